This is an optimization exercise on Yosys and OpenROAD, whose aim is small area, a short achievable clock period and few clock cycles, not a production implementation.
Only simulation tests tie the RTL to the original design; equivalence was not proved.
Runs are listed by start time; runs that overlapped did not see each other's results, and the first one shown may already differ from the original design.
Some runs may be left out. An edit can pass the tests and still lose a function that they never use.
Power figures rest on the tool's default switching activity, not on a simulated workload.

File: flow/config.mk
export PLATFORM = sky130hd
export DESIGN_NAME = fcv_top
export DESIGN_NICKNAME = fcv_top
export VERILOG_FILES = /design/flow/design.v
export SDC_FILE = /design/flow/constraint.sdc
export NUM_CORES = 4
export LEC_CHECK = 0
export CAP_MARGIN = 20
export CORE_MARGIN = 2
export CORE_UTILIZATION = 25
export PLACE_DENSITY = 0.45
export SLEW_MARGIN = 20
File: flow/constraint.sdc
create_clock -name core_clock -period 5.0 [get_ports {clk}]
set_input_delay 1.0000 -clock core_clock [delete_from_list [all_inputs] [get_ports {clk}]]
set_output_delay 1.0000 -clock core_clock [all_outputs]
set_load 0.01 [all_outputs]
File: flow/design.v
module fcv_crc8 (
    input  wire [7:0] crc_in,
    input  wire [7:0] data,
    output wire [7:0] crc_out
);
    reg [7:0] c;
    integer i;
    always @(*) begin
        c = crc_in ^ data;
        for (i = 0; i < 8; i = i + 1)
            c = c[0] ? ((c >> 1) ^ 8'h8C) : (c >> 1);
    end
    assign crc_out = c;
endmodule
module fcv_fifo #(
    parameter DEPTH = 32,
    parameter AW    = 5
) (
    input  wire        clk,
    input  wire        rst,
    input  wire        clear,
    input  wire        push,
    input  wire [7:0]  din,
    input  wire        pop,
    output wire [7:0]  dout,
    output reg  [15:0] count
);
    reg [7:0]    mem [0:DEPTH-1];
    reg [AW-1:0] rd_ptr;
    reg [AW-1:0] wr_ptr;
    wire do_push = push && (count < DEPTH);
    wire do_pop  = pop && (count != 0);
    assign dout = mem[rd_ptr];
    always @(posedge clk) begin
        if (do_push)
            mem[wr_ptr] <= din;
    end
    always @(posedge clk) begin
        if (rst || clear) begin
            rd_ptr <= 0;
            wr_ptr <= 0;
            count  <= 16'd0;
        end else begin
            if (do_push)
                wr_ptr <= (wr_ptr == DEPTH-1) ? {AW{1'b0}} : wr_ptr + 1'b1;
            if (do_pop)
                rd_ptr <= (rd_ptr == DEPTH-1) ? {AW{1'b0}} : rd_ptr + 1'b1;
            count <= count + {15'd0, do_push} - {15'd0, do_pop};
        end
    end
endmodule
module fcv_top (
    input  wire        clk,
    input  wire        rst,
    input  wire        req,
    input  wire        we,
    input  wire [3:0]  addr,
    input  wire [31:0] wdata,
    output wire        ack,
    output reg  [31:0] rdata,
    input  wire        rx_valid,
    input  wire [7:0]  rx_data,
    output wire        tx_valid,
    output wire [7:0]  tx_data,
    input  wire        tx_ready
);
    localparam RXQ_DEPTH     = 32;
    localparam TXQ_DEPTH     = 32;
    localparam RESET_VARIANT = 1'b1;    
    localparam [71:0] T115_STOP    = 72'h00_00_00_00_00_00_00_64_00;
    localparam [71:0] T115_CONTROL = 72'h00_00_00_00_00_00_00_00_00;
    localparam [71:0] T115_CHGID   = 72'h00_00_00_00_00_00_00_55_00;
    localparam [71:0] T115_CHGMODE = 72'h00_00_00_00_00_00_00_A0_00;
    localparam [71:0] T115_IDCHECK = 72'h00_00_00_00_00_00_00_64_C8;
    localparam [71:0] T115_REQINFO = 72'h00_00_00_00_00_00_00_74_00;
    localparam [71:0] T210_STOP    = 72'h00_02_00_00_00_00_00_64_00;
    localparam [71:0] T210_CONTROL = 72'h00_0A_00_00_00_00_00_00_00;
    localparam [71:0] T210_CHGID   = 72'h00_00_00_00_00_00_53_55_AA;
    localparam [71:0] T210_CHGMODE = 72'h00_00_00_00_00_00_00_A0_00;
    localparam [71:0] T210_IDCHECK = 72'h00_00_00_00_00_00_00_64_FF;
    localparam [71:0] T210_REQINFO = 72'h00_00_00_00_00_01_00_74_00;
    localparam A_CMD = 4'd0, A_ARG = 4'd1, A_STATUS = 4'd2, A_QSTAT = 4'd3,
               A_CAP = 4'd4, A_CRCR = 4'd5, A_DECR = 4'd6, A_FB0 = 4'd7,
               A_FB1 = 4'd8, A_FB2 = 4'd9, A_RF0 = 4'd10, A_RF1 = 4'd11,
               A_RF2 = 4'd12, A_RF3 = 4'd13, A_RF4 = 4'd14, A_RF5 = 4'd15;
    localparam OP_NOP = 8'h00, OP_CRCCLR = 8'h01, OP_CRCUPD = 8'h02,
               OP_CRCFB = 8'h03, OP_VALIDATE = 8'h04, OP_DECS16 = 8'h05,
               OP_DECS32 = 8'h06, OP_STOP = 8'h10, OP_CONTROL = 8'h11,
               OP_CHGID = 8'h12, OP_CHGMODE = 8'h13, OP_IDCHECK = 8'h14,
               OP_REQINFO = 8'h15, OP_SETVAR = 8'h18, OP_POLL = 8'h20,
               OP_RXFLUSH = 8'h21;
    localparam S_IDLE = 3'd0, S_ACK = 3'd1, S_CRC = 3'd2, S_ENC = 3'd3,
               S_POLL = 3'd4, S_PDEC = 3'd5;
    reg [2:0]  state;
    reg [3:0]  idx;
    reg        is_validate;
    reg        is_reqinfo;
    reg [31:0] arg;
    reg [79:0] fb;           
    reg [7:0]  crcr;
    reg [31:0] decr;
    reg [31:0] rf0, rf1, rf2, rf3, rf4, rf5;
    reg [3:0]  kind;
    reg        valid;
    reg        pending;
    reg        variant;
    reg        rxovf;
    reg [3:0]  err;
    wire [7:0] opc = wdata[7:0];
    wire [7:0] a8  = wdata[15:8];
    wire [7:0] b8  = wdata[23:16];
    wire [15:0] rx_count, tx_count;
    wire [7:0]  rx_dout;
    reg         rx_pop, rx_clear;
    reg         tx_push;
    reg  [7:0]  tx_din;
    fcv_fifo #(.DEPTH(RXQ_DEPTH), .AW(5)) u_rxq (
        .clk(clk), .rst(rst), .clear(rx_clear),
        .push(rx_valid), .din(rx_data),
        .pop(rx_pop), .dout(rx_dout), .count(rx_count)
    );
    fcv_fifo #(.DEPTH(TXQ_DEPTH), .AW(5)) u_txq (
        .clk(clk), .rst(rst), .clear(1'b0),
        .push(tx_push), .din(tx_din),
        .pop(tx_valid && tx_ready), .dout(tx_data), .count(tx_count)
    );
    assign tx_valid = (tx_count != 16'd0);
    assign ack      = (state == S_ACK);
    wire [7:0] fb_byte = fb[idx*8 +: 8];
    reg  [7:0] crc_data;
    wire [7:0] crc_next;
    fcv_crc8 u_crc (.crc_in(crcr), .data(crc_data), .crc_out(crc_next));
    always @(*) begin
        case (state)
            S_IDLE:  crc_data = a8;
            S_POLL:  crc_data = rx_dout;
            default: crc_data = fb_byte;
        endcase
    end
    function [7:0] fbyte(input [79:0] f, input [3:0] k);
        fbyte = f[k*8 +: 8];
    endfunction
    function [31:0] dec16(input [7:0] hi, input [7:0] lo);
        dec16 = {{16{hi[7]}}, hi, lo};
    endfunction
    reg [71:0] tpl;
    always @(*) begin
        case ({variant, opc})
            {1'b0, OP_STOP}:    tpl = T115_STOP;
            {1'b0, OP_CONTROL}: tpl = T115_CONTROL;
            {1'b0, OP_CHGID}:   tpl = T115_CHGID;
            {1'b0, OP_CHGMODE}: tpl = T115_CHGMODE;
            {1'b0, OP_IDCHECK}: tpl = T115_IDCHECK;
            {1'b0, OP_REQINFO}: tpl = T115_REQINFO;
            {1'b1, OP_STOP}:    tpl = T210_STOP;
            {1'b1, OP_CONTROL}: tpl = T210_CONTROL;
            {1'b1, OP_CHGID}:   tpl = T210_CHGID;
            {1'b1, OP_CHGMODE}: tpl = T210_CHGMODE;
            {1'b1, OP_IDCHECK}: tpl = T210_IDCHECK;
            {1'b1, OP_REQINFO}: tpl = T210_REQINFO;
            default:            tpl = 72'd0;
        endcase
    end
    reg [71:0] frame;
    always @(*) begin
        frame = tpl;
        if (opc != OP_IDCHECK)
            frame[7:0] = a8;
        if (opc == OP_CONTROL) begin
            frame[15:8]  = b8;
            frame[23:16] = arg[15:8];
            frame[31:24] = arg[7:0];
        end
        if (opc == OP_CHGMODE)
            frame[23:16] = b8;
    end
    reg [31:0] rmux;
    always @(*) begin
        case (addr)
            A_ARG:    rmux = arg;
            A_STATUS: rmux = {20'd0, err, rxovf, variant, pending, valid, kind};
            A_QSTAT:  rmux = {tx_count, rx_count};
            A_CAP:    rmux = {TXQ_DEPTH[15:0], RXQ_DEPTH[15:0]};
            A_CRCR:   rmux = {24'd0, crcr};
            A_DECR:   rmux = decr;
            A_FB0:    rmux = fb[31:0];
            A_FB1:    rmux = fb[63:32];
            A_FB2:    rmux = {16'd0, fb[79:64]};
            A_RF0:    rmux = rf0;
            A_RF1:    rmux = rf1;
            A_RF2:    rmux = rf2;
            A_RF3:    rmux = rf3;
            A_RF4:    rmux = rf4;
            A_RF5:    rmux = rf5;
            default:  rmux = 32'd0;
        endcase
    end
    always @(*) begin
        rx_pop   = (state == S_POLL);
        rx_clear = (state == S_IDLE) && req && we && (addr == A_CMD) && (opc == OP_RXFLUSH);
        tx_push  = (state == S_ENC);
        tx_din   = (idx == 4'd9) ? crcr : fb_byte;
    end
    wire [7:0] f1 = fb[15:8],  f2 = fb[23:16], f3 = fb[31:24], f4 = fb[39:32];
    wire [7:0] f5 = fb[47:40], f6 = fb[55:48], f7 = fb[63:56], f8 = fb[71:64];
    wire [7:0] f9 = fb[79:72];
    always @(posedge clk) begin
        if (rst) begin
            state       <= S_IDLE;
            idx         <= 4'd0;
            is_validate <= 1'b0;
            is_reqinfo  <= 1'b0;
            rdata       <= 32'd0;
            arg         <= 32'd0;
            fb          <= 80'd0;
            crcr        <= 8'd0;
            decr        <= 32'd0;
            rf0 <= 32'd0; rf1 <= 32'd0; rf2 <= 32'd0;
            rf3 <= 32'd0; rf4 <= 32'd0; rf5 <= 32'd0;
            kind        <= 4'd0;
            valid       <= 1'b0;
            pending     <= 1'b0;
            variant     <= RESET_VARIANT;
            rxovf       <= 1'b0;
            err         <= 4'd0;
        end else begin
            if (rx_valid && (rx_count == RXQ_DEPTH))
                rxovf <= 1'b1;
            case (state)
            S_IDLE: if (req) begin
                state <= S_ACK;
                if (!we) begin
                    rdata <= rmux;
                end else begin
                    case (addr)
                    A_ARG: arg <= wdata;
                    A_FB0: fb[31:0]  <= wdata;
                    A_FB1: fb[63:32] <= wdata;
                    A_FB2: fb[79:64] <= wdata[15:0];
                    A_CMD: begin
                        case (opc)
                        OP_NOP: err <= 4'd0;
                        OP_CRCCLR: begin
                            crcr <= 8'd0;
                            err  <= 4'd0;
                        end
                        OP_CRCUPD: begin
                            crcr <= crc_next;
                            err  <= 4'd0;
                        end
                        OP_CRCFB, OP_VALIDATE: begin
                            crcr        <= 8'd0;
                            idx         <= 4'd0;
                            is_validate <= (opc == OP_VALIDATE);
                            state       <= S_CRC;
                        end
                        OP_DECS16: begin
                            if (a8 > 8'd8) begin
                                err <= 4'd2;
                            end else begin
                                decr <= dec16(fbyte(fb, a8[3:0]), fbyte(fb, a8[3:0] + 4'd1));
                                err  <= 4'd0;
                            end
                        end
                        OP_DECS32: begin
                            if (a8 > 8'd6) begin
                                err <= 4'd2;
                            end else begin
                                decr <= {fbyte(fb, a8[3:0]), fbyte(fb, a8[3:0] + 4'd1),
                                         fbyte(fb, a8[3:0] + 4'd2), fbyte(fb, a8[3:0] + 4'd3)};
                                err  <= 4'd0;
                            end
                        end
                        OP_STOP, OP_CONTROL, OP_CHGID, OP_CHGMODE, OP_IDCHECK, OP_REQINFO: begin
                            if (TXQ_DEPTH - tx_count < 10) begin
                                err <= 4'd1;
                            end else begin
                                fb[71:0]   <= frame;
                                crcr       <= 8'd0;
                                idx        <= 4'd0;
                                is_reqinfo <= (opc == OP_REQINFO);
                                state      <= S_ENC;
                            end
                        end
                        OP_SETVAR: begin
                            if (arg == 32'd115)
                                variant <= 1'b0;
                            else if (arg == 32'd210)
                                variant <= 1'b1;
                            err <= 4'd0;
                        end
                        OP_POLL: begin
                            err <= 4'd0;
                            if (rx_count < 16'd10) begin
                                kind <= 4'd0;
                            end else begin
                                crcr  <= 8'd0;
                                idx   <= 4'd0;
                                state <= S_POLL;
                            end
                        end
                        OP_RXFLUSH: begin
                            rxovf <= 1'b0;
                            err   <= 4'd0;
                        end
                        default: ;   
                        endcase
                    end
                    default: ;   
                    endcase
                end
            end
            S_CRC: begin
                crcr <= crc_next;
                idx  <= idx + 4'd1;
                if (idx == 4'd8) begin
                    if (is_validate)
                        valid <= (crc_next == f9);
                    err   <= 4'd0;
                    state <= S_ACK;
                end
            end
            S_ENC: begin
                idx <= idx + 4'd1;
                if (idx != 4'd9) begin
                    crcr <= crc_next;
                end else begin
                    fb[79:72] <= crcr;
                    if (is_reqinfo)
                        pending <= 1'b1;
                    err   <= 4'd0;
                    state <= S_ACK;
                end
            end
            S_POLL: begin
                fb[idx*8 +: 8] <= rx_dout;
                idx <= idx + 4'd1;
                if (idx != 4'd9)
                    crcr <= crc_next;
                else
                    state <= S_PDEC;
            end
            S_PDEC: begin
                state <= S_ACK;
                valid <= (crcr == f9);
                rf0 <= 32'd0; rf1 <= 32'd0; rf2 <= 32'd0;
                rf3 <= 32'd0; rf4 <= 32'd0; rf5 <= 32'd0;
                if (crcr != f9) begin
                    kind <= 4'd5;                     
                end else if (variant) begin
                    if (f1 == 8'h64) begin            
                        kind    <= 4'd1;
                        rf0     <= dec16(f2, f3);
                        rf1     <= dec16(f4, f5);
                        rf2     <= {24'd0, f6};
                        rf3     <= {24'd0, f7};
                        rf4     <= {24'd0, f8};
                        pending <= 1'b0;
                    end else if (f1 == 8'h74) begin   
                        kind    <= 4'd2;
                        rf0     <= {f2, f3, f4, f5};
                        rf1     <= dec16(f6, f7);
                        rf2     <= {24'd0, f8};
                        pending <= 1'b0;
                    end else begin
                        kind    <= 4'd6;              
                    end
                end else begin
                    rf0     <= {24'd0, f1};
                    rf1     <= dec16(f2, f3);
                    rf2     <= dec16(f4, f5);
                    rf3     <= {24'd0, f6};
                    if (pending) begin                
                        kind <= 4'd4;
                        rf4  <= {24'd0, f7};
                        rf5  <= {24'd0, f8};
                    end else begin                    
                        kind <= 4'd3;
                        rf4  <= {24'd0, f8};
                    end
                    pending <= 1'b0;
                end
            end
            S_ACK: state <= S_IDLE;
            default: state <= S_IDLE;
            endcase
        end
    end
endmodule
File: flow/run.sh
#!/bin/bash
# synth_recipe.tcl (not shown) runs the flow's synth.tcl, then flattens the netlist and writes it again
# the make line also repeats each setting of config.mk as NAME=value (left out here)
make -C /OpenROAD-flow-scripts/flow DESIGN_CONFIG=/design/flow/config.mk WORK_HOME=/design/flow/orfs CLKGATE_MAP_FILE= SYNTH_SCRIPT=/design/flow/synth_recipe.tcl finish
==> reports/results.md, run 1 <==
Drt
- **number of nets with antenna violations after routing** 0
- **sum of routed wire length over all layers** 177,000 um
- **via-per-instance ratio** 5.38
- **vias** 34,500
- **uppermost signal routing layer after detailed routing** met5
- **drt drc** 0
- **routed length on met1** 74,200 um
- **detailed-routed wire length on met3** 16,700 um
- **met2 routed WL** 76,300 um
- **average wire per cell in the routed design** 27.7 um
- **Iter 0 DRT Violations** 4,460
- **first drt pass iteration count** 8

Finish
- **fraction of layout cells with a size suffix above 1** 15.1%
- **most common cell after layout, fill and taps aside** sky130_fd_sc_hd__edfxtp_1
- **final core utilization** 29.6%
- **commonest cells after routing, fill and taps aside** sky130_fd_sc_hd__edfxtp_1 (512), sky130_fd_sc_hd__nor2_1 (417), sky130_fd_sc_hd__nand2_1 (349)
- **register area** 22,400 sq um
- **net total in the final layout** 4,140
- **Layout Cell Area excl Fill** 50,800 sq um
- **multi-input combinational cell area** 19,200 sq um
- **fill cell instance count of the final layout** 17,800
- **area growth from synthesis to layout** 17.3%

Worst hold path
- **beginning of the worst hold path** rf0[28]
- **hold path cells** 2
- **worst hold path endpoint** rf0[28]
- **worst min-delay path category** reg -> reg

Global routing
- **total global routing overflow** 0
- **number of global-route vias before repair** 33,000
- **global routing usage summed across all routing layers** 19.6%
- **wire length of the first global-routing pass** 250,000 um
- **antenna violations before repair** 11
- **maximum number of pins on one net before global-route repair** 136

Worst setup path
- **arrival time of data at the critical path endpoint** 3.59 ns
- **depth of the worst register-to-register path** 22
- **Slowest-stage cell, CP** sky130_fd_sc_hd__mux4_2
- **Critical Path Most Common Cell** sky130_fd_sc_hd__mux4_2
- **beginning of the worst register-to-register path** u_rxq.count[12]
- **worst path cell trace** buf_12, mux4_2, mux4_2, mux2_2, clkdlybuf4s50_1
- **kind of start point of the critical path** register
- **endpoint kind of the worst setup timing path** primary output
- **end of the worst register-to-register path** u_rxq.count[15]
- **Worst path top cell family by delay** multiplexers
- **CP Buf/Inv Count** 2
- **slowest stage delay, CP** 0.61 ns
- **crit path kind** reg -> out
- **internal reg-to-reg setup slack** 0.55 ns
- **maximum net fanout on the critical path** 40
- **required time reported for the critical path endpoint** 4.00 ns

Floorplanning
- **initial core utilization** 25.2%
- **die area** 177,000 sq um
- **number of placement rows** 152
- **Die Height** 420 um
- **number of I/O pins** 92
- **die extent in x** 420 um
- **floorplan core area** 172,000 sq um

Clocking
- **TritonCTS Buffers** 99
- **total setup buffers inserted after CTS** 0
- **CTS tree** done
- **hold-fix buffers at CTS** 0
- **clock slew seen by the registers of the worst setup and hold paths** 0.06 ns
- **post_cts resized** 0
- **clock network latency to the later pin of the worst-skew pair** 0.76 ns
- **TritonCTS sink count** 864
- **number of H-tree levels** 3
- **Root Buffer** sky130_fd_sc_hd__clkbuf_16
- **maximum clock insertion buffer count** 3

Power
- **power after layout** 18.0 mW
- **PD cells** 355 nW/um^2
- **Leak** 16.3 nW
- **worst voltage drop across the vdd grid** 324 uV

Timing
- **final worst-path setup slack** 0.410 ns
- **final number of setup-violating endpoints** 0
- **RSZ-0062 raised after global routing** no
- **post-route clock period utilization** 91.8%
- **clock period minus worst slack** 4.59 ns
- **Max Slew Vio Count** 0
- **Setup Total Neg Slack** 0 ns
- **slew margin rel.** 22.4%
- **transition time at the pin with the least slew margin** 1.16 ns
- **Hold Fails Final Rpt** 0
- **worst setup skew after layout** 0.0817 ns
- **highest clock rate** 218 MHz

Synth
- **Netlist Area Pre-Place** 43,300 sq um
- **share of flip-flops with an asynchronous set or reset after synthesis** 0%
- **flops & latches, synth** 864
- **Post-Synthesis Net Count** 4,091
- **number of enable flip-flop cells after synthesis** 512
- **Avg Cell Area, Syn** 11.0 sq um
- **number of distinct library cells after synthesis** 86
- **part of the Yosys area used for sequential elements** 51.7%
- **commonest register cell after synthesis** sky130_fd_sc_hd__edfxtp_1
- **gate count after technology mapping** 3,956
- **Warnings, synthesis** 3

Placement
- **number of buffer cells added on primary ports** 91
- **Cell Area, Placed** 47,500 sq um
- **Detailed Place HPWL** 121,000 um
- **weighted congestion reported at the end of routability-driven placement** 0.997
- **Post-Place Worst Slack** 0.423 ns

Run status
- **outcome** finished clean

Flow run
- **max-cap check violation count** 0

worst register-to-register path: cells and delay by family (launching register included):
family / cells / cell delay [ns]
adders and majority gates: 3 / 0.62
buffers and inverters: 3 / 0.21
AOI/OAI and AO/OA: 10 / 2.27
and+or+nand+nor: 6 / 0.85
DFF: 1 / 0.37
state kept, by name (all words and copies together), names as in the netlist, 5 cells and up, named ones only:
signal        count
u_rxq.wr_ptr      5
u_txq.count      16
rf2              16
fb               80
u_rxq.rd_ptr      5
u_txq.wr_ptr      5
rf1              16
u_txq.rd_ptr      5
rf3               8
rf0              32
u_rxq.count      16
rf5               8
arg              32
u_txq.mem       256
decr             32
rdata            32
u_rxq.mem       256
crcr              8
rf4               8
logic make-up after synthesis:
logic type / after synthesis / share of synthesized area (%)
AOI/OAI and AO/OA: 1015 / 15.7
xor gates and xnor gates: 79 / 1.77
adders and majority gates: 85 / 2.49
buffers and inverters: 466 / 4.27
DFF: 864 / 51.7
muxes: 314 / 12.4
and+or+nand+nor: 1133 / 11.6
synth_stat cells, drive strengths merged (69+ instances only):
cell type,n,share of area [%]
nor3,69,0.80
inv,116,1.0
mux4,177,9.2
a21oi,294,3.4
dfxtp,352,16
nand2,349,3.0
nor2,430,3.7
nand3,95,1.1
clkbuf,282,2.4
ha,83,2.4
mux2i,115,2.7
a221oi,72,1.5
o21ai,146,1.7
edfxtp,512,35
a22oi,178,3.1
how the worst max path moves through the flow:
stage / start / cells after the start / slack (ns) / endpoint
2_1_floorplan: wdata[8] / 14 / 0.76 / decr[5]
3_3_place_gp: tx_ready / 20 / 0.39 / u_txq.count[14]
3_5_place_dp: tx_ready / 20 / 0.42 / u_txq.count[14]
4_1_cts: register / 5 / 0.31 / tx_data[1]
5_1_grt: u_rxq.count[12] / 22 / 0.01 / u_rxq.count[15]
6_report: register / 5 / 0.41 / tx_data[1]
final cells by class:
type / instances / share of cell area [%]
Timing Repair Buffer: 296 / 4.98
Inverter: 118 / 0.871
Sequential cell: 864 / 44.1
Clock inverter: 43 / 1.07
Tap cell: 2310 / 5.69
Clock buffer: 141 / 5.46
Antenna cell: 6 / 0.0295
Multi-Input combinational cell: 2626 / 37.8
metrics by stage:
| stage | hold slack [ns] | std cells |
|---|---|---|
| after floorplan | 0.431 | 3956 |
| after global placement | 0.439 | 6214 |
| after detailed placement | 0.444 | 6214 |
| after CTS | 0.452 | 6398 |
| after global routing | 0.464 | 6398 |
| final | 0.452 | 6404 |
report_power, final:
part | internal, mW | switching [mW] | leakage [nW] | total (mW)
Combinational | 1.17 | 1.63 | 7.10 | 2.80
Sequential | 7.64 | 0.171 | 7.57 | 7.81
Clock | 4.22 | 3.20 | 1.60 | 7.42
Total | 13.0 | 5.01 | 16.3 | 18.0
per-layer routing:
metal	GRT usage, %	vias to the layer above
li1	-	15000
met5	0	-
met3	4.83	430
met2	29.1	1818
met1	26.2	17200
met4	10.0	4
Testbench counts, summed over its fixed seeds: cycles 40,686.
==> run 2, diff against run 1 <==
==> flow/design.v (replaced) <==
module fcv_crc8 (
    input  wire [7:0] crc_in,
    input  wire [7:0] data,
    output wire [7:0] crc_out
);
    wire [7:0] x = crc_in ^ data;
    assign crc_out[0] = x[2] ^ x[4] ^ x[5];
    assign crc_out[1] = x[0] ^ x[3] ^ x[5] ^ x[6];
    assign crc_out[2] = x[0] ^ x[1] ^ x[4] ^ x[6] ^ x[7];
    assign crc_out[3] = x[0] ^ x[1] ^ x[4] ^ x[7];
    assign crc_out[4] = x[0] ^ x[1] ^ x[4];
    assign crc_out[5] = x[1] ^ x[2] ^ x[5];
    assign crc_out[6] = x[0] ^ x[2] ^ x[3] ^ x[6];
    assign crc_out[7] = x[1] ^ x[3] ^ x[4] ^ x[7];
endmodule
module fcv_crc72 (
    input  wire [71:0] d,
    output wire [7:0]  crc
);
    assign crc[0] = d[1] ^ d[3] ^ d[5] ^ d[7] ^ d[8] ^ d[10] ^ d[14] ^ d[16] ^ d[19] ^ d[20] ^ d[21] ^ d[22] ^ d[23] ^ d[24] ^ d[27] ^ d[28] ^ d[30] ^ d[32] ^ d[33] ^ d[34] ^ d[38] ^ d[39] ^ d[40] ^ d[41] ^ d[47] ^ d[48] ^ d[49] ^ d[51] ^ d[54] ^ d[57] ^ d[58] ^ d[61] ^ d[62] ^ d[63] ^ d[66] ^ d[68] ^ d[69];
    assign crc[1] = d[2] ^ d[4] ^ d[6] ^ d[8] ^ d[9] ^ d[11] ^ d[15] ^ d[17] ^ d[20] ^ d[21] ^ d[22] ^ d[23] ^ d[24] ^ d[25] ^ d[28] ^ d[29] ^ d[31] ^ d[33] ^ d[34] ^ d[35] ^ d[39] ^ d[40] ^ d[41] ^ d[42] ^ d[48] ^ d[49] ^ d[50] ^ d[52] ^ d[55] ^ d[58] ^ d[59] ^ d[62] ^ d[63] ^ d[64] ^ d[67] ^ d[69] ^ d[70];
    assign crc[2] = d[0] ^ d[3] ^ d[5] ^ d[7] ^ d[9] ^ d[10] ^ d[12] ^ d[16] ^ d[18] ^ d[21] ^ d[22] ^ d[23] ^ d[24] ^ d[25] ^ d[26] ^ d[29] ^ d[30] ^ d[32] ^ d[34] ^ d[35] ^ d[36] ^ d[40] ^ d[41] ^ d[42] ^ d[43] ^ d[49] ^ d[50] ^ d[51] ^ d[53] ^ d[56] ^ d[59] ^ d[60] ^ d[63] ^ d[64] ^ d[65] ^ d[68] ^ d[70] ^ d[71];
    assign crc[3] = d[3] ^ d[4] ^ d[5] ^ d[6] ^ d[7] ^ d[11] ^ d[13] ^ d[14] ^ d[16] ^ d[17] ^ d[20] ^ d[21] ^ d[25] ^ d[26] ^ d[28] ^ d[31] ^ d[32] ^ d[34] ^ d[35] ^ d[36] ^ d[37] ^ d[38] ^ d[39] ^ d[40] ^ d[42] ^ d[43] ^ d[44] ^ d[47] ^ d[48] ^ d[49] ^ d[50] ^ d[52] ^ d[58] ^ d[60] ^ d[62] ^ d[63] ^ d[64] ^ d[65] ^ d[68] ^ d[71];
    assign crc[4] = d[1] ^ d[3] ^ d[4] ^ d[6] ^ d[10] ^ d[12] ^ d[15] ^ d[16] ^ d[17] ^ d[18] ^ d[19] ^ d[20] ^ d[23] ^ d[24] ^ d[26] ^ d[28] ^ d[29] ^ d[30] ^ d[34] ^ d[35] ^ d[36] ^ d[37] ^ d[43] ^ d[44] ^ d[45] ^ d[47] ^ d[50] ^ d[53] ^ d[54] ^ d[57] ^ d[58] ^ d[59] ^ d[62] ^ d[64] ^ d[65] ^ d[68];
    assign crc[5] = d[0] ^ d[2] ^ d[4] ^ d[5] ^ d[7] ^ d[11] ^ d[13] ^ d[16] ^ d[17] ^ d[18] ^ d[19] ^ d[20] ^ d[21] ^ d[24] ^ d[25] ^ d[27] ^ d[29] ^ d[30] ^ d[31] ^ d[35] ^ d[36] ^ d[37] ^ d[38] ^ d[44] ^ d[45] ^ d[46] ^ d[48] ^ d[51] ^ d[54] ^ d[55] ^ d[58] ^ d[59] ^ d[60] ^ d[63] ^ d[65] ^ d[66] ^ d[69];
    assign crc[6] = d[1] ^ d[3] ^ d[5] ^ d[6] ^ d[8] ^ d[12] ^ d[14] ^ d[17] ^ d[18] ^ d[19] ^ d[20] ^ d[21] ^ d[22] ^ d[25] ^ d[26] ^ d[28] ^ d[30] ^ d[31] ^ d[32] ^ d[36] ^ d[37] ^ d[38] ^ d[39] ^ d[45] ^ d[46] ^ d[47] ^ d[49] ^ d[52] ^ d[55] ^ d[56] ^ d[59] ^ d[60] ^ d[61] ^ d[64] ^ d[66] ^ d[67] ^ d[70];
    assign crc[7] = d[0] ^ d[2] ^ d[4] ^ d[6] ^ d[7] ^ d[9] ^ d[13] ^ d[15] ^ d[18] ^ d[19] ^ d[20] ^ d[21] ^ d[22] ^ d[23] ^ d[26] ^ d[27] ^ d[29] ^ d[31] ^ d[32] ^ d[33] ^ d[37] ^ d[38] ^ d[39] ^ d[40] ^ d[46] ^ d[47] ^ d[48] ^ d[50] ^ d[53] ^ d[56] ^ d[57] ^ d[60] ^ d[61] ^ d[62] ^ d[65] ^ d[67] ^ d[68] ^ d[71];
endmodule
module fcv_rxq (
    input  wire        clk,
    input  wire        rst,
    input  wire        clear,
    input  wire        push,
    input  wire [7:0]  din,
    input  wire        pop10,
    output wire [79:0] head,      
    output reg  [5:0]  count,
    output wire        full
);
    reg [7:0] mem [0:31];
    assign full = count[5];
    genvar g;
    generate
        for (g = 0; g < 10; g = g + 1) begin : h
            assign head[g*8 +: 8] = mem[g];
        end
    endgenerate
    integer i;
    always @(posedge clk) begin
        for (i = 0; i < 32; i = i + 1) begin
            if (pop10) begin
                if (i < 22)
                    mem[i] <= mem[i + 10];
            end else if (push && count == i) begin
                mem[i] <= din;
            end
        end
    end
    always @(posedge clk) begin
        if (rst || clear)
            count <= 6'd0;
        else if (pop10)
            count <= count - 6'd10;
        else if (push && !full)
            count <= count + 6'd1;
    end
endmodule
module fcv_txq (
    input  wire        clk,
    input  wire        rst,
    input  wire        push,
    input  wire [41:0] din,       
    input  wire        pop,
    output wire [7:0]  dout,
    output reg  [5:0]  count
);
    reg [41:0] slot [0:3];
    reg [1:0]  hslot, tslot;
    reg [3:0]  hidx;
    always @(posedge clk) begin
        if (push)
            slot[tslot] <= din;
    end
    wire        do_pop = pop && (count != 6'd0);
    always @(posedge clk) begin
        if (rst) begin
            count <= 6'd0;
            hslot <= 2'd0;
            tslot <= 2'd0;
            hidx  <= 4'd0;
        end else begin
            if (push) begin
                tslot <= tslot + 2'd1;
                count <= count + 6'd10;
            end else if (do_pop) begin
                count <= count - 6'd1;
                if (hidx == 4'd9) begin
                    hidx  <= 4'd0;
                    hslot <= hslot + 2'd1;
                end else begin
                    hidx <= hidx + 4'd1;
                end
            end
        end
    end
    wire [41:0] h = slot[hslot];
    reg  [7:0]  b;
    always @(*) begin
        case (hidx)
            4'd0:    b = h[7:0];
            4'd1:    b = h[15:8];
            4'd2:    b = h[23:16];
            4'd3:    b = h[31:24];
            4'd7:    b = {4'd0, h[33], 1'b0, h[32] | h[33], 1'b0};
            4'd9:    b = h[41:34];
            default: b = 8'd0;
        endcase
    end
    assign dout = b;
endmodule
module fcv_top (
    input  wire        clk,
    input  wire        rst,
    input  wire        req,
    input  wire        we,
    input  wire [3:0]  addr,
    input  wire [31:0] wdata,
    output wire        ack,
    output reg  [31:0] rdata,
    input  wire        rx_valid,
    input  wire [7:0]  rx_data,
    output wire        tx_valid,
    output wire [7:0]  tx_data,
    input  wire        tx_ready
);
    localparam A_CMD = 4'd0, A_ARG = 4'd1, A_STATUS = 4'd2, A_QSTAT = 4'd3,
               A_CAP = 4'd4, A_CRCR = 4'd5, A_DECR = 4'd6, A_FB0 = 4'd7,
               A_FB1 = 4'd8, A_FB2 = 4'd9, A_RF0 = 4'd10, A_RF1 = 4'd11,
               A_RF2 = 4'd12, A_RF3 = 4'd13, A_RF4 = 4'd14, A_RF5 = 4'd15;
    reg [31:0] arg;
    reg [79:0] fb;           
    reg [7:0]  crcr;
    reg [15:0] decr_hi, decr_lo;
    reg        decr_s16;     
    reg [63:0] rfb;          
    reg        m_st210, m_in210, m_115, m_in115;    
    reg [2:0]  kind;
    reg        valid;
    reg        pending;
    reg        variant;
    reg        rxovf;
    reg [1:0]  err;
    reg        src_fb;       
    wire [7:0] opc = wdata[7:0];
    wire [7:0] a8  = wdata[15:8];
    wire [7:0] b8  = wdata[23:16];
    wire wr  = req && we;
    wire cmd = wr && (addr == A_CMD);
    wire op_nop   = (opc == 8'h00);
    wire op_clr   = (opc == 8'h01);
    wire op_upd   = (opc == 8'h02);
    wire op_crcfb = (opc == 8'h03);
    wire op_valid = (opc == 8'h04);
    wire op_d16   = (opc == 8'h05);
    wire op_d32   = (opc == 8'h06);
    wire op_stop  = (opc == 8'h10);
    wire op_ctrl  = (opc == 8'h11);
    wire op_chgid = (opc == 8'h12);
    wire op_chgmd = (opc == 8'h13);
    wire op_idchk = (opc == 8'h14);
    wire op_reqin = (opc == 8'h15);
    wire op_setv  = (opc == 8'h18);
    wire op_poll  = (opc == 8'h20);
    wire op_flush = (opc == 8'h21);
    wire op_enc   = op_stop | op_ctrl | op_chgid | op_chgmd | op_idchk | op_reqin;
    wire [79:0] rxh;
    wire [5:0]  rx_count, tx_count;
    wire        rx_full;
    wire        rx_ge10 = (rx_count >= 6'd10);
    wire need_fb = cmd && (op_crcfb || op_valid);
    wire need_rx = cmd && op_poll && rx_ge10;
    wire stall   = (need_fb && !src_fb) || (need_rx && src_fb);
    assign ack   = req && !stall;
    wire go   = wr && !stall;
    wire gcmd = cmd && !stall;
    wire enc_ok   = gcmd && op_enc && (tx_count <= 6'd22);
    wire poll_ok  = gcmd && op_poll && rx_ge10;
    wire rx_push  = rx_valid && !rx_full;
    wire [7:0] crc_t;
    fcv_crc72 u_crct (.d(src_fb ? fb[71:0] : rxh[71:0]), .crc(crc_t));
    wire [7:0] crc_u;
    fcv_crc8 u_crcu (.crc_in(crcr), .data(a8), .crc_out(crc_u));
    wire [7:0] e0 = op_idchk ? (variant ? 8'hFF : 8'hC8) : a8;
    wire [7:0] e1 = op_ctrl ? b8 :
                    (op_stop | op_idchk) ? 8'h64 :
                    op_chgid ? 8'h55 : op_chgmd ? 8'hA0 : op_reqin ? 8'h74 : 8'h00;
    wire [7:0] e2 = op_ctrl ? arg[15:8] : op_chgmd ? b8 :
                    (op_chgid && variant) ? 8'h53 : 8'h00;
    wire [7:0] e3 = op_ctrl ? arg[7:0] : (op_reqin && variant) ? 8'h01 : 8'h00;
    wire [1:0] c7 = {variant && op_ctrl, variant && op_stop};    
    wire [7:0] e7 = {4'd0, c7[1], 1'b0, c7[1] | c7[0], 1'b0};
    wire [7:0] crc_e;
    fcv_crc72 u_crce (.d({8'd0, e7, 24'd0, e3, e2, e1, e0}), .crc(crc_e));
    fcv_rxq u_rxq (
        .clk(clk), .rst(rst), .clear(gcmd && op_flush),
        .push(rx_valid), .din(rx_data), .pop10(poll_ok),
        .head(rxh), .count(rx_count), .full(rx_full)
    );
    fcv_txq u_txq (
        .clk(clk), .rst(rst), .push(enc_ok),
        .din({crc_e, c7, e3, e2, e1, e0}),
        .pop(tx_ready), .dout(tx_data), .count(tx_count)
    );
    assign tx_valid = (tx_count != 6'd0);
    wire [7:0] f1 = rxh[15:8], f9 = rxh[79:72];
    wire crc_ok = (crc_t == f9);
    wire is64 = (f1 == 8'h64);
    wire is74 = (f1 == 8'h74);
    wire [3:0] k = a8[3:0];
    wire [15:0] win_k  = {fb[k*8 +: 8], fb[(k+4'd1)*8 +: 8]};
    wire [15:0] win_k2 = {fb[(k+4'd2)*8 +: 8], fb[(k+4'd3)*8 +: 8]};
    wire [7:0] F1 = rfb[7:0],   F2 = rfb[15:8],  F3 = rfb[23:16], F4 = rfb[31:24];
    wire [7:0] F5 = rfb[39:32], F6 = rfb[47:40], F7 = rfb[55:48], F8 = rfb[63:56];
    wire [31:0] s23 = {{16{F2[7]}}, F2, F3};
    wire [31:0] s45 = {{16{F4[7]}}, F4, F5};
    wire [31:0] s67 = {{16{F6[7]}}, F6, F7};
    wire [31:0] rf0v = m_st210 ? s23 : m_in210 ? {F2, F3, F4, F5} : m_115 ? {24'd0, F1} : 32'd0;
    wire [31:0] rf1v = m_st210 ? s45 : m_in210 ? s67 : m_115 ? s23 : 32'd0;
    wire [31:0] rf2v = m_st210 ? {24'd0, F6} : m_in210 ? {24'd0, F8} : m_115 ? s45 : 32'd0;
    wire [7:0]  rf3v = m_st210 ? F7 : m_115 ? F6 : 8'd0;
    wire [7:0]  rf4v = (m_st210 || (m_115 && !m_in115)) ? F8 : m_in115 ? F7 : 8'd0;
    wire [7:0]  rf5v = m_in115 ? F8 : 8'd0;
    always @(*) begin
        case (addr)
            A_ARG:    rdata = arg;
            A_STATUS: rdata = {20'd0, 2'd0, err, rxovf, variant, pending, valid, 1'b0, kind};
            A_QSTAT:  rdata = {10'd0, tx_count, 10'd0, rx_count};
            A_CAP:    rdata = 32'h0020_0020;
            A_CRCR:   rdata = {24'd0, crcr};
            A_DECR:   rdata = {decr_s16 ? {16{decr_lo[15]}} : decr_hi, decr_lo};
            A_FB0:    rdata = fb[31:0];
            A_FB1:    rdata = fb[63:32];
            A_FB2:    rdata = {16'd0, fb[79:64]};
            A_RF0:    rdata = rf0v;
            A_RF1:    rdata = rf1v;
            A_RF2:    rdata = rf2v;
            A_RF3:    rdata = {24'd0, rf3v};
            A_RF4:    rdata = {24'd0, rf4v};
            A_RF5:    rdata = {24'd0, rf5v};
            default:  rdata = 32'd0;
        endcase
    end
    always @(posedge clk) begin
        if (rst) begin
            arg      <= 32'd0;
            fb       <= 80'd0;
            crcr     <= 8'd0;
            decr_hi  <= 16'd0;
            decr_lo  <= 16'd0;
            decr_s16 <= 1'b0;
            m_st210  <= 1'b0;
            m_in210  <= 1'b0;
            m_115    <= 1'b0;
            m_in115  <= 1'b0;
            kind     <= 3'd0;
            valid    <= 1'b0;
            pending  <= 1'b0;
            variant  <= 1'b1;
            rxovf    <= 1'b0;
            err      <= 2'd0;
            src_fb   <= 1'b0;
        end else begin
            if (rx_valid && rx_full)
                rxovf <= 1'b1;
            if (stall)
                src_fb <= !src_fb;
            else if (rx_valid)
                src_fb <= 1'b0;
            else if (go && (addr == A_FB0 || addr == A_FB1 || addr == A_FB2))
                src_fb <= 1'b1;
            else if (enc_ok || poll_ok)
                src_fb <= 1'b1;
            if (go) begin
                case (addr)
                A_ARG: arg <= wdata;
                A_FB0: fb[31:0]  <= wdata;
                A_FB1: fb[63:32] <= wdata;
                A_FB2: fb[79:64] <= wdata[15:0];
                default: ;
                endcase
            end
            if (gcmd) begin
                if (op_nop || op_clr || op_upd || op_crcfb || op_valid ||
                    op_setv || op_poll || op_flush)
                    err <= 2'd0;
                if (op_clr)
                    crcr <= 8'd0;
                if (op_upd)
                    crcr <= crc_u;
                if (op_crcfb || op_valid)
                    crcr <= crc_t;
                if (op_valid)
                    valid <= (crc_t == fb[79:72]);
                if (op_d16) begin
                    if (a8 > 8'd8) begin
                        err <= 2'd2;
                    end else begin
                        decr_lo  <= win_k;
                        decr_s16 <= 1'b1;
                        err      <= 2'd0;
                    end
                end
                if (op_d32) begin
                    if (a8 > 8'd6) begin
                        err <= 2'd2;
                    end else begin
                        decr_hi  <= win_k;
                        decr_lo  <= win_k2;
                        decr_s16 <= 1'b0;
                        err      <= 2'd0;
                    end
                end
                if (op_enc) begin
                    if (enc_ok) begin
                        fb      <= {crc_e, 8'd0, e7, 24'd0, e3, e2, e1, e0};
                        crcr    <= crc_e;
                        err     <= 2'd0;
                        if (op_reqin)
                            pending <= 1'b1;
                    end else begin
                        err <= 2'd1;
                    end
                end
                if (op_setv) begin
                    if (arg == 32'd115)
                        variant <= 1'b0;
                    else if (arg == 32'd210)
                        variant <= 1'b1;
                end
                if (op_poll) begin
                    if (!rx_ge10) begin
                        kind <= 3'd0;
                    end else begin
                        fb    <= rxh;
                        crcr  <= crc_t;
                        valid <= crc_ok;
                        m_st210 <= crc_ok && variant && is64;
                        m_in210 <= crc_ok && variant && is74;
                        m_115   <= crc_ok && !variant;
                        m_in115 <= crc_ok && !variant && pending;
                        if (!crc_ok) begin
                            kind <= 3'd5;
                        end else if (variant) begin
                            kind <= is64 ? 3'd1 : is74 ? 3'd2 : 3'd6;
                            if (is64 || is74)
                                pending <= 1'b0;
                        end else begin
                            kind    <= pending ? 3'd4 : 3'd3;
                            pending <= 1'b0;
                        end
                    end
                end
                if (op_flush)
                    rxovf <= 1'b0;
            end
        end
    end
    always @(posedge clk) begin
        if (poll_ok)
            rfb <= rxh[71:8];
    end
endmodule
==> run 2 against run 1 <==
Global-route usage is 3.9 points higher; clock power is 19% lower; clock-buffer cell count is 32 lower; die area is 15% lower; design area is 12% lower; flip-flop and latch count is 187 lower; setup slack worse by 0.38 ns; fmax is 7.6% lower; synthesized cell count is 19% lower; critical path type unchanged; critical endpoint is now ack; largest cell class unchanged.
==> reports/results.md, run 2 <==
Timing
- **post-route clock period utilization** 99.3%, was 91.8%
- **slew margin rel.** 31.2%, was 22.4%
- **transition time at the pin with the least slew margin** 1.02 ns, was 1.16 ns
- **Max Slew Vio Count** 0, unchanged
- **Hold Fails Final Rpt** 0, unchanged
- **final worst-path setup slack** 0.0332 ns, was 0.410 ns
- **highest clock rate** 201 MHz, was 218 MHz
- **final number of setup-violating endpoints** 0, unchanged
- **clock period minus worst slack** 4.97 ns, was 4.59 ns
- **RSZ-0062 raised after global routing** no, unchanged
- **Setup Total Neg Slack** 0 ns, unchanged
- **worst setup skew after layout** 0.0671 ns, was 0.0817 ns

Floorplanning
- **initial core utilization** 25.2%, about the same
- **number of placement rows** 140, was 152
- **Die Height** 388 um, was 420 um
- **floorplan core area** 146,000 sq um, was 172,000 sq um
- **die extent in x** 388 um, was 420 um
- **die area** 150,000 sq um, was 177,000 sq um
- **number of I/O pins** 92, unchanged

Finish
- **area growth from synthesis to layout** 21.3%, was 17.3%
- **final core utilization** 30.6%, was 29.6%
- **Top reg by flops** u_rxq.mem
- **Largest regs** u_rxq.mem x256, u_txq.slot x168, fb x80, was u_rxq.mem x256, u_txq.mem x256, fb x80
- **most common cell after layout, fill and taps aside** sky130_fd_sc_hd__edfxtp_1, unchanged
- **commonest cells after routing, fill and taps aside** sky130_fd_sc_hd__edfxtp_1 (488), sky130_fd_sc_hd__buf_4 (315), sky130_fd_sc_hd__a21oi_1 (218), was sky130_fd_sc_hd__edfxtp_1 (512), sky130_fd_sc_hd__nor2_1 (417), sky130_fd_sc_hd__nand2_1 (349)
- **max reg flops** 256
- **Layout Cell Area excl Fill** 44,600 sq um, was 50,800 sq um
- **fraction of layout cells with a size suffix above 1** 17.2%, was 15.1%
- **net total in the final layout** 3,496, was 4,140
- **fill cell instance count of the final layout** 14,900, was 17,800

Global routing
- **number of global-route vias before repair** 27,700, was 33,000
- **wire length of the first global-routing pass** 245,000 um, was 250,000 um
- **maximum number of pins on one net before global-route repair** 112, was 136
- **total global routing overflow** 0, unchanged
- **antenna violations before repair** 11, unchanged
- **global routing usage summed across all routing layers** 23.5%, was 19.6%

Power
- **worst voltage drop across the vdd grid** 246 uV, was 324 uV
- **power share of the combinational group** 13.8%, was 15.5%
- **Sw Ratio** 27.4%, was 27.8%
- **PD cells** 318 nW/um^2, was 355 nW/um^2
- **Leak** 16.7 nW, was 16.3 nW
- **power after layout** 14.2 mW, was 18.0 mW
- **Internal Power** 10.3 mW, was 13.0 mW
- **proportion of power drawn by the clock network** 42.5%, was 41.1%
- **sequential group share of total power** 43.8%, was 43.3%
- **power spent charging and discharging nets** 3.88 mW, was 5.01 mW

Synth
- **share of Yosys cell area claimed by the top area cell type** 39.8%, was 35.5%
- **Warnings, synthesis** 4, was 3
- **part of the Yosys area used for sequential elements** 50.1%, was 51.7%
- **post-synth top area cell** sky130_fd_sc_hd__edfxtp_1, unchanged
- **commonest register cell after synthesis** sky130_fd_sc_hd__edfxtp_1, unchanged
- **leading post-synthesis cells by instance count** sky130_fd_sc_hd__edfxtp_1 (488), sky130_fd_sc_hd__clkbuf_1 (245), sky130_fd_sc_hd__a21oi_1 (219), sky130_fd_sc_hd__nand2_1 (209), sky130_fd_sc_hd__mux2i_1 (203), was sky130_fd_sc_hd__edfxtp_1 (512), sky130_fd_sc_hd__nor2_1 (430), sky130_fd_sc_hd__dfxtp_1 (352), sky130_fd_sc_hd__nand2_1 (349), sky130_fd_sc_hd__a21oi_1 (292)
- **cell with the most instances after synthesis** sky130_fd_sc_hd__edfxtp_1, unchanged
- **number of enable flip-flop cells after synthesis** 488, was 512
- **Netlist Area Pre-Place** 36,800 sq um, was 43,300 sq um
- **Area contributors post-synth** sky130_fd_sc_hd__edfxtp_1 (40%), sky130_fd_sc_hd__dfxtp_1 (10%), sky130_fd_sc_hd__mux2i_1 (5.5%), was sky130_fd_sc_hd__edfxtp_1 (35%), sky130_fd_sc_hd__dfxtp_1 (16%), sky130_fd_sc_hd__mux4_2 (9.2%)
- **share of flip-flops with an asynchronous set or reset after synthesis** 0%, unchanged
- **Avg Cell Area, Syn** 11.4 sq um, was 11.0 sq um
- **number of distinct library cells after synthesis** 83, was 86
- **gate count after technology mapping** 3,219, was 3,956
- **flops & latches, synth** 677, was 864
- **Post-Synthesis Net Count** 3,285, was 4,091

Drt
- **sum of routed wire length over all layers** 181,000 um, was 177,000 um
- **first drt pass iteration count** 6, was 8
- **average wire per cell in the routed design** 33.4 um, was 27.7 um
- **drt drc** 0, unchanged
- **Iter 0 DRT Violations** 4,241, was 4,460
- **number of nets with antenna violations after routing** 0, unchanged
- **vias** 29,200, was 34,500
- **via-per-instance ratio** 5.39, was 5.38

Clocking
- **maximum clock insertion buffer count** 3, unchanged
- **total setup buffers inserted after CTS** 0, unchanged
- **clock network latency to the later pin of the worst-skew pair** 0.74 ns, was 0.76 ns
- **TritonCTS sink count** 677, was 864
- **CTS tree** done, unchanged
- **number of H-tree levels** 3, unchanged
- **TritonCTS Buffers** 81, was 99
- **Root Buffer** sky130_fd_sc_hd__clkbuf_16, unchanged
- **clock slew seen by the registers of the worst setup and hold paths** 0.06 ns, about the same

Worst setup path
- **end of the worst register-to-register path** m_st210, was u_rxq.count[15]
- **origin of the worst setup path** u_rxq.count[0]
- **internal reg-to-reg setup slack** 0.64 ns, was 0.55 ns
- **maximum net fanout on the critical path** 6, was 40
- **required time reported for the critical path endpoint** 4.00 ns, about the same
- **arrival time of data at the critical path endpoint** 3.97 ns, was 3.59 ns
- **crit path kind** reg -> out, unchanged
- **beginning of the worst register-to-register path** fb[50], was u_rxq.count[12]
- **kind of start point of the critical path** register, unchanged
- **depth of the worst register-to-register path** 9, was 22
- **capturing instance or port of the critical path** ack, was tx_data[1]
- **endpoint kind of the worst setup timing path** primary output, unchanged

Flow run
- **max-cap check violation count** 0, unchanged

Worst hold path
- **worst min-delay path category** reg -> reg, unchanged

Placement
- **Cell Area, Placed** 41,800 sq um, was 47,500 sq um
- **weighted congestion reported at the end of routability-driven placement** 1.01, was 0.997
- **Post-Place Worst Slack** -0.0566 ns, was 0.423 ns
- **Detailed Place HPWL** 137,000 um, was 121,000 um
- **number of buffer cells added on primary ports** 91, unchanged

Run status
- **outcome** finished clean, unchanged

==> run 2: cell count changes in the layout (fill, tap and decap cells not counted), sizes merged, moves of 65 or more <==
cell / before / now
buf: 211 / 341
nor2: 430 / 181
xor2: 23 / 110
mux4: 177 / 66
a22oi: 178 / 68
dfxtp: 352 / 189
a21o: 12 / 185
nand2: 349 / 209
mux2i: 115 / 205
inv: 117 / 52
a21oi: 294 / 219
xnor2: 54 / 177
ha: 83 / 16
==> run 2: how the worst min path moves through the flow <==
| stage | startpoint | depth (start not counted) | endpoint | slack (ns) |
|---|---|---|---|---|
| 2_1_floorplan | decr_hi[15] | 2 | decr_hi[15] | 0.43 |
| 3_3_place_gp | decr_hi[0] | 2 | decr_hi[0] | 0.45 |
| 3_5_place_dp | decr_hi[13] | 2 | decr_hi[13] | 0.45 |
| 4_1_cts | decr_hi[13] | 2 | decr_hi[13] | 0.46 |
| 5_1_grt | decr_hi[13] | 2 | decr_hi[13] | 0.48 |
| 6_report | decr_hi[13] | 2 | decr_hi[13] | 0.46 |
==> run 2: timing repair <==
item / in CTS / in global routing
pin swaps: 0 / 4
setup endpoints to repair: 2 / 9
hold buffers: 0 / 0
gates cloned: 0 / 0
resized for setup: 3 / 11
==> run 2: power groups by stage <==
| stage | clock network (mW) | logic, mW | registers [mW] |
|---|---|---|---|
| after CTS | 6.14 | 1.94 | 6.19 |
| after detailed placement | 0 | 1.93 | 6.31 |
| after global placement | 0 | 1.94 | 6.31 |
| final | 6.02 | 1.95 | 6.20 |
| after global routing | 6.34 | 2.04 | 6.19 |
| after floorplan | 0 | 1.14 | 6.20 |
==> run 2: cell families (layout without fill, tap and decap cells) <==
kind of cell,count (synthesis),count (layout),share of synthesized area [%]
AND/OR/NAND/NOR,645,645,8.19
AO/OA/AOI/OAI,884,884,16.1
buffers and inverters,351,626,3.71
adder cells (fa/ha/maj),16,16,0.544
XOR/XNOR,354,354,11.0
multiplexers,292,292,10.3
flip-flops,677,677,50.1
other,0,5,0
==> run 2: per-stage QoR <==
stage,hold WS (ns),std cells
after floorplan,0.431,3219
after global placement,0.448,5264
after detailed placement,0.446,5264
after CTS,0.459,5411
after global routing,0.482,5412
final,0.460,5416
==> run 2: per-layer routing <==
metal | vias up | share of wire, % | track usage, %
met4 | 6 | 5.0 | 10.5
li1 | 12500 | - | -
met2 | 1551 | 44 | 35.6
met1 | 14900 | 43 | 32.4
met3 | 297 | 8.1 | 4.59
met5 | - | 0.025 | 0
==> run 2: worst max-delay path, stage by stage (launching register included) <==
cell                              delay (ns)
sky130_fd_sc_hd__dfxtp_1                0.54
sky130_fd_sc_hd__inv_1                  0.15
sky130_fd_sc_hd__ha_1                   0.37
sky130_fd_sc_hd__o31a_1                 0.45
sky130_fd_sc_hd__o2111ai_4              0.28
sky130_fd_sc_hd__o21ai_0                0.21
sky130_fd_sc_hd__a21boi_0               0.60
sky130_fd_sc_hd__clkdlybuf4s50_1        0.66
==> run 2: layout make-up <==
| class | count | area [sq um] | share of cell area, % |
|---|---|---|---|
| clock buffers | 109 | 2290 | 5.13 |
| multi-input cells | 2191 | 17100 | 38.3 |
| repair buffers | 428 | 3740 | 8.39 |
| flip-flops and latches | 677 | 18400 | 41.3 |
| inverters | 51 | 201 | 0.452 |
| clock inverters | 38 | 417 | 0.934 |
| diodes | 5 | 12.5 | 0.0280 |
| well taps | 1917 | 2400 | 5.38 |
Testbench counts for the RTL of run 2, summed over its fixed seeds: cycles 19,071.
==> run 3, diff against run 2 <==
--- a/flow/design.v
+++ b/flow/design.v
@@ -17,14 +17,409 @@
     input  wire [71:0] d,
     output wire [7:0]  crc
 );
-    assign crc[0] = d[1] ^ d[3] ^ d[5] ^ d[7] ^ d[8] ^ d[10] ^ d[14] ^ d[16] ^ d[19] ^ d[20] ^ d[21] ^ d[22] ^ d[23] ^ d[24] ^ d[27] ^ d[28] ^ d[30] ^ d[32] ^ d[33] ^ d[34] ^ d[38] ^ d[39] ^ d[40] ^ d[41] ^ d[47] ^ d[48] ^ d[49] ^ d[51] ^ d[54] ^ d[57] ^ d[58] ^ d[61] ^ d[62] ^ d[63] ^ d[66] ^ d[68] ^ d[69];
-    assign crc[1] = d[2] ^ d[4] ^ d[6] ^ d[8] ^ d[9] ^ d[11] ^ d[15] ^ d[17] ^ d[20] ^ d[21] ^ d[22] ^ d[23] ^ d[24] ^ d[25] ^ d[28] ^ d[29] ^ d[31] ^ d[33] ^ d[34] ^ d[35] ^ d[39] ^ d[40] ^ d[41] ^ d[42] ^ d[48] ^ d[49] ^ d[50] ^ d[52] ^ d[55] ^ d[58] ^ d[59] ^ d[62] ^ d[63] ^ d[64] ^ d[67] ^ d[69] ^ d[70];
-    assign crc[2] = d[0] ^ d[3] ^ d[5] ^ d[7] ^ d[9] ^ d[10] ^ d[12] ^ d[16] ^ d[18] ^ d[21] ^ d[22] ^ d[23] ^ d[24] ^ d[25] ^ d[26] ^ d[29] ^ d[30] ^ d[32] ^ d[34] ^ d[35] ^ d[36] ^ d[40] ^ d[41] ^ d[42] ^ d[43] ^ d[49] ^ d[50] ^ d[51] ^ d[53] ^ d[56] ^ d[59] ^ d[60] ^ d[63] ^ d[64] ^ d[65] ^ d[68] ^ d[70] ^ d[71];
-    assign crc[3] = d[3] ^ d[4] ^ d[5] ^ d[6] ^ d[7] ^ d[11] ^ d[13] ^ d[14] ^ d[16] ^ d[17] ^ d[20] ^ d[21] ^ d[25] ^ d[26] ^ d[28] ^ d[31] ^ d[32] ^ d[34] ^ d[35] ^ d[36] ^ d[37] ^ d[38] ^ d[39] ^ d[40] ^ d[42] ^ d[43] ^ d[44] ^ d[47] ^ d[48] ^ d[49] ^ d[50] ^ d[52] ^ d[58] ^ d[60] ^ d[62] ^ d[63] ^ d[64] ^ d[65] ^ d[68] ^ d[71];
-    assign crc[4] = d[1] ^ d[3] ^ d[4] ^ d[6] ^ d[10] ^ d[12] ^ d[15] ^ d[16] ^ d[17] ^ d[18] ^ d[19] ^ d[20] ^ d[23] ^ d[24] ^ d[26] ^ d[28] ^ d[29] ^ d[30] ^ d[34] ^ d[35] ^ d[36] ^ d[37] ^ d[43] ^ d[44] ^ d[45] ^ d[47] ^ d[50] ^ d[53] ^ d[54] ^ d[57] ^ d[58] ^ d[59] ^ d[62] ^ d[64] ^ d[65] ^ d[68];
-    assign crc[5] = d[0] ^ d[2] ^ d[4] ^ d[5] ^ d[7] ^ d[11] ^ d[13] ^ d[16] ^ d[17] ^ d[18] ^ d[19] ^ d[20] ^ d[21] ^ d[24] ^ d[25] ^ d[27] ^ d[29] ^ d[30] ^ d[31] ^ d[35] ^ d[36] ^ d[37] ^ d[38] ^ d[44] ^ d[45] ^ d[46] ^ d[48] ^ d[51] ^ d[54] ^ d[55] ^ d[58] ^ d[59] ^ d[60] ^ d[63] ^ d[65] ^ d[66] ^ d[69];
-    assign crc[6] = d[1] ^ d[3] ^ d[5] ^ d[6] ^ d[8] ^ d[12] ^ d[14] ^ d[17] ^ d[18] ^ d[19] ^ d[20] ^ d[21] ^ d[22] ^ d[25] ^ d[26] ^ d[28] ^ d[30] ^ d[31] ^ d[32] ^ d[36] ^ d[37] ^ d[38] ^ d[39] ^ d[45] ^ d[46] ^ d[47] ^ d[49] ^ d[52] ^ d[55] ^ d[56] ^ d[59] ^ d[60] ^ d[61] ^ d[64] ^ d[66] ^ d[67] ^ d[70];
-    assign crc[7] = d[0] ^ d[2] ^ d[4] ^ d[6] ^ d[7] ^ d[9] ^ d[13] ^ d[15] ^ d[18] ^ d[19] ^ d[20] ^ d[21] ^ d[22] ^ d[23] ^ d[26] ^ d[27] ^ d[29] ^ d[31] ^ d[32] ^ d[33] ^ d[37] ^ d[38] ^ d[39] ^ d[40] ^ d[46] ^ d[47] ^ d[48] ^ d[50] ^ d[53] ^ d[56] ^ d[57] ^ d[60] ^ d[61] ^ d[62] ^ d[65] ^ d[67] ^ d[68] ^ d[71];
+    wire t0 = d[20] ^ d[21];
+    wire t1 = d[3] ^ d[5];
+    wire t2 = d[4] ^ d[6];
+    wire t3 = d[7] ^ d[16];
+    wire t4 = d[17] ^ d[25];
+    wire t5 = d[18] ^ d[19];
+    wire t6 = d[22] ^ d[23];
+    wire t7 = d[24] ^ d[29];
+    wire t8 = d[26] ^ d[32];
+    wire t9 = d[28] ^ d[34];
+    wire t10 = d[30] ^ d[36];
+    wire t11 = d[31] ^ d[37];
+    wire t12 = d[35] ^ d[50];
+    wire t13 = d[38] ^ d[39];
+    wire t14 = d[40] ^ d[48];
+    wire t15 = d[47] ^ d[62];
+    wire t16 = d[49] ^ d[63];
+    wire t17 = d[59] ^ d[64];
+    wire t18 = d[60] ^ d[65];
+    wire t19 = d[10] ^ d[68];
+    wire t20 = d[11] ^ d[58];
+    wire t21 = d[0] ^ d[2];
+    wire t22 = d[1] ^ d[8];
+    wire t23 = d[9] ^ d[15];
+    wire t24 = d[12] ^ d[43];
+    wire t25 = d[13] ^ d[27];
+    wire t26 = d[14] ^ d[52];
+    wire t27 = d[33] ^ d[41];
+    wire t28 = d[42] ^ d[70];
+    wire t29 = d[44] ^ d[45];
+    wire t30 = d[46] ^ d[55];
+    wire t31 = d[51] ^ d[54];
+    wire t32 = d[53] ^ d[56];
+    wire t33 = d[57] ^ d[58];
+    wire t34 = d[61] ^ d[66];
+    wire t35 = d[68] ^ d[71];
+    wire t36 = d[0] ^ d[9];
+    wire t37 = d[1] ^ d[3];
+    wire t38 = d[2] ^ d[8];
+    wire t39 = d[4] ^ d[5];
+    wire t40 = d[6] ^ d[12];
+    wire t41 = d[7] ^ d[29];
+    wire t42 = d[13] ^ d[36];
+    wire t43 = d[14] ^ d[19];
+    wire t44 = d[15] ^ d[16];
+    wire t45 = d[17] ^ d[20];
+    wire t46 = d[18] ^ d[21];
+    wire t47 = d[22] ^ d[28];
+    wire t48 = d[23] ^ d[26];
+    wire t49 = d[24] ^ d[27];
+    wire t50 = d[25] ^ d[34];
+    wire t51 = d[30] ^ d[32];
+    wire t52 = d[31] ^ d[39];
+    wire t53 = d[33] ^ d[46];
+    wire t54 = d[35] ^ d[38];
+    wire t55 = d[37] ^ d[53];
+    wire t56 = d[40] ^ d[41];
+    wire t57 = d[42] ^ d[43];
+    wire t58 = d[44] ^ d[64];
+    wire t59 = d[45] ^ d[47];
+    wire t60 = d[48] ^ d[59];
+    wire t61 = d[49] ^ d[56];
+    wire t62 = d[50] ^ d[57];
+    wire t63 = d[51] ^ d[71];
+    wire t64 = d[52] ^ d[55];
+    wire t65 = d[54] ^ d[65];
+    wire t66 = d[60] ^ d[67];
+    wire t67 = d[61] ^ d[67];
+    wire t68 = d[62] ^ d[67];
+    wire t69 = d[63] ^ d[66];
+    wire t70 = t0 ^ t4;
+    wire t71 = t1 ^ t3;
+    wire t72 = t2 ^ t9;
+    wire t73 = t5 ^ t10;
+    wire t74 = t6 ^ t14;
+    wire t75 = t7 ^ t12;
+    wire t76 = t8 ^ t11;
+    wire t77 = t13 ^ t15;
+    wire t78 = d[69] ^ t16;
+    wire t79 = t16 ^ t18;
+    wire t80 = t17 ^ t19;
+    wire t81 = t18 ^ t21;
+    wire t82 = t22 ^ t34;
+    wire t83 = d[69] ^ t3;
+    wire t84 = d[70] ^ t1;
+    wire t85 = t0 ^ t2;
+    wire t86 = t0 ^ t9;
+    wire t87 = t5 ^ t23;
+    wire t88 = t6 ^ t8;
+    wire t89 = t7 ^ t11;
+    wire t90 = t10 ^ t24;
+    wire t91 = t12 ^ t14;
+    wire t92 = t13 ^ t17;
+    wire t93 = t15 ^ t24;
+    wire t94 = t17 ^ t20;
+    wire t95 = t19 ^ t27;
+    wire t96 = t20 ^ t25;
+    wire t97 = t20 ^ t26;
+    wire t98 = t23 ^ t27;
+    wire t99 = t25 ^ t32;
+    wire t100 = t26 ^ t30;
+    wire t101 = t28 ^ t32;
+    wire t102 = t28 ^ t38;
+    wire t103 = t29 ^ t30;
+    wire t104 = t29 ^ t33;
+    wire t105 = t31 ^ t33;
+    wire t106 = t31 ^ t39;
+    wire t107 = t35 ^ t41;
+    wire t108 = t35 ^ t42;
+    wire t109 = t36 ^ t46;
+    wire t110 = t37 ^ t44;
+    wire t111 = t40 ^ t47;
+    wire t112 = t43 ^ t49;
+    wire t113 = t45 ^ t48;
+    wire t114 = t50 ^ t56;
+    wire t115 = t52 ^ t64;
+    wire t116 = t53 ^ t62;
+    wire t117 = t54 ^ t60;
+    wire t118 = t55 ^ t65;
+    wire t119 = t57 ^ t58;
+    wire t120 = t59 ^ t61;
+    wire t121 = t70 ^ t72;
+    wire t122 = t70 ^ t73;
+    wire t123 = t71 ^ t77;
+    wire t124 = t74 ^ t78;
+    wire t125 = t75 ^ t80;
+    wire t126 = t51 ^ t82;
+    wire t127 = t63 ^ t71;
+    wire t128 = t66 ^ t76;
+    wire t129 = t67 ^ t74;
+    wire t130 = t68 ^ t75;
+    wire t131 = t69 ^ t81;
+    wire t132 = t72 ^ t73;
+    wire t133 = t76 ^ t77;
+    wire t134 = t76 ^ t79;
+    wire t135 = t79 ^ t88;
+    wire t136 = t81 ^ t85;
+    wire t137 = t82 ^ t84;
+    wire t138 = t83 ^ t89;
+    wire t139 = t86 ^ t95;
+    wire t140 = t87 ^ t99;
+    wire t141 = t90 ^ t101;
+    wire t142 = t91 ^ t97;
+    wire t143 = t92 ^ t100;
+    wire t144 = t93 ^ t104;
+    wire t145 = t94 ^ t98;
+    wire t146 = t96 ^ t103;
+    wire t147 = t102 ^ t115;
+    wire t148 = t105 ^ t112;
+    wire t149 = t106 ^ t117;
+    wire t150 = t107 ^ t116;
+    wire t151 = t108 ^ t119;
+    wire t152 = t109 ^ t114;
+    wire t153 = t110 ^ t113;
+    wire t154 = t111 ^ t120;
+    wire t155 = t118 ^ t125;
+    wire t156 = t121 ^ t123;
+    wire t157 = t121 ^ t124;
+    wire t158 = t122 ^ t128;
+    wire t159 = t122 ^ t131;
+    wire t160 = t123 ^ t124;
+    wire t161 = t125 ^ t127;
+    wire t162 = t126 ^ t139;
+    wire t163 = t129 ^ t133;
+    wire t164 = t130 ^ t145;
+    wire t165 = t132 ^ t144;
+    wire t166 = t134 ^ t142;
+    wire t167 = t135 ^ t141;
+    wire t168 = t136 ^ t140;
+    wire t169 = t137 ^ t143;
+    wire t170 = t138 ^ t146;
+    wire t171 = t147 ^ t157;
+    wire t172 = t148 ^ t160;
+    wire t173 = t149 ^ t159;
+    wire t174 = t150 ^ t163;
+    wire t175 = t151 ^ t156;
+    wire t176 = t152 ^ t161;
+    wire t177 = t153 ^ t155;
+    wire t178 = t154 ^ t158;
+    wire t179 = t162 ^ t172;
+    wire t180 = t164 ^ t171;
+    wire t181 = t165 ^ t177;
+    wire t182 = t166 ^ t175;
+    wire t183 = t167 ^ t176;
+    wire t184 = t168 ^ t174;
+    wire t185 = t169 ^ t178;
+    wire t186 = t170 ^ t173;
+    assign crc[0] = t179;
+    assign crc[1] = t180;
+    assign crc[2] = t183;
+    assign crc[3] = t182;
+    assign crc[4] = t181;
+    assign crc[5] = t186;
+    assign crc[6] = t185;
+    assign crc[7] = t184;
+endmodule
+module fcv_crc80z (
+    input  wire [79:0] d,
+    output wire [7:0]  z
+);
+    wire t0 = d[20] ^ d[21];
+    wire t1 = d[3] ^ d[5];
+    wire t2 = d[4] ^ d[6];
+    wire t3 = d[7] ^ d[16];
+    wire t4 = d[17] ^ d[25];
+    wire t5 = d[18] ^ d[19];
+    wire t6 = d[22] ^ d[23];
+    wire t7 = d[24] ^ d[29];
+    wire t8 = d[26] ^ d[32];
+    wire t9 = d[28] ^ d[34];
+    wire t10 = d[30] ^ d[36];
+    wire t11 = d[31] ^ d[37];
+    wire t12 = d[35] ^ d[50];
+    wire t13 = d[38] ^ d[39];
+    wire t14 = d[40] ^ d[48];
+    wire t15 = d[47] ^ d[62];
+    wire t16 = d[49] ^ d[63];
+    wire t17 = d[59] ^ d[64];
+    wire t18 = d[60] ^ d[65];
+    wire t19 = d[10] ^ d[68];
+    wire t20 = d[11] ^ d[58];
+    wire t21 = d[0] ^ d[2];
+    wire t22 = d[1] ^ d[8];
+    wire t23 = d[9] ^ d[15];
+    wire t24 = d[12] ^ d[43];
+    wire t25 = d[13] ^ d[27];
+    wire t26 = d[14] ^ d[52];
+    wire t27 = d[33] ^ d[41];
+    wire t28 = d[42] ^ d[70];
+    wire t29 = d[44] ^ d[45];
+    wire t30 = d[46] ^ d[55];
+    wire t31 = d[51] ^ d[54];
+    wire t32 = d[53] ^ d[56];
+    wire t33 = d[57] ^ d[58];
+    wire t34 = d[61] ^ d[66];
+    wire t35 = d[68] ^ d[71];
+    wire t36 = d[0] ^ d[9];
+    wire t37 = d[1] ^ d[3];
+    wire t38 = d[2] ^ d[8];
+    wire t39 = d[4] ^ d[5];
+    wire t40 = d[6] ^ d[12];
+    wire t41 = d[7] ^ d[29];
+    wire t42 = d[13] ^ d[36];
+    wire t43 = d[14] ^ d[19];
+    wire t44 = d[15] ^ d[16];
+    wire t45 = d[17] ^ d[20];
+    wire t46 = d[18] ^ d[21];
+    wire t47 = d[22] ^ d[28];
+    wire t48 = d[23] ^ d[26];
+    wire t49 = d[24] ^ d[27];
+    wire t50 = d[25] ^ d[34];
+    wire t51 = d[30] ^ d[32];
+    wire t52 = d[31] ^ d[39];
+    wire t53 = d[33] ^ d[46];
+    wire t54 = d[35] ^ d[38];
+    wire t55 = d[37] ^ d[53];
+    wire t56 = d[40] ^ d[41];
+    wire t57 = d[42] ^ d[43];
+    wire t58 = d[44] ^ d[64];
+    wire t59 = d[45] ^ d[47];
+    wire t60 = d[48] ^ d[59];
+    wire t61 = d[49] ^ d[56];
+    wire t62 = d[50] ^ d[57];
+    wire t63 = d[51] ^ d[71];
+    wire t64 = d[52] ^ d[55];
+    wire t65 = d[54] ^ d[65];
+    wire t66 = d[60] ^ d[67];
+    wire t67 = d[61] ^ d[67];
+    wire t68 = d[62] ^ d[67];
+    wire t69 = d[63] ^ d[66];
+    wire t70 = d[69] ^ d[72];
+    wire t71 = d[69] ^ d[73];
+    wire t72 = d[69] ^ d[77];
+    wire t73 = d[70] ^ d[78];
+    wire t74 = t0 ^ t4;
+    wire t75 = t1 ^ t3;
+    wire t76 = t2 ^ t9;
+    wire t77 = t5 ^ t10;
+    wire t78 = t6 ^ t14;
+    wire t79 = t7 ^ t12;
+    wire t80 = t8 ^ t11;
+    wire t81 = t13 ^ t15;
+    wire t82 = t16 ^ t17;
+    wire t83 = t18 ^ t20;
+    wire t84 = t18 ^ t32;
+    wire t85 = t19 ^ t24;
+    wire t86 = t21 ^ t25;
+    wire t87 = t22 ^ t34;
+    wire t88 = d[74] ^ t6;
+    wire t89 = d[75] ^ t12;
+    wire t90 = d[76] ^ t15;
+    wire t91 = d[79] ^ t0;
+    wire t92 = t0 ^ t9;
+    wire t93 = t1 ^ t13;
+    wire t94 = t2 ^ t5;
+    wire t95 = t3 ^ t7;
+    wire t96 = t8 ^ t10;
+    wire t97 = t11 ^ t29;
+    wire t98 = t14 ^ t16;
+    wire t99 = t16 ^ t19;
+    wire t100 = t17 ^ t26;
+    wire t101 = t17 ^ t29;
+    wire t102 = t20 ^ t23;
+    wire t103 = t23 ^ t35;
+    wire t104 = t26 ^ t35;
+    wire t105 = t27 ^ t28;
+    wire t106 = t27 ^ t31;
+    wire t107 = t28 ^ t36;
+    wire t108 = t30 ^ t31;
+    wire t109 = t30 ^ t40;
+    wire t110 = t33 ^ t37;
+    wire t111 = t33 ^ t43;
+    wire t112 = t38 ^ t52;
+    wire t113 = t39 ^ t54;
+    wire t114 = t41 ^ t53;
+    wire t115 = t42 ^ t57;
+    wire t116 = t44 ^ t45;
+    wire t117 = t46 ^ t50;
+    wire t118 = t47 ^ t59;
+    wire t119 = t48 ^ t55;
+    wire t120 = t49 ^ t51;
+    wire t121 = t56 ^ t63;
+    wire t122 = t60 ^ t69;
+    wire t123 = t61 ^ t66;
+    wire t124 = t62 ^ t67;
+    wire t125 = t64 ^ t68;
+    wire t126 = t74 ^ t76;
+    wire t127 = t74 ^ t77;
+    wire t128 = t75 ^ t81;
+    wire t129 = t79 ^ t82;
+    wire t130 = t58 ^ t80;
+    wire t131 = t65 ^ t76;
+    wire t132 = t70 ^ t78;
+    wire t133 = t71 ^ t78;
+    wire t134 = t72 ^ t83;
+    wire t135 = t73 ^ t80;
+    wire t136 = t75 ^ t84;
+    wire t137 = t77 ^ t79;
+    wire t138 = t78 ^ t80;
+    wire t139 = t81 ^ t84;
+    wire t140 = t83 ^ t89;
+    wire t141 = t85 ^ t88;
+    wire t142 = t85 ^ t90;
+    wire t143 = t86 ^ t91;
+    wire t144 = t86 ^ t95;
+    wire t145 = t87 ^ t92;
+    wire t146 = t87 ^ t93;
+    wire t147 = t94 ^ t103;
+    wire t148 = t96 ^ t107;
+    wire t149 = t97 ^ t108;
+    wire t150 = t98 ^ t104;
+    wire t151 = t99 ^ t106;
+    wire t152 = t100 ^ t109;
+    wire t153 = t101 ^ t110;
+    wire t154 = t102 ^ t105;
+    wire t155 = t111 ^ t120;
+    wire t156 = t112 ^ t125;
+    wire t157 = t113 ^ t122;
+    wire t158 = t114 ^ t124;
+    wire t159 = t116 ^ t119;
+    wire t160 = t117 ^ t121;
+    wire t161 = t118 ^ t123;
+    wire t162 = t115 ^ t126;
+    wire t163 = t126 ^ t129;
+    wire t164 = t127 ^ t134;
+    wire t165 = t127 ^ t135;
+    wire t166 = t128 ^ t130;
+    wire t167 = t128 ^ t132;
+    wire t168 = t129 ^ t136;
+    wire t169 = t131 ^ t137;
+    wire t170 = t133 ^ t154;
+    wire t171 = t138 ^ t139;
+    wire t172 = t140 ^ t150;
+    wire t173 = t141 ^ t148;
+    wire t174 = t142 ^ t153;
+    wire t175 = t143 ^ t147;
+    wire t176 = t144 ^ t149;
+    wire t177 = t145 ^ t151;
+    wire t178 = t146 ^ t152;
+    wire t179 = t155 ^ t167;
+    wire t180 = t156 ^ t163;
+    wire t181 = t157 ^ t164;
+    wire t182 = t158 ^ t171;
+    wire t183 = t159 ^ t169;
+    wire t184 = t160 ^ t168;
+    wire t185 = t161 ^ t165;
+    wire t186 = t162 ^ t166;
+    wire t187 = t170 ^ t180;
+    wire t188 = t172 ^ t186;
+    wire t189 = t173 ^ t184;
+    wire t190 = t174 ^ t183;
+    wire t191 = t175 ^ t182;
+    wire t192 = t176 ^ t181;
+    wire t193 = t177 ^ t179;
+    wire t194 = t178 ^ t185;
+    assign z[0] = t193;
+    assign z[1] = t187;
+    assign z[2] = t189;
+    assign z[3] = t188;
+    assign z[4] = t190;
+    assign z[5] = t192;
+    assign z[6] = t194;
+    assign z[7] = t191;
 endmodule
 module fcv_rxq (
     input  wire        clk,
@@ -103,10 +498,12 @@
             end
         end
     end
-    wire [41:0] h = slot[hslot];
+    wire        last  = (hidx == 4'd9);
+    wire [41:0] h     = slot[last ? hslot + 2'd1 : hslot];
+    wire [3:0]  nidx  = last ? 4'd0 : hidx + 4'd1;
     reg  [7:0]  b;
     always @(*) begin
-        case (hidx)
+        case (nidx)
             4'd0:    b = h[7:0];
             4'd1:    b = h[15:8];
             4'd2:    b = h[23:16];
@@ -116,7 +513,14 @@
             default: b = 8'd0;
         endcase
     end
-    assign dout = b;
+    reg [7:0] dq;
+    always @(posedge clk) begin
+        if (push && count == 6'd0)
+            dq <= din[7:0];
+        else if (do_pop)
+            dq <= b;
+    end
+    assign dout = dq;
 endmodule
 module fcv_top (
     input  wire        clk,
@@ -186,8 +590,11 @@
     wire enc_ok   = gcmd && op_enc && (tx_count <= 6'd22);
     wire poll_ok  = gcmd && op_poll && rx_ge10;
     wire rx_push  = rx_valid && !rx_full;
-    wire [7:0] crc_t;
-    fcv_crc72 u_crct (.d(src_fb ? fb[71:0] : rxh[71:0]), .crc(crc_t));
+    wire [79:0] crc_src = src_fb ? fb : rxh;
+    wire [7:0]  crc_z;
+    fcv_crc80z u_crct (.d(crc_src), .z(crc_z));
+    wire [7:0]  crc_t  = crc_z ^ crc_src[79:72];
+    wire        crc_ok = (crc_z == 8'd0);
     wire [7:0] crc_u;
     fcv_crc8 u_crcu (.crc_in(crcr), .data(a8), .crc_out(crc_u));
     wire [7:0] e0 = op_idchk ? (variant ? 8'hFF : 8'hC8) : a8;
@@ -212,13 +619,28 @@
         .pop(tx_ready), .dout(tx_data), .count(tx_count)
     );
     assign tx_valid = (tx_count != 6'd0);
-    wire [7:0] f1 = rxh[15:8], f9 = rxh[79:72];
-    wire crc_ok = (crc_t == f9);
+    wire [7:0] f1 = rxh[15:8];
     wire is64 = (f1 == 8'h64);
     wire is74 = (f1 == 8'h74);
     wire [3:0] k = a8[3:0];
-    wire [15:0] win_k  = {fb[k*8 +: 8], fb[(k+4'd1)*8 +: 8]};
-    wire [15:0] win_k2 = {fb[(k+4'd2)*8 +: 8], fb[(k+4'd3)*8 +: 8]};
+    wire [7:0] B0 = fb[7:0],   B1 = fb[15:8],  B2 = fb[23:16], B3 = fb[31:24], B4 = fb[39:32];
+    wire [7:0] B5 = fb[47:40], B6 = fb[55:48], B7 = fb[63:56], B8 = fb[71:64], B9 = fb[79:72];
+    reg  [7:0] m0, m1, m2, m3;
+    always @(*) begin
+        case (k)
+            4'd0: begin m0 = B0; m1 = B1; m2 = B2; m3 = B3; end
+            4'd1: begin m0 = B1; m1 = B2; m2 = B3; m3 = B4; end
+            4'd2: begin m0 = B2; m1 = B3; m2 = B4; m3 = B5; end
+            4'd3: begin m0 = B3; m1 = B4; m2 = B5; m3 = B6; end
+            4'd4: begin m0 = B4; m1 = B5; m2 = B6; m3 = B7; end
+            4'd5: begin m0 = B5; m1 = B6; m2 = B7; m3 = B8; end
+            4'd6: begin m0 = B6; m1 = B7; m2 = B8; m3 = B9; end
+            4'd7: begin m0 = B7; m1 = B8; m2 = 8'bx; m3 = 8'bx; end
+            default: begin m0 = B8; m1 = B9; m2 = 8'bx; m3 = 8'bx; end
+        endcase
+    end
+    wire [15:0] win_k  = {m0, m1};
+    wire [15:0] win_k2 = {m2, m3};
     wire [7:0] F1 = rfb[7:0],   F2 = rfb[15:8],  F3 = rfb[23:16], F4 = rfb[31:24];
     wire [7:0] F5 = rfb[39:32], F6 = rfb[47:40], F7 = rfb[55:48], F8 = rfb[63:56];
     wire [31:0] s23 = {{16{F2[7]}}, F2, F3};
@@ -300,7 +722,7 @@
                 if (op_crcfb || op_valid)
                     crcr <= crc_t;
                 if (op_valid)
-                    valid <= (crc_t == fb[79:72]);
+                    valid <= crc_ok;
                 if (op_d16) begin
                     if (a8 > 8'd8) begin
                         err <= 2'd2;
--- a/flow/config.mk
+++ b/flow/config.mk
@@ -7,6 +7,7 @@
 export LEC_CHECK = 0
 export CAP_MARGIN = 20
 export CORE_MARGIN = 2
-export CORE_UTILIZATION = 25
-export PLACE_DENSITY = 0.45
+export CORE_UTILIZATION = 50
+export PLACE_DENSITY = 0.65
+export SETUP_SLACK_MARGIN = 2
 export SLEW_MARGIN = 20
==> run 3 against run 2 <==
Setup slack gained 1.1 ns; non-clock buffer count grew 222; still clean on timing, DRC and antenna; area after synthesis shrank 0.18%; critical endpoint is now rdata[3]; first-iteration DRC count grew 43%; utilization grew 36 points; global-route usage grew 22 points; design area grew 8.5%; clock power shrank 2%.
==> reports/results.md, run 3 <==
Run status
- **outcome** finished clean, unchanged

Clocking
- **Root Buffer** sky130_fd_sc_hd__clkbuf_16, unchanged
- **CTS tree** done, unchanged
- **clock network latency to the later pin of the worst-skew pair** 0.66 ns, was 0.74 ns
- **maximum clock insertion buffer count** 3, unchanged
- **clock slew seen by the registers of the worst setup and hold paths** 0.06 ns, about the same
- **TritonCTS sink count** 683, was 677
- **number of H-tree levels** 3, unchanged
- **hold-fix buffers at CTS** 0, unchanged
- **TritonCTS Buffers** 76, was 81

Synth
- **share of Yosys cell area claimed by the top area cell type** 40.6%, was 39.8%
- **Area contributors post-synth** sky130_fd_sc_hd__edfxtp_1 (41%), sky130_fd_sc_hd__dfxtp_1 (10%), sky130_fd_sc_hd__nand2_1 (5.9%), was sky130_fd_sc_hd__edfxtp_1 (40%), sky130_fd_sc_hd__dfxtp_1 (10%), sky130_fd_sc_hd__mux2i_1 (5.5%)
- **post-synth top area cell** sky130_fd_sc_hd__edfxtp_1, unchanged
- **leading post-synthesis cells by instance count** sky130_fd_sc_hd__nand2_1 (575), sky130_fd_sc_hd__edfxtp_1 (496), sky130_fd_sc_hd__clkbuf_1 (256), sky130_fd_sc_hd__nor2_1 (242), sky130_fd_sc_hd__a21oi_1 (214), was sky130_fd_sc_hd__edfxtp_1 (488), sky130_fd_sc_hd__clkbuf_1 (245), sky130_fd_sc_hd__a21oi_1 (219), sky130_fd_sc_hd__nand2_1 (209), sky130_fd_sc_hd__mux2i_1 (203)
- **number of distinct library cells after synthesis** 88, was 83
- **gate count after technology mapping** 3,493, was 3,219
- **flops & latches, synth** 683, was 677
- **post-synthesis compound-gate area fraction** 13.6%, was 16.1%
- **XOR/XNOR Fraction of Synth Area** 10.0%, was 11.0%
- **Post-Synthesis Net Count** 3,562, was 3,285
- **Avg Cell Area, Syn** 10.5 sq um, was 11.4 sq um
- **portion of netlist area occupied by mux cells** 7.72%, was 10.3%
- **share of flip-flops with an asynchronous set or reset after synthesis** 0%, unchanged
- **number of enable flip-flop cells after synthesis** 496, was 488
- **simple-gate area share of the yosys netlist** 13.2%, was 8.19%
- **cell with the most instances after synthesis** sky130_fd_sc_hd__nand2_1, was sky130_fd_sc_hd__edfxtp_1
- **part of the Yosys area used for sequential elements** 50.8%, was 50.1%
- **Netlist Area Pre-Place** 36,700 sq um, was 36,800 sq um
- **commonest register cell after synthesis** sky130_fd_sc_hd__edfxtp_1, unchanged
- **Warnings, synthesis** 4, unchanged
- **post-synthesis share of cell area spent on full adders, half adders and majority gates** 0.647%, was 0.544%
- **largest family of logic cells by synthesized area** compound AO/OA/AOI/OAI gates, unchanged

Drt
- **drt drc** 0, unchanged
- **sum of routed wire length over all layers** 182,000 um, was 181,000 um
- **Iter 0 DRT Violations** 6,063, was 4,241
- **first drt pass iteration count** 10, was 6
- **vias** 34,200, was 29,200
- **average wire per cell in the routed design** 36.8 um, was 33.4 um
- **via-per-instance ratio** 6.93, was 5.39
- **number of nets with antenna violations after routing** 0, unchanged

Finish
- **most common cell after layout, fill and taps aside** sky130_fd_sc_hd__nand2_1, was sky130_fd_sc_hd__edfxtp_1
- **multi-input combinational cell area** 19,000 sq um, was 17,100 sq um
- **fill cell instance count of the final layout** 5,276, was 14,900
- **net total in the final layout** 3,972, was 3,496
- **Largest regs** u_rxq.mem x256, u_txq.slot x168, fb x80, unchanged
- **Top reg by flops** u_rxq.mem, unchanged
- **commonest cells after routing, fill and taps aside** sky130_fd_sc_hd__nand2_1 (550), sky130_fd_sc_hd__edfxtp_1 (496), sky130_fd_sc_hd__buf_4 (401), was sky130_fd_sc_hd__edfxtp_1 (488), sky130_fd_sc_hd__buf_4 (315), sky130_fd_sc_hd__a21oi_1 (218)
- **fraction of layout cells with a size suffix above 1** 30.8%, was 17.2%
- **area growth from synthesis to layout** 31.8%, was 21.3%
- **register area** 18,700 sq um, was 18,400 sq um
- **max reg flops** 256, unchanged

Placement
- **weighted congestion reported at the end of routability-driven placement** 1.07, was 1.01
- **Post-Place Worst Slack** 0.156 ns, was -0.0566 ns
- **Detailed Place HPWL** 121,000 um, was 137,000 um
- **number of buffer cells added on primary ports** 91, unchanged

Global routing
- **global routing usage summed across all routing layers** 45.3%, was 23.5%
- **number of global-route vias before repair** 31,300, was 27,700
- **wire length of the first global-routing pass** 239,000 um, was 245,000 um
- **antenna violations before repair** 13, was 11
- **maximum number of pins on one net before global-route repair** 109, was 112
- **total global routing overflow** 0, unchanged

Timing
- **transition time at the pin with the least slew margin** 1.03 ns, was 1.02 ns
- **highest clock rate** 257 MHz, was 201 MHz
- **worst setup skew after layout** 0.0316 ns, was 0.0671 ns
- **slew margin rel.** 30.9%, was 31.2%
- **final worst-path setup slack** 1.11 ns, was 0.0332 ns
- **Max Slew Vio Count** 0, unchanged
- **final number of setup-violating endpoints** 0, unchanged
- **post-route clock period utilization** 77.9%, was 99.3%
- **RSZ-0062 raised after global routing** yes, was no
- **clock period minus worst slack** 3.89 ns, was 4.97 ns
- **final worst hold slack** 0.496 ns, was 0.460 ns
- **Hold Fails Final Rpt** 0, unchanged
- **Setup Total Neg Slack** 0 ns, unchanged

Flow run
- **max-cap check violation count** 0, unchanged

Floorplanning
- **number of I/O pins** 92, unchanged
- **Die Height** 275 um, was 388 um
- **number of placement rows** 99, was 140
- **die extent in x** 275 um, was 388 um
- **floorplan core area** 72,800 sq um, was 146,000 sq um
- **initial core utilization** 50.4%, was 25.2%
- **die area** 75,600 sq um, was 150,000 sq um

Power
- **power after layout** 15.2 mW, was 14.2 mW
- **worst voltage drop across the vdd grid** 400 uV, was 246 uV
- **Leak** 18.0 nW, was 16.7 nW
- **PD cells** 313 nW/um^2, was 318 nW/um^2

Worst setup path
- **kind of start point of the critical path** input port, was register
- **depth of the worst register-to-register path** 11, was 9
- **crit path kind** in -> out, was reg -> out
- **required time reported for the critical path endpoint** 4.00 ns, about the same
- **beginning of the worst register-to-register path** u_rxq.mem[3][4], was fb[50]
- **maximum net fanout on the critical path** 4, was 6
- **arrival time of data at the critical path endpoint** 2.89 ns, was 3.97 ns
- **end of the worst register-to-register path** m_in210, was m_st210
- **internal reg-to-reg setup slack** 1.77 ns, was 0.64 ns
- **endpoint kind of the worst setup timing path** primary output, unchanged

Worst hold path
- **worst min-delay path category** reg -> reg, unchanged
- **hold path cells** 2, unchanged
- **worst hold path endpoint** decr_hi[6], was decr_hi[13]
- **beginning of the worst hold path** decr_hi[6], was decr_hi[13]

run 3: cell types whose count changed in the layout (fill, tap and decap cells not counted), sizes merged, moves of 37 or more:
cell / before / now
a21o: 185 / 6
a22oi: 68 / 204
buf: 341 / 591
clkdlybuf4s50: 82 / 26
mux2i: 205 / 168
nand2: 209 / 575
nor2: 181 / 244
o21ai: 132 / 91
o22ai: 57 / 20
run 3: how the worst max path moves through the flow:
| stage | startpoint | endpoint | slack (ns) | depth (start not counted) |
|---|---|---|---|---|
| final | addr[2] | rdata[3] | 1.11 | 11 |
| after global routing | addr[2] | rdata[3] | 1.15 | 11 |
| after CTS | addr[2] | rdata[3] | 1.20 | 11 |
| after detailed placement | addr[0] | rdata[3] | 0.16 | 9 |
| after global placement | addr[0] | rdata[3] | 0.20 | 9 |
| after floorplan | wdata[6] | crcr[5] | 1.48 | 10 |
run 3: final cells by class:
class | count | area share (%)
Antenna cell | 8 | 0.0414
Clock inverter | 52 | 1.25
Inverter | 46 | 0.442
Tap cell | 959 | 2.48
Timing Repair inverter | 2 | 0.0672
Multi-Input combinational cell | 2444 | 39.3
Timing Repair Buffer | 650 | 13.6
Clock buffer | 90 | 4.17
Sequential cell | 683 | 38.7
run 3: metrics by stage:
stage / util [%] / cell area [sq um] / instances
after floorplan: - / 37400 / 3493
final: 66.4 / 48400 / 4934
after global routing: 66.4 / 48400 / 4927
after detailed placement: 55.0 / 40000 / 4460
after CTS: 63.0 / 45900 / 4804
after global placement: 55.0 / 40000 / 4460
run 3: cells by family (layout without fill, tap and decap cells):
logic type	Yosys count	count (layout)
other cells	0	8
flops	683	683
simple gates	1109	1111
fa+ha+maj	19	19
mux	226	226
buf+inv	369	840
compound gates	735	735
xor+xnor	352	353
run 3: metal layers:
metal,vias up,track usage [%],share of wire (%)
li1,13600,-,-
met1,16600,58.0,35
met2,3195,66.4,42
met3,823,13.6,14
met4,6,30.5,8.9
met5,-,0,0.021
run 3: critical path: stages:
cell	delay [ns]
sky130_fd_sc_hd__buf_8	0.08
sky130_fd_sc_hd__nand2b_4	0.13
sky130_fd_sc_hd__buf_8	0.11
sky130_fd_sc_hd__nor3_4	0.04
sky130_fd_sc_hd__buf_12	0.12
sky130_fd_sc_hd__buf_16	0.13
sky130_fd_sc_hd__a222oi_1	0.64
sky130_fd_sc_hd__o21ai_1	0.18
sky130_fd_sc_hd__nor2_1	0.15
sky130_fd_sc_hd__nand3_1	0.13
sky130_fd_sc_hd__buf_2	0.17
run 3: timing repair:
item / in CTS / in global routing
pin swaps: 126 / 128
gates resized for setup: 561 / 297
cloned: 12 / 17
setup endpoints to repair: 913 / 557
setup buffers: 190 / 105
run 3: report_power, final:
part | leakage, nW | switching [mW] | internal [mW]
Sequential | 5.98 | 0.141 | 6.18
Clock | 1.29 | 2.55 | 3.37
Combinational | 10.8 | 1.58 | 1.34
Total | 18.0 | 4.28 | 10.9
Testbench counts for the RTL of run 3, summed over its fixed seeds: cycles 19,071.
==> run 4, diff against run 3 <==
--- a/flow/design.v
+++ b/flow/design.v
@@ -464,12 +464,14 @@
     input  wire        clk,
     input  wire        rst,
     input  wire        push,
-    input  wire [41:0] din,       
+    input  wire [33:0] din,       
     input  wire        pop,
     output wire [7:0]  dout,
+    output wire [33:0] nxt,
+    input  wire [7:0]  nxt_crc,
     output reg  [5:0]  count
 );
-    reg [41:0] slot [0:3];
+    reg [33:0] slot [0:3];
     reg [1:0]  hslot, tslot;
     reg [3:0]  hidx;
     always @(posedge clk) begin
@@ -499,7 +501,8 @@
         end
     end
     wire        last  = (hidx == 4'd9);
-    wire [41:0] h     = slot[last ? hslot + 2'd1 : hslot];
+    wire [33:0] h     = slot[last ? hslot + 2'd1 : hslot];
+    assign nxt = h;
     wire [3:0]  nidx  = last ? 4'd0 : hidx + 4'd1;
     reg  [7:0]  b;
     always @(*) begin
@@ -509,7 +512,7 @@
             4'd2:    b = h[23:16];
             4'd3:    b = h[31:24];
             4'd7:    b = {4'd0, h[33], 1'b0, h[32] | h[33], 1'b0};
-            4'd9:    b = h[41:34];
+            4'd9:    b = nxt_crc;
             default: b = 8'd0;
         endcase
     end
@@ -606,8 +609,11 @@
     wire [7:0] e3 = op_ctrl ? arg[7:0] : (op_reqin && variant) ? 8'h01 : 8'h00;
     wire [1:0] c7 = {variant && op_ctrl, variant && op_stop};    
     wire [7:0] e7 = {4'd0, c7[1], 1'b0, c7[1] | c7[0], 1'b0};
-    wire [7:0] crc_e;
-    fcv_crc72 u_crce (.d({8'd0, e7, 24'd0, e3, e2, e1, e0}), .crc(crc_e));
+    wire [33:0] tx_nxt;
+    wire [33:0] cf   = req ? {c7, e3, e2, e1, e0} : tx_nxt;
+    wire [7:0]  cf7  = {4'd0, cf[33], 1'b0, cf[33] | cf[32], 1'b0};
+    wire [7:0]  crc_e;
+    fcv_crc72 u_crce (.d({8'd0, cf7, 24'd0, cf[31:0]}), .crc(crc_e));
     fcv_rxq u_rxq (
         .clk(clk), .rst(rst), .clear(gcmd && op_flush),
         .push(rx_valid), .din(rx_data), .pop10(poll_ok),
@@ -615,8 +621,9 @@
     );
     fcv_txq u_txq (
         .clk(clk), .rst(rst), .push(enc_ok),
-        .din({crc_e, c7, e3, e2, e1, e0}),
-        .pop(tx_ready), .dout(tx_data), .count(tx_count)
+        .din({c7, e3, e2, e1, e0}),
+        .pop(tx_ready), .dout(tx_data), .count(tx_count),
+        .nxt(tx_nxt), .nxt_crc(crc_e)
     );
     assign tx_valid = (tx_count != 6'd0);
     wire [7:0] f1 = rxh[15:8];
--- a/flow/config.mk
+++ b/flow/config.mk
@@ -8,6 +8,9 @@
 export CAP_MARGIN = 20
 export CORE_MARGIN = 2
 export CORE_UTILIZATION = 50
+export CTS_BUF_LIST = sky130_fd_sc_hd__clkbuf_16
+export CTS_CLUSTER_DIAMETER = 100
+export CTS_CLUSTER_SIZE = 20
 export PLACE_DENSITY = 0.65
-export SETUP_SLACK_MARGIN = 2
+export SETUP_SLACK_MARGIN = 1.5
 export SLEW_MARGIN = 20
==> run 4 against run 3 <==
Die area increased by 0.98%; clock skew decreased by 0.0078 ns; sequential power decreased by 4.7%; fmax increased by 0.28%; design area decreased by 9.1%; non-clock buffer count decreased by 206; via count decreased by 4.7%; final cell count decreased by 5.7%; sequential share of layout area increased by 1.6 points; area after synthesis increased by 0.99%; synthesized cell count increased by 0.26%; combinational power increased by 12%; critical path type unchanged; highest routed layer unchanged.
==> reports/results.md, run 4 <==
Worst setup path
- **beginning of the worst register-to-register path** u_txq.hidx[1], was u_rxq.mem[3][4]
- **maximum net fanout on the critical path** 5, was 4
- **slowest stage delay, CP** 0.76 ns, was 0.64 ns
- **Worst path top cell family by delay** compound AO/OA/AOI/OAI gates, unchanged
- **worst path cell trace** buf_8, buf_8, nand2b_4, buf_6, nor2_4, a222oi_1, o21ai_1, nor3_2, nand3_1, buf_6, was buf_8, nand2b_4, buf_8, nor3_4, buf_12, buf_16, a222oi_1, o21ai_1, nor2_1, nand3_1, buf_2
- **kind of start point of the critical path** input port, unchanged
- **Slowest-stage cell, CP** sky130_fd_sc_hd__a222oi_1, unchanged
- **endpoint kind of the worst setup timing path** primary output, unchanged
- **crit path kind** in -> out, unchanged
- **origin of the worst setup path** addr[1], was addr[2]
- **arrival time of data at the critical path endpoint** 2.88 ns, was 2.89 ns
- **CP Buf/Inv Count** 4, was 5
- **required time reported for the critical path endpoint** 4.00 ns, about the same

Timing
- **worst setup skew after layout** 0.0238 ns, was 0.0316 ns
- **clock period minus worst slack** 3.88 ns, was 3.89 ns
- **final number of setup-violating endpoints** 0, unchanged
- **post-route clock period utilization** 77.7%, was 77.9%
- **Max Slew Vio Count** 0, unchanged
- **Hold Fails Final Rpt** 0, unchanged
- **Setup Total Neg Slack** 0 ns, unchanged
- **slew margin rel.** 33.8%, was 30.9%
- **transition time at the pin with the least slew margin** 0.993 ns, was 1.03 ns
- **RSZ-0062 raised after global routing** yes, unchanged
- **final worst-path setup slack** 1.12 ns, was 1.11 ns
- **highest clock rate** 257 MHz, about the same

Synth
- **number of distinct library cells after synthesis** 94, was 88
- **Post-Synthesis Net Count** 3,571, was 3,562
- **share of flip-flops with an asynchronous set or reset after synthesis** 0%, unchanged
- **number of enable flip-flop cells after synthesis** 464, was 496
- **share of Yosys cell area claimed by the top area cell type** 37.6%, was 40.6%
- **commonest register cell after synthesis** sky130_fd_sc_hd__edfxtp_1, unchanged
- **leading post-synthesis cells by instance count** sky130_fd_sc_hd__edfxtp_1 (464), sky130_fd_sc_hd__a21oi_1 (259), sky130_fd_sc_hd__nand2_1 (256), sky130_fd_sc_hd__mux2i_1 (252), sky130_fd_sc_hd__xnor2_1 (251), was sky130_fd_sc_hd__nand2_1 (575), sky130_fd_sc_hd__edfxtp_1 (496), sky130_fd_sc_hd__clkbuf_1 (256), sky130_fd_sc_hd__nor2_1 (242), sky130_fd_sc_hd__a21oi_1 (214)
- **post-synth top area cell** sky130_fd_sc_hd__edfxtp_1, unchanged
- **cell with the most instances after synthesis** sky130_fd_sc_hd__edfxtp_1, was sky130_fd_sc_hd__nand2_1
- **flops & latches, synth** 651, was 683
- **gate count after technology mapping** 3,502, was 3,493
- **part of the Yosys area used for sequential elements** 47.7%, was 50.8%
- **Netlist Area Pre-Place** 37,100 sq um, was 36,700 sq um
- **Warnings, synthesis** 4, unchanged
- **Avg Cell Area, Syn** 10.6 sq um, was 10.5 sq um
- **Area contributors post-synth** sky130_fd_sc_hd__edfxtp_1 (38%), sky130_fd_sc_hd__dfxtp_1 (10%), sky130_fd_sc_hd__mux2i_1 (6.8%), was sky130_fd_sc_hd__edfxtp_1 (41%), sky130_fd_sc_hd__dfxtp_1 (10%), sky130_fd_sc_hd__nand2_1 (5.9%)

Placement
- **Detailed Place HPWL** 121,000 um, about the same
- **Post-Place Worst Slack** -0.0187 ns, was 0.156 ns
- **Cell Area, Placed** 39,800 sq um, was 40,000 sq um
- **weighted congestion reported at the end of routability-driven placement** 1.08, was 1.07
- **number of buffer cells added on primary ports** 91, unchanged

Clocking
- **clock network latency to the later pin of the worst-skew pair** 0.63 ns, was 0.66 ns
- **number of H-tree levels** 2, was 3
- **hold-fix buffers at CTS** 0, unchanged
- **CTS tree** done, unchanged
- **Root Buffer** sky130_fd_sc_hd__clkbuf_16, unchanged
- **TritonCTS Buffers** 41, was 76
- **maximum clock insertion buffer count** 3, unchanged
- **clock slew seen by the registers of the worst setup and hold paths** 0.08 ns, was 0.06 ns
- **TritonCTS sink count** 651, was 683

Finish
- **multi-input combinational cell area** 19,400 sq um, was 19,000 sq um
- **most common cell after layout, fill and taps aside** sky130_fd_sc_hd__edfxtp_1, was sky130_fd_sc_hd__nand2_1
- **register area** 17,700 sq um, was 18,700 sq um
- **Top reg by flops** u_rxq.mem, unchanged
- **area growth from synthesis to layout** 18.6%, was 31.8%
- **net total in the final layout** 3,727, was 3,972
- **fill cell instance count of the final layout** 5,946, was 5,276
- **max reg flops** 256, unchanged
- **Layout Cell Area excl Fill** 44,000 sq um, was 48,400 sq um
- **fraction of layout cells with a size suffix above 1** 22.0%, was 30.8%
- **Largest regs** u_rxq.mem x256, u_txq.slot x136, fb x80, was u_rxq.mem x256, u_txq.slot x168, fb x80
- **commonest cells after routing, fill and taps aside** sky130_fd_sc_hd__edfxtp_1 (464), sky130_fd_sc_hd__buf_4 (276), sky130_fd_sc_hd__a21oi_1 (237), was sky130_fd_sc_hd__nand2_1 (550), sky130_fd_sc_hd__edfxtp_1 (496), sky130_fd_sc_hd__buf_4 (401)

Global routing
- **number of global-route vias before repair** 30,500, was 31,300
- **total global routing overflow** 0, unchanged
- **maximum number of pins on one net before global-route repair** 105, was 109
- **wire length of the first global-routing pass** 233,000 um, was 239,000 um
- **global routing usage summed across all routing layers** 42.7%, was 45.3%
- **antenna violations before repair** 5, was 13

Floorplanning
- **number of placement rows** 99, unchanged
- **die extent in x** 276 um, was 275 um
- **die area** 76,400 sq um, was 75,600 sq um
- **Die Height** 276 um, was 275 um
- **initial core utilization** 50.7%, was 50.4%
- **floorplan core area** 73,200 sq um, was 72,800 sq um
- **number of I/O pins** 92, unchanged

Worst hold path
- **worst min-delay path category** reg -> reg, unchanged
- **beginning of the worst hold path** arg[21], was decr_hi[6]

Power
- **worst voltage drop across the vdd grid** 343 uV, was 400 uV
- **Leak** 16.1 nW, was 18.0 nW
- **PD cells** 293 nW/um^2, was 313 nW/um^2
- **power after layout** 12.9 mW, was 15.2 mW

Drt
- **number of nets with antenna violations after routing** 0, unchanged
- **vias** 32,600, was 34,200
- **Iter 0 DRT Violations** 5,010, was 6,063
- **average wire per cell in the routed design** 36.3 um, was 36.8 um
- **via-per-instance ratio** 7.00, was 6.93
- **sum of routed wire length over all layers** 169,000 um, was 182,000 um
- **first drt pass iteration count** 10, unchanged
- **drt drc** 0, unchanged

Flow run
- **max-cap check violation count** 0, unchanged

Run status
- **outcome** finished clean, unchanged

run 4: worst paths after layout:
path / end / slack [ns] / cells past startpoint
hold reg to reg: arg[21] / 0.48 / 2
setup / recovery: rdata[3] / 1.12 / 10
setup reg to reg: u_txq.dq[4] / 1.30 / 15
hold / removal: arg[21] / 0.48 / 2
run 4: metal layers:
metal | vias to the layer above | track usage, % | share of wire, %
met1 | 16100 | 56.2 | 38
met3 | 572 | 12.2 | 13
met5 | - | 0 | 0.015
met2 | 2530 | 63.0 | 42
li1 | 13300 | - | -
met4 | 4 | 25.1 | 7.1
run 4: metrics by stage:
step	cells	hold slack (ns)	util, %
6_report	4652	0.482	60.1
5_1_grt	4649	0.495	60.1
4_1_cts	4620	0.478	58.9
3_5_place_dp	4423	0.466	54.4
3_3_place_gp	4423	0.464	54.4
2_1_floorplan	3502	0.436	-
run 4: logic make-up after synthesis:
logic type	share of synthesized area (%)
flip-flops	47.7
XOR/XNOR	10.1
AO/OA/AOI/OAI	18.9
buffers and inverters	4.31
multiplexers	9.00
adder cells (fa/ha/maj)	0.641
AND/OR/NAND/NOR	9.37
run 4: worst reg2reg max path: cells and delay by family (launching register included):
family	cells	cell delay, ns
DFF	1	0.37
xor gates and xnor gates	5	1.07
buffers and inverters	4	0.48
adders and majority gates	1	0.15
muxes	2	0.61
and+or+nand+nor	1	0.21
AOI/OAI and AO/OA	2	0.57
run 4: area by class of cell:
type | count | area share, %
multi-input combinational | 2472 | 44.2
antenna | 3 | 0.0171
clock inverter | 33 | 0.518
clock buffer | 42 | 2.39
timing repair buffer | 444 | 9.44
sequential | 651 | 40.3
tap | 959 | 2.73
inverter | 48 | 0.441
run 4: where the power goes:
part           leakage [nW]  total [mW]  internal [mW]  switching (mW)
logic                  9.60        3.26           1.45            1.81
clock network         0.709        3.61           1.63            1.98
registers              5.78        6.02           5.86           0.158
run 4: timing repair:
item | in CTS | in global routing
setup buffers | 116 | 29
resized for setup | 423 | 142
endpoints found under the setup margin | 611 | 86
endpoints found under the hold margin | 0 | 0
pin swaps | 79 | 64
cloned | 6 | 0
Testbench counts for the RTL of run 4, summed over its fixed seeds: cycles 19,071.
==> run 5, diff against run 4 <==
--- a/flow/design.v
+++ b/flow/design.v
@@ -466,6 +466,7 @@
     input  wire        push,
     input  wire [33:0] din,       
     input  wire        pop,
+    input  wire        sel,       
     output wire [7:0]  dout,
     output wire [33:0] nxt,
     input  wire [7:0]  nxt_crc,
@@ -518,10 +519,8 @@
     end
     reg [7:0] dq;
     always @(posedge clk) begin
-        if (push && count == 6'd0)
-            dq <= din[7:0];
-        else if (do_pop)
-            dq <= b;
+        if ((push && count == 6'd0) || do_pop)
+            dq <= sel ? din[7:0] : b;
     end
     assign dout = dq;
 endmodule
@@ -588,10 +587,9 @@
     wire need_rx = cmd && op_poll && rx_ge10;
     wire stall   = (need_fb && !src_fb) || (need_rx && src_fb);
     assign ack   = req && !stall;
-    wire go   = wr && !stall;
-    wire gcmd = cmd && !stall;
-    wire enc_ok   = gcmd && op_enc && (tx_count <= 6'd22);
-    wire poll_ok  = gcmd && op_poll && rx_ge10;
+    wire enc_ok   = cmd && op_enc && (tx_count <= 6'd22);
+    wire poll_ok  = need_rx && !src_fb;
+    wire fbcrc_ok = need_fb && src_fb;
     wire rx_push  = rx_valid && !rx_full;
     wire [79:0] crc_src = src_fb ? fb : rxh;
     wire [7:0]  crc_z;
@@ -609,21 +607,33 @@
     wire [7:0] e3 = op_ctrl ? arg[7:0] : (op_reqin && variant) ? 8'h01 : 8'h00;
     wire [1:0] c7 = {variant && op_ctrl, variant && op_stop};    
     wire [7:0] e7 = {4'd0, c7[1], 1'b0, c7[1] | c7[0], 1'b0};
+    wire [7:0] k0 = op_idchk ? (variant ? 8'hFF : 8'hC8) : 8'h00;
+    wire [7:0] k1 = op_ctrl ? 8'h00 : e1;
+    wire [7:0] k2 = (op_chgid && variant) ? 8'h53 : 8'h00;
+    wire [7:0] k3 = (op_reqin && variant) ? 8'h01 : 8'h00;
+    wire [7:0] l_a8, l_b8_1, l_b8_2, l_arg, l_k;
+    fcv_crc72 u_la8  (.d({64'd0, a8}),                        .crc(l_a8));
+    fcv_crc72 u_lb81 (.d({56'd0, b8, 8'd0}),                  .crc(l_b8_1));
+    fcv_crc72 u_lb82 (.d({48'd0, b8, 16'd0}),                 .crc(l_b8_2));
+    fcv_crc72 u_larg (.d({40'd0, arg[7:0], arg[15:8], 16'd0}), .crc(l_arg));
+    fcv_crc72 u_lk   (.d({8'd0, e7, 24'd0, k3, k2, k1, k0}),  .crc(l_k));
+    wire [7:0] crc_e = ({8{!op_idchk}} & l_a8) ^
+                       ({8{op_ctrl}}   & (l_b8_1 ^ l_arg)) ^
+                       ({8{op_chgmd}}  & l_b8_2) ^ l_k;
     wire [33:0] tx_nxt;
-    wire [33:0] cf   = req ? {c7, e3, e2, e1, e0} : tx_nxt;
-    wire [7:0]  cf7  = {4'd0, cf[33], 1'b0, cf[33] | cf[32], 1'b0};
-    wire [7:0]  crc_e;
-    fcv_crc72 u_crce (.d({8'd0, cf7, 24'd0, cf[31:0]}), .crc(crc_e));
+    wire [7:0]  nx7 = {4'd0, tx_nxt[33], 1'b0, tx_nxt[33] | tx_nxt[32], 1'b0};
+    wire [7:0]  crc_x;
+    fcv_crc72 u_crcx (.d({8'd0, nx7, 24'd0, tx_nxt[31:0]}), .crc(crc_x));
     fcv_rxq u_rxq (
-        .clk(clk), .rst(rst), .clear(gcmd && op_flush),
+        .clk(clk), .rst(rst), .clear(cmd && op_flush),
         .push(rx_valid), .din(rx_data), .pop10(poll_ok),
         .head(rxh), .count(rx_count), .full(rx_full)
     );
     fcv_txq u_txq (
         .clk(clk), .rst(rst), .push(enc_ok),
         .din({c7, e3, e2, e1, e0}),
-        .pop(tx_ready), .dout(tx_data), .count(tx_count),
-        .nxt(tx_nxt), .nxt_crc(crc_e)
+        .pop(tx_ready), .sel(req), .dout(tx_data), .count(tx_count),
+        .nxt(tx_nxt), .nxt_crc(crc_x)
     );
     assign tx_valid = (tx_count != 6'd0);
     wire [7:0] f1 = rxh[15:8];
@@ -684,9 +694,8 @@
             arg      <= 32'd0;
             fb       <= 80'd0;
             crcr     <= 8'd0;
-            decr_hi  <= 16'd0;
             decr_lo  <= 16'd0;
-            decr_s16 <= 1'b0;
+            decr_s16 <= 1'b1;
             m_st210  <= 1'b0;
             m_in210  <= 1'b0;
             m_115    <= 1'b0;
@@ -705,11 +714,11 @@
                 src_fb <= !src_fb;
             else if (rx_valid)
                 src_fb <= 1'b0;
-            else if (go && (addr == A_FB0 || addr == A_FB1 || addr == A_FB2))
+            else if (wr && (addr == A_FB0 || addr == A_FB1 || addr == A_FB2))
                 src_fb <= 1'b1;
             else if (enc_ok || poll_ok)
                 src_fb <= 1'b1;
-            if (go) begin
+            if (wr) begin
                 case (addr)
                 A_ARG: arg <= wdata;
                 A_FB0: fb[31:0]  <= wdata;
@@ -718,17 +727,17 @@
                 default: ;
                 endcase
             end
-            if (gcmd) begin
-                if (op_nop || op_clr || op_upd || op_crcfb || op_valid ||
-                    op_setv || op_poll || op_flush)
+            if (cmd) begin
+                if (op_nop || op_clr || op_upd || op_setv || op_flush ||
+                    (op_poll && !rx_ge10) || poll_ok || fbcrc_ok)
                     err <= 2'd0;
                 if (op_clr)
                     crcr <= 8'd0;
                 if (op_upd)
                     crcr <= crc_u;
-                if (op_crcfb || op_valid)
+                if (fbcrc_ok)
                     crcr <= crc_t;
-                if (op_valid)
+                if (fbcrc_ok && op_valid)
                     valid <= crc_ok;
                 if (op_d16) begin
                     if (a8 > 8'd8) begin
@@ -769,7 +778,7 @@
                 if (op_poll) begin
                     if (!rx_ge10) begin
                         kind <= 3'd0;
-                    end else begin
+                    end else if (!src_fb) begin
                         fb    <= rxh;
                         crcr  <= crc_t;
                         valid <= crc_ok;
--- a/flow/config.mk
+++ b/flow/config.mk
@@ -7,10 +7,10 @@
 export LEC_CHECK = 0
 export CAP_MARGIN = 20
 export CORE_MARGIN = 2
-export CORE_UTILIZATION = 50
+export CORE_UTILIZATION = 65
 export CTS_BUF_LIST = sky130_fd_sc_hd__clkbuf_16
 export CTS_CLUSTER_DIAMETER = 100
 export CTS_CLUSTER_SIZE = 20
-export PLACE_DENSITY = 0.65
+export PLACE_DENSITY = 0.8
 export SETUP_SLACK_MARGIN = 1.5
 export SLEW_MARGIN = 20
==> run 5 against run 4 <==
Still clean on timing, DRC and antenna; design area rose by 1.2%; setup slack improved by 0.054 ns; clock-buffer cell count fell by 3; synthesized cell count rose by 1.4%; global-route usage rose by 14 points; final cell count fell by 1.6%; area after synthesis fell by 0.57%; clock power fell by 3%; total power rose by 0.72%; critical path type unchanged; critical endpoint is now rdata[12].
==> reports/results.md, run 5 <==
Run status
- **outcome** finished clean, unchanged

Timing
- **slew margin rel.** 25.8%, was 33.8%
- **highest clock rate** 261 MHz, was 257 MHz
- **transition time at the pin with the least slew margin** 1.11 ns, was 0.993 ns
- **Setup Total Neg Slack** 0 ns, unchanged
- **Max Slew Vio Count** 0, unchanged
- **post-route clock period utilization** 76.6%, was 77.7%
- **RSZ-0062 raised after global routing** yes, unchanged
- **clock period minus worst slack** 3.83 ns, was 3.88 ns
- **worst setup skew after layout** 0.0375 ns, was 0.0238 ns
- **final worst-path setup slack** 1.17 ns, was 1.12 ns
- **Hold Fails Final Rpt** 0, unchanged
- **final number of setup-violating endpoints** 0, unchanged
- **final worst hold slack** 0.473 ns, was 0.482 ns

Finish
- **final core utilization** 79.1%, was 60.1%
- **most common cell after layout, fill and taps aside** sky130_fd_sc_hd__nand2_1, was sky130_fd_sc_hd__edfxtp_1
- **Layout Cell Area excl Fill** 44,500 sq um, was 44,000 sq um
- **commonest cells after routing, fill and taps aside** sky130_fd_sc_hd__nand2_1 (614), sky130_fd_sc_hd__edfxtp_1 (480), sky130_fd_sc_hd__buf_4 (307), was sky130_fd_sc_hd__edfxtp_1 (464), sky130_fd_sc_hd__buf_4 (276), sky130_fd_sc_hd__a21oi_1 (237)
- **max reg flops** 256, unchanged
- **area growth from synthesis to layout** 20.7%, was 18.6%
- **post-route insts no fill** 4,579, was 4,652
- **multi-input combinational cell area** 19,300 sq um, was 19,400 sq um
- **register area** 17,900 sq um, was 17,700 sq um
- **net total in the final layout** 3,850, was 3,727
- **fraction of layout cells with a size suffix above 1** 22.7%, was 22.0%
- **Largest regs** u_rxq.mem x256, u_txq.slot x136, fb x80, unchanged
- **Top reg by flops** u_rxq.mem, unchanged
- **fill cell instance count of the final layout** 3,195, was 5,946

Synth
- **post-synthesis compound-gate area fraction** 13.6%, was 18.9%
- **gate count after technology mapping** 3,551, was 3,502
- **Post-Synthesis Net Count** 3,625, was 3,571
- **number of enable flip-flop cells after synthesis** 480, was 464
- **simple-gate area share of the yosys netlist** 12.5%, was 9.37%
- **XOR/XNOR Fraction of Synth Area** 11.8%, was 10.1%
- **post-synth top area cell** sky130_fd_sc_hd__edfxtp_1, unchanged
- **post-synthesis share of cell area spent on full adders, half adders and majority gates** 0.814%, was 0.641%
- **Netlist Area Pre-Place** 36,900 sq um, was 37,100 sq um
- **Avg Cell Area, Syn** 10.4 sq um, was 10.6 sq um
- **commonest register cell after synthesis** sky130_fd_sc_hd__edfxtp_1, unchanged
- **share of Yosys cell area claimed by the top area cell type** 39.1%, was 37.6%
- **flops & latches, synth** 651, unchanged
- **part of the Yosys area used for sequential elements** 48.4%, was 47.7%
- **cell with the most instances after synthesis** sky130_fd_sc_hd__nand2_1, was sky130_fd_sc_hd__edfxtp_1
- **Warnings, synthesis** 4, unchanged
- **largest family of logic cells by synthesized area** compound AO/OA/AOI/OAI gates, unchanged
- **number of distinct library cells after synthesis** 78, was 94
- **portion of netlist area occupied by mux cells** 8.77%, was 9.00%
- **share of flip-flops with an asynchronous set or reset after synthesis** 0%, unchanged
- **leading post-synthesis cells by instance count** sky130_fd_sc_hd__nand2_1 (622), sky130_fd_sc_hd__edfxtp_1 (480), sky130_fd_sc_hd__clkbuf_1 (260), sky130_fd_sc_hd__xnor2_1 (251), sky130_fd_sc_hd__nor2_1 (220), was sky130_fd_sc_hd__edfxtp_1 (464), sky130_fd_sc_hd__a21oi_1 (259), sky130_fd_sc_hd__nand2_1 (256), sky130_fd_sc_hd__mux2i_1 (252), sky130_fd_sc_hd__xnor2_1 (251)
- **Area contributors post-synth** sky130_fd_sc_hd__edfxtp_1 (39%), sky130_fd_sc_hd__dfxtp_1 (9.3%), sky130_fd_sc_hd__nand2_1 (6.3%), was sky130_fd_sc_hd__edfxtp_1 (38%), sky130_fd_sc_hd__dfxtp_1 (10%), sky130_fd_sc_hd__mux2i_1 (6.8%)

Drt
- **Iter 0 DRT Violations** 8,737, was 5,010
- **number of nets with antenna violations after routing** 0, unchanged
- **first drt pass iteration count** 15, was 10
- **sum of routed wire length over all layers** 177,000 um, was 169,000 um
- **vias** 36,100, was 32,600
- **drt drc** 0, unchanged
- **via-per-instance ratio** 7.88, was 7.00
- **average wire per cell in the routed design** 38.7 um, was 36.3 um

Clocking
- **clock slew seen by the registers of the worst setup and hold paths** 0.10 ns, was 0.08 ns
- **CTS tree** done, unchanged
- **TritonCTS Buffers** 39, was 41
- **TritonCTS sink count** 651, unchanged
- **maximum clock insertion buffer count** 3, unchanged
- **clock network latency to the later pin of the worst-skew pair** 0.64 ns, was 0.63 ns
- **Root Buffer** sky130_fd_sc_hd__clkbuf_16, unchanged
- **number of H-tree levels** 2, unchanged
- **hold-fix buffers at CTS** 0, unchanged

Power
- **PD cells** 292 nW/um^2, was 293 nW/um^2
- **Leak** 16.8 nW, was 16.1 nW
- **worst voltage drop across the vdd grid** 384 uV, was 343 uV
- **power after layout** 13.0 mW, was 12.9 mW

Global routing
- **total global routing overflow** 0, unchanged
- **wire length of the first global-routing pass** 237,000 um, was 233,000 um
- **number of global-route vias before repair** 32,500, was 30,500
- **maximum number of pins on one net before global-route repair** 100, was 105
- **global routing usage summed across all routing layers** 56.7%, was 42.7%
- **antenna violations before repair** 17, was 5

Floorplanning
- **die extent in x** 242 um, was 276 um
- **die area** 58,600 sq um, was 76,400 sq um
- **floorplan core area** 56,300 sq um, was 73,200 sq um
- **number of I/O pins** 92, unchanged
- **Die Height** 242 um, was 276 um
- **initial core utilization** 65.5%, was 50.7%
- **number of placement rows** 87, was 99

Placement
- **Post-Place Worst Slack** 0.134 ns, was -0.0187 ns
- **Cell Area, Placed** 39,100 sq um, was 39,800 sq um
- **Detailed Place HPWL** 113,000 um, was 121,000 um
- **cell count after placement** 4,269, was 4,423
- **number of buffer cells added on primary ports** 91, unchanged
- **weighted congestion reported at the end of routability-driven placement** 1.16, was 1.08

Worst setup path
- **worst path cell trace** buf_8, nand2b_4, buf_6, buf_6, nor3_4, buf_6, buf_12, a222oi_1, nand2_1, buf_2, was buf_8, buf_8, nand2b_4, buf_6, nor2_4, a222oi_1, o21ai_1, nor3_2, nand3_1, buf_6
- **maximum net fanout on the critical path** 7, was 5
- **arrival time of data at the critical path endpoint** 2.83 ns, was 2.88 ns
- **slowest stage delay, CP** 0.69 ns, was 0.76 ns
- **kind of start point of the critical path** input port, unchanged
- **required time reported for the critical path endpoint** 4.00 ns, about the same
- **crit path kind** in -> out, unchanged
- **endpoint kind of the worst setup timing path** primary output, unchanged
- **Slowest-stage cell, CP** sky130_fd_sc_hd__a222oi_1, unchanged
- **Critical Path Most Common Cell** sky130_fd_sc_hd__buf_6

Flow run
- **max-cap check violation count** 0, unchanged

Worst hold path
- **worst min-delay path category** reg -> reg, unchanged

## run 5: changes by cell type after synthesis, moves of 14 or more
cell,before,now
sky130_fd_sc_hd__buf_4,14,0
sky130_fd_sc_hd__mux4_2,29,51
sky130_fd_sc_hd__xnor3_1,14,29
sky130_fd_sc_hd__mux2i_1,252,171
sky130_fd_sc_hd__nand3_1,60,34
sky130_fd_sc_hd__dfxtp_1,187,171
sky130_fd_sc_hd__nand2_1,256,622
sky130_fd_sc_hd__mux2_2,10,28
sky130_fd_sc_hd__xor2_1,128,162
sky130_fd_sc_hd__edfxtp_1,464,480
sky130_fd_sc_hd__a21oi_1,259,160
sky130_fd_sc_hd__a21o_1,179,11
sky130_fd_sc_hd__o22ai_1,55,36
## run 5: logic make-up (layout without fill, tap and decap cells)
family	after synthesis	after routing
buffers and inverters	371	625
DFF	651	651
other	0	16
adders and majority gates	24	24
muxes	253	253
and+or+nand+nor	1078	1080
AOI/OAI and AO/OA	727	727
xor gates and xnor gates	447	447
## run 5: report_power, final
group,switching (mW),internal [mW],leakage (nW),total (mW)
sequential,0.166,5.86,5.84,6.03
clock,2.03,1.47,0.669,3.50
combinational,1.89,1.55,10.3,3.44
## run 5: worst paths after layout
path | startpoint | endpoint | slack, ns | depth (start not counted)
worst max-delay path | addr[2] | rdata[12] | 1.17 | 10
worst max register to register | u_rxq.mem[6][7] | kind[0] | 1.39 | 10
worst min-delay path | decr_lo[13] | decr_lo[13] | 0.47 | 2
worst min register to register | decr_lo[13] | decr_lo[13] | 0.47 | 2
## run 5: area by class of cell
cell class                 instances  area share [%]
antenna                           16          0.0900
clock buffer                      39            2.19
clock inverter                    33           0.472
inverter                          49           0.481
multi-input combinational       2531            43.4
sequential                       651            40.3
tap                              756            2.13
timing repair buffer             503            11.0
timing repair inverter             1          0.0366
## run 5: per-layer routing
metal	part of all wire [%]	GRT usage, %
met1	30	66.5
met5	0.14	2.70
met4	12	45.7
met2	39	77.6
met3	19	28.8
## run 5: critical path, delay by kind of cell
kind	cells	cell delay [ns]
simple gates	3	0.35
buf+inv	6	0.78
compound gates	1	0.69
## run 5: timing repair
action | CTS | global route
resized for setup | 466 | 173
hold endpoints to repair | 0 | 0
setup endpoints to repair | 619 | 106
cloned | 9 | 7
setup buffers | 127 | 79
pin swaps | 74 | 105
Testbench counts for the RTL of run 5, summed over its fixed seeds: cycles 19,071.
==> run 6, diff against run 5 <==
--- a/flow/config.mk
+++ b/flow/config.mk
@@ -12,5 +12,5 @@
 export CTS_CLUSTER_DIAMETER = 100
 export CTS_CLUSTER_SIZE = 20
 export PLACE_DENSITY = 0.8
-export SETUP_SLACK_MARGIN = 1.5
+export SETUP_SLACK_MARGIN = 1.2
 export SLEW_MARGIN = 20
==> run 6 against run 5 <==
Area after synthesis unchanged; largest cell class unchanged; wire length is 10% lower; highest routed layer unchanged; clock skew decreased by 0.0045 ns; critical path type is now reg -> reg; non-clock buffer count shrank 143; setup slack worse by 0.064 ns; total power shrank 5.5%; sequential power hardly changed; clock power is 2% lower; flip-flop and latch count stayed put.
==> reports/results.md, run 6 <==
Finish
- **Layout Cell Area excl Fill** 41,600 sq um, was 44,500 sq um
- **fill cell instance count of the final layout** 3,710, was 3,195
- **area growth from synthesis to layout** 12.8%, was 20.7%
- **most common cell after layout, fill and taps aside** sky130_fd_sc_hd__nand2_1, unchanged
- **register area** 17,900 sq um, about the same
- **multi-input combinational cell area** 18,200 sq um, was 19,300 sq um
- **net total in the final layout** 3,706, was 3,850
- **Largest regs** u_rxq.mem x256, u_txq.slot x136, fb x80, unchanged
- **final core utilization** 73.9%, was 79.1%
- **Top reg by flops** u_rxq.mem, unchanged
- **commonest cells after routing, fill and taps aside** sky130_fd_sc_hd__nand2_1 (617), sky130_fd_sc_hd__edfxtp_1 (480), sky130_fd_sc_hd__xnor2_1 (240), was sky130_fd_sc_hd__nand2_1 (614), sky130_fd_sc_hd__edfxtp_1 (480), sky130_fd_sc_hd__buf_4 (307)
- **post-route insts no fill** 4,428, was 4,579
- **max reg flops** 256, unchanged
- **fraction of layout cells with a size suffix above 1** 15.0%, was 22.7%

Drt
- **routed length on met1** 51,600 um, was 53,600 um
- **first drt pass iteration count** 13, was 15
- **drt drc** 0, unchanged
- **vias** 33,500, was 36,100
- **via-per-instance ratio** 7.57, was 7.88
- **sum of routed wire length over all layers** 159,000 um, was 177,000 um
- **number of nets with antenna violations after routing** 0, unchanged
- **Iter 0 DRT Violations** 7,262, was 8,737
- **uppermost signal routing layer after detailed routing** met5, unchanged
- **met2 routed WL** 62,900 um, was 68,900 um
- **average wire per cell in the routed design** 35.9 um, was 38.7 um
- **detailed-routed wire length on met3** 28,300 um, was 33,300 um

Clocking
- **CTS tree** done, unchanged
- **Root Buffer** sky130_fd_sc_hd__clkbuf_16, unchanged
- **maximum clock insertion buffer count** 3, unchanged
- **number of H-tree levels** 2, unchanged
- **clock network latency to the later pin of the worst-skew pair** 0.64 ns, about the same
- **TritonCTS Buffers** 39, unchanged
- **clock slew seen by the registers of the worst setup and hold paths** 0.09 ns, was 0.10 ns
- **TritonCTS sink count** 651, unchanged

Timing
- **post-route clock period utilization** 77.9%, was 76.6%
- **final number of setup-violating endpoints** 0, unchanged
- **final worst-path setup slack** 1.11 ns, was 1.17 ns
- **RSZ-0062 raised after global routing** yes, unchanged
- **Max Slew Vio Count** 0, unchanged
- **clock period minus worst slack** 3.89 ns, was 3.83 ns
- **final worst hold slack** 0.479 ns, was 0.473 ns
- **transition time at the pin with the least slew margin** 1.05 ns, was 1.11 ns
- **Setup Total Neg Slack** 0 ns, unchanged
- **worst setup skew after layout** 0.0331 ns, was 0.0375 ns
- **slew margin rel.** 30.0%, was 25.8%
- **highest clock rate** 257 MHz, was 261 MHz
- **Hold Fails Final Rpt** 0, unchanged

Worst hold path
- **hold path cells** 2, unchanged
- **beginning of the worst hold path** arg[17], was decr_lo[13]
- **worst hold path endpoint** arg[17], was decr_lo[13]
- **worst min-delay path category** reg -> reg, unchanged

Placement
- **cell count after placement** 4,266, was 4,269
- **Post-Place Worst Slack** 0.0414 ns, was 0.134 ns
- **Detailed Place HPWL** 112,000 um, was 113,000 um
- **Cell Area, Placed** 39,100 sq um, about the same
- **weighted congestion reported at the end of routability-driven placement** 1.13, was 1.16
- **number of buffer cells added on primary ports** 91, unchanged

Floorplanning
- **floorplan core area** 56,300 sq um, unchanged
- **number of placement rows** 87, unchanged
- **die extent in x** 242 um, unchanged
- **Die Height** 242 um, unchanged
- **initial core utilization** 65.5%, unchanged
- **number of I/O pins** 92, unchanged
- **die area** 58,600 sq um, unchanged

Synth
- **number of distinct library cells after synthesis** 78, unchanged
- **Warnings, synthesis** 4, unchanged
- **number of enable flip-flop cells after synthesis** 480, unchanged
- **gate count after technology mapping** 3,551, unchanged
- **Post-Synthesis Net Count** 3,625, unchanged
- **commonest register cell after synthesis** sky130_fd_sc_hd__edfxtp_1, unchanged
- **post-synthesis share of cell area spent on full adders, half adders and majority gates** 0.814%, unchanged
- **cell with the most instances after synthesis** sky130_fd_sc_hd__nand2_1, unchanged
- **Netlist Area Pre-Place** 36,900 sq um, unchanged
- **share of flip-flops with an asynchronous set or reset after synthesis** 0%, unchanged
- **part of the Yosys area used for sequential elements** 48.4%, unchanged
- **post-synthesis compound-gate area fraction** 13.6%, unchanged
- **leading post-synthesis cells by instance count** sky130_fd_sc_hd__nand2_1 (622), sky130_fd_sc_hd__edfxtp_1 (480), sky130_fd_sc_hd__clkbuf_1 (260), sky130_fd_sc_hd__xnor2_1 (251), sky130_fd_sc_hd__nor2_1 (220), unchanged
- **largest family of logic cells by synthesized area** compound AO/OA/AOI/OAI gates, unchanged
- **XOR/XNOR Fraction of Synth Area** 11.8%, unchanged
- **flops & latches, synth** 651, unchanged
- **simple-gate area share of the yosys netlist** 12.5%, unchanged
- **portion of netlist area occupied by mux cells** 8.77%, unchanged
- **Area contributors post-synth** sky130_fd_sc_hd__edfxtp_1 (39%), sky130_fd_sc_hd__dfxtp_1 (9.3%), sky130_fd_sc_hd__nand2_1 (6.3%), unchanged
- **share of Yosys cell area claimed by the top area cell type** 39.1%, unchanged
- **post-synth top area cell** sky130_fd_sc_hd__edfxtp_1, unchanged
- **Avg Cell Area, Syn** 10.4 sq um, unchanged

Worst setup path
- **endpoint kind of the worst setup timing path** register, was primary output
- **slowest stage delay, CP** 0.71 ns, was 0.69 ns
- **depth of the worst register-to-register path** 9, was 10
- **origin of the worst setup path** fb[24], was addr[2]
- **Critical Path Most Common Cell** sky130_fd_sc_hd__xnor2_1, was sky130_fd_sc_hd__buf_6
- **beginning of the worst register-to-register path** fb[24], was u_rxq.mem[6][7]
- **crit path kind** reg -> reg, was in -> out
- **required time reported for the critical path endpoint** 5.50 ns, was 4.00 ns
- **worst path cell trace** xor2_1, mux2i_1, xnor2_1, xnor2_2, xnor2_1, xnor3_1, or4b_4, or2_4, o41ai_4, was buf_8, nand2b_4, buf_6, buf_6, nor3_4, buf_6, buf_12, a222oi_1, nand2_1, buf_2
- **kind of start point of the critical path** register, was input port
- **maximum net fanout on the critical path** 8, was 7
- **Slowest-stage cell, CP** sky130_fd_sc_hd__dfxtp_1, was sky130_fd_sc_hd__a222oi_1
- **internal reg-to-reg setup slack** 1.11 ns, was 1.39 ns
- **end of the worst register-to-register path** m_st210, was kind[0]
- **arrival time of data at the critical path endpoint** 4.39 ns, was 2.83 ns

Global routing
- **antenna violations before repair** 11, was 17
- **wire length of the first global-routing pass** 220,000 um, was 237,000 um
- **number of global-route vias before repair** 30,600, was 32,500
- **maximum number of pins on one net before global-route repair** 104, was 100
- **global routing usage summed across all routing layers** 52.5%, was 56.7%
- **total global routing overflow** 0, unchanged

Power
- **power after layout** 12.3 mW, was 13.0 mW
- **Leak** 15.5 nW, was 16.8 nW
- **worst voltage drop across the vdd grid** 386 uV, was 384 uV
- **PD cells** 295 nW/um^2, was 292 nW/um^2

Flow run
- **max-cap check violation count** 0, unchanged

Run status
- **outcome** finished clean, unchanged

## run 6: cell types whose count changed in the layout (fill, tap and decap cells not counted), sizes merged
cell / previous run / this run
buf: 441 / 277
bufbuf: 3 / 0
bufinv: 0 / 1
clkbuf: 47 / 48
clkdlybuf4s15: 2 / 7
clkdlybuf4s50: 39 / 44
clkinv: 5 / 3
clkinvlp: 1 / 0
diode: 16 / 10
dlygate4sd2: 8 / 20
dlymetal6s2s: 2 / 4
inv: 77 / 78
nor2: 222 / 220
## run 6: layout make-up
class	count	area share [%]
clock inverters	31	0.469
repair buffers	360	7.66
well taps	756	2.27
inverters	49	0.505
flip-flops and latches	651	42.9
repair inverters	2	0.0421
clock buffers	40	2.41
multi-input cells	2529	43.6
diodes	10	0.0602
## run 6: cells by family (layout without fill, tap and decap cells)
kind of cell | count (synthesis) | after routing
fa+ha+maj | 24 | 24
other cells | 0 | 10
xor+xnor | 447 | 447
flops | 651 | 651
mux | 253 | 253
simple gates | 1078 | 1078
buf+inv | 371 | 482
compound gates | 727 | 727
## run 6: metal layers
layer  up-vias  global-route usage [%]
met5         -                    2.94
met4        19                    37.2
met3       983                    24.1
met2      3605                    72.9
met1     15900                    64.7
li1      13000                       -
## run 6: worst max-delay path by stage
stage	end	slack [ns]	cells after the start
2_1_floorplan	u_txq.dq[0]	1.24	8
3_3_place_gp	rdata[16]	0.05	11
3_5_place_dp	rdata[16]	0.04	11
4_1_cts	u_txq.dq[1]	1.15	11
5_1_grt	u_txq.dq[1]	1.15	13
6_report	m_st210	1.11	9
## run 6: report_power, final
group          switching [mW]  internal [mW]
Combinational            1.58           1.24
Clock                    1.93           1.50
Sequential              0.156           5.86
## run 6: timing repair
action / 4_1_cts / 5_1_grt
hold buffers: 0 / 0
endpoints found under the hold margin: 0 / 0
pin swaps: 13 / 13
gates resized for setup: 187 / 80
cloned: 2 / 2
endpoints found under the setup margin: 81 / 43
setup buffers: 31 / 46
## run 6: critical path, delay by kind of cell, from the launching register on
kind | cells | cell delay, ns
DFF | 1 | 0.71
AOI/OAI and AO/OA | 1 | 0.41
muxes | 1 | 0.16
xor gates and xnor gates | 5 | 1.55
and+or+nand+nor | 2 | 0.93
==> run 7, diff against run 6 <==
--- a/flow/config.mk
+++ b/flow/config.mk
@@ -7,10 +7,10 @@
 export LEC_CHECK = 0
 export CAP_MARGIN = 20
 export CORE_MARGIN = 2
-export CORE_UTILIZATION = 65
+export CORE_UTILIZATION = 55
 export CTS_BUF_LIST = sky130_fd_sc_hd__clkbuf_16
 export CTS_CLUSTER_DIAMETER = 100
 export CTS_CLUSTER_SIZE = 20
-export PLACE_DENSITY = 0.8
+export PLACE_DENSITY = 0.7
 export SETUP_SLACK_MARGIN = 1.2
 export SLEW_MARGIN = 20
==> run 7 against run 6 <==
Clock power rose by 5%; global-route usage decreased by 6.1 points; sequential share of layout area is 0.086 points lower; register-to-register slack improved by 0.08 ns; die area rose by 18%; utilization down 11 points; first-iteration DRC count is 11% lower; critical endpoint is now ack.
==> reports/results.md, run 7 <==
Run status
- **outcome** finished clean, unchanged

Worst hold path
- **beginning of the worst hold path** arg[21], was arg[17]
- **worst min-delay path category** reg -> reg, unchanged
- **hold path cells** 2, unchanged
- **worst hold path endpoint** arg[21], was arg[17]

Timing
- **worst setup skew after layout** 0.0236 ns, was 0.0331 ns
- **post-route clock period utilization** 78.6%, was 77.9%
- **transition time at the pin with the least slew margin** 1.12 ns, was 1.05 ns
- **Setup Total Neg Slack** 0 ns, unchanged
- **final worst-path setup slack** 1.07 ns, was 1.11 ns
- **RSZ-0062 raised after global routing** yes, unchanged
- **clock period minus worst slack** 3.93 ns, was 3.89 ns
- **slew margin rel.** 25.6%, was 30.0%
- **final number of setup-violating endpoints** 0, unchanged
- **Hold Fails Final Rpt** 0, unchanged
- **highest clock rate** 254 MHz, was 257 MHz
- **Max Slew Vio Count** 0, unchanged

Power
- **sequential group share of total power** 48.6%, was 49.1%
- **PD cells** 297 nW/um^2, was 295 nW/um^2
- **worst voltage drop across the vdd grid** 297 uV, was 386 uV
- **proportion of power drawn by the clock network** 29.0%, was 28.0%
- **power spent charging and discharging nets** 3.71 mW, was 3.67 mW
- **power share of the combinational group** 22.4%, was 23.0%
- **Internal Power** 8.67 mW, was 8.60 mW
- **Leak** 15.6 nW, was 15.5 nW
- **Sw Ratio** 30.0%, was 29.9%

Drt
- **Iter 0 DRT Violations** 6,491, was 7,262
- **first drt pass iteration count** 8, was 13
- **drt drc** 0, unchanged
- **average wire per cell in the routed design** 36.3 um, was 35.9 um
- **via-per-instance ratio** 7.16, was 7.57
- **vias** 32,500, was 33,500
- **sum of routed wire length over all layers** 164,000 um, was 159,000 um
- **number of nets with antenna violations after routing** 0, unchanged

Worst setup path
- **endpoint kind of the worst setup timing path** primary output, was register
- **kind of start point of the critical path** input port, was register
- **required time reported for the critical path endpoint** 4.00 ns, was 5.50 ns
- **logic depth of the worst setup path including buffers** 6, was 9
- **maximum net fanout on the critical path** 6, was 8
- **slowest stage delay, CP** 0.64 ns, was 0.71 ns
- **internal reg-to-reg setup slack** 1.19 ns, was 1.11 ns
- **crit path kind** in -> out, was reg -> reg
- **worst path cell trace** clkdlybuf4s15_2, or4_4, nor2_1, nand3_1, o211a_1, dlygate4sd2_1, was xor2_1, mux2i_1, xnor2_1, xnor2_2, xnor2_1, xnor3_1, or4b_4, or2_4, o41ai_4
- **Worst path top cell family by delay** simple AND/OR/NAND/NOR gates, was XOR/XNOR gates
- **end of the worst register-to-register path** m_st210, unchanged
- **arrival time of data at the critical path endpoint** 2.93 ns, was 4.39 ns
- **depth of the worst register-to-register path** 9, unchanged
- **Slowest-stage cell, CP** sky130_fd_sc_hd__or4_4, was sky130_fd_sc_hd__dfxtp_1
- **CP Buf/Inv Count** 2, was 0
- **beginning of the worst register-to-register path** fb[66], was fb[24]

Global routing
- **global routing usage summed across all routing layers** 46.5%, was 52.5%
- **wire length of the first global-routing pass** 228,000 um, was 220,000 um
- **maximum number of pins on one net before global-route repair** 76, was 104
- **total global routing overflow** 0, unchanged
- **number of global-route vias before repair** 30,200, was 30,600
- **antenna violations before repair** 18, was 11

Finish
- **fraction of layout cells with a size suffix above 1** 14.9%, was 15.0%
- **most common cell after layout, fill and taps aside** sky130_fd_sc_hd__nand2_1, unchanged
- **commonest cells after routing, fill and taps aside** sky130_fd_sc_hd__nand2_1 (616), sky130_fd_sc_hd__edfxtp_1 (480), sky130_fd_sc_hd__xnor2_1 (243), was sky130_fd_sc_hd__nand2_1 (617), sky130_fd_sc_hd__edfxtp_1 (480), sky130_fd_sc_hd__xnor2_1 (240)
- **Largest regs** u_rxq.mem x256, u_txq.slot x136, fb x80, unchanged
- **net total in the final layout** 3,701, was 3,706
- **max reg flops** 256, unchanged
- **Top reg by flops** u_rxq.mem, unchanged
- **area growth from synthesis to layout** 13.1%, was 12.8%

Synth
- **gate count after technology mapping** 3,551, unchanged
- **share of Yosys cell area claimed by the top area cell type** 39.1%, unchanged
- **Area contributors post-synth** sky130_fd_sc_hd__edfxtp_1 (39%), sky130_fd_sc_hd__dfxtp_1 (9.3%), sky130_fd_sc_hd__nand2_1 (6.3%), unchanged
- **post-synth top area cell** sky130_fd_sc_hd__edfxtp_1, unchanged
- **Warnings, synthesis** 4, unchanged
- **cell with the most instances after synthesis** sky130_fd_sc_hd__nand2_1, unchanged
- **simple-gate area share of the yosys netlist** 12.5%, unchanged
- **number of enable flip-flop cells after synthesis** 480, unchanged
- **Netlist Area Pre-Place** 36,900 sq um, unchanged
- **post-synthesis share of cell area spent on full adders, half adders and majority gates** 0.814%, unchanged
- **number of distinct library cells after synthesis** 78, unchanged
- **share of flip-flops with an asynchronous set or reset after synthesis** 0%, unchanged
- **largest family of logic cells by synthesized area** compound AO/OA/AOI/OAI gates, unchanged
- **flops & latches, synth** 651, unchanged
- **commonest register cell after synthesis** sky130_fd_sc_hd__edfxtp_1, unchanged
- **XOR/XNOR Fraction of Synth Area** 11.8%, unchanged
- **Post-Synthesis Net Count** 3,625, unchanged
- **leading post-synthesis cells by instance count** sky130_fd_sc_hd__nand2_1 (622), sky130_fd_sc_hd__edfxtp_1 (480), sky130_fd_sc_hd__clkbuf_1 (260), sky130_fd_sc_hd__xnor2_1 (251), sky130_fd_sc_hd__nor2_1 (220), unchanged
- **post-synthesis compound-gate area fraction** 13.6%, unchanged
- **Avg Cell Area, Syn** 10.4 sq um, unchanged
- **part of the Yosys area used for sequential elements** 48.4%, unchanged
- **portion of netlist area occupied by mux cells** 8.77%, unchanged

Floorplanning
- **die extent in x** 263 um, was 242 um
- **Die Height** 263 um, was 242 um
- **initial core utilization** 55.8%, was 65.5%
- **floorplan core area** 66,100 sq um, was 56,300 sq um
- **number of placement rows** 94, was 87
- **number of I/O pins** 92, unchanged
- **die area** 69,100 sq um, was 58,600 sq um

Placement
- **Detailed Place HPWL** 120,000 um, was 112,000 um
- **number of buffer cells added on primary ports** 91, unchanged
- **weighted congestion reported at the end of routability-driven placement** 1.09, was 1.13
- **Post-Place Worst Slack** 0.236 ns, was 0.0414 ns

Clocking
- **number of H-tree levels** 2, unchanged
- **clock network latency to the later pin of the worst-skew pair** 0.64 ns, about the same
- **maximum clock insertion buffer count** 3, unchanged
- **Root Buffer** sky130_fd_sc_hd__clkbuf_16, unchanged
- **CTS tree** done, unchanged
- **TritonCTS sink count** 651, unchanged
- **clock slew seen by the registers of the worst setup and hold paths** 0.09 ns, about the same
- **TritonCTS Buffers** 41, was 39

Flow run
- **max-cap check violation count** 0, unchanged

run 7: cell counts after synthesis:
No cell type changed its count.
run 7: cell families (layout without fill, tap and decap cells):
| kind of cell | Yosys count | in the layout |
|---|---|---|
| and+or+nand+nor | 1078 | 1078 |
| AOI/OAI and AO/OA | 727 | 727 |
| DFF | 651 | 651 |
| xor gates and xnor gates | 447 | 447 |
| buffers and inverters | 371 | 479 |
| muxes | 253 | 253 |
| adders and majority gates | 24 | 24 |
| other | 0 | 10 |
run 7: per-layer routing:
| metal | track usage (%) | vias up | share of wire [%] |
|---|---|---|---|
| met5 | 0 | - | 0.022 |
| met4 | 30.7 | 6 | 8.1 |
| met3 | 16.2 | 755 | 15 |
| met2 | 66.4 | 2993 | 41 |
| met1 | 59.8 | 15700 | 36 |
| li1 | - | 13000 | - |
run 7: repair_timing:
| item | 4_1_cts | 5_1_grt |
|---|---|---|
| setup buffers | 26 | 30 |
| endpoints found under the setup margin | 328 | 71 |
| pin swaps | 14 | 14 |
| resized for setup | 149 | 78 |
| hold buffers | 0 | 0 |
| hold endpoints to repair | 0 | 0 |
| gates cloned | 2 | 0 |
run 7: how the worst max path moves through the flow:
stage,to,from
after floorplan,u_txq.dq[0],wdata[5]
after global placement,ack,wdata[6]
after detailed placement,fb[76],addr[0]
after CTS,ack,wdata[2]
after global routing,ack,wdata[2]
final,ack,wdata[4]
run 7: area by class of cell:
cell class	instances	area [sq um]
Multi-Input combinational cell	2529	18100
Tap cell	864	1080
Sequential cell	651	17900
Clock buffer	42	1050
Clock inverter	33	262
Timing Repair Buffer	354	3100
Antenna cell	10	25.0
Fill cell	5149	24400
Inverter	49	204
Timing Repair inverter	1	8.76
run 7: power groups by stage:
stage                     Sequential [mW]  Clock (mW)  Combinational, mW
final                                6.01        3.59               2.78
after global routing                 6.01        3.74               2.91
after CTS                            6.00        3.59               2.65
after detailed placement             6.12           0               2.57
after global placement               6.12           0               2.54
after floorplan                      6.06           0               1.80
run 7: stage by stage:
stage / hold WS, ns / instances / power [mW] / instance area [sq um] / util [%]
finish: 0.499 / 4533 / 12.4 / 41700 / 63.1
global route: 0.529 / 4523 / 12.7 / 41700 / 63.0
CTS: 0.491 / 4492 / 12.2 / 41200 / 62.3
detailed placement: 0.477 / 4389 / 8.69 / 39300 / 59.4
global placement: 0.467 / 4389 / 8.66 / 39300 / 59.4
floorplan: 0.418 / 3551 / 7.86 / 36900 / -
run 7: tightest hold or removal path, delay by kind of cell (launching register included):
kind,cells,cell delay (ns)
flip-flops,1,0.34
AO/OA/AOI/OAI,1,0.05
AND/OR/NAND/NOR,1,0.06
==> run 8, diff against run 7 <==
--- a/flow/config.mk
+++ b/flow/config.mk
@@ -7,10 +7,10 @@
 export LEC_CHECK = 0
 export CAP_MARGIN = 20
 export CORE_MARGIN = 2
-export CORE_UTILIZATION = 55
+export CORE_UTILIZATION = 70
 export CTS_BUF_LIST = sky130_fd_sc_hd__clkbuf_16
 export CTS_CLUSTER_DIAMETER = 100
 export CTS_CLUSTER_SIZE = 20
-export PLACE_DENSITY = 0.7
+export PLACE_DENSITY = 0.85
 export SETUP_SLACK_MARGIN = 1.2
 export SLEW_MARGIN = 20
==> run 8 against run 7 <==
Clock power fell by 4%; final cell count fell by 4.5%; area after synthesis did not move; die area fell by 21%; total power fell by 1.0%; design area fell by 1.1%; still clean on timing, DRC and antenna; clock-buffer cell count fell by 2; synthesized cell count did not move; critical path type is now reg -> reg.
==> reports/results.md, run 8 <==
Run status
- **outcome** finished clean, unchanged

Power
- **PD cells** 297 nW/um^2, about the same
- **power after layout** 12.2 mW, was 12.4 mW
- **sequential group share of total power** 49.3%, was 48.6%
- **power spent charging and discharging nets** 3.67 mW, was 3.71 mW
- **power share of the combinational group** 22.4%, about the same
- **Leak** 15.4 nW, was 15.6 nW
- **proportion of power drawn by the clock network** 28.3%, was 29.0%
- **worst voltage drop across the vdd grid** 346 uV, was 297 uV
- **Internal Power** 8.58 mW, was 8.67 mW
- **Sw Ratio** 29.9%, was 30.0%

Floorplanning
- **Die Height** 234 um, was 263 um
- **number of placement rows** 84, was 94
- **die area** 54,500 sq um, was 69,100 sq um
- **die extent in x** 234 um, was 263 um
- **floorplan core area** 52,300 sq um, was 66,100 sq um
- **number of I/O pins** 92, unchanged
- **initial core utilization** 70.4%, was 55.8%

Worst setup path
- **endpoint kind of the worst setup timing path** register, was primary output
- **Worst path top cell family by delay** XOR/XNOR gates, was simple AND/OR/NAND/NOR gates
- **CP Buf/Inv Count** 0, was 2
- **maximum net fanout on the critical path** 7, was 6
- **crit path kind** reg -> reg, was in -> out
- **required time reported for the critical path endpoint** 5.52 ns, was 4.00 ns
- **Slowest-stage cell, CP** sky130_fd_sc_hd__dfxtp_1, was sky130_fd_sc_hd__or4_4
- **slowest stage delay, CP** 0.79 ns, was 0.64 ns
- **worst path cell trace** xor2_1, mux2i_2, xnor3_1, xnor2_1, xnor3_1, xnor2_1, nand4bb_1, or2_4, o41ai_2, was clkdlybuf4s15_2, or4_4, nor2_1, nand3_1, o211a_1, dlygate4sd2_1
- **kind of start point of the critical path** register, was input port
- **arrival time of data at the critical path endpoint** 4.50 ns, was 2.93 ns

Finish
- **final core utilization** 78.7%, was 63.1%
- **max reg flops** 256, unchanged
- **Layout Cell Area excl Fill** 41,200 sq um, was 41,700 sq um
- **commonest cells after routing, fill and taps aside** sky130_fd_sc_hd__nand2_1 (617), sky130_fd_sc_hd__edfxtp_1 (480), sky130_fd_sc_hd__xnor2_1 (242), was sky130_fd_sc_hd__nand2_1 (616), sky130_fd_sc_hd__edfxtp_1 (480), sky130_fd_sc_hd__xnor2_1 (243)
- **Top reg by flops** u_rxq.mem, unchanged
- **Largest regs** u_rxq.mem x256, u_txq.slot x136, fb x80, unchanged
- **net total in the final layout** 3,674, was 3,701
- **area growth from synthesis to layout** 11.8%, was 13.1%
- **most common cell after layout, fill and taps aside** sky130_fd_sc_hd__nand2_1, unchanged
- **fraction of layout cells with a size suffix above 1** 13.5%, was 14.9%
- **fill cell instance count of the final layout** 3,133, was 5,149

Synth
- **Netlist Area Pre-Place** 36,900 sq um, unchanged
- **share of flip-flops with an asynchronous set or reset after synthesis** 0%, unchanged
- **number of distinct library cells after synthesis** 78, unchanged
- **flops & latches, synth** 651, unchanged
- **Avg Cell Area, Syn** 10.4 sq um, unchanged
- **share of Yosys cell area claimed by the top area cell type** 39.1%, unchanged
- **Area contributors post-synth** sky130_fd_sc_hd__edfxtp_1 (39%), sky130_fd_sc_hd__dfxtp_1 (9.3%), sky130_fd_sc_hd__nand2_1 (6.3%), unchanged
- **commonest register cell after synthesis** sky130_fd_sc_hd__edfxtp_1, unchanged
- **cell with the most instances after synthesis** sky130_fd_sc_hd__nand2_1, unchanged
- **Warnings, synthesis** 4, unchanged
- **part of the Yosys area used for sequential elements** 48.4%, unchanged
- **number of enable flip-flop cells after synthesis** 480, unchanged
- **gate count after technology mapping** 3,551, unchanged
- **leading post-synthesis cells by instance count** sky130_fd_sc_hd__nand2_1 (622), sky130_fd_sc_hd__edfxtp_1 (480), sky130_fd_sc_hd__clkbuf_1 (260), sky130_fd_sc_hd__xnor2_1 (251), sky130_fd_sc_hd__nor2_1 (220), unchanged
- **Post-Synthesis Net Count** 3,625, unchanged
- **post-synth top area cell** sky130_fd_sc_hd__edfxtp_1, unchanged

Clocking
- **number of H-tree levels** 2, unchanged
- **CTS tree** done, unchanged
- **hold-fix buffers at CTS** 0, unchanged
- **maximum clock insertion buffer count** 3, unchanged
- **clock network latency to the later pin of the worst-skew pair** 0.64 ns, about the same
- **clock slew seen by the registers of the worst setup and hold paths** 0.10 ns, was 0.09 ns
- **TritonCTS sink count** 651, unchanged
- **TritonCTS Buffers** 40, was 41
- **Root Buffer** sky130_fd_sc_hd__clkbuf_16, unchanged

Timing
- **final worst-path setup slack** 1.03 ns, was 1.07 ns
- **transition time at the pin with the least slew margin** 1.10 ns, was 1.12 ns
- **clock period minus worst slack** 3.97 ns, was 3.93 ns
- **Setup Total Neg Slack** 0 ns, unchanged
- **final number of setup-violating endpoints** 0, unchanged
- **RSZ-0062 raised after global routing** yes, unchanged
- **post-route clock period utilization** 79.4%, was 78.6%
- **Max Slew Vio Count** 0, unchanged
- **slew margin rel.** 26.3%, was 25.6%
- **highest clock rate** 252 MHz, was 254 MHz
- **Hold Fails Final Rpt** 0, unchanged
- **worst setup skew after layout** 0.0288 ns, was 0.0236 ns

Global routing
- **antenna violations before repair** 10, was 18
- **maximum number of pins on one net before global-route repair** 134, was 76
- **total global routing overflow** 0, unchanged
- **wire length of the first global-routing pass** 216,000 um, was 228,000 um
- **global routing usage summed across all routing layers** 56.2%, was 46.5%
- **number of global-route vias before repair** 30,900, was 30,200

Drt
- **drt drc** 0, unchanged
- **Iter 0 DRT Violations** 7,992, was 6,491
- **via-per-instance ratio** 7.70, was 7.16
- **average wire per cell in the routed design** 36.0 um, was 36.3 um
- **first drt pass iteration count** 14, was 8
- **vias** 33,400, was 32,500
- **sum of routed wire length over all layers** 156,000 um, was 164,000 um
- **number of nets with antenna violations after routing** 0, unchanged

Placement
- **Detailed Place HPWL** 107,000 um, was 120,000 um
- **Cell Area, Placed** 39,000 sq um, was 39,300 sq um
- **Post-Place Worst Slack** 0.104 ns, was 0.236 ns
- **weighted congestion reported at the end of routability-driven placement** 1.18, was 1.09
- **number of buffer cells added on primary ports** 91, unchanged

Worst hold path
- **worst min-delay path category** reg -> reg, unchanged

Flow run
- **max-cap check violation count** 0, unchanged

## run 8: path summary, 6_finish.rpt
path                 from  endpoint  slack, ns  depth (start not counted)
setup / recovery    fb[7]   m_in115       1.03                          9
hold / removal    arg[17]   arg[17]       0.49                          2
setup reg to reg    fb[7]   m_in115       1.03                          9
hold reg to reg   arg[17]   arg[17]       0.49                          2
## run 8: timing repair
action / 4_1_cts / 5_1_grt
pin swaps: 16 / 15
cloned: 2 / 2
setup buffers: 26 / 22
endpoints found under the setup margin: 73 / 199
resized for setup: 146 / 70
## run 8: power groups by stage
stage	clock, mW	sequential, mW	combinational [mW]
3_3_place_gp	0	6.13	2.44
6_report	3.46	6.04	2.75
2_1_floorplan	0	6.06	1.80
4_1_cts	3.40	6.01	2.60
3_5_place_dp	0	6.14	2.52
5_1_grt	3.60	6.03	2.85
## run 8: layer usage
metal | track usage, % | vias up | routed length (um)
li1 | - | 12900 | -
met5 | 4.87 | - | 468
met3 | 30.2 | 1165 | 27900
met4 | 42.2 | 18 | 16500
met1 | 65.3 | 15600 | 48600
met2 | 77.5 | 3603 | 62400
## run 8: layout make-up
class / instances / area (sq um) / area share [%]
Multi-Input combinational cell: 2529 / 18000 / 43.7
Sequential cell: 651 / 17800 / 43.3
Timing Repair Buffer: 328 / 3010 / 7.29
Clock buffer: 40 / 1000 / 2.43
Tap cell: 688 / 861 / 2.09
Clock inverter: 33 / 224 / 0.543
Inverter: 49 / 210 / 0.510
Antenna cell: 10 / 25.0 / 0.0607
Timing Repair inverter: 1 / 8.76 / 0.0212
## run 8: tightest hold or removal path: stages, from the launching register on
cell                      delay, ns
sky130_fd_sc_hd__dfxtp_1       0.33
sky130_fd_sc_hd__nand2_1       0.06
sky130_fd_sc_hd__a21oi_1       0.06
## run 8: logic make-up (layout without fill, tap and decap cells)
group                      count (synthesis)  in the layout  synth area share [%]
buffers and inverters                    371            451                  4.05
xor gates and xnor gates                 447            447                  11.8
DFF                                      651            651                  48.4
AOI/OAI and AO/OA                        727            727                  13.6
adders and majority gates                 24             24                 0.814
muxes                                    253            253                  8.77
and+or+nand+nor                         1078           1078                  12.5
other                                      0             10                     0
## run 8: stage by stage
stage / hold WS (ns) / cells
after floorplan: 0.418 / 3551
after global placement: 0.467 / 4194
after detailed placement: 0.465 / 4194
after CTS: 0.487 / 4295
after global routing: 0.500 / 4320
final: 0.491 / 4329
==> run 9, diff against run 8 <==
--- a/flow/config.mk
+++ b/flow/config.mk
@@ -7,10 +7,10 @@
 export LEC_CHECK = 0
 export CAP_MARGIN = 20
 export CORE_MARGIN = 2
-export CORE_UTILIZATION = 70
+export CORE_UTILIZATION = 55
 export CTS_BUF_LIST = sky130_fd_sc_hd__clkbuf_16
 export CTS_CLUSTER_DIAMETER = 100
 export CTS_CLUSTER_SIZE = 20
-export PLACE_DENSITY = 0.85
-export SETUP_SLACK_MARGIN = 1.2
+export PLACE_DENSITY = 0.7
+export SETUP_SLACK_MARGIN = 1.1
 export SLEW_MARGIN = 20
==> run 9 against run 8 <==
Critical path depth decreased by 1; critical endpoint is now m_st210; die area increased by 27%; setup slack improved by 0.040 ns; sequential power about the same; non-clock buffer count increased by 15; clock-buffer cell count increased by 3; final cell count increased by 4.5%; wire length increased by 5.3%; utilization decreased by 16 points; still clean on timing, DRC and antenna; critical path type unchanged; largest power group unchanged; clock power increased by 3%.
==> reports/results.md, run 9 <==
Run status
- **outcome** finished clean, unchanged

Global routing
- **wire length of the first global-routing pass** 228,000 um, was 216,000 um
- **maximum number of pins on one net before global-route repair** 80, was 134
- **total global routing overflow** 0, unchanged
- **number of global-route vias before repair** 30,200, was 30,900
- **global routing usage summed across all routing layers** 46.3%, was 56.2%
- **antenna violations before repair** 13, was 10

Worst setup path
- **Slowest-stage cell, CP** sky130_fd_sc_hd__dfxtp_1, unchanged
- **logic depth of the worst setup path including buffers** 8, was 9
- **depth of the worst register-to-register path** 8, was 9
- **required time reported for the critical path endpoint** 5.46 ns, was 5.52 ns
- **endpoint kind of the worst setup timing path** register, unchanged
- **end of the worst register-to-register path** m_st210, was m_in115
- **beginning of the worst register-to-register path** fb[15], was fb[7]
- **worst path cell trace** xor2_1, mux2i_1, xnor2_1, xnor3_1, xnor3_2, or4b_4, or2_4, o41ai_2, was xor2_1, mux2i_2, xnor3_1, xnor2_1, xnor3_1, xnor2_1, nand4bb_1, or2_4, o41ai_2
- **maximum net fanout on the critical path** 7, unchanged
- **arrival time of data at the critical path endpoint** 4.39 ns, was 4.50 ns
- **CP Buf/Inv Count** 0, unchanged
- **origin of the worst setup path** fb[15], was fb[7]
- **capturing instance or port of the critical path** m_st210, was m_in115
- **crit path kind** reg -> reg, unchanged
- **Worst path top cell family by delay** XOR/XNOR gates, unchanged
- **slowest stage delay, CP** 0.69 ns, was 0.79 ns
- **internal reg-to-reg setup slack** 1.07 ns, was 1.03 ns
- **kind of start point of the critical path** register, unchanged

Clocking
- **TritonCTS sink count** 651, unchanged
- **number of H-tree levels** 2, unchanged
- **clock slew seen by the registers of the worst setup and hold paths** 0.09 ns, was 0.10 ns
- **hold-fix buffers at CTS** 0, unchanged
- **CTS tree** done, unchanged
- **TritonCTS Buffers** 41, was 40
- **clock network latency to the later pin of the worst-skew pair** 0.63 ns, was 0.64 ns
- **maximum clock insertion buffer count** 3, unchanged
- **Root Buffer** sky130_fd_sc_hd__clkbuf_16, unchanged

Timing
- **final number of setup-violating endpoints** 0, unchanged
- **transition time at the pin with the least slew margin** 1.19 ns, was 1.10 ns
- **RSZ-0062 raised after global routing** yes, unchanged
- **Hold Fails Final Rpt** 0, unchanged
- **final worst-path setup slack** 1.07 ns, was 1.03 ns
- **Setup Total Neg Slack** 0 ns, unchanged
- **worst setup skew after layout** 0.0457 ns, was 0.0288 ns
- **slew margin rel.** 20.4%, was 26.3%
- **post-route clock period utilization** 78.6%, was 79.4%
- **highest clock rate** 254 MHz, was 252 MHz
- **clock period minus worst slack** 3.93 ns, was 3.97 ns
- **Max Slew Vio Count** 0, unchanged

Synth
- **Avg Cell Area, Syn** 10.4 sq um, unchanged
- **leading post-synthesis cells by instance count** sky130_fd_sc_hd__nand2_1 (622), sky130_fd_sc_hd__edfxtp_1 (480), sky130_fd_sc_hd__clkbuf_1 (260), sky130_fd_sc_hd__xnor2_1 (251), sky130_fd_sc_hd__nor2_1 (220), unchanged
- **post-synthesis compound-gate area fraction** 13.6%, unchanged
- **simple-gate area share of the yosys netlist** 12.5%, unchanged
- **largest family of logic cells by synthesized area** compound AO/OA/AOI/OAI gates, unchanged
- **post-synthesis share of cell area spent on full adders, half adders and majority gates** 0.814%, unchanged
- **cell with the most instances after synthesis** sky130_fd_sc_hd__nand2_1, unchanged
- **part of the Yosys area used for sequential elements** 48.4%, unchanged
- **share of Yosys cell area claimed by the top area cell type** 39.1%, unchanged
- **post-synth top area cell** sky130_fd_sc_hd__edfxtp_1, unchanged
- **Warnings, synthesis** 4, unchanged
- **Area contributors post-synth** sky130_fd_sc_hd__edfxtp_1 (39%), sky130_fd_sc_hd__dfxtp_1 (9.3%), sky130_fd_sc_hd__nand2_1 (6.3%), unchanged
- **gate count after technology mapping** 3,551, unchanged
- **number of distinct library cells after synthesis** 78, unchanged
- **XOR/XNOR Fraction of Synth Area** 11.8%, unchanged
- **share of flip-flops with an asynchronous set or reset after synthesis** 0%, unchanged
- **commonest register cell after synthesis** sky130_fd_sc_hd__edfxtp_1, unchanged
- **Post-Synthesis Net Count** 3,625, unchanged
- **portion of netlist area occupied by mux cells** 8.77%, unchanged
- **number of enable flip-flop cells after synthesis** 480, unchanged
- **flops & latches, synth** 651, unchanged
- **Netlist Area Pre-Place** 36,900 sq um, unchanged

Flow run
- **max-cap check violation count** 0, unchanged

Finish
- **most common cell after layout, fill and taps aside** sky130_fd_sc_hd__nand2_1, unchanged
- **net total in the final layout** 3,690, was 3,674
- **area growth from synthesis to layout** 12.7%, was 11.8%
- **Largest regs** u_rxq.mem x256, u_txq.slot x136, fb x80, unchanged
- **max reg flops** 256, unchanged
- **Layout Cell Area excl Fill** 41,500 sq um, was 41,200 sq um
- **Top reg by flops** u_rxq.mem, unchanged
- **fraction of layout cells with a size suffix above 1** 14.0%, was 13.5%
- **fill cell instance count of the final layout** 5,209, was 3,133
- **commonest cells after routing, fill and taps aside** sky130_fd_sc_hd__nand2_1 (616), sky130_fd_sc_hd__edfxtp_1 (480), sky130_fd_sc_hd__xnor2_1 (246), was sky130_fd_sc_hd__nand2_1 (617), sky130_fd_sc_hd__edfxtp_1 (480), sky130_fd_sc_hd__xnor2_1 (242)
- **multi-input combinational cell area** 18,000 sq um, about the same
- **post-route insts no fill** 4,522, was 4,329
- **register area** 17,900 sq um, was 17,800 sq um

Floorplanning
- **die area** 69,100 sq um, was 54,500 sq um
- **number of placement rows** 94, was 84
- **number of I/O pins** 92, unchanged
- **Die Height** 263 um, was 234 um
- **initial core utilization** 55.8%, was 70.4%
- **floorplan core area** 66,100 sq um, was 52,300 sq um
- **die extent in x** 263 um, was 234 um

Placement
- **Cell Area, Placed** 39,400 sq um, was 39,000 sq um
- **Post-Place Worst Slack** 0.118 ns, was 0.104 ns
- **Detailed Place HPWL** 119,000 um, was 107,000 um
- **cell count after placement** 4,401, was 4,194
- **number of buffer cells added on primary ports** 91, unchanged
- **weighted congestion reported at the end of routability-driven placement** 1.07, was 1.18

Power
- **worst voltage drop across the vdd grid** 416 uV, was 346 uV
- **Internal Power** 8.69 mW, was 8.58 mW
- **power after layout** 12.4 mW, was 12.2 mW
- **PD cells** 298 nW/um^2, was 297 nW/um^2
- **proportion of power drawn by the clock network** 28.8%, was 28.3%
- **sequential group share of total power** 48.6%, was 49.3%
- **power spent charging and discharging nets** 3.67 mW, about the same
- **Sw Ratio** 29.7%, was 29.9%
- **Leak** 15.4 nW, about the same
- **power share of the combinational group** 22.6%, was 22.4%

Drt
- **via-per-instance ratio** 7.14, was 7.70
- **first drt pass iteration count** 7, was 14
- **sum of routed wire length over all layers** 164,000 um, was 156,000 um
- **number of nets with antenna violations after routing** 0, unchanged
- **drt drc** 0, unchanged
- **vias** 32,300, was 33,400
- **average wire per cell in the routed design** 36.3 um, was 36.0 um
- **Iter 0 DRT Violations** 6,489, was 7,992

Worst hold path
- **hold path cells** 2, unchanged
- **worst min-delay path category** reg -> reg, unchanged

[run 9: logic make-up after synthesis]
family                   after synthesis
AND/OR/NAND/NOR                     1078
AO/OA/AOI/OAI                        727
flip-flops                           651
XOR/XNOR                             447
buffers and inverters                371
multiplexers                         253
adder cells (fa/ha/maj)               24
[run 9: what timing repair did]
action,in CTS,in global routing
pin swaps,6,14
gates resized for setup,158,62
setup buffers,13,18
setup endpoints to repair,77,33
gates cloned,3,2
[run 9: power groups by stage]
stage                     sequential (mW)  clock [mW]  combinational, mW
final                                6.01        3.56               2.80
after global routing                 6.00        3.70               2.91
after CTS                            5.99        3.53               2.68
after detailed placement             6.12           0               2.59
after global placement               6.11           0               2.57
after floorplan                      6.06           0               1.80
[run 9: per-stage QoR]
stage	utilization (%)	hold WS, ns
floorplan	-	0.418
global route	62.8	0.512
finish	62.9	0.487
CTS	62.3	0.481
detailed placement	59.6	0.466
global placement	59.6	0.467
[run 9: worst min-delay path by stage]
stage,start,end
after CTS,arg[20],arg[20]
after global routing,arg[20],arg[20]
after global placement,arg[20],arg[20]
after detailed placement,arg[20],arg[20]
after floorplan,u_rxq.mem[5][6],rfb[38]
final,arg[20],arg[20]
[run 9: worst register-to-register path: cells and delay by family (launching register included)]
kind             cells  cell delay (ns)
XOR/XNOR             4             1.58
AO/OA/AOI/OAI        1             0.40
flip-flops           1             0.69
AND/OR/NAND/NOR      2             0.92
multiplexers         1             0.18
[run 9: final cells by class]
cell class                 count  area share (%)
multi-input combinational   2529            43.4
sequential                   651            43.0
timing repair buffer         343            7.32
tap                          864            2.60
clock buffer                  43            2.59
clock inverter                32           0.530
inverter                      49           0.506
antenna                       10          0.0602
timing repair inverter         1          0.0211
[run 9: routing by layer]
layer | GRT usage, % | vias up | wire length (um)
li1 | - | 13000 | -
met1 | 58.0 | 15500 | 56800
met2 | 67.1 | 3017 | 68700
met3 | 17.1 | 769 | 24900
met4 | 31.2 | 10 | 13700
met5 | 0 | - | 68

separate check: timing with driven ports:
Ports are ideal in the flow. The routed layouts listed here were re-timed in OpenROAD.
Step 1 sets driving cells, clkbuf_16 on the clock port and buf_2 on the other inputs (assumed; they add their load-dependent delay and slew).
Step 2 also shifts input and output timing later by t, the mid clock arrival at the registers, as if the neighbouring blocks saw the same clock.
Three values: ideal ports, drivers, drivers and shift; two values: the first two.
run | shift t [ns] | setup slack, ns | worst hold slack (ns) | slew at the worst register clock pin (ns)
run 1 | 0.807 | 0.410 / 0.326 / 0.373 | 0.452 / 0.452 / 0.452 | 0.07 / 0.07
run 2 | 0.783 | 0.033 / -0.038 / 0.043 | 0.460 / 0.460 / 0.460 | 0.07 / 0.07
run 3 | 0.718 | 1.105 / 0.999 / 0.968 | 0.496 / 0.496 / 0.496 | 0.07 / 0.07
run 4 | 0.690 | 1.116 / 1.044 / 0.682 | 0.482 / 0.482 / 0.482 | 0.10 / 0.10
run 5 | 0.694 | 1.170 / 1.071 / 0.681 | 0.473 / 0.473 / 0.473 | 0.10 / 0.10
run 6 | 0.689 | 1.106 / 1.106 / 0.564 | 0.479 / 0.479 / 0.479 | 0.10 / 0.10
run 7 | 0.707 | 1.071 / 1.042 / 0.461 | 0.499 / 0.499 / 0.499 | 0.10 / 0.10
run 8 | 0.702 | 1.028 / 0.959 / 0.576 | 0.491 / 0.491 / 0.491 | 0.11 / 0.11
run 9 | 0.684 | 1.068 / 1.045 / 0.472 | 0.487 / 0.487 / 0.487 | 0.09 / 0.09
After both steps setup and hold are still met in every run listed. The setup slack of run 7, which loses most, moves by -0.029 ns with the drivers and by -0.610 ns with both steps.
